What follows belongs to an exercise in optimizing a design on an open flow for small area, a short achievable clock period and few clock cycles; a production flow would make more cautious choices. RTL that was checked went through simulation tests only; none was proved equivalent to the original. Order is by start time. A run may have started before the one above it ended, and the first run may already hold edits. The series may have gaps, and a smaller design here may also do less where the tests do not look. Function not checked in runs 5, 6, 13 and 14: the RTL went through the layout flow alone.

`flow/config.mk`:
```
export PLATFORM = sky130hd
export DESIGN_NAME = ifsb_codec
export DESIGN_NICKNAME = ifsb_codec
export VERILOG_FILES = /design/flow/design.v
export SDC_FILE = /design/flow/constraint.sdc
export NUM_CORES = 4
export LEC_CHECK = 0
export CAP_MARGIN = 20
export CORE_MARGIN = 2
export CORE_UTILIZATION = 40
export SLEW_MARGIN = 20
```
`flow/constraint.sdc`:
```
create_clock -name core_clock -period 10.0 [get_ports {clk}]
set_input_delay 2.0000 -clock core_clock [delete_from_list [all_inputs] [get_ports {clk}]]
set_output_delay 2.0000 -clock core_clock [all_outputs]
set_load 0.01 [all_outputs]
```
`flow/design.v`:
```
module ifsb_crc_rom (
    input  wire [7:0]  addr,
    output reg  [15:0] data
);
    always @* begin
        case (addr)
            8'h00: data = 16'h0000;
            8'h01: data = 16'h1189;
            8'h02: data = 16'h2312;
            8'h03: data = 16'h329B;
            8'h04: data = 16'h4624;
            8'h05: data = 16'h57AD;
            8'h06: data = 16'h6536;
            8'h07: data = 16'h74BF;
            8'h08: data = 16'h8C48;
            8'h09: data = 16'h9DC1;
            8'h0A: data = 16'hAF5A;
            8'h0B: data = 16'hBED3;
            8'h0C: data = 16'hCA6C;
            8'h0D: data = 16'hDBE5;
            8'h0E: data = 16'hE97E;
            8'h0F: data = 16'hF8F7;
            8'h10: data = 16'h1081;
            8'h11: data = 16'h0108;
            8'h12: data = 16'h3393;
            8'h13: data = 16'h221A;
            8'h14: data = 16'h56A5;
            8'h15: data = 16'h472C;
            8'h16: data = 16'h75B7;
            8'h17: data = 16'h643E;
            8'h18: data = 16'h9CC9;
            8'h19: data = 16'h8D40;
            8'h1A: data = 16'hBFDB;
            8'h1B: data = 16'hAE52;
            8'h1C: data = 16'hDAED;
            8'h1D: data = 16'hCB64;
            8'h1E: data = 16'hF9FF;
            8'h1F: data = 16'hE876;
            8'h20: data = 16'h2102;
            8'h21: data = 16'h308B;
            8'h22: data = 16'h0210;
            8'h23: data = 16'h1399;
            8'h24: data = 16'h6726;
            8'h25: data = 16'h76AF;
            8'h26: data = 16'h4434;
            8'h27: data = 16'h55BD;
            8'h28: data = 16'hAD4A;
            8'h29: data = 16'hBCC3;
            8'h2A: data = 16'h8E58;
            8'h2B: data = 16'h9FD1;
            8'h2C: data = 16'hEB6E;
            8'h2D: data = 16'hFAE7;
            8'h2E: data = 16'hC87C;
            8'h2F: data = 16'hD9F5;
            8'h30: data = 16'h3183;
            8'h31: data = 16'h200A;
            8'h32: data = 16'h1291;
            8'h33: data = 16'h0318;
            8'h34: data = 16'h77A7;
            8'h35: data = 16'h662E;
            8'h36: data = 16'h54B5;
            8'h37: data = 16'h453C;
            8'h38: data = 16'hBDCB;
            8'h39: data = 16'hAC42;
            8'h3A: data = 16'h9ED9;
            8'h3B: data = 16'h8F50;
            8'h3C: data = 16'hFBEF;
            8'h3D: data = 16'hEA66;
            8'h3E: data = 16'hD8FD;
            8'h3F: data = 16'hC974;
            8'h40: data = 16'h4204;
            8'h41: data = 16'h538D;
            8'h42: data = 16'h6116;
            8'h43: data = 16'h709F;
            8'h44: data = 16'h0420;
            8'h45: data = 16'h15A9;
            8'h46: data = 16'h2732;
            8'h47: data = 16'h36BB;
            8'h48: data = 16'hCE4C;
            8'h49: data = 16'hDFC5;
            8'h4A: data = 16'hED5E;
            8'h4B: data = 16'hFCD7;
            8'h4C: data = 16'h8868;
            8'h4D: data = 16'h99E1;
            8'h4E: data = 16'hAB7A;
            8'h4F: data = 16'hBAF3;
            8'h50: data = 16'h5285;
            8'h51: data = 16'h430C;
            8'h52: data = 16'h7197;
            8'h53: data = 16'h601E;
            8'h54: data = 16'h14A1;
            8'h55: data = 16'h0528;
            8'h56: data = 16'h37B3;
            8'h57: data = 16'h263A;
            8'h58: data = 16'hDECD;
            8'h59: data = 16'hCF44;
            8'h5A: data = 16'hFDDF;
            8'h5B: data = 16'hEC56;
            8'h5C: data = 16'h98E9;
            8'h5D: data = 16'h8960;
            8'h5E: data = 16'hBBFB;
            8'h5F: data = 16'hAA72;
            8'h60: data = 16'h6306;
            8'h61: data = 16'h728F;
            8'h62: data = 16'h4014;
            8'h63: data = 16'h519D;
            8'h64: data = 16'h2522;
            8'h65: data = 16'h34AB;
            8'h66: data = 16'h0630;
            8'h67: data = 16'h17B9;
            8'h68: data = 16'hEF4E;
            8'h69: data = 16'hFEC7;
            8'h6A: data = 16'hCC5C;
            8'h6B: data = 16'hDDD5;
            8'h6C: data = 16'hA96A;
            8'h6D: data = 16'hB8E3;
            8'h6E: data = 16'h8A78;
            8'h6F: data = 16'h9BF1;
            8'h70: data = 16'h7387;
            8'h71: data = 16'h620E;
            8'h72: data = 16'h5095;
            8'h73: data = 16'h411C;
            8'h74: data = 16'h35A3;
            8'h75: data = 16'h242A;
            8'h76: data = 16'h16B1;
            8'h77: data = 16'h0738;
            8'h78: data = 16'hFFCF;
            8'h79: data = 16'hEE46;
            8'h7A: data = 16'hDCDD;
            8'h7B: data = 16'hCD54;
            8'h7C: data = 16'hB9EB;
            8'h7D: data = 16'hA862;
            8'h7E: data = 16'h9AF9;
            8'h7F: data = 16'h8B70;
            8'h80: data = 16'h8408;
            8'h81: data = 16'h9581;
            8'h82: data = 16'hA71A;
            8'h83: data = 16'hB693;
            8'h84: data = 16'hC22C;
            8'h85: data = 16'hD3A5;
            8'h86: data = 16'hE13E;
            8'h87: data = 16'hF0B7;
            8'h88: data = 16'h0840;
            8'h89: data = 16'h19C9;
            8'h8A: data = 16'h2B52;
            8'h8B: data = 16'h3ADB;
            8'h8C: data = 16'h4E64;
            8'h8D: data = 16'h5FED;
            8'h8E: data = 16'h6D76;
            8'h8F: data = 16'h7CFF;
            8'h90: data = 16'h9489;
            8'h91: data = 16'h8500;
            8'h92: data = 16'hB79B;
            8'h93: data = 16'hA612;
            8'h94: data = 16'hD2AD;
            8'h95: data = 16'hC324;
            8'h96: data = 16'hF1BF;
            8'h97: data = 16'hE036;
            8'h98: data = 16'h18C1;
            8'h99: data = 16'h0948;
            8'h9A: data = 16'h3BD3;
            8'h9B: data = 16'h2A5A;
            8'h9C: data = 16'h5EE5;
            8'h9D: data = 16'h4F6C;
            8'h9E: data = 16'h7DF7;
            8'h9F: data = 16'h6C7E;
            8'hA0: data = 16'hA50A;
            8'hA1: data = 16'hB483;
            8'hA2: data = 16'h8618;
            8'hA3: data = 16'h9791;
            8'hA4: data = 16'hE32E;
            8'hA5: data = 16'hF2A7;
            8'hA6: data = 16'hC03C;
            8'hA7: data = 16'hD1B5;
            8'hA8: data = 16'h2942;
            8'hA9: data = 16'h38CB;
            8'hAA: data = 16'h0A50;
            8'hAB: data = 16'h1BD9;
            8'hAC: data = 16'h6F66;
            8'hAD: data = 16'h7EEF;
            8'hAE: data = 16'h4C74;
            8'hAF: data = 16'h5DFD;
            8'hB0: data = 16'hB58B;
            8'hB1: data = 16'hA402;
            8'hB2: data = 16'h9699;
            8'hB3: data = 16'h8710;
            8'hB4: data = 16'hF3AF;
            8'hB5: data = 16'hE226;
            8'hB6: data = 16'hD0BD;
            8'hB7: data = 16'hC134;
            8'hB8: data = 16'h39C3;
            8'hB9: data = 16'h284A;
            8'hBA: data = 16'h1AD1;
            8'hBB: data = 16'h0B58;
            8'hBC: data = 16'h7FE7;
            8'hBD: data = 16'h6E6E;
            8'hBE: data = 16'h5CF5;
            8'hBF: data = 16'h4D7C;
            8'hC0: data = 16'hC60C;
            8'hC1: data = 16'hD785;
            8'hC2: data = 16'hE51E;
            8'hC3: data = 16'hF497;
            8'hC4: data = 16'h8028;
            8'hC5: data = 16'h91A1;
            8'hC6: data = 16'hA33A;
            8'hC7: data = 16'hB2B3;
            8'hC8: data = 16'h4A44;
            8'hC9: data = 16'h5BCD;
            8'hCA: data = 16'h6956;
            8'hCB: data = 16'h78DF;
            8'hCC: data = 16'h0C60;
            8'hCD: data = 16'h1DE9;
            8'hCE: data = 16'h2F72;
            8'hCF: data = 16'h3EFB;
            8'hD0: data = 16'hD68D;
            8'hD1: data = 16'hC704;
            8'hD2: data = 16'hF59F;
            8'hD3: data = 16'hE416;
            8'hD4: data = 16'h90A9;
            8'hD5: data = 16'h8120;
            8'hD6: data = 16'hB3BB;
            8'hD7: data = 16'hA232;
            8'hD8: data = 16'h5AC5;
            8'hD9: data = 16'h4B4C;
            8'hDA: data = 16'h79D7;
            8'hDB: data = 16'h685E;
            8'hDC: data = 16'h1CE1;
            8'hDD: data = 16'h0D68;
            8'hDE: data = 16'h3FF3;
            8'hDF: data = 16'h2E7A;
            8'hE0: data = 16'hE70E;
            8'hE1: data = 16'hF687;
            8'hE2: data = 16'hC41C;
            8'hE3: data = 16'hD595;
            8'hE4: data = 16'hA12A;
            8'hE5: data = 16'hB0A3;
            8'hE6: data = 16'h8238;
            8'hE7: data = 16'h93B1;
            8'hE8: data = 16'h6B46;
            8'hE9: data = 16'h7ACF;
            8'hEA: data = 16'h4854;
            8'hEB: data = 16'h59DD;
            8'hEC: data = 16'h2D62;
            8'hED: data = 16'h3CEB;
            8'hEE: data = 16'h0E70;
            8'hEF: data = 16'h1FF9;
            8'hF0: data = 16'hF78F;
            8'hF1: data = 16'hE606;
            8'hF2: data = 16'hD49D;
            8'hF3: data = 16'hC514;
            8'hF4: data = 16'hB1AB;
            8'hF5: data = 16'hA022;
            8'hF6: data = 16'h92B9;
            8'hF7: data = 16'h8330;
            8'hF8: data = 16'h7BC7;
            8'hF9: data = 16'h6A4E;
            8'hFA: data = 16'h58D5;
            8'hFB: data = 16'h495C;
            8'hFC: data = 16'h3DE3;
            8'hFD: data = 16'h2C6A;
            8'hFE: data = 16'h1EF1;
            8'hFF: data = 16'h0F78;
            default: data = 16'h0000;
        endcase
    end
endmodule
module ifsb_codec (
    input  wire        clk,
    input  wire        rst,
    input  wire        req_valid,
    input  wire [7:0]  req_data,
    output wire        req_ready,
    output wire        dout_valid,
    output wire [7:0]  dout_data,
    input  wire        dout_ready,
    output wire        rsp_valid,
    input  wire        rsp_ready,
    output wire [3:0]  rsp_code,
    output wire        rsp_has_status,
    output wire [7:0]  rsp_status,
    output wire [15:0] rsp_value,
    output wire [7:0]  rsp_consumed,
    output wire [31:0] rsp_info
);
    localparam [3:0] R_OK          = 4'd0;
    localparam [3:0] R_NO_RESPONSE = 4'd1;
    localparam [3:0] R_NOOP        = 4'd2;
    localparam [3:0] R_SYNC_ERR    = 4'd3;
    localparam [3:0] R_TRUNCATED   = 4'd4;
    localparam [3:0] R_LEN_ERR     = 4'd5;
    localparam [3:0] R_CRC_ERR     = 4'd6;
    localparam [3:0] R_ENC_ERR     = 4'd7;
    localparam [3:0] R_ILLEGAL_OP  = 4'd11;
    localparam [3:0] OP_CRC_INIT = 4'h0;
    localparam [3:0] OP_CRC_BYTE = 4'h1;
    localparam [3:0] OP_CRC16    = 4'h2;
    localparam [3:0] OP_ENCODE   = 4'h3;
    localparam [3:0] OP_PARSE    = 4'h4;
    localparam [1:0] ST_LEN  = 2'd0;
    localparam [1:0] ST_CMD  = 2'd1;
    localparam [1:0] ST_DATA = 2'd2;
    localparam [1:0] ST_CRC  = 2'd3;
    localparam [3:0] S_HDR       = 4'd0;
    localparam [3:0] S_DECODE    = 4'd1;
    localparam [3:0] S_CRC16     = 4'd2;
    localparam [3:0] S_ENC_HEAD  = 4'd3;
    localparam [3:0] S_ENC_DATA  = 4'd4;
    localparam [3:0] S_ENC_TRAIL = 4'd5;
    localparam [3:0] S_PARSE     = 4'd6;
    localparam [3:0] S_DRAIN     = 4'd7;
    localparam [3:0] S_RSP       = 4'd8;
    localparam [2:0] P_SYNC  = 3'd0;
    localparam [2:0] P_LEN   = 3'd1;
    localparam [2:0] P_CMD   = 3'd2;
    localparam [2:0] P_DATA  = 3'd3;
    localparam [2:0] P_CRC0  = 3'd4;
    localparam [2:0] P_CRC1  = 3'd5;
    localparam [2:0] P_CHECK = 3'd6;
    reg [3:0]  state;
    reg [1:0]  hcnt;       
    reg [31:0] hdr;
    reg [7:0]  rem;        
    reg [15:0] crc_reg;    
    reg [15:0] acc;        
    reg [1:0]  sub;        
    reg [2:0]  pst;
    reg [7:0]  dlen;
    reg [7:0]  dcmd;
    reg [7:0]  dleft;
    reg [15:0] dcrc;
    reg        dout_v;
    reg [7:0]  dout_d;
    reg [3:0]  r_code;
    reg        r_has_status;
    reg [7:0]  r_status;
    reg [15:0] r_value;
    reg [7:0]  r_consumed;
    reg [31:0] r_info;
    wire [3:0] h_op   = hdr[3:0];
    wire [3:0] h_rsv0 = hdr[7:4];
    wire [7:0] h_cmd  = hdr[15:8];
    wire [7:0] h_n    = hdr[23:16];
    wire [7:0] h_rsv1 = hdr[31:24];
    wire out_free = !dout_v || dout_ready;
    wire [7:0] enc_head = (sub == 2'd0) ? 8'hFC :
                          (sub == 2'd1) ? (h_n + 8'd5) : h_cmd;
    reg  [15:0] step_c;
    reg  [7:0]  step_b;
    wire [15:0] rom_q;
    wire [15:0] step_out = {8'h00, step_c[15:8]} ^ rom_q;
    ifsb_crc_rom u_rom (
        .addr (step_c[7:0] ^ step_b),
        .data (rom_q)
    );
    always @* begin
        step_c = acc;
        step_b = req_data;
        if (state == S_DECODE) begin
            step_c = crc_reg;
            step_b = h_cmd;
        end else if (state == S_ENC_HEAD) begin
            step_b = enc_head;
        end
    end
    wire illegal = (h_op > OP_PARSE) || (h_rsv0 != 4'd0) || (h_rsv1 != 8'd0) ||
                   (h_op == OP_CRC_INIT && (h_cmd != 8'd0 || h_n != 8'd0)) ||
                   (h_op == OP_CRC_BYTE && h_n != 8'd0) ||
                   (h_op == OP_CRC16    && h_cmd != 8'd0) ||
                   (h_op == OP_PARSE    && h_cmd != 8'd0);
    reg rdy;
    always @* begin
        case (state)
            S_HDR:      rdy = 1'b1;
            S_CRC16:    rdy = (rem != 8'd0);
            S_ENC_DATA: rdy = (rem != 8'd0) && out_free;
            S_PARSE:    rdy = (rem != 8'd0) && (pst != P_CHECK) &&
                              (pst != P_DATA || out_free);
            S_DRAIN:    rdy = (rem != 8'd0);
            default:    rdy = 1'b0;
        endcase
    end
    assign req_ready = rdy;
    wire in_fire = req_valid && rdy;
    always @(posedge clk) begin
        if (rst) begin
            state   <= S_HDR;
            hcnt    <= 2'd0;
            crc_reg <= 16'h0000;
            dout_v  <= 1'b0;
        end else begin
            if (dout_v && dout_ready)
                dout_v <= 1'b0;
            case (state)
                S_HDR: begin
                    if (in_fire) begin
                        hdr  <= {req_data, hdr[31:8]};
                        hcnt <= hcnt + 2'd1;
                        if (hcnt == 2'd3)
                            state <= S_DECODE;
                    end
                end
                S_DECODE: begin
                    rem          <= h_n;
                    acc          <= 16'h0000;
                    sub          <= 2'd0;
                    pst          <= P_SYNC;
                    r_code       <= R_OK;
                    r_has_status <= 1'b0;
                    r_status     <= 8'h00;
                    r_value      <= 16'h0000;
                    r_consumed   <= 8'd0;
                    r_info       <= 32'd0;
                    if (illegal) begin
                        r_code <= R_ILLEGAL_OP;
                        state  <= S_DRAIN;
                    end else begin
                        case (h_op)
                            OP_CRC_INIT: begin
                                crc_reg <= 16'h0000;
                                state   <= S_RSP;
                            end
                            OP_CRC_BYTE: begin
                                crc_reg <= step_out;
                                r_value <= step_out;
                                state   <= S_RSP;
                            end
                            OP_CRC16: begin
                                state <= S_CRC16;
                            end
                            OP_ENCODE: begin
                                if (h_n > 8'd250) begin
                                    r_code <= R_ENC_ERR;
                                    r_info <= {24'd0, h_n};
                                    state  <= S_DRAIN;
                                end else begin
                                    state <= S_ENC_HEAD;
                                end
                            end
                            default: begin
                                state <= S_PARSE;
                            end
                        endcase
                    end
                end
                S_CRC16: begin
                    if (rem == 8'd0) begin
                        crc_reg <= acc;
                        r_value <= acc;
                        state   <= S_RSP;
                    end else if (in_fire) begin
                        acc <= step_out;
                        rem <= rem - 8'd1;
                    end
                end
                S_ENC_HEAD: begin
                    if (out_free) begin
                        dout_v <= 1'b1;
                        dout_d <= enc_head;
                        acc    <= step_out;
                        sub    <= sub + 2'd1;
                        if (sub == 2'd2)
                            state <= S_ENC_DATA;
                    end
                end
                S_ENC_DATA: begin
                    if (rem == 8'd0) begin
                        sub   <= 2'd0;
                        state <= S_ENC_TRAIL;
                    end else if (in_fire) begin
                        dout_v <= 1'b1;
                        dout_d <= req_data;
                        acc    <= step_out;
                        rem    <= rem - 8'd1;
                    end
                end
                S_ENC_TRAIL: begin
                    if (out_free) begin
                        dout_v <= 1'b1;
                        sub    <= sub + 2'd1;
                        if (sub == 2'd0) begin
                            dout_d <= acc[7:0];
                        end else begin
                            dout_d  <= acc[15:8];
                            r_value <= acc;
                            state   <= S_RSP;
                        end
                    end
                end
                S_PARSE: begin
                    if (in_fire) begin
                        rem        <= rem - 8'd1;
                        r_consumed <= r_consumed + 8'd1;
                    end
                    case (pst)
                        P_SYNC: begin
                            if (rem == 8'd0) begin
                                r_code <= R_NO_RESPONSE;
                                state  <= S_DRAIN;
                            end else if (in_fire) begin
                                if (req_data == 8'h00) begin
                                    r_code       <= R_NOOP;
                                    r_has_status <= 1'b1;
                                    r_status     <= 8'h00;
                                    state        <= S_DRAIN;
                                end else if (req_data != 8'hFC) begin
                                    r_code <= R_SYNC_ERR;
                                    r_info <= {24'd0, req_data};
                                    state  <= S_DRAIN;
                                end else begin
                                    acc <= step_out;
                                    pst <= P_LEN;
                                end
                            end
                        end
                        P_LEN: begin
                            if (rem == 8'd0) begin
                                r_code <= R_TRUNCATED;
                                r_info <= {22'd0, ST_LEN, 8'd0};
                                state  <= S_DRAIN;
                            end else if (in_fire) begin
                                dlen <= req_data;
                                if (req_data < 8'd5) begin
                                    r_code <= R_LEN_ERR;
                                    r_info <= {24'd0, req_data};
                                    state  <= S_DRAIN;
                                end else begin
                                    acc <= step_out;
                                    pst <= P_CMD;
                                end
                            end
                        end
                        P_CMD: begin
                            if (rem == 8'd0) begin
                                r_code <= R_TRUNCATED;
                                r_info <= {22'd0, ST_CMD, 8'd0};
                                state  <= S_DRAIN;
                            end else if (in_fire) begin
                                dcmd  <= req_data;
                                acc   <= step_out;
                                dleft <= dlen - 8'd5;
                                pst   <= (dlen == 8'd5) ? P_CRC0 : P_DATA;
                            end
                        end
                        P_DATA: begin
                            if (rem == 8'd0) begin
                                r_code <= R_TRUNCATED;
                                r_info <= {22'd0, ST_DATA, (dlen - 8'd5) - dleft};
                                state  <= S_DRAIN;
                            end else if (in_fire) begin
                                dout_v <= 1'b1;
                                dout_d <= req_data;
                                acc    <= step_out;
                                dleft  <= dleft - 8'd1;
                                if (dleft == 8'd1)
                                    pst <= P_CRC0;
                            end
                        end
                        P_CRC0: begin
                            if (rem == 8'd0) begin
                                r_code <= R_TRUNCATED;
                                r_info <= {22'd0, ST_CRC, 8'd0};
                                state  <= S_DRAIN;
                            end else if (in_fire) begin
                                dcrc[7:0] <= req_data;
                                pst       <= P_CRC1;
                            end
                        end
                        P_CRC1: begin
                            if (rem == 8'd0) begin
                                r_code <= R_TRUNCATED;
                                r_info <= {22'd0, ST_CRC, 8'd1};
                                state  <= S_DRAIN;
                            end else if (in_fire) begin
                                dcrc[15:8] <= req_data;
                                pst        <= P_CHECK;
                            end
                        end
                        default: begin  
                            if (dcrc == acc) begin
                                r_code       <= R_OK;
                                r_has_status <= 1'b1;
                                r_status     <= dcmd;
                            end else begin
                                r_code <= R_CRC_ERR;
                                r_info <= {acc, dcrc};
                            end
                            state <= S_DRAIN;
                        end
                    endcase
                end
                S_DRAIN: begin
                    if (rem == 8'd0)
                        state <= S_RSP;
                    else if (in_fire)
                        rem <= rem - 8'd1;
                end
                default: begin  
                    if (!dout_v && rsp_ready) begin
                        hcnt  <= 2'd0;
                        state <= S_HDR;
                    end
                end
            endcase
        end
    end
    assign dout_valid     = dout_v;
    assign dout_data      = dout_d;
    assign rsp_valid      = (state == S_RSP) && !dout_v;
    assign rsp_code       = r_code;
    assign rsp_has_status = r_has_status;
    assign rsp_status     = r_status;
    assign rsp_value      = r_value;
    assign rsp_consumed   = r_consumed;
    assign rsp_info       = r_info;
endmodule
```
`flow/run.sh`:
```
#!/bin/bash
# synth_recipe.tcl (not shown) runs the flow's synth.tcl, then flattens the netlist and writes it again
# the make line also repeats each setting of config.mk as NAME=value (left out here)
make -C /OpenROAD-flow-scripts/flow DESIGN_CONFIG=/design/flow/config.mk WORK_HOME=/design/flow/orfs CLKGATE_MAP_FILE= SYNTH_SCRIPT=/design/flow/synth_recipe.tcl finish
```
==> reports/metrics.csv, run 1 <==
stage,metric,value,unit
clock_network,clk_latency,0.52,ns
clock_network,ctsHoldBuffers,0,
worst_hold_path,hold_class,register to register,
global_routing,grt_pass1_vias,7959,
yosys,synth_edf_count,178,
global_routing,antenna_found_initial,0,
yosys,yosys_warnings,2,
outcome,status,"complete, no violations",
sta,hold_viol,0,
yosys,avgSynthCellArea,10.8,um2
clock_network,clock-sinks,201,
routing,drt_iter0_drc,1027,
yosys,muxShareOfSynthArea,0.0223,
floorplan,core,26700,um2
finish,drive_gt1_frac,0.0792,
yosys,synth_largest_area_cell,edfxtp_1,
finish,antenna_cells,0,
sta,fmax,169,MHz
yosys,seq_area_frac_synth,0.537,
setup_path,slowest_delay,0.48,ns
setup_path,critical_path_class,primary input to primary output,
placement,place.gp.congestion,0.915,
setup_path,r2r_start,state[0]$_SDFFE_PP0P_,
setup_path,cp-start-kind,primary input,
floorplan,die_area,28400,um2
global_routing,overflow,0,
sta,period_needed,5.91,ns
floorplan,ioPinCount,93,
floorplan,rows,60,
clock_network,ctsResizeCount,0,
clock_network,htree_num_levels,1,
yosys,synth_top_area_frac,0.495,
routing,routedWlPerCell,22.4,um
yosys,ys_seq_elements,201,
yosys,ys.flop_type,edfxtp_1,
routing,vias,8597,
yosys,synthAdderAreaFrac,0.0294,
setup_path,cp-end-kind,primary output,
finish,final_cell_mix,"edfxtp_1 (178), nor2_1 (93), clkdlybuf4s50_1 (92)",
clock_network,post_cts_buffers,0,
clock_network,root_buffer,clkbuf_16,
finish,areaGrowthSynthToFinish,19.7,%
yosys,ys_top_cells_by_area,"edfxtp_1 (49%), dfxtp_1 (4.3%), xnor2_1 (3.3%)",
sta,fin_crit_sh,0.591,
yosys,synthArstFlopShare,0,
sta,finalSetupTns,0,ns
floorplan,initial_core_util,0.404,
sta,rsz0062_at_grt,false,
yosys,synth-compound-area-share,0.161,
clock_network,cts_buffer_depth,3,
routing,wirelength,32200,um
setup_path,required,8.00,ns
sta,setup_viol,0,
global_routing,grt_max_degree,42,
routing,drt_pass1_iterations,6,
setup_path,reg2reg_slack,5.21,ns
setup_path,crit_slowest_cell,clkdlybuf4s50_1,
yosys,yosys.area_share.simple,0.156,
routing,via_per_inst,5.97,
yosys,synth_nets,1039,
setup_path,r2r_cells,12,
finish,mostFrequentLayoutCell,edfxtp_1,
setup_path,path_max_fanout,3,
finish,final_nets,1120,
clock_network,clk_pin_slew,0.06,ns
sta,final_max_slew_viol_count,0,
yosys,synth_cells,1002,
sta,relSlewSlack,0.266,
routing,drc,0,
clock_network,cts_tree,built,
floorplan,die_y,168,um
yosys,synth_comb_area_leader,compound AO/OA/AOI/OAI gates,
floorplan,dieWidth,168,um
global_routing,gr-usage-all-layers,0.223,
routing,ant_nets,0,
setup_path,reg2reg_to,acc[3]$_DFFE_PP_,
setup_path,cp_common_cell,clkdlybuf4s50_1,
global_routing,grt_pass1_wl,48900,um
job,maxCapViolCount,0,
yosys,synth_xor_area_frac,0.0583,
yosys,ys_types,78,
setup_path,crit_start,dout_ready,
setup_path,critPathCapture,req_ready,
sta,worst-slew-pin-transition,1.10,ns
clock_network,numCtsBuffers,23,
placement,portBuffers,92,
finish,fillerInstances,2400,
setup_path,crit_chain,clkdlybuf4s50_1 -> nand4bb_1 -> a211oi_1 -> o22ai_1 -> a21oi_1 -> inv_1 -> clkdlybuf4s50_1,
placement,dp_hpwl,22200,um
setup_path,crit_arrival,3.91,ns
sta,fin_skew,0.0218,ns
yosys,netlist_area,10800,um2
## worst max-delay path: cells and delay by family
family | cells | cell delay [ns]
compound gates | 3 | 0.71
buf+inv | 3 | 0.99
simple gates | 1 | 0.20
## cells in the mapped netlist (19+ instances only)
cell type,number
xor2_1,31
nand3_1,19
a22o_1,25
a21oi_1,62
xnor2_1,41
nand2_1,59
o21ai_0,49
inv_1,33
mux2i_1,23
and3_1,41
edfxtp_1,178
nor2_1,95
dfxtp_1,23
ha_1,23
nor3_1,38
clkbuf_1,47
## routing by layer
metal,global-route usage,up-vias,share of wire
li1,-,3961,-
met3,0.0371,47,0.087
met5,0,-,0
met1,0.334,4171,0.46
met2,0.338,418,0.43
met4,0.0547,0,0.020
## worst min path at each step
stage	from	cells past startpoint	slack (ns)	to
final	hdr[24]$_DFFE_PP_	0	0.45	hdr[16]$_DFFE_PP_
after global routing	hdr[29]$_DFFE_PP_	0	0.47	hdr[21]$_DFFE_PP_
after CTS	hdr[29]$_DFFE_PP_	0	0.45	hdr[21]$_DFFE_PP_
after detailed placement	hdr[29]$_DFFE_PP_	0	0.44	hdr[21]$_DFFE_PP_
after global placement	hdr[24]$_DFFE_PP_	0	0.43	hdr[16]$_DFFE_PP_
after floorplan	hdr[24]$_DFFE_PP_	0	0.42	hdr[16]$_DFFE_PP_
## cell families after synthesis
| kind of cell | Yosys count |
|---|---|
| muxes | 24 |
| xor gates and xnor gates | 72 |
| and+or+nand+nor | 331 |
| DFF | 201 |
| buffers and inverters | 97 |
| adders and majority gates | 25 |
| AOI/OAI and AO/OA | 252 |
## area by class of cell
cell class / instances / area [um2] / area share
clock inverter: 17 / 199 / 0.0154
timing repair buffer: 117 / 1110 / 0.0857
sequential: 201 / 5810 / 0.449
multi-input combinational: 704 / 4680 / 0.362
clock buffer: 24 / 579 / 0.0448
tap: 341 / 427 / 0.0330
inverter: 36 / 135 / 0.0104
## stage by stage
stage                     cells  utilization  hold WS (ns)  instance area [um2]  worst slack (ns)
after floorplan            1002            -         0.417                10800              4.73
after global placement     1399        0.454         0.427                12100              4.15
after detailed placement   1399        0.454         0.437                12100              4.10
after CTS                  1440        0.483         0.453                12900              4.10
after global routing       1440        0.484         0.470                12900              4.00
final                      1440        0.484         0.450                12900              4.09
Testbench counts, summed over its fixed seeds: cycles 87,877.
Power of run 1 is not shown: the default activity estimate is doubtful for this run.
==> inputs of run 2 (changes only) <==
==> flow/design.v (replaced) <==
module ifsb_crc_rom (
    input  wire [7:0]  addr,
    output wire [15:0] data
);
    wire [7:0] x = addr;
    wire [3:0] y = x[3:0] ^ x[7:4];
    assign data[0]  = y[0];
    assign data[1]  = y[1];
    assign data[2]  = y[2];
    assign data[3]  = y[3] ^ x[0];
    assign data[4]  = x[1];
    assign data[5]  = x[2];
    assign data[6]  = x[3];
    assign data[7]  = y[0];
    assign data[8]  = y[1] ^ x[0];
    assign data[9]  = y[2] ^ x[1];
    assign data[10] = y[3] ^ x[2];
    assign data[11] = x[3];
    assign data[12] = y[0];
    assign data[13] = y[1];
    assign data[14] = y[2];
    assign data[15] = y[3];
endmodule
module ifsb_codec (
    input  wire        clk,
    input  wire        rst,
    input  wire        req_valid,
    input  wire [7:0]  req_data,
    output wire        req_ready,
    output wire        dout_valid,
    output wire [7:0]  dout_data,
    input  wire        dout_ready,
    output wire        rsp_valid,
    input  wire        rsp_ready,
    output wire [3:0]  rsp_code,
    output wire        rsp_has_status,
    output wire [7:0]  rsp_status,
    output wire [15:0] rsp_value,
    output wire [7:0]  rsp_consumed,
    output wire [31:0] rsp_info
);
    localparam [3:0] R_OK          = 4'd0;
    localparam [3:0] R_NO_RESPONSE = 4'd1;
    localparam [3:0] R_NOOP        = 4'd2;
    localparam [3:0] R_SYNC_ERR    = 4'd3;
    localparam [3:0] R_TRUNCATED   = 4'd4;
    localparam [3:0] R_LEN_ERR     = 4'd5;
    localparam [3:0] R_CRC_ERR     = 4'd6;
    localparam [3:0] R_ENC_ERR     = 4'd7;
    localparam [3:0] R_ILLEGAL_OP  = 4'd11;
    localparam [4:0] E_IDLE  = 5'd0;    
    localparam [4:0] E_RSP   = 5'd1;    
    localparam [4:0] E_ELEN  = 5'd2;    
    localparam [4:0] E_ECMD  = 5'd3;    
    localparam [4:0] E_EDATA = 5'd4;    
    localparam [4:0] E_ELO   = 5'd5;    
    localparam [4:0] E_EHI   = 5'd6;    
    localparam [4:0] E_EEND  = 5'd7;    
    localparam [4:0] E_CRC   = 5'd8;    
    localparam [4:0] E_DRAIN = 5'd9;    
    localparam [4:0] E_PB0   = 5'd10;   
    localparam [4:0] E_PB1   = 5'd11;   
    localparam [4:0] E_PB2   = 5'd12;   
    localparam [4:0] E_PDATA = 5'd13;   
    localparam [4:0] E_PLO   = 5'd14;   
    localparam [4:0] E_PHI   = 5'd15;   
    localparam [4:0] E_PCHK  = 5'd16;   
    localparam [4:0] E_PDONE = 5'd17;   
    reg  [1:0]  hc;         
    reg         hv;         
    reg  [2:0]  op;
    reg         bad;        
    reg  [7:0]  cmd;
    reg  [7:0]  rem;        
    reg         dmode;      
    reg  [7:0]  abuf;       
    reg         dv;         
    reg         anew;       
    reg  [7:0]  bbuf;       
    reg         bv;
    reg  [15:0] acc;        
    reg  [15:0] crc_reg;    
    reg  [4:0]  est;
    reg         rr;
    reg         rsp_pend;
    reg  [3:0]  r_code;
    reg         r_hs;
    reg  [7:0]  r_status;
    reg  [7:0]  r_cons;
    reg  [15:0] r_info;     
    reg         valsel;     
    reg         errsel;     
    wire fire    = req_valid & rr;
    wire dfire   = fire & dmode;
    wire hfire   = fire & ~dmode;
    wire afree   = ~dv | dout_ready;
    wire rsp_go  = rsp_pend & rsp_ready;
    wire [15:0] rom_q;
    ifsb_crc_rom u_rom (
        .addr (acc[7:0] ^ abuf),
        .data (rom_q)
    );
    wire [15:0] step_out = {8'h00, acc[15:8]} ^ rom_q;
    wire [15:0] acc_now  = anew ? step_out : acc;
    wire        hdr_now  = hfire & (hc == 2'd3);
    wire        hdr_rdy  = hv | hdr_now;
    wire        exec_free = (est == E_IDLE) | ((est == E_RSP) & rsp_ready);
    wire        start    = hdr_rdy & exec_free;
    wire        b3bad    = ~hv & (req_data != 8'h00);
    wire        n_zero   = (rem == 8'd0);
    wire        cmd_zero = (cmd == 8'd0);
    wire        ill      = bad | b3bad |
                           ((op == 3'd0) & (~cmd_zero | ~n_zero)) |
                           ((op == 3'd1) & ~n_zero) |
                           ((op == 3'd2) & ~cmd_zero) |
                           ((op == 3'd4) & ~cmd_zero);
    wire is_pdata  = (est == E_EDATA) | (est == E_PDATA);
    reg  [4:0]  est_n;
    reg         dmode_n;
    reg  [7:0]  rem_n;
    reg         bv_n;
    reg         hv_n;
    always @* begin
        est_n   = est;
        dmode_n = dmode;
        rem_n   = rem;
        hv_n    = hv;
        bv_n    = bv;
        if (bv & afree)
            bv_n = 1'b0;
        if (dfire) begin
            rem_n = rem - 8'd1;
            if (rem == 8'd1)
                dmode_n = 1'b0;
            if (is_pdata & ~afree)
                bv_n = 1'b1;
        end
        if (hfire & (hc == 2'd2))
            rem_n = req_data;
        case (est)
            E_RSP:   if (rsp_ready) est_n = E_IDLE;
            E_ELEN:  if (afree) est_n = E_ECMD;
            E_ECMD:  if (afree) begin
                         est_n   = n_zero ? E_ELO : E_EDATA;
                         dmode_n = ~n_zero;
                     end
            E_EDATA: if (dfire & (rem == 8'd1)) est_n = E_ELO;
            E_ELO:   if (afree & ~bv) est_n = E_EHI;
            E_EHI:   if (afree) est_n = E_EEND;
            E_EEND:  if (dout_ready) est_n = E_RSP;
            E_CRC:   if (~dmode) est_n = E_RSP;
            E_DRAIN: if (~dmode) est_n = E_RSP;
            E_PB0:   if (~dmode) est_n = E_PDONE;
                     else if (dfire)
                         est_n = ((req_data == 8'h00) | (req_data != 8'hFC)) ? E_PDONE : E_PB1;
            E_PB1:   if (~dmode) est_n = E_PDONE;
                     else if (dfire)
                         est_n = (req_data < 8'd5) ? E_PDONE : E_PB2;
            E_PB2:   if (~dmode) est_n = E_PDONE;
                     else if (dfire)
                         est_n = (r_info[7:0] == 8'd0) ? E_PLO : E_PDATA;
            E_PDATA: if (~dmode) est_n = E_PDONE;
                     else if (dfire & (r_info[7:0] == 8'd1)) est_n = E_PLO;
            E_PLO:   if (~dmode) est_n = E_PDONE;
                     else if (dfire) est_n = E_PHI;
            E_PHI:   if (~dmode) est_n = E_PDONE;
                     else if (dfire) est_n = E_PCHK;
            E_PCHK:  if (~anew & ~bv) est_n = E_PDONE;
            E_PDONE: if (~dmode & ~bv & ~dv) est_n = E_RSP;
            default: ;
        endcase
        if (hdr_now & ~start)
            hv_n = 1'b1;
        if (start) begin
            hv_n    = 1'b0;
            dmode_n = ~n_zero;
            if (ill) begin
                est_n = n_zero ? E_RSP : E_DRAIN;
            end else begin
                case (op)
                    3'd0, 3'd2: est_n = E_CRC;
                    3'd1: begin est_n = E_CRC; dmode_n = 1'b0; end
                    3'd3: begin
                        if (rem > 8'd250) begin
                            est_n = E_DRAIN;
                        end else begin
                            est_n   = E_ELEN;
                            dmode_n = 1'b1;
                        end
                    end
                    default: est_n = E_PB0;
                endcase
            end
        end
    end
    wire data_ok = (est_n == E_EDATA) | (est_n == E_CRC) | (est_n == E_DRAIN) |
                   (est_n >= E_PB0);
    wire rr_n = dmode_n ? ((rem_n != 8'd0) & ~bv_n & data_ok) : ~hv_n;
    always @(posedge clk) begin
        if (rst) begin
            hc       <= 2'd0;
            hv       <= 1'b0;
            dmode    <= 1'b0;
            dv       <= 1'b0;
            anew     <= 1'b0;
            bv       <= 1'b0;
            est      <= E_IDLE;
            rr       <= 1'b1;
            rsp_pend <= 1'b0;
            crc_reg  <= 16'h0000;
        end else begin
            est   <= est_n;
            dmode <= dmode_n;
            rem   <= rem_n;
            hv    <= hv_n;
            bv    <= bv_n;
            rr    <= rr_n;
            anew  <= 1'b0;
            if (hfire) begin
                hc <= hc + 2'd1;
                case (hc)
                    2'd0: begin
                        op  <= req_data[2:0];
                        bad <= (req_data[7:3] != 5'd0) |
                               (req_data[2] & (req_data[1] | req_data[0]));
                    end
                    2'd1: cmd <= req_data;
                    2'd3: bad <= bad | (req_data != 8'h00);
                    default: ;
                endcase
            end
            if (dv & dout_ready)
                dv <= 1'b0;
            if (anew)
                acc <= step_out;
            if (bv & afree) begin
                abuf <= bbuf;
                dv   <= 1'b1;
                anew <= 1'b1;
            end
            if (rsp_go)
                rsp_pend <= 1'b0;
            case (est)
                E_ELEN: if (afree) begin
                    abuf <= rem + 8'd5;
                    dv   <= 1'b1;
                    anew <= 1'b1;
                end
                E_ECMD: if (afree) begin
                    abuf <= cmd;
                    dv   <= 1'b1;
                    anew <= 1'b1;
                end
                E_EDATA: if (dfire) begin
                    if (afree) begin
                        abuf <= req_data;
                        dv   <= 1'b1;
                        anew <= 1'b1;
                    end else begin
                        bbuf <= req_data;
                    end
                end
                E_ELO: if (afree & ~bv) begin
                    abuf <= acc_now[7:0];
                    dv   <= 1'b1;
                end
                E_EHI: if (afree) begin
                    abuf <= acc[15:8];
                    dv   <= 1'b1;
                end
                E_EEND: if (dout_ready) begin
                    rsp_pend <= 1'b1;
                    valsel   <= 1'b1;
                end
                E_CRC: begin
                    if (anew)
                        crc_reg <= step_out;
                    if (~dmode)
                        rsp_pend <= 1'b1;
                    else if (dfire) begin
                        abuf <= req_data;
                        anew <= 1'b1;
                    end
                end
                E_DRAIN: if (~dmode) rsp_pend <= 1'b1;
                E_PB0: begin
                    if (~dmode) begin
                        r_code <= R_NO_RESPONSE;
                    end else if (dfire) begin
                        abuf   <= req_data;
                        anew   <= 1'b1;
                        r_cons <= r_cons + 8'd1;
                        if (req_data == 8'h00) begin
                            r_code <= R_NOOP;
                            r_hs   <= 1'b1;
                        end else if (req_data != 8'hFC) begin
                            r_code      <= R_SYNC_ERR;
                            r_info[7:0] <= req_data;
                        end
                    end
                end
                E_PB1: begin
                    if (~dmode) begin
                        r_code <= R_TRUNCATED;
                        r_info <= {6'd0, 2'd0, 8'd0};
                    end else if (dfire) begin
                        abuf   <= req_data;
                        anew   <= 1'b1;
                        r_cons <= r_cons + 8'd1;
                        if (req_data < 8'd5) begin
                            r_code      <= R_LEN_ERR;
                            r_info[7:0] <= req_data;
                        end else begin
                            r_info[7:0] <= req_data - 8'd5;
                        end
                    end
                end
                E_PB2: begin
                    if (~dmode) begin
                        r_code <= R_TRUNCATED;
                        r_info <= {6'd0, 2'd1, 8'd0};
                    end else if (dfire) begin
                        abuf     <= req_data;
                        anew     <= 1'b1;
                        r_cons   <= r_cons + 8'd1;
                        r_status <= req_data;
                    end
                end
                E_PDATA: begin
                    if (~dmode) begin
                        r_code   <= R_TRUNCATED;
                        r_info   <= {6'd0, 2'd2, r_cons - 8'd3};
                        r_status <= 8'h00;
                    end else if (dfire) begin
                        r_cons      <= r_cons + 8'd1;
                        r_info[7:0] <= r_info[7:0] - 8'd1;
                        if (afree) begin
                            abuf <= req_data;
                            dv   <= 1'b1;
                            anew <= 1'b1;
                        end else begin
                            bbuf <= req_data;
                        end
                    end
                end
                E_PLO: begin
                    if (~dmode) begin
                        r_code   <= R_TRUNCATED;
                        r_info   <= {6'd0, 2'd3, 8'd0};
                        r_status <= 8'h00;
                    end else if (dfire) begin
                        r_cons      <= r_cons + 8'd1;
                        r_info[7:0] <= req_data;
                    end
                end
                E_PHI: begin
                    if (~dmode) begin
                        r_code   <= R_TRUNCATED;
                        r_info   <= {6'd0, 2'd3, 8'd1};
                        r_status <= 8'h00;
                    end else if (dfire) begin
                        r_cons       <= r_cons + 8'd1;
                        r_info[15:8] <= req_data;
                    end
                end
                E_PCHK: if (~anew & ~bv) begin
                    if (r_info == acc) begin
                        r_hs   <= 1'b1;
                        r_info <= 16'h0000;
                    end else begin
                        r_code   <= R_CRC_ERR;
                        r_status <= 8'h00;
                        errsel   <= 1'b1;
                    end
                end
                E_PDONE: if (~dmode & ~bv & ~dv) rsp_pend <= 1'b1;
                default: ;
            endcase
            if (start) begin
                r_code   <= R_OK;
                r_hs     <= 1'b0;
                r_status <= 8'h00;
                r_cons   <= 8'd0;
                r_info   <= 16'h0000;
                valsel   <= 1'b0;
                errsel   <= 1'b0;
                rsp_pend <= 1'b0;
                if (ill) begin
                    r_code <= R_ILLEGAL_OP;
                    if (n_zero)
                        rsp_pend <= 1'b1;
                end else begin
                    case (op)
                        3'd0, 3'd2: begin
                            acc     <= 16'h0000;
                            crc_reg <= 16'h0000;
                            valsel  <= 1'b1;
                        end
                        3'd1: begin
                            acc    <= crc_reg;
                            abuf   <= cmd;
                            anew   <= 1'b1;
                            valsel <= 1'b1;
                        end
                        3'd3: begin
                            if (rem > 8'd250) begin
                                r_code      <= R_ENC_ERR;
                                r_info[7:0] <= rem;
                            end else begin
                                acc  <= 16'h0000;
                                abuf <= 8'hFC;
                                dv   <= 1'b1;
                                anew <= 1'b1;
                            end
                        end
                        default: begin
                            acc <= 16'h0000;
                        end
                    endcase
                end
            end
        end
    end
    assign req_ready      = rr;
    assign dout_valid     = dv;
    assign dout_data      = abuf;
    assign rsp_valid      = rsp_pend;
    assign rsp_code       = r_code;
    assign rsp_has_status = r_hs;
    assign rsp_status     = r_status;
    assign rsp_value      = acc & {16{valsel}};
    assign rsp_consumed   = r_cons;
    assign rsp_info       = {acc & {16{errsel}}, r_info};
endmodule
==> reports/metrics.csv, run 2 <==
stage,metric,value,unit
floorplan,core,20200,um2
routing,wirelength,28900,um
clock_network,numCtsBuffers,17,
setup_path,r2r_start,est[4]$_SDFF_PP0_,
placement,place_inst,1255,
yosys,synth-compound-area-share,0.198,
yosys,yosys_warnings,1,
routing,vias,7797,
routing,drt_iter0_drc,1008,
yosys,synth_nets,968,
setup_path,critical_path_class,primary input to register,
routing,routedWlPerCell,22.4,um
setup_path,crit_family,buffers and inverters,
finish,utilization,0.492,
clock_network,ctsHoldBuffers,0,
yosys,ys_types,76,
setup_path,cp-end-kind,register,
clock_network,ctsResizeCount,0,
yosys,muxShareOfSynthArea,0.0122,
global_routing,gr-usage-all-layers,0.263,
yosys,ys_top_cells_by_count,"nand2_1 (93), edfxtp_1 (91), nor2_1 (84)",
floorplan,rows,52,
sta,final_max_slew_viol_count,0,
setup_path,worst-path-stages,6,
sta,period_needed,5.17,ns
routing,drt_pass1_iterations,8,
sta,setup_viol,0,
finish,mostFrequentLayoutCell,nand2_1,
clock_network,clk_latency,0.43,ns
yosys,yosys.area_share.simple,0.237,
setup_path,reg2reg_slack,6.12,ns
routing,drc,0,
sta,fin_skew,0.0119,ns
setup_path,required,10.18,ns
sta,hold_viol,0,
sta,worst-slew-pin-transition,1.06,ns
finish,drive_gt1_frac,0.0600,
floorplan,initial_core_util,0.407,
yosys,synth_comb_area_leader,simple AND/OR/NAND/NOR gates,
routing,ant_nets,0,
clock_network,clock-sinks,121,
outcome,status,"complete, no violations",
clock_network,post_cts_buffers,0,
worst_hold_path,hold_class,register to register,
finish,final_cells,1287,
floorplan,die_y,147,um
global_routing,antenna_found_initial,1,
setup_path,crit_arrival,5.35,ns
clock_network,cts_buffer_depth,2,
yosys,seq_area_frac_synth,0.405,
yosys,ys_top_cells_by_area,"edfxtp_1 (33%), dfxtp_1 (7.3%), xnor2_1 (5.8%)",
worst_hold_path,whs_path_depth,2,
placement,portBuffers,92,
yosys,ys_seq_elements,121,
clock_network,cts_tree,built,
finish,final_nets,1032,
yosys,netlist_area,8240,um2
setup_path,slowest_delay,0.86,ns
yosys,synth.most_common_cell,nand2_1,
setup_path,path_max_fanout,24,
global_routing,grt_pass1_wl,43400,um
yosys,avgSynthCellArea,8.76,um2
worst_hold_path,hold_end,crc_reg[1]$_SDFF_PP0_,
yosys,synthAdderAreaFrac,0.0228,
clock_network,root_buffer,clkbuf_16,
setup_path,r2r_cells,5,
yosys,synthArstFlopShare,0,
placement,dp_hpwl,20400,um
sta,rsz0062_at_grt,false,
placement,place.gp.congestion,0.998,
setup_path,reg2reg_to,abuf[2]$_DFFE_PN_,
yosys,ys.flop_type,edfxtp_1,
clock_network,htree_num_levels,4,
global_routing,grt_max_degree,44,
yosys,synth_largest_area_cell,edfxtp_1,
sta,fmax,193,MHz
floorplan,ioPinCount,93,
floorplan,die_area,21800,um2
setup_path,critical_path_buf_inv_count,2,
yosys,synth_top_area_frac,0.332,
job,maxCapViolCount,0,
yosys,synth_xor_area_frac,0.0816,
setup_path,crit_chain,clkdlybuf4s50_1 -> and4b_1 -> o211a_1 -> inv_1 -> or4_1 -> o31a_1,
sta,fin_crit_sh,0.517,
sta,relSlewSlack,0.281,
sta,finalSetupTns,0,ns
global_routing,overflow,0,
setup_path,crit_slowest_cell,or4_1,
floorplan,dieWidth,147,um
routing,via_per_inst,6.06,
setup_path,cp-start-kind,primary input,
finish,areaGrowthSynthToFinish,21.0,%
yosys,synth_cells,940,
clock_network,clk_pin_slew,0.06,ns
finish,final_cell_mix,"nand2_1 (93), clkdlybuf4s50_1 (92), edfxtp_1 (91)",
yosys,synth_edf_count,91,
global_routing,grt_pass1_vias,7119,
worst_hold_path,min_from,crc_reg[1]$_SDFF_PP0_,
==> run 2: cell count changes in the layout (fill, tap and decap cells not counted), sizes merged, moves of 12 or more <==
cell    before  now
and3        41    9
edfxtp     178   91
a22o        25    3
mux2i       23   10
nand2       59   93
and2         4   60
nor2        96   84
o21ai       51   67
a221oi      16    4
xor2        31   19
xnor2       41   55
==> run 2: area by class of cell <==
type / count / area (um2)
Antenna cell: 1 / 2.50
Clock buffer: 21 / 472
Clock inverter: 10 / 118
Fill cell: 1953 / 10300
Inverter: 27 / 101
Multi-Input combinational cell: 729 / 4560
Sequential cell: 121 / 3330
Tap cell: 270 / 338
Timing Repair Buffer: 108 / 1040
==> run 2: worst register-to-register path, stage by stage (launching register included) <==
cell     delay, ns
dfxtp_1       0.57
nor4_1        0.48
o211a_1       0.79
inv_1         0.58
or4_1         0.86
o31a_1        0.36
==> run 2: kinds of logic after synthesis <==
family,Yosys count
AO/OA/AOI/OAI,247
XOR/XNOR,75
adder cells (fa/ha/maj),15
buffers and inverters,90
flip-flops,121
multiplexers,10
AND/OR/NAND/NOR,382
==> run 2: layer usage <==
| metal | wire length, um | vias to the layer above | global-route usage |
|---|---|---|---|
| met3 | 2670 | 86 | 0.0531 |
| met5 | 0 | - | 0 |
| met4 | 1180 | 0 | 0.119 |
| met1 | 11900 | 3669 | 0.355 |
| li1 | - | 3579 | - |
| met2 | 13100 | 463 | 0.410 |
==> run 2: how the worst max path moves through the flow <==
stage	start	end	slack [ns]
floorplan	req_valid	r_info[0]$_DFFE_PP_	5.78
global placement	req_valid	r_info[10]$_SDFFCE_PP0P_	4.34
detailed placement	req_valid	r_info[15]$_SDFFCE_PP0P_	4.24
CTS	req_valid	r_info[9]$_SDFFCE_PP0P_	4.68
global route	req_valid	r_code[2]$_DFFE_PP_	4.61
finish	req_valid	abuf[2]$_DFFE_PN_	4.83
==> run 2: through the flow <==
| step | worst slack [ns] | hold WS (ns) | instance area [um2] |
|---|---|---|---|
| after detailed placement | 4.24 | 0.448 | 9370 |
| after floorplan | 5.78 | 0.436 | 8240 |
| after CTS | 4.68 | 0.456 | 9950 |
| final | 4.83 | 0.456 | 9960 |
| after global routing | 4.61 | 0.473 | 9960 |
| after global placement | 4.34 | 0.444 | 9370 |
Testbench counts for the RTL of run 2, summed over its fixed seeds: cycles 72,419.
Power of run 2 is not shown: the default activity estimate is doubtful for this run.
==> inputs of run 3 (changes only) <==
==> flow/flow/run.sh (new file) <==
#!/bin/bash
set -euo pipefail
bash standard.sh SETUP_SLACK_MARGIN=7.5 "BUFFER_PORTS_ARGS=-buffer_cell sky130_fd_sc_hd__buf_1" finish > standard_flow.log 2>&1
==> flow/standard.sh (new file) <==
#!/bin/bash
# synth_recipe.tcl (not shown) runs the flow's synth.tcl, then flattens the netlist and writes it again
# the make line also repeats each setting of config.mk as NAME=value (left out here)
make -C /OpenROAD-flow-scripts/flow DESIGN_CONFIG=/design/flow/config.mk WORK_HOME=/design/flow/orfs CLKGATE_MAP_FILE= SYNTH_SCRIPT=/design/flow/synth_recipe.tcl "${@:-finish}"
removed: flow/run.sh
==> reports/metrics.csv, run 3 <==
stage,metric,value,unit
outcome,status,"complete, no violations",
routing,ant_nets,0,
placement,portBuffers,92,
placement,dp_hpwl,20500,um
sta,worst-slew-pin-transition,1.10,ns
setup_path,critical_path_class,primary input to register,
clock_network,cts_tree,built,
global_routing,gr-usage-all-layers,0.298,
setup_path,path_max_fanout,5,
routing,via_per_inst,6.18,
routing,routedWlPerCell,23.7,um
yosys,ys_seq_elements,121,
clock_network,clk_latency,0.44,ns
job,maxCapViolCount,0,
global_routing,grt_max_degree,43,
floorplan,rows,52,
yosys,ys_top_cells_by_area,"edfxtp_1 (33%), dfxtp_1 (7.3%), xnor2_1 (5.8%)",
global_routing,grt_pass1_wl,49000,um
finish,areaGrowthSynthToFinish,48.1,%
yosys,synth_cells,940,
setup_path,cp-end-kind,register,
finish,final_nets,1186,
setup_path,r2r_cells,7,
sta,fin_skew,0.0146,ns
finish,final_cell_mix,"buf_4 (109), edfxtp_1 (91), nand2_1 (78)",
yosys,ys_top_cells_by_count,"nand2_1 (93), edfxtp_1 (91), nor2_1 (84)",
sta,rsz0062_at_grt,true,
yosys,yosys_warnings,1,
yosys,synth_comb_area_leader,simple AND/OR/NAND/NOR gates,
floorplan,initial_core_util,0.407,
global_routing,grt_pass1_vias,7989,
clock_network,cts_buffer_depth,2,
setup_path,r2r_start,est[3]$_SDFF_PP0_,
global_routing,antenna_found_initial,0,
yosys,synth-compound-area-share,0.198,
yosys,ys.flop_type,edfxtp_1,
setup_path,crit_arrival,3.96,ns
clock_network,htree_num_levels,4,
finish,antenna_cells,0,
sta,final_max_slew_viol_count,0,
finish,fillerInstances,1653,
sta,hold_viol,0,
yosys,muxShareOfSynthArea,0.0122,
sta,finalSetupTns,0,ns
sta,fin_crit_sh,0.378,
floorplan,die_area,21800,um2
yosys,synth_xor_area_frac,0.0816,
clock_network,clock-sinks,121,
finish,mostFrequentLayoutCell,buf_4,
clock_network,ctsHoldBuffers,0,
routing,drt_pass1_iterations,6,
global_routing,overflow,0,
clock_network,numCtsBuffers,17,
setup_path,reg2reg_to,r_info[5]$_DFFE_PP_,
yosys,synth_nets,968,
yosys,netlist_area,8240,um2
floorplan,ioPinCount,93,
yosys,yosys.area_share.simple,0.237,
yosys,synthAdderAreaFrac,0.0228,
floorplan,dieWidth,147,um
sta,period_needed,3.78,ns
setup_path,required,10.18,ns
yosys,synth.most_common_cell,nand2_1,
yosys,synth_top_area_frac,0.332,
clock_network,clk_pin_slew,0.06,ns
yosys,ys_types,76,
setup_path,cp-start-kind,primary input,
sta,fmax,264,MHz
sta,relSlewSlack,0.265,
yosys,avgSynthCellArea,8.76,um2
yosys,synth_edf_count,91,
clock_network,root_buffer,clkbuf_16,
routing,vias,8899,
worst_hold_path,hold_class,register to register,
routing,wirelength,34100,um
finish,drive_gt1_frac,0.379,
sta,setup_viol,0,
yosys,seq_area_frac_synth,0.405,
floorplan,core,20200,um2
yosys,synthArstFlopShare,0,
yosys,synth_largest_area_cell,edfxtp_1,
setup_path,reg2reg_slack,6.75,ns
routing,drc,0,
floorplan,die_y,147,um
placement,place.gp.congestion,0.961,
setup_path,critPathCapture,abuf[2]$_DFFE_PN_,
routing,drt_iter0_drc,1163,
setup_path,crit_start,req_data[5],
[run 3: metal layers]
metal,GRT usage,part of all wire
met5,0,0
met2,0.469,0.46
met1,0.385,0.38
met4,0.166,0.067
met3,0.0623,0.094
[run 3: cell families (layout without fill, tap and decap cells)]
kind of cell | count (synthesis) | count (layout)
xor+xnor | 75 | 75
mux | 10 | 10
simple gates | 382 | 383
fa+ha+maj | 15 | 15
compound gates | 247 | 247
flops | 121 | 121
buf+inv | 90 | 320
[run 3: how the worst min path moves through the flow]
stage	from	to	slack [ns]	cells after the start
6_report	crc_reg[6]$_SDFF_PP0_	crc_reg[6]$_SDFF_PP0_	0.48	2
3_5_place_dp	crc_reg[1]$_SDFF_PP0_	crc_reg[1]$_SDFF_PP0_	0.45	2
2_1_floorplan	crc_reg[0]$_SDFF_PP0_	crc_reg[0]$_SDFF_PP0_	0.44	2
5_1_grt	crc_reg[3]$_SDFF_PP0_	crc_reg[3]$_SDFF_PP0_	0.50	2
4_1_cts	crc_reg[3]$_SDFF_PP0_	crc_reg[3]$_SDFF_PP0_	0.46	2
3_3_place_gp	crc_reg[3]$_SDFF_PP0_	crc_reg[3]$_SDFF_PP0_	0.44	2
[run 3: timing repair]
| action | in CTS | in global routing |
|---|---|---|
| setup endpoints to repair | 271 | 250 |
| pin swaps | 40 | 40 |
| hold endpoints to repair | 0 | 0 |
| resized for setup | 162 | 161 |
| cloned | 3 | 3 |
| setup buffers | 117 | 26 |
[run 3: final cells by class]
| type | count | area [um2] | share of cell area |
|---|---|---|---|
| Clock buffer | 19 | 433 | 0.0355 |
| Clock inverter | 13 | 201 | 0.0165 |
| Inverter | 27 | 124 | 0.0102 |
| Multi-Input combinational cell | 730 | 5640 | 0.462 |
| Sequential cell | 121 | 3350 | 0.274 |
| Tap cell | 270 | 338 | 0.0277 |
| Timing Repair Buffer | 261 | 2120 | 0.174 |
[run 3: worst max-delay path, stage by stage]
cell	delay [ns]
buf_1	0.08
buf_6	0.13
nor4_4	0.34
a31oi_1	0.12
a2111o_1	0.37
or4_4	0.60
o31a_1	0.31
[run 3: metrics by stage]
stage          worst slack [ns]  utilization  cell area (um2)  cells  hold slack, ns
2_1_floorplan              6.00            -             8740    940           0.436
3_3_place_gp               5.29        0.453             9160   1260           0.444
3_5_place_dp               5.22        0.453             9160   1260           0.447
4_1_cts                    6.21        0.566            11400   1412           0.456
5_1_grt                    6.21        0.603            12200   1441           0.499
6_report                   6.22        0.603            12200   1441           0.479
Power of run 3 is not shown: the default activity estimate is doubtful for this run.
==> inputs of run 4 (changes only) <==
==> flow/flow/run.sh (replaced) <==
#!/bin/bash
set -euo pipefail
bash standard.sh SETUP_SLACK_MARGIN=7.5 finish > standard_flow.log 2>&1
==> reports/metrics.csv, run 4 <==
stage,metric,value,unit
outcome,status,"complete, no violations",
job,maxCapViolCount,0,
setup_path,cp-end-kind,register,
routing,vias,8935,
routing,drc,0,
clock_network,clk_pin_slew,0.06,ns
routing,drt_pass1_iterations,9,
yosys,ys.flop_type,edfxtp_1,
finish,final_nets,1196,
placement,dp_hpwl,20700,um
routing,ant_nets,0,
yosys,synth.most_common_cell,nand2_1,
setup_path,cp-start-kind,primary input,
yosys,ys_top_cells_by_area,"edfxtp_1 (33%), dfxtp_1 (7.3%), xnor2_1 (5.8%)",
clock_network,numCtsBuffers,17,
setup_path,critical_path_class,primary input to register,
yosys,ys_types,76,
yosys,synth_top_area_frac,0.332,
setup_path,r2r_cells,7,
yosys,synth_edf_count,91,
routing,drt_iter0_drc,1335,
yosys,synthArstFlopShare,0,
yosys,synth_largest_area_cell,edfxtp_1,
sta,fin_skew,0.0116,ns
yosys,ys_seq_elements,121,
clock_network,clock-sinks,121,
sta,worst-slew-pin-transition,1.01,ns
clock_network,root_buffer,clkbuf_16,
clock_network,ctsHoldBuffers,0,
finish,areaGrowthSynthToFinish,53.5,%
sta,fmax,262,MHz
floorplan,rows,52,
yosys,seq_area_frac_synth,0.405,
global_routing,grt_pass1_wl,50300,um
floorplan,dieWidth,147,um
global_routing,antenna_found_initial,1,
floorplan,initial_core_util,0.407,
global_routing,grt_max_degree,43,
global_routing,gr-usage-all-layers,0.305,
setup_path,required,10.16,ns
routing,wirelength,34600,um
yosys,avgSynthCellArea,8.76,um2
worst_hold_path,whs_path_depth,2,
yosys,ys_top_cells_by_count,"nand2_1 (93), edfxtp_1 (91), nor2_1 (84)",
routing,via_per_inst,6.15,
sta,period_needed,3.81,ns
clock_network,clk_latency,0.43,ns
global_routing,overflow,0,
sta,final_max_slew_viol_count,0,
sta,relSlewSlack,0.323,
yosys,synth_nets,968,
yosys,synth_cells,940,
yosys,yosys_warnings,1,
clock_network,cts_buffer_depth,2,
placement,portBuffers,92,
sta,rsz0062_at_grt,true,
finish,mostFrequentLayoutCell,buf_4,
yosys,netlist_area,8240,um2
floorplan,core,20200,um2
sta,finalSetupTns,0,ns
clock_network,htree_num_levels,4,
setup_path,path_max_fanout,7,
setup_path,crit_arrival,3.97,ns
global_routing,grt_pass1_vias,8258,
finish,drive_gt1_frac,0.402,
floorplan,die_area,21800,um2
sta,hold_viol,0,
worst_hold_path,hold_class,register to register,
finish,fillerInstances,1620,
sta,setup_viol,0,
routing,routedWlPerCell,23.8,um
clock_network,cts_tree,built,
finish,final_cell_mix,"buf_4 (110), edfxtp_1 (91), nand2_1 (87)",
floorplan,die_y,147,um
floorplan,ioPinCount,93,
placement,place.gp.congestion,0.985,
sta,fin_crit_sh,0.381,
==> run 4: final timing paths <==
| path | start | to | slack (ns) |
|---|---|---|---|
| worst min-delay path | crc_reg[0]$_SDFF_PP0_ | crc_reg[0]$_SDFF_PP0_ | 0.45 |
| worst min register to register | crc_reg[0]$_SDFF_PP0_ | crc_reg[0]$_SDFF_PP0_ | 0.45 |
| worst max-delay path | req_data[6] | abuf[3]$_DFFE_PN_ | 6.19 |
| worst max register to register | est[3]$_SDFF_PP0_ | r_info[3]$_DFFE_PP_ | 6.70 |
==> run 4: what timing repair did <==
item | CTS | global route
resized for setup | 570 | 75
endpoints found under the setup margin | 283 | 268
setup buffers | 111 | 40
pin swaps | 37 | 33
cloned | 9 | 4
==> run 4: metrics by stage <==
stage | util | hold slack (ns) | worst slack [ns] | std cells | instance area (um2)
floorplan | - | 0.436 | 6.00 | 940 | 8740
global placement | 0.479 | 0.443 | 4.93 | 1255 | 9700
detailed placement | 0.479 | 0.447 | 4.87 | 1255 | 9700
CTS | 0.591 | 0.454 | 6.15 | 1407 | 12000
global route | 0.625 | 0.469 | 6.16 | 1451 | 12600
finish | 0.625 | 0.451 | 6.19 | 1452 | 12600
==> run 4: worst max-delay path, cell delays in order <==
cell      delay (ns)
buf_6           0.09
buf_8           0.13
nor4_4          0.32
a31oi_1         0.14
a2111o_1        0.43
or4_4           0.57
buf_4           0.17
nor2_4          0.08
a41oi_2         0.04
==> run 4: cell families after synthesis <==
group / Yosys count / share of synthesized area
compound gates: 247 / 0.198
xor+xnor: 75 / 0.0816
fa+ha+maj: 15 / 0.0228
buf+inv: 90 / 0.0441
flops: 121 / 0.405
mux: 10 / 0.0122
simple gates: 382 / 0.237
==> run 4: area by class of cell <==
cell class                 instances  area (um2)  share of cell area
multi-input combinational        731        5470               0.432
tap                              270         338              0.0267
clock inverter                    12         143              0.0113
inverter                          27         134              0.0106
sequential                       121        3350               0.265
timing repair inverter             1        11.3            0.000891
timing repair buffer             269        2720               0.215
clock buffer                      20         479              0.0379
antenna                            1        2.50            0.000198
==> run 4: metal layers <==
layer / up-vias / wire [um] / track usage / share of wire
li1: 3907 / - / - / -
met1: 4233 / 13400 / 0.394 / 0.39
met2: 636 / 15200 / 0.473 / 0.44
met3: 159 / 3560 / 0.0741 / 0.10
met4: 0 / 2380 / 0.169 / 0.069
met5: - / 0 / 0 / 0
Power of run 4 is not shown: the default activity estimate is doubtful for this run.
==> inputs of run 5 (changes only) <==
==> flow/design.v (replaced) <==
module ifsb_crc_rom (
    input  wire [7:0]  addr,
    output wire [15:0] data
);
    wire [7:0] x = addr;
    wire [3:0] y = x[3:0] ^ x[7:4];
    assign data[0]  = y[0];
    assign data[1]  = y[1];
    assign data[2]  = y[2];
    assign data[3]  = y[3] ^ x[0];
    assign data[4]  = x[1];
    assign data[5]  = x[2];
    assign data[6]  = x[3];
    assign data[7]  = y[0];
    assign data[8]  = y[1] ^ x[0];
    assign data[9]  = y[2] ^ x[1];
    assign data[10] = y[3] ^ x[2];
    assign data[11] = x[3];
    assign data[12] = y[0];
    assign data[13] = y[1];
    assign data[14] = y[2];
    assign data[15] = y[3];
endmodule
module ifsb_codec (
    input  wire        clk,
    input  wire        rst,
    input  wire        req_valid,
    input  wire [7:0]  req_data,
    output wire        req_ready,
    output wire        dout_valid,
    output wire [7:0]  dout_data,
    input  wire        dout_ready,
    output wire        rsp_valid,
    input  wire        rsp_ready,
    output wire [3:0]  rsp_code,
    output wire        rsp_has_status,
    output wire [7:0]  rsp_status,
    output wire [15:0] rsp_value,
    output wire [7:0]  rsp_consumed,
    output wire [31:0] rsp_info
);
    localparam [3:0] R_OK          = 4'd0;
    localparam [3:0] R_NO_RESPONSE = 4'd1;
    localparam [3:0] R_NOOP        = 4'd2;
    localparam [3:0] R_SYNC_ERR    = 4'd3;
    localparam [3:0] R_TRUNCATED   = 4'd4;
    localparam [3:0] R_LEN_ERR     = 4'd5;
    localparam [3:0] R_CRC_ERR     = 4'd6;
    localparam [3:0] R_ENC_ERR     = 4'd7;
    localparam [3:0] R_ILLEGAL_OP  = 4'd11;
    reg  [1:0]  hc;         
    reg         hv;         
    reg  [2:0]  op;
    reg         bad;        
    reg  [7:0]  cmd;
    reg  [7:0]  rem;        
    reg         dmode;      
    reg         rr;         
    reg  [7:0]  abuf;       
    reg         dv;         
    reg         anew;       
    reg  [7:0]  bbuf;       
    reg         bv;
    reg  [15:0] acc;        
    reg  [15:0] crc_reg;    
    reg s_idle, s_rsp;
    reg s_elen, s_ecmd, s_edata, s_elo, s_ehi, s_eend;
    reg s_crc, s_drain;
    reg s_pb0, s_pb1, s_pb2, s_pdata, s_plo, s_phi, s_pchk, s_pdone;
    reg go_q;               
    reg chk3;               
    reg b3bad;              
    reg  [3:0]  r_code;
    reg         r_hs;
    reg  [7:0]  r_status;
    reg  [7:0]  r_cons;
    reg  [15:0] r_info;     
    reg         valsel;     
    reg         errsel;     
    wire fire   = req_valid & rr;
    wire dfire  = fire & dmode;
    wire hfire  = fire & ~dmode;
    wire afree  = ~dv | dout_ready;
    wire rem1   = (rem == 8'd1);
    wire remz   = (rem == 8'd0);
    wire cmdz   = (cmd == 8'd0);
    wire [15:0] rom_q;
    ifsb_crc_rom u_rom (
        .addr (acc[7:0] ^ abuf),
        .data (rom_q)
    );
    wire [15:0] step_out = {8'h00, acc[15:8]} ^ rom_q;
    wire [15:0] acc_now  = anew ? step_out : acc;
    wire hdr_last  = hfire & (hc == 2'd3);
    wire exec_free = s_idle | (s_rsp & rsp_ready);
    wire go        = (hv | hdr_last) & exec_free;
    wire op_is1    = (op == 3'd1);
    wire pre_ill   = bad |
                     ((op == 3'd0) & ~(cmdz & remz)) |
                     (op_is1 & ~remz) |
                     (((op == 3'd2) | (op == 3'd4)) & ~cmdz);
    wire op_crc    = ~pre_ill & ((op == 3'd0) | op_is1 | (op == 3'd2));
    wire op_enc    = ~pre_ill & (op == 3'd3);
    wire enc_err   = op_enc & (rem > 8'd250);
    wire op_encok  = op_enc & ~enc_err;
    wire op_parse  = ~pre_ill & (op == 3'd4);
    wire rsv1_bad  = (req_data != 8'h00);
    wire abort     = chk3 & b3bad;
    wire run       = ~abort;        
    wire outbyte   = s_edata | s_pdata;
    wire s_ptrunc  = s_pb1 | s_pb2 | s_pdata | s_plo | s_phi;   
    wire pend      = ~dmode;                                       
    wire d_zero    = (req_data == 8'h00);
    wire d_sync    = (req_data == 8'hFC);
    wire d_short   = (req_data < 8'd5);
    wire [7:0] cons_p3 = r_cons + 8'd3;
    wire [7:0] cons_m3 = r_cons - 8'd3;
    wire last_pay  = (cons_p3 == r_info[7:0]);
    wire len5      = (r_info[7:0] == 8'd5);
    wire crc_match = (r_info == acc);
    wire pb0_fire  = s_pb0 & dfire;
    wire pb1_fire  = s_pb1 & dfire;
    wire pb2_fire  = s_pb2 & dfire;
    wire pd_fire   = s_pdata & dfire;
    wire plo_fire  = s_plo & dfire;
    wire phi_fire  = s_phi & dfire;
    wire p_noresp  = s_pb0 & pend;
    wire p_trunc   = s_ptrunc & pend;
    wire p_noop    = pb0_fire & d_zero;
    wire p_sync    = pb0_fire & ~d_zero & ~d_sync;
    wire p_lenerr  = pb1_fire & d_short;
    wire p_check   = s_pchk & ~anew & ~bv;
    wire p_ok      = p_check & crc_match;
    wire p_crcerr  = p_check & ~crc_match;
    wire p_done_n  = s_pdone & pend & ~bv & ~dv;
    wire e_len     = s_elen & afree;
    wire e_cmd     = s_ecmd & afree;
    wire e_last    = s_edata & dfire & rem1;
    wire e_lo      = s_elo & afree & ~bv;
    wire e_hi      = s_ehi & afree;
    wire e_end     = s_eend & dout_ready;
    wire c_end     = s_crc & pend;
    wire dr_end    = s_drain & pend;
    wire rsp_done  = s_rsp & rsp_ready;
    wire bv_n     = bv ? ~afree : (dfire & outbyte & ~afree);
    wire hv_n     = ~go & (hv | hdr_last);
    wire s_elen_n = go ? op_encok : (s_elen & ~afree & run);
    wire s_ecmd_n = ~go & run & (e_len | (s_ecmd & ~afree));
    wire dmode_n  = go ? (op_encok | ~remz) :
                    (e_cmd & run) ? ~remz :
                    (dfire & rem1) ? 1'b0 : dmode;
    wire rr_n     = dmode_n ? (~bv_n & ~s_elen_n & ~s_ecmd_n) : ~hv_n;
    wire a_req  = dfire & ((outbyte & afree) | s_crc | s_pb0 | s_pb1 | s_pb2);
    wire a_b    = bv & afree;
    wire a_fc   = go & op_encok;
    wire a_len  = e_len;
    wire a_cmd  = e_cmd | (go & op_crc & op_is1);
    wire a_lo   = e_lo;
    wire a_hi   = e_hi;
    wire a_ld   = a_req | a_b | a_fc | a_len | a_cmd | a_lo | a_hi;
    wire [7:0] len_byte = rem + 8'd5;
    wire [7:0] abuf_d = ({8{a_req}} & req_data) |
                        ({8{a_b}}   & bbuf) |
                        ({8{a_fc}}  & 8'hFC) |
                        ({8{a_len}} & len_byte) |
                        ({8{a_cmd}} & cmd) |
                        ({8{a_lo}}  & acc_now[7:0]) |
                        ({8{a_hi}}  & acc[15:8]);
    wire dv_set  = (a_req & outbyte) | a_b | (a_fc & ~(hdr_last & rsv1_bad)) |
                   a_len | e_cmd | a_lo | a_hi;
    wire dv_d    = run & (dv_set | (dv & ~dout_ready));
    wire anew_d  = (a_req | a_b | a_fc | a_len | a_cmd);
    wire acc_zero = go & (op_encok | op_parse | (op_crc & ~op_is1));
    wire acc_crc  = go & op_crc & op_is1;
    wire acc_ld   = acc_zero | acc_crc | anew;
    wire [15:0] acc_d = ({16{acc_crc}} & crc_reg) |
                        ({16{~acc_zero & ~acc_crc}} & step_out);
    wire crc_ld   = s_crc & run;
    wire init     = go_q & run;           
    wire code_ld  = go | abort | p_noresp | p_trunc | p_noop | p_sync | p_lenerr | p_crcerr;
    wire [3:0] code_d = ({4{go & pre_ill}}  & R_ILLEGAL_OP) |
                        ({4{go & enc_err}}  & R_ENC_ERR) |
                        ({4{abort}}         & R_ILLEGAL_OP) |
                        ({4{p_noresp}}      & R_NO_RESPONSE) |
                        ({4{p_trunc}}       & R_TRUNCATED) |
                        ({4{p_noop}}        & R_NOOP) |
                        ({4{p_sync}}        & R_SYNC_ERR) |
                        ({4{p_lenerr}}      & R_LEN_ERR) |
                        ({4{p_crcerr}}      & R_CRC_ERR);
    wire hs_ld    = go_q | p_noop | p_ok;
    wire hs_d     = run & (p_noop | p_ok);
    wire st_req   = pb2_fire;
    wire st_clr   = go_q | p_trunc | p_crcerr;
    wire [7:0] status_d = {8{st_req}} & req_data;
    wire cons_clr = go_q;
    wire cons_inc = pb0_fire | pb1_fire | pb2_fire | pd_fire | plo_fire | phi_fire;
    wire [7:0] cons_d = cons_clr ? {7'd0, pb0_fire & run} : (r_cons + 8'd1);
    wire i_req_lo = run & (pb0_fire | pb1_fire | plo_fire);
    wire i_req_hi = phi_fire;
    wire i_n      = init & s_drain & (r_code == R_ENC_ERR);
    wire i_got    = s_pdata & pend;
    wire i_clr    = go_q | abort | p_ok | p_noresp | p_trunc;
    wire i_lo_ld  = i_req_lo | i_clr;
    wire i_hi_ld  = i_req_hi | i_clr;
    wire [7:0] info_lo_d = ({8{i_req_lo}} & req_data) |
                           ({8{i_n}}      & rem) |
                           ({8{i_got}}    & cons_m3) |
                           {7'd0, s_phi & pend};
    wire [7:0] info_hi_d = ({8{i_req_hi}} & req_data) |
                           {6'd0, (s_pdata | s_plo | s_phi) & pend,
                                  (s_pb2 | s_plo | s_phi) & pend};
    wire vs_ld    = go_q;
    wire vs_d     = run & (s_crc | s_elen | s_ecmd);
    wire es_ld    = go_q | p_crcerr;
    wire es_d     = run & p_crcerr;
    always @(posedge clk) begin
        if (rst) begin
            hc      <= 2'd0;
            hv      <= 1'b0;
            dmode   <= 1'b0;
            rr      <= 1'b1;
            dv      <= 1'b0;
            anew    <= 1'b0;
            bv      <= 1'b0;
            crc_reg <= 16'h0000;
            go_q    <= 1'b0;
            chk3    <= 1'b0;
            s_idle  <= 1'b1;
            s_rsp   <= 1'b0;
            s_elen  <= 1'b0;  s_ecmd  <= 1'b0;  s_edata <= 1'b0;
            s_elo   <= 1'b0;  s_ehi   <= 1'b0;  s_eend  <= 1'b0;
            s_crc   <= 1'b0;  s_drain <= 1'b0;
            s_pb0   <= 1'b0;  s_pb1   <= 1'b0;  s_pb2   <= 1'b0;
            s_pdata <= 1'b0;  s_plo   <= 1'b0;  s_phi   <= 1'b0;
            s_pchk  <= 1'b0;  s_pdone <= 1'b0;
        end else begin
            dmode <= dmode_n;
            hv    <= hv_n;
            bv    <= bv_n;
            rr    <= rr_n;
            dv    <= dv_d;
            anew  <= anew_d;
            go_q  <= go;
            chk3  <= go & ~hv & ~pre_ill;
            b3bad <= rsv1_bad;
            if (crc_ld)
                crc_reg <= acc_now;
            s_idle  <= go ? 1'b0 : (s_idle | rsp_done);
            s_rsp   <= ~go & run & ((s_rsp & ~rsp_ready) | e_end | c_end | dr_end | p_done_n);
            s_elen  <= s_elen_n;
            s_ecmd  <= s_ecmd_n;
            s_edata <= run & ((e_cmd & ~remz) | (s_edata & ~e_last));
            s_elo   <= (e_cmd & remz) | e_last | (s_elo & ~e_lo);
            s_ehi   <= e_lo | (s_ehi & ~e_hi);
            s_eend  <= e_hi | (s_eend & ~e_end);
            s_crc   <= (go & op_crc) | (s_crc & ~pend & run);
            s_drain <= (go & (pre_ill | enc_err)) | abort | (s_drain & ~pend);
            s_pb0   <= (go & op_parse) | (s_pb0 & ~pend & ~dfire & run);
            s_pb1   <= run & ((pb0_fire & d_sync) | (s_pb1 & ~pend & ~dfire));
            s_pb2   <= (pb1_fire & ~d_short) | (s_pb2 & ~pend & ~dfire);
            s_pdata <= (pb2_fire & ~len5) | (s_pdata & ~pend & ~(dfire & last_pay));
            s_plo   <= (pb2_fire & len5) | (pd_fire & last_pay) | (s_plo & ~pend & ~dfire);
            s_phi   <= plo_fire | (s_phi & ~pend & ~dfire);
            s_pchk  <= phi_fire | (s_pchk & ~p_check);
            s_pdone <= run & (p_noresp | p_trunc | p_noop | p_sync | p_lenerr | p_check |
                              (s_pdone & ~p_done_n));
        end
        if (hfire) begin
            hc <= hc + 2'd1;
            if (hc == 2'd0) begin
                op  <= req_data[2:0];
                bad <= (req_data[7:3] != 5'd0) |
                       (req_data[2] & (req_data[1] | req_data[0]));
            end
            if (hc == 2'd1)
                cmd <= req_data;
            if (hc == 2'd3)
                bad <= bad | rsv1_bad;
        end
        if (hfire & (hc == 2'd2))
            rem <= req_data;
        else if (dfire)
            rem <= rem - 8'd1;
        if (rst)
            hc <= 2'd0;
        if (~bv)
            bbuf <= req_data;
        if (a_ld)
            abuf <= abuf_d;
        if (acc_ld)
            acc <= acc_d;
        if (code_ld)
            r_code <= code_d;
        if (hs_ld)
            r_hs <= hs_d;
        if (st_req | st_clr)
            r_status <= status_d;
        if (cons_clr | cons_inc)
            r_cons <= cons_d;
        if (i_lo_ld)
            r_info[7:0] <= info_lo_d;
        if (i_hi_ld)
            r_info[15:8] <= info_hi_d;
        if (vs_ld)
            valsel <= vs_d;
        if (es_ld)
            errsel <= es_d;
    end
    assign req_ready      = rr;
    assign dout_valid     = dv;
    assign dout_data      = abuf;
    assign rsp_valid      = s_rsp;
    assign rsp_code       = r_code;
    assign rsp_has_status = r_hs;
    assign rsp_status     = r_status;
    assign rsp_value      = acc & {16{valsel}};
    assign rsp_consumed   = r_cons;
    assign rsp_info       = {acc & {16{errsel}}, r_info};
endmodule
==> flow/flow/run.sh (replaced) <==
#!/bin/bash
set -euo pipefail
bash standard.sh SETUP_SLACK_MARGIN=7.5 \
  "BUFFER_PORTS_ARGS=-buffer_cell sky130_fd_sc_hd__buf_1" \
  "CTS_BUF_LIST=sky130_fd_sc_hd__clkbuf_4 sky130_fd_sc_hd__clkbuf_8" \
  finish > standard_flow.log 2>&1
==> reports/metrics.csv, run 5 <==
stage,metric,value,unit
sta,fin_crit_sh,0.333,
setup_path,cp-end-kind,primary output,
sta,final_max_slew_viol_count,0,
floorplan,initial_core_util,0.404,
yosys,synth.most_common_cell,edfxtp_1,
routing,drc,0,
sta,fmax,300,MHz
global_routing,grt_pass1_wl,40300,um
outcome,status,"complete, no violations",
finish,final_cells,1235,
yosys,ys_top_cells_by_area,"edfxtp_1 (37%), dfxtp_1 (12%), xnor2_1 (5.8%)",
global_routing,overflow,0,
yosys,netlist_area,7490,um2
sta,setup_viol,0,
yosys,synthArstFlopShare,0,
yosys,synth_largest_area_cell,edfxtp_1,
floorplan,die_area,19800,um2
global_routing,grt_pass1_vias,6743,
job,maxCapViolCount,0,
setup_path,crit_chain,buf_12 -> and2_4 -> buf_1,
worst_hold_path,whs_path_depth,2,
yosys,ys_seq_elements,136,
setup_path,crit_arrival,1.33,ns
finish,antenna_cells,0,
clock_network,root_buffer,clkbuf_8,
setup_path,crit_slowest_cell,edfxtp_1,
global_routing,antenna_found_initial,0,
setup_path,r2r_cells,5,
finish,seq_area,3650,um2
setup_path,crit_family,flip-flops,
clock_network,cts_buffer_depth,2,
routing,via_per_inst,5.97,
yosys,ys.flop_type,edfxtp_1,
clock_network,clk_latency,0.47,ns
routing,routedWlPerCell,22.5,um
setup_path,required,8.00,ns
clock_network,clock-sinks,136,
setup_path,slowest_delay,0.42,ns
clock_network,htree_num_levels,4,
yosys,avgSynthCellArea,9.89,um2
routing,ant_nets,0,
yosys,synth_edf_count,92,
sta,worst-slew-pin-transition,1.00,ns
worst_hold_path,hold_class,register to register,
placement,place_inst,1043,
yosys,synth_top_area_frac,0.369,
floorplan,rows,50,
floorplan,dieWidth,141,um
worst_hold_path,hold_end,s_eend$_SDFF_PP0_,
placement,portBuffers,92,
global_routing,gr-usage-all-layers,0.268,
worst_hold_path,min_from,s_eend$_SDFF_PP0_,
setup_path,critical_path_class,register to primary output,
setup_path,critical_path_buf_inv_count,2,
routing,wirelength,27700,um
finish,mostFrequentLayoutCell,buf_4,
sta,fin_skew,0.0225,ns
yosys,yosys_warnings,1,
floorplan,core,18500,um2
yosys,ys_top_cells_by_count,"edfxtp_1 (92), nor2_1 (72), nand2_1 (62)",
setup_path,reg2reg_to,r_code[1]$_DFFE_PP_,
sta,rsz0062_at_grt,true,
sta,finalSetupTns,0,ns
clock_network,clk_pin_slew,0.08,ns
clock_network,ctsHoldBuffers,0,
floorplan,die_y,141,um
setup_path,reg2reg_slack,7.32,ns
routing,drt_iter0_drc,829,
floorplan,ioPinCount,93,
placement,place.gp.congestion,0.870,
setup_path,path_max_fanout,16,
finish,areaGrowthSynthToFinish,48.8,%
routing,vias,7373,
finish,drive_gt1_frac,0.442,
sta,hold_viol,0,
sta,period_needed,3.33,ns
yosys,ys_types,70,
finish,multiInputGateArea,4610,um2
global_routing,grt_max_degree,30,
yosys,synth_cells,757,
placement,dp_hpwl,16700,um
setup_path,cp-start-kind,register,
sta,relSlewSlack,0.329,
setup_path,r2r_start,rem[4]$_DFFE_PP_,
finish,final_cell_mix,"buf_4 (108), edfxtp_1 (92), nor2_1 (67)",
routing,drt_pass1_iterations,10,
finish,final_nets,1012,
clock_network,numCtsBuffers,17,
clock_network,cts_tree,built,
yosys,synth_nets,781,
finish,fillerInstances,1482,
yosys,seq_area_frac_synth,0.487,
[run 5: logic make-up after synthesis]
| logic type | Yosys count | share of synthesized area |
|---|---|---|
| flip-flops | 136 | 0.487 |
| adder cells (fa/ha/maj) | 11 | 0.0184 |
| multiplexers | 2 | 0.00284 |
| AO/OA/AOI/OAI | 171 | 0.156 |
| buffers and inverters | 68 | 0.0378 |
| AND/OR/NAND/NOR | 294 | 0.207 |
| XOR/XNOR | 75 | 0.0916 |
[run 5: final cells by class]
cell class	instances	share of cell area
timing repair buffer	257	0.184
inverter	22	0.00786
clock buffer	21	0.0248
multi-input combinational	554	0.414
sequential	136	0.328
clock inverter	11	0.0155
tap	234	0.0263
[run 5: worst max-delay path by stage]
stage / startpoint / end / cells past startpoint
after global placement: req_valid / acc[4]$_DFFE_PP_ / 6
final: valsel$_DFFE_PP_ / rsp_value[0] / 3
after floorplan: req_valid / acc[0]$_DFFE_PP_ / 6
after CTS: valsel$_DFFE_PP_ / rsp_value[6] / 3
after detailed placement: req_valid / acc[7]$_DFFE_PP_ / 6
after global routing: valsel$_DFFE_PP_ / rsp_value[0] / 3
[run 5: what timing repair did]
action                     CTS  global route
setup endpoints to repair  248           219
gates resized for setup    193           131
cloned                       3             1
setup buffers              123            33
pin swaps                   53            43
[run 5: metal layers]
layer	global-route usage	vias to the layer above	wire [um]
met4	0.123	0	1070
met5	0	-	0
li1	-	3254	-
met3	0.0611	100	2620
met2	0.418	491	13000
met1	0.357	3528	11100
[run 5: tightest hold or removal path, stage by stage (launching register included)]
cell	delay, ns
dfxtp_1	0.31
nand2b_1	0.08
a21oi_2	0.05
[run 5: metrics by stage]
step / worst slack (ns) / hold WS, ns / cell area, um2 / util
2_1_floorplan: 6.51 / 0.429 / 7930 / -
3_3_place_gp: 5.80 / 0.445 / 8270 / 0.447
3_5_place_dp: 5.75 / 0.447 / 8270 / 0.447
4_1_cts: 6.67 / 0.462 / 10400 / 0.562
5_1_grt: 6.63 / 0.519 / 11100 / 0.602
6_report: 6.67 / 0.488 / 11100 / 0.602
Power of run 5 is not shown: the default activity estimate is doubtful for this run.
==> inputs of run 6 (changes only) <==
==> flow/flow/run.sh (replaced) <==
#!/bin/bash
set -euo pipefail
bash standard.sh SETUP_SLACK_MARGIN=7.0 \
  "BUFFER_PORTS_ARGS=-buffer_cell sky130_fd_sc_hd__buf_1" \
  finish > standard_flow.log 2>&1
==> reports/metrics.csv, run 6 <==
stage,metric,value,unit
outcome,status,"complete, no violations",
job,maxCapViolCount,0,
sta,finalSetupTns,0,ns
floorplan,dieWidth,141,um
global_routing,grt_pass1_vias,6602,
sta,worst-slew-pin-transition,1.17,ns
clock_network,root_buffer,clkbuf_16,
sta,rsz0062_at_grt,true,
floorplan,rows,50,
floorplan,initial_core_util,0.404,
setup_path,path_max_fanout,4,
routing,via_per_inst,5.91,
routing,drc,0,
setup_path,required,8.00,ns
placement,dp_hpwl,16600,um
finish,final_cell_mix,"edfxtp_1 (92), buf_4 (92), nor2_1 (69)",
sta,setup_viol,0,
sta,final_max_slew_viol_count,0,
sta,fmax,303,MHz
yosys,ys_top_cells_by_count,"edfxtp_1 (92), nor2_1 (72), nand2_1 (62)",
routing,drt_iter0_drc,938,
clock_network,htree_num_levels,4,
finish,areaGrowthSynthToFinish,36.6,%
yosys,yosys_warnings,1,
floorplan,die_area,19800,um2
sta,fin_crit_sh,0.330,
floorplan,die_y,141,um
clock_network,cts_tree,built,
clock_network,cts_buffer_depth,2,
finish,antenna_cells,0,
sta,fin_skew,0.0106,ns
yosys,netlist_area,7490,um2
finish,drive_gt1_frac,0.306,
placement,place.gp.congestion,0.860,
yosys,ys_types,70,
global_routing,overflow,0,
setup_path,crit_arrival,1.30,ns
floorplan,ioPinCount,93,
yosys,ys.flop_type,edfxtp_1,
sta,hold_viol,0,
clock_network,clk_pin_slew,0.06,ns
yosys,ys_seq_elements,136,
yosys,avgSynthCellArea,9.89,um2
clock_network,clock-sinks,136,
yosys,synth_edf_count,92,
yosys,synth.most_common_cell,edfxtp_1,
setup_path,critical_path_class,register to primary output,
yosys,synthArstFlopShare,0,
clock_network,ctsHoldBuffers,0,
yosys,ys_top_cells_by_area,"edfxtp_1 (37%), dfxtp_1 (12%), xnor2_1 (5.8%)",
global_routing,grt_max_degree,31,
yosys,synth_largest_area_cell,edfxtp_1,
sta,relSlewSlack,0.216,
yosys,seq_area_frac_synth,0.487,
routing,vias,7015,
floorplan,core,18500,um2
setup_path,cp-end-kind,primary output,
finish,final_nets,964,
setup_path,cp-start-kind,register,
clock_network,numCtsBuffers,17,
global_routing,gr-usage-all-layers,0.259,
sta,period_needed,3.30,ns
routing,drt_pass1_iterations,7,
yosys,synth_top_area_frac,0.369,
global_routing,grt_pass1_wl,39100,um
placement,portBuffers,92,
yosys,synth_cells,757,
yosys,synth_nets,781,
clock_network,clk_latency,0.43,ns
global_routing,antenna_found_initial,0,
worst_hold_path,hold_class,register to register,
routing,ant_nets,0,
routing,routedWlPerCell,21.8,um
routing,wirelength,25900,um
[run 6: cell counts after synthesis]
No cell type changed its count.
[run 6: worst max-delay path, stage by stage, from the launching register on]
cell	delay (ns)
edfxtp_1	0.52
and2_1	0.22
clkbuf_2	0.12
[run 6: cells by family after synthesis]
kind of cell / count (synthesis) / share of synthesized area
fa+ha+maj: 11 / 0.0184
flops: 136 / 0.487
simple gates: 294 / 0.207
xor+xnor: 75 / 0.0916
compound gates: 171 / 0.156
buf+inv: 68 / 0.0378
mux: 2 / 0.00284
[run 6: worst paths after layout]
| kind | startpoint | end | slack [ns] | cells past startpoint |
|---|---|---|---|---|
| worst max-delay path | acc[2]$_DFFE_PP_ | rsp_info[18] | 6.70 | 2 |
| worst min register to register | crc_reg[8]$_SDFFE_PP0P_ | crc_reg[8]$_SDFFE_PP0P_ | 0.45 | 2 |
| worst min-delay path | crc_reg[8]$_SDFFE_PP0P_ | crc_reg[8]$_SDFFE_PP0P_ | 0.45 | 2 |
| worst max register to register | rem[0]$_DFFE_PP_ | abuf[6]$_DFFE_PP_ | 7.40 | 8 |
[run 6: routing by layer]
| metal | global-route usage | wire length, um | vias to the layer above |
|---|---|---|---|
| li1 | - | - | 3160 |
| met1 | 0.366 | 11300 | 3439 |
| met2 | 0.401 | 12100 | 365 |
| met3 | 0.0472 | 1860 | 51 |
| met4 | 0.0926 | 660 | 0 |
| met5 | 0 | 0 | - |
[run 6: final cells by class]
type | count | area (um2)
Clock buffer | 21 | 472
Fill cell | 1615 | 8290
Sequential cell | 136 | 3650
Multi-Input combinational cell | 554 | 3950
Inverter | 22 | 86.3
Tap cell | 234 | 293
Clock inverter | 11 | 144
Timing Repair Buffer | 209 | 1640
[run 6: what timing repair did]
action | CTS | global route
setup buffers | 92 | 19
pin swaps | 36 | 19
setup endpoints to repair | 159 | 136
cloned | 1 | 1
gates resized for setup | 114 | 101
[run 6: metrics by stage]
step	util	hold WS, ns	cells	area [um2]	setup WS (ns)
floorplan	-	0.432	757	7640	6.51
global placement	0.436	0.449	1042	8070	5.83
detailed placement	0.436	0.450	1042	8070	5.76
CTS	0.526	0.459	1167	9740	6.72
global route	0.552	0.488	1187	10200	6.68
finish	0.552	0.455	1187	10200	6.70
Power of run 6 is not shown: the default activity estimate is doubtful for this run.
==> inputs of run 7 (changes only) <==
--- a/flow/design.v
+++ b/flow/design.v
@@ -48,6 +48,7 @@
     localparam [3:0] R_CRC_ERR     = 4'd6;
     localparam [3:0] R_ENC_ERR     = 4'd7;
     localparam [3:0] R_ILLEGAL_OP  = 4'd11;
+    localparam [15:0] K_FC = 16'h3DE3;    
     reg  [1:0]  hc;         
     reg         hv;         
     reg  [2:0]  op;
@@ -75,8 +76,7 @@
     reg  [7:0]  r_status;
     reg  [7:0]  r_cons;
     reg  [15:0] r_info;     
-    reg         valsel;     
-    reg         errsel;     
+    reg  [15:0] r_err;      
     wire fire   = req_valid & rr;
     wire dfire  = fire & dmode;
     wire hfire  = fire & ~dmode;
@@ -107,6 +107,7 @@
     wire rsv1_bad  = (req_data != 8'h00);
     wire abort     = chk3 & b3bad;
     wire run       = ~abort;        
+    wire init      = go_q & run;    
     wire outbyte   = s_edata | s_pdata;
     wire s_ptrunc  = s_pb1 | s_pb2 | s_pdata | s_plo | s_phi;   
     wire pend      = ~dmode;                                       
@@ -139,7 +140,7 @@
     wire e_lo      = s_elo & afree & ~bv;
     wire e_hi      = s_ehi & afree;
     wire e_end     = s_eend & dout_ready;
-    wire c_end     = s_crc & pend;
+    wire c_end     = s_crc & pend & ~anew & ~go_q;
     wire dr_end    = s_drain & pend;
     wire rsp_done  = s_rsp & rsp_ready;
     wire bv_n     = bv ? ~afree : (dfire & outbyte & ~afree);
@@ -154,7 +155,7 @@
     wire a_b    = bv & afree;
     wire a_fc   = go & op_encok;
     wire a_len  = e_len;
-    wire a_cmd  = e_cmd | (go & op_crc & op_is1);
+    wire a_cmd  = e_cmd | (init & s_crc & op_is1);
     wire a_lo   = e_lo;
     wire a_hi   = e_hi;
     wire a_ld   = a_req | a_b | a_fc | a_len | a_cmd | a_lo | a_hi;
@@ -169,14 +170,15 @@
     wire dv_set  = (a_req & outbyte) | a_b | (a_fc & ~(hdr_last & rsv1_bad)) |
                    a_len | e_cmd | a_lo | a_hi;
     wire dv_d    = run & (dv_set | (dv & ~dout_ready));
-    wire anew_d  = (a_req | a_b | a_fc | a_len | a_cmd);
-    wire acc_zero = go & (op_encok | op_parse | (op_crc & ~op_is1));
-    wire acc_crc  = go & op_crc & op_is1;
-    wire acc_ld   = acc_zero | acc_crc | anew;
+    wire anew_d  = run & (a_req | a_b | a_fc | a_len | a_cmd);
+    wire acc_fc   = init & s_elen;
+    wire acc_crc  = init & s_crc & op_is1;
+    wire acc_ld   = go_q | p_done_n | anew;
+    wire acc_stp  = ~go_q & ~p_done_n;
     wire [15:0] acc_d = ({16{acc_crc}} & crc_reg) |
-                        ({16{~acc_zero & ~acc_crc}} & step_out);
-    wire crc_ld   = s_crc & run;
-    wire init     = go_q & run;           
+                        ({16{acc_fc}}  & K_FC) |
+                        ({16{acc_stp}} & step_out);
+    wire crc_ld   = s_crc & run & ~go_q;
     wire code_ld  = go | abort | p_noresp | p_trunc | p_noop | p_sync | p_lenerr | p_crcerr;
     wire [3:0] code_d = ({4{go & pre_ill}}  & R_ILLEGAL_OP) |
                         ({4{go & enc_err}}  & R_ENC_ERR) |
@@ -209,10 +211,8 @@
     wire [7:0] info_hi_d = ({8{i_req_hi}} & req_data) |
                            {6'd0, (s_pdata | s_plo | s_phi) & pend,
                                   (s_pb2 | s_plo | s_phi) & pend};
-    wire vs_ld    = go_q;
-    wire vs_d     = run & (s_crc | s_elen | s_ecmd);
-    wire es_ld    = go_q | p_crcerr;
-    wire es_d     = run & p_crcerr;
+    wire err_ld   = go_q | p_crcerr;
+    wire [15:0] err_d = {16{p_crcerr}} & acc;
     always @(posedge clk) begin
         if (rst) begin
             hc      <= 2'd0;
@@ -253,7 +253,7 @@
             s_elo   <= (e_cmd & remz) | e_last | (s_elo & ~e_lo);
             s_ehi   <= e_lo | (s_ehi & ~e_hi);
             s_eend  <= e_hi | (s_eend & ~e_end);
-            s_crc   <= (go & op_crc) | (s_crc & ~pend & run);
+            s_crc   <= (go & op_crc) | (s_crc & ~c_end & run);
             s_drain <= (go & (pre_ill | enc_err)) | abort | (s_drain & ~pend);
             s_pb0   <= (go & op_parse) | (s_pb0 & ~pend & ~dfire & run);
             s_pb1   <= run & ((pb0_fire & d_sync) | (s_pb1 & ~pend & ~dfire));
@@ -301,10 +301,8 @@
             r_info[7:0] <= info_lo_d;
         if (i_hi_ld)
             r_info[15:8] <= info_hi_d;
-        if (vs_ld)
-            valsel <= vs_d;
-        if (es_ld)
-            errsel <= es_d;
+        if (err_ld)
+            r_err <= err_d;
     end
     assign req_ready      = rr;
     assign dout_valid     = dv;
@@ -313,7 +311,7 @@
     assign rsp_code       = r_code;
     assign rsp_has_status = r_hs;
     assign rsp_status     = r_status;
-    assign rsp_value      = acc & {16{valsel}};
+    assign rsp_value      = acc;
     assign rsp_consumed   = r_cons;
-    assign rsp_info       = {acc & {16{errsel}}, r_info};
+    assign rsp_info       = {r_err, r_info};
 endmodule
==> reports/metrics.csv, run 7 <==
stage,metric,value,unit
outcome,status,"complete, no violations",
placement,portBuffers,92,
setup_path,required,10.14,ns
placement,dp_hpwl,16800,um
routing,wirelength,25100,um
setup_path,crit_chain,buf_8 -> nor2b_4 -> buf_6 -> nor2_4 -> o31a_1 -> a222oi_1 -> o211ai_1,
yosys,ys_top_cells_by_count,"edfxtp_1 (106), nor2_1 (79), xnor2_1 (55)",
routing,drt_pass1_iterations,6,
finish,utilization,0.527,
global_routing,gr-usage-all-layers,0.244,
routing,drt_iter0_drc,767,
floorplan,die_y,143,um
setup_path,crit_slowest_cell,a222oi_1,
finish,antenna_cells,0,
global_routing,overflow,0,
yosys,netlist_area,7720,um2
setup_path,critical_path_class,primary input to register,
sta,fin_crit_sh,0.312,
finish,final_nets,917,
sta,period_needed,3.12,ns
sta,finalSetupTns,0,ns
sta,final_max_slew_viol_count,0,
clock_network,htree_num_levels,4,
floorplan,initial_core_util,0.410,
setup_path,crit_arrival,3.26,ns
floorplan,core,18800,um2
routing,routedWlPerCell,21.5,um
global_routing,antenna_found_initial,0,
finish,drive_gt1_frac,0.236,
yosys,synth_edf_count,106,
clock_network,cts_buffer_depth,2,
yosys,seq_area_frac_synth,0.526,
yosys,yosys_warnings,1,
setup_path,cp-end-kind,register,
sta,fin_skew,0.0160,ns
yosys,synth_cells,724,
setup_path,reg2reg_slack,7.20,ns
worst_hold_path,hold_class,register to register,
global_routing,grt_pass1_vias,6450,
floorplan,dieWidth,143,um
clock_network,root_buffer,clkbuf_16,
clock_network,clk_pin_slew,0.06,ns
global_routing,grt_pass1_wl,37300,um
floorplan,die_area,20400,um2
setup_path,path_max_fanout,6,
worst_hold_path,hold_end,crc_reg[14]$_SDFFE_PP0P_,
clock_network,clock-sinks,150,
setup_path,crit_family,compound AO/OA/AOI/OAI gates,
yosys,synth.most_common_cell,edfxtp_1,
sta,rsz0062_at_grt,true,
yosys,synth_top_area_frac,0.412,
clock_network,ctsHoldBuffers,0,
routing,vias,6786,
yosys,avgSynthCellArea,10.7,um2
routing,via_per_inst,5.82,
sta,relSlewSlack,0.301,
sta,worst-slew-pin-transition,1.05,ns
floorplan,ioPinCount,93,
clock_network,numCtsBuffers,17,
placement,place.gp.congestion,0.918,
routing,drc,0,
worst_hold_path,whs_path_depth,2,
clock_network,clk_latency,0.43,ns
yosys,ys_top_cells_by_area,"edfxtp_1 (41%), dfxtp_1 (11%), xnor2_1 (6.2%)",
yosys,ys.flop_type,edfxtp_1,
yosys,ys_seq_elements,150,
clock_network,cts_tree,built,
yosys,synth_largest_area_cell,edfxtp_1,
sta,hold_viol,0,
setup_path,cp-start-kind,primary input,
finish,final_cell_mix,"edfxtp_1 (106), buf_4 (93), nor2_1 (74)",
finish,areaGrowthSynthToFinish,28.5,%
setup_path,r2r_cells,8,
sta,setup_viol,0,
yosys,synth_nets,748,
setup_path,r2r_start,acc[12]$_DFFE_PP_,
worst_hold_path,min_from,crc_reg[14]$_SDFFE_PP0P_,
routing,ant_nets,0,
global_routing,grt_max_degree,30,
finish,mostFrequentLayoutCell,edfxtp_1,
sta,fmax,320,MHz
yosys,synthArstFlopShare,0,
setup_path,reg2reg_to,r_err[5]$_DFFE_PP_,
floorplan,rows,50,
setup_path,slowest_delay,0.43,ns
yosys,ys_types,71,
job,maxCapViolCount,0,
setup_path,critical_path_buf_inv_count,2,
[run 7: cell types whose count changed after synthesis, moves of 6 or more]
cell,previous run,this run
a21oi_1,46,40
a221o_1,2,8
and2_1,36,22
edfxtp_1,92,106
mux2i_1,1,10
nand2_1,62,42
nor2_1,72,79
o21ai_0,42,30
[run 7: kinds of logic (layout without fill, tap and decap cells)]
group,after synthesis,after routing,synth area share
adder cells (fa/ha/maj),11,11,0.0178
flip-flops,150,150,0.526
buffers and inverters,61,242,0.0316
multiplexers,10,10,0.0130
AO/OA/AOI/OAI,167,167,0.154
AND/OR/NAND/NOR,249,250,0.165
XOR/XNOR,76,76,0.0920
[run 7: area by class of cell]
| cell class | instances | area, um2 |
|---|---|---|
| clock buffers | 27 | 493 |
| clock inverters | 5 | 27.5 |
| fillers | 1656 | 8910 |
| inverters | 20 | 78.8 |
| multi-input cells | 514 | 3660 |
| flip-flops and latches | 150 | 4070 |
| well taps | 260 | 325 |
| repair buffers | 190 | 1260 |
[run 7: worst max-delay path by stage]
stage	from	endpoint	cells past startpoint
floorplan	req_valid	abuf[0]$_DFFE_PP_	5
global route	dout_ready	abuf[2]$_DFFE_PP_	8
global placement	req_valid	abuf[4]$_DFFE_PP_	5
detailed placement	req_valid	abuf[5]$_DFFE_PP_	5
finish	dout_ready	abuf[3]$_DFFE_PP_	7
CTS	dout_ready	abuf[3]$_DFFE_PP_	7
[run 7: per-layer routing]
| layer | part of all wire | vias to the layer above | track usage |
|---|---|---|---|
| met5 | 0 | - | 0 |
| met4 | 0.021 | 0 | 0.0865 |
| met3 | 0.075 | 47 | 0.0416 |
| met2 | 0.49 | 353 | 0.406 |
| met1 | 0.41 | 3332 | 0.321 |
| li1 | - | 3054 | - |
[run 7: tightest hold or removal path, delay by kind of cell, from the launching register on]
family / cells / cell delay, ns
DFF: 1 / 0.31
and+or+nand+nor: 1 / 0.05
AOI/OAI and AO/OA: 1 / 0.05
[run 7: per-stage QoR]
| stage | hold WS, ns | instance area [um2] | setup WS (ns) | std cells |
|---|---|---|---|---|
| CTS | 0.459 | 9590 | 6.89 | 1141 |
| finish | 0.456 | 9920 | 6.88 | 1166 |
| floorplan | 0.432 | 7890 | 6.51 | 724 |
| global placement | 0.442 | 8430 | 5.80 | 1044 |
| detailed placement | 0.452 | 8430 | 5.68 | 1044 |
| global route | 0.478 | 9920 | 6.86 | 1166 |
[run 7: repair_timing]
action                                  in CTS  in global routing
setup buffers                               64                 25
pin swaps                                   14                 14
endpoints found under the setup margin     133                 75
cloned                                       1                  0
gates resized for setup                     45                 54
Testbench counts for the RTL of run 7, summed over its fixed seeds: cycles 72,419.
Power of run 7 is not shown: the default activity estimate is doubtful for this run.
==> inputs of run 8 (changes only) <==
==> flow/flow/run.sh (replaced) <==
#!/bin/bash
set -euo pipefail
bash standard.sh SETUP_SLACK_MARGIN=7.2 \
  "BUFFER_PORTS_ARGS=-buffer_cell sky130_fd_sc_hd__buf_1" \
  finish > standard_flow.log 2>&1
==> reports/metrics.csv, run 8 <==
stage,metric,value,unit
floorplan,dieWidth,143,um
yosys,synth.most_common_cell,edfxtp_1,
sta,rsz0062_at_grt,true,
yosys,yosys_warnings,1,
global_routing,grt_pass1_wl,39100,um
yosys,ys.flop_type,edfxtp_1,
sta,period_needed,3.21,ns
routing,ant_nets,0,
finish,antenna_cells,0,
global_routing,antenna_found_initial,0,
yosys,avgSynthCellArea,10.7,um2
floorplan,initial_core_util,0.410,
placement,place.gp.congestion,0.908,
yosys,synth_nets,748,
global_routing,grt_max_degree,30,
sta,hold_viol,0,
yosys,synth_largest_area_cell,edfxtp_1,
setup_path,cp-end-kind,register,
yosys,synthAdderAreaFrac,0.0178,
setup_path,reg2reg_to,r_err[6]$_DFFE_PP_,
finish,final_cells,1205,
setup_path,critPathCapture,abuf[3]$_DFFE_PP_,
routing,drt_iter0_drc,866,
yosys,synthArstFlopShare,0,
clock_network,clk_latency,0.43,ns
yosys,synth_comb_area_leader,simple AND/OR/NAND/NOR gates,
routing,via_per_inst,5.85,
job,maxCapViolCount,0,
yosys,seq_area_frac_synth,0.526,
sta,fin_skew,0.0134,ns
yosys,synth_xor_area_frac,0.0920,
finish,multiInputGateArea,3860,um2
yosys,synth_top_area_frac,0.412,
routing,drc,0,
finish,areaGrowthSynthToFinish,37.4,%
yosys,ys_seq_elements,150,
setup_path,r2r_cells,8,
sta,final_max_slew_viol_count,0,
routing,drt_pass1_iterations,7,
global_routing,grt_pass1_vias,6639,
finish,fillerInstances,1544,
yosys,ys_types,71,
yosys,muxShareOfSynthArea,0.0130,
setup_path,reg2reg_slack,7.29,ns
clock_network,clk_pin_slew,0.07,ns
routing,wirelength,26800,um
floorplan,rows,50,
setup_path,crit_arrival,3.36,ns
outcome,status,"complete, no violations",
worst_hold_path,hold_class,register to register,
floorplan,core,18800,um2
sta,setup_viol,0,
clock_network,htree_num_levels,4,
yosys,synth-compound-area-share,0.154,
sta,relSlewSlack,0.352,
setup_path,required,10.15,ns
clock_network,clock-sinks,150,
finish,seq_area,4070,um2
sta,whs,0.459,ns
yosys,yosys.area_share.simple,0.165,
global_routing,overflow,0,
finish,mostFrequentLayoutCell,buf_4,
yosys,ys_top_cells_by_count,"edfxtp_1 (106), nor2_1 (79), xnor2_1 (55)",
clock_network,numCtsBuffers,17,
setup_path,path_max_fanout,6,
yosys,ys_top_cells_by_area,"edfxtp_1 (41%), dfxtp_1 (11%), xnor2_1 (6.2%)",
placement,place_inst,1045,
yosys,synth_cells,724,
routing,vias,7050,
yosys,synth_edf_count,106,
setup_path,crit_start,dout_ready,
floorplan,die_y,143,um
sta,finalSetupTns,0,ns
finish,final_cell_mix,"buf_4 (119), edfxtp_1 (106), nor2_1 (72)",
finish,drive_gt1_frac,0.341,
sta,fmax,312,MHz
floorplan,ioPinCount,93,
finish,utilization,0.563,
sta,worst-slew-pin-transition,0.971,ns
clock_network,cts_tree,built,
yosys,netlist_area,7720,um2
placement,dp_hpwl,17000,um
setup_path,cp-start-kind,primary input,
setup_path,critical_path_class,primary input to register,
finish,final_nets,956,
setup_path,r2r_start,acc[2]$_DFFE_PP_,
placement,portBuffers,92,
clock_network,root_buffer,clkbuf_16,
sta,fin_crit_sh,0.321,
clock_network,cts_buffer_depth,2,
routing,routedWlPerCell,22.2,um
floorplan,die_area,20400,um2
global_routing,gr-usage-all-layers,0.258,
==> run 8: changes by cell type in the layout (fill, tap and decap cells not counted), moves of 5 or more <==
cell      before  now
clkbuf_1       7    0
o21ai_1        2    7
buf_6          8   22
nand2_4        1    6
o21ai_0       28   23
clkbuf_2      28   69
inv_6          0    6
buf_1         51    9
buf_4         93  119
==> run 8: layer usage <==
layer | vias to the layer above | global-route usage | part of all wire
li1 | 3133 | - | -
met3 | 90 | 0.0584 | 0.086
met5 | - | 0 | 0
met2 | 426 | 0.417 | 0.47
met4 | 0 | 0.129 | 0.047
met1 | 3401 | 0.327 | 0.39
==> run 8: cell families (layout without fill, tap and decap cells) <==
kind of cell / count (synthesis) / count (layout)
flops: 150 / 150
xor+xnor: 76 / 76
buf+inv: 61 / 281
fa+ha+maj: 11 / 11
compound gates: 167 / 168
mux: 10 / 10
simple gates: 249 / 249
==> run 8: worst min path at each step <==
stage | cells after the start | endpoint | from
after floorplan | 2 | crc_reg[14]$_SDFFE_PP0P_ | crc_reg[14]$_SDFFE_PP0P_
after global routing | 2 | crc_reg[14]$_SDFFE_PP0P_ | crc_reg[14]$_SDFFE_PP0P_
after global placement | 2 | crc_reg[15]$_SDFFE_PP0P_ | crc_reg[15]$_SDFFE_PP0P_
after detailed placement | 2 | crc_reg[14]$_SDFFE_PP0P_ | crc_reg[14]$_SDFFE_PP0P_
final | 2 | crc_reg[14]$_SDFFE_PP0P_ | crc_reg[14]$_SDFFE_PP0P_
after CTS | 2 | crc_reg[14]$_SDFFE_PP0P_ | crc_reg[14]$_SDFFE_PP0P_
==> run 8: cell type report <==
cell class / instances / area share
clock inverter: 15 / 0.0126
sequential: 150 / 0.384
clock buffer: 17 / 0.0401
timing repair buffer: 229 / 0.161
multi-input combinational: 514 / 0.364
tap: 260 / 0.0307
inverter: 20 / 0.00743
==> run 8: what timing repair did <==
action / in CTS / in global routing
endpoints found under the setup margin: 186 / 154
cloned: 2 / 0
hold buffers: 0 / 0
resized for setup: 86 / 103
pin swaps: 26 / 25
setup buffers: 101 / 25
==> run 8: per-stage QoR <==
step,worst slack [ns],cell area (um2)
floorplan,6.51,7970
global placement,6.13,8480
detailed placement,6.06,8480
CTS,6.89,10200
global route,6.79,10600
finish,6.79,10600
==> run 8: worst max-delay path: stages <==
cell and delay, ns:
buf_8 0.10, nor2b_4 0.10, buf_6 0.12, nor2_4 0.03, o31a_1 0.33, a222oi_1 0.51, o211ai_1 0.15
Power of run 8 is not shown: the default activity estimate is doubtful for this run.
==> inputs of run 9 (changes only) <==
--- a/flow/design.v
+++ b/flow/design.v
@@ -69,14 +69,12 @@
     reg s_crc, s_drain;
     reg s_pb0, s_pb1, s_pb2, s_pdata, s_plo, s_phi, s_pchk, s_pdone;
     reg go_q;               
-    reg chk3;               
-    reg b3bad;              
+    reg abort;              
     reg  [3:0]  r_code;
     reg         r_hs;
     reg  [7:0]  r_status;
     reg  [7:0]  r_cons;
     reg  [15:0] r_info;     
-    reg  [15:0] r_err;      
     wire fire   = req_valid & rr;
     wire dfire  = fire & dmode;
     wire hfire  = fire & ~dmode;
@@ -105,7 +103,6 @@
     wire op_encok  = op_enc & ~enc_err;
     wire op_parse  = ~pre_ill & (op == 3'd4);
     wire rsv1_bad  = (req_data != 8'h00);
-    wire abort     = chk3 & b3bad;
     wire run       = ~abort;        
     wire init      = go_q & run;    
     wire outbyte   = s_edata | s_pdata;
@@ -143,6 +140,10 @@
     wire c_end     = s_crc & pend & ~anew & ~go_q;
     wire dr_end    = s_drain & pend;
     wire rsp_done  = s_rsp & rsp_ready;
+    wire rsp_raise = run & ~go & (e_end | c_end | dr_end | p_done_n);
+    wire err_end   = p_done_n & (r_code == R_CRC_ERR);
+    wire b_ld      = rsp_raise | (~bv & ~s_rsp);
+    wire [7:0] bbuf_d = rsp_raise ? ({8{err_end}} & acc[7:0]) : req_data;
     wire bv_n     = bv ? ~afree : (dfire & outbyte & ~afree);
     wire hv_n     = ~go & (hv | hdr_last);
     wire s_elen_n = go ? op_encok : (s_elen & ~afree & run);
@@ -157,8 +158,8 @@
     wire a_len  = e_len;
     wire a_cmd  = e_cmd | (init & s_crc & op_is1);
     wire a_lo   = e_lo;
-    wire a_hi   = e_hi;
-    wire a_ld   = a_req | a_b | a_fc | a_len | a_cmd | a_lo | a_hi;
+    wire a_hi   = e_hi | err_end;
+    wire a_ld   = a_req | a_b | a_fc | a_len | a_cmd | a_lo | a_hi | rsp_raise;
     wire [7:0] len_byte = rem + 8'd5;
     wire [7:0] abuf_d = ({8{a_req}} & req_data) |
                         ({8{a_b}}   & bbuf) |
@@ -168,7 +169,7 @@
                         ({8{a_lo}}  & acc_now[7:0]) |
                         ({8{a_hi}}  & acc[15:8]);
     wire dv_set  = (a_req & outbyte) | a_b | (a_fc & ~(hdr_last & rsv1_bad)) |
-                   a_len | e_cmd | a_lo | a_hi;
+                   a_len | e_cmd | a_lo | e_hi;
     wire dv_d    = run & (dv_set | (dv & ~dout_ready));
     wire anew_d  = run & (a_req | a_b | a_fc | a_len | a_cmd);
     wire acc_fc   = init & s_elen;
@@ -211,8 +212,6 @@
     wire [7:0] info_hi_d = ({8{i_req_hi}} & req_data) |
                            {6'd0, (s_pdata | s_plo | s_phi) & pend,
                                   (s_pb2 | s_plo | s_phi) & pend};
-    wire err_ld   = go_q | p_crcerr;
-    wire [15:0] err_d = {16{p_crcerr}} & acc;
     always @(posedge clk) begin
         if (rst) begin
             hc      <= 2'd0;
@@ -224,7 +223,7 @@
             bv      <= 1'b0;
             crc_reg <= 16'h0000;
             go_q    <= 1'b0;
-            chk3    <= 1'b0;
+            abort   <= 1'b0;
             s_idle  <= 1'b1;
             s_rsp   <= 1'b0;
             s_elen  <= 1'b0;  s_ecmd  <= 1'b0;  s_edata <= 1'b0;
@@ -241,12 +240,11 @@
             dv    <= dv_d;
             anew  <= anew_d;
             go_q  <= go;
-            chk3  <= go & ~hv & ~pre_ill;
-            b3bad <= rsv1_bad;
+            abort <= go & ~hv & ~pre_ill & rsv1_bad;
             if (crc_ld)
                 crc_reg <= acc_now;
             s_idle  <= go ? 1'b0 : (s_idle | rsp_done);
-            s_rsp   <= ~go & run & ((s_rsp & ~rsp_ready) | e_end | c_end | dr_end | p_done_n);
+            s_rsp   <= (~go & run & s_rsp & ~rsp_ready) | rsp_raise;
             s_elen  <= s_elen_n;
             s_ecmd  <= s_ecmd_n;
             s_edata <= run & ((e_cmd & ~remz) | (s_edata & ~e_last));
@@ -283,8 +281,8 @@
             rem <= rem - 8'd1;
         if (rst)
             hc <= 2'd0;
-        if (~bv)
-            bbuf <= req_data;
+        if (b_ld)
+            bbuf <= bbuf_d;
         if (a_ld)
             abuf <= abuf_d;
         if (acc_ld)
@@ -301,8 +299,6 @@
             r_info[7:0] <= info_lo_d;
         if (i_hi_ld)
             r_info[15:8] <= info_hi_d;
-        if (err_ld)
-            r_err <= err_d;
     end
     assign req_ready      = rr;
     assign dout_valid     = dv;
@@ -313,5 +309,5 @@
     assign rsp_status     = r_status;
     assign rsp_value      = acc;
     assign rsp_consumed   = r_cons;
-    assign rsp_info       = {r_err, r_info};
+    assign rsp_info       = {abuf, bbuf, r_info};
 endmodule
==> flow/flow/run.sh (replaced) <==
#!/bin/bash
set -euo pipefail
bash standard.sh SETUP_SLACK_MARGIN=7.0 \
  "BUFFER_PORTS_ARGS=-buffer_cell sky130_fd_sc_hd__buf_1" \
  finish > standard_flow.log 2>&1
==> reports/metrics.csv, run 9 <==
stage,metric,value,unit
setup_path,required,10.20,ns
yosys,ys_types,78,
floorplan,rows,49,
worst_hold_path,hold_end,crc_reg[15]$_SDFFE_PP0P_,
clock_network,cts_buffer_depth,2,
yosys,avgSynthCellArea,10.1,um2
yosys,ys_top_cells_by_count,"edfxtp_1 (89), nor2_1 (72), nand2_1 (62)",
setup_path,slowest_delay,0.29,ns
yosys,yosys_warnings,1,
finish,mostFrequentLayoutCell,buf_4,
placement,dp_slack,5.59,ns
worst_hold_path,whs_path_depth,2,
worst_hold_path,hold_class,register to register,
routing,vias,6987,
clock_network,htree_num_levels,4,
yosys,seq_area_frac_synth,0.481,
yosys,ys_top_cells_by_area,"edfxtp_1 (36%), dfxtp_1 (12%), xnor2_1 (6.0%)",
global_routing,overflow,0,
setup_path,reg2reg_slack,7.30,ns
yosys,muxShareOfSynthArea,0.00677,
yosys,synthArstFlopShare,0,
global_routing,grt_pass1_wl,40100,um
setup_path,r2r_start,s_phi$_SDFF_PP0_,
placement,place.gp.congestion,0.953,
sta,setup_viol,0,
finish,fin_area,9850,um2
clock_network,clk_pin_slew,0.06,ns
sta,relSlewSlack,0.346,
yosys,ys.flop_type,edfxtp_1,
worst_hold_path,min_from,crc_reg[15]$_SDFFE_PP0P_,
floorplan,ioPinCount,93,
setup_path,cp-end-kind,register,
placement,portBuffers,92,
clock_network,root_buffer,clkbuf_16,
finish,final_cell_mix,"buf_4 (108), edfxtp_1 (89), nor2_1 (64)",
setup_path,crit_slowest_cell,and3b_2,
routing,drc,0,
floorplan,die_y,140,um
floorplan,core,18000,um2
setup_path,path_max_fanout,4,
floorplan,dieWidth,140,um
clock_network,clock-sinks,133,
setup_path,r2r_cells,5,
yosys,synth_nets,757,
routing,drt_iter0_drc,767,
yosys,synth_largest_area_cell,edfxtp_1,
setup_path,crit_arrival,3.39,ns
sta,finalSetupTns,0,ns
yosys,synth.most_common_cell,edfxtp_1,
global_routing,grt_max_degree,35,
floorplan,initial_core_util,0.410,
sta,finalWorstSetupSlack,6.82,ns
sta,fin_skew,0.00879,ns
yosys,yosys.area_share.simple,0.183,
placement,placed_cell_area,7930,um2
sta,fin_crit_sh,0.318,
job,maxCapViolCount,0,
global_routing,antenna_found_initial,2,
clock_network,clk_latency,0.44,ns
setup_path,crit_chain,buf_8 -> and4b_2 -> o21ai_4 -> and3b_2 -> nor4b_4 -> nand3b_1 -> buf_4,
yosys,synth_top_area_frac,0.362,
routing,wirelength,27000,um
sta,worst-slew-pin-transition,0.977,ns
floorplan,die_area,19600,um2
yosys,synth-compound-area-share,0.172,
routing,ant_nets,0,
setup_path,critical_path_class,primary input to register,
clock_network,cts_tree,built,
routing,via_per_inst,6.05,
yosys,synth_xor_area_frac,0.0948,
sta,final_max_slew_viol_count,0,
finish,final_nets,936,
global_routing,gr-usage-all-layers,0.270,
finish,areaGrowthSynthToFinish,33.3,%
yosys,synth_comb_area_leader,simple AND/OR/NAND/NOR gates,
sta,period_needed,3.18,ns
clock_network,numCtsBuffers,17,
finish,drive_gt1_frac,0.309,
sta,fmax,314,MHz
outcome,status,"complete, no violations",
routing,drt_pass1_iterations,6,
setup_path,reg2reg_to,r_info[13]$_DFFE_PP_,
yosys,ys_seq_elements,133,
routing,routedWlPerCell,23.4,um
placement,dp_hpwl,17600,um
sta,rsz0062_at_grt,true,
setup_path,cp-start-kind,primary input,
yosys,synth_cells,733,
yosys,netlist_area,7390,um2
sta,hold_viol,0,
global_routing,grt_pass1_vias,6594,
yosys,synthAdderAreaFrac,0.0186,
yosys,synth_edf_count,89,
-- run 9: cell count changes in the layout (fill, tap and decap cells not counted), sizes merged, moves of 5 or more --
cell / change
mux2i: -5
and2: -18
nand2b: +5
nand2: +20
inv: -11
buf: +8
a21oi: +10
nor2: -7
a221oi: -6
a31oi: -5
edfxtp: -17
clkbuf: -26
-- run 9: timing repair --
item / in CTS / in global routing
resized for setup: 60 / 82
cloned: 1 / 2
pin swaps: 16 / 24
endpoints found under the setup margin: 137 / 140
setup buffers: 79 / 35
hold buffers: 0 / 0
-- run 9: critical path, delay by kind of cell --
family / cells / cell delay (ns)
compound gates: 1 / 0.18
buf+inv: 2 / 0.26
simple gates: 4 / 0.95
-- run 9: cell families after synthesis --
kind of cell / after synthesis
flip-flops: 133
AND/OR/NAND/NOR: 259
AO/OA/AOI/OAI: 182
adder cells (fa/ha/maj): 11
multiplexers: 5
XOR/XNOR: 74
buffers and inverters: 69
-- run 9: how the worst max path moves through the flow --
| stage | slack, ns | startpoint | cells after the start | endpoint |
|---|---|---|---|---|
| after floorplan | 6.58 | req_valid | 6 | abuf[0]$_DFFE_PP_ |
| after global placement | 5.73 | req_valid | 6 | abuf[4]$_DFFE_PP_ |
| after detailed placement | 5.59 | req_valid | 6 | abuf[1]$_DFFE_PP_ |
| after CTS | 6.76 | req_valid | 7 | abuf[0]$_DFFE_PP_ |
| after global routing | 6.74 | req_valid | 7 | abuf[4]$_DFFE_PP_ |
| final | 6.82 | req_valid | 7 | abuf[0]$_DFFE_PP_ |
-- run 9: metal layers --
layer / wire length (um) / GRT usage / vias to the layer above / share of wire
met5: 14 / 0 / - / 0.00052
met4: 1190 / 0.111 / 2 / 0.044
met3: 2190 / 0.0591 / 83 / 0.081
met2: 13200 / 0.457 / 418 / 0.49
met1: 10400 / 0.334 / 3389 / 0.39
li1: - / - / 3095 / -
-- run 9: stage by stage --
| step | hold WS, ns | cells | util |
|---|---|---|---|
| after CTS | 0.460 | 1116 | 0.516 |
| after floorplan | 0.432 | 733 | - |
| after global routing | 0.487 | 1154 | 0.546 |
| final | 0.459 | 1155 | 0.546 |
| after detailed placement | 0.449 | 1004 | 0.440 |
| after global placement | 0.440 | 1004 | 0.440 |
-- run 9: cell type report --
| class | count | area (um2) |
|---|---|---|
| fillers | 1562 | 8180 |
| multi-input cells | 533 | 3960 |
| flip-flops and latches | 133 | 3560 |
| repair buffers | 210 | 1410 |
| clock buffers | 17 | 425 |
| well taps | 229 | 287 |
| clock inverters | 15 | 139 |
| inverters | 17 | 63.8 |
| diodes | 1 | 2.50 |
Testbench counts for the RTL of run 9, summed over its fixed seeds: cycles 72,419.
Power of run 9 is not shown: the default activity estimate is doubtful for this run.
==> inputs of run 10 (changes only) <==
==> flow/flow/run.sh (replaced) <==
#!/bin/bash
set -euo pipefail
bash standard.sh SETUP_SLACK_MARGIN=7.0 \
  "BUFFER_PORTS_ARGS=-buffer_cell sky130_fd_sc_hd__buf_1" \
  "CTS_BUF_LIST=sky130_fd_sc_hd__clkbuf_8 sky130_fd_sc_hd__clkbuf_16" \
  CTS_CLUSTER_SIZE=50 CTS_CLUSTER_DIAMETER=60 \
  finish > standard_flow.log 2>&1
==> reports/metrics.csv, run 10 <==
stage,metric,value,unit
yosys,avgSynthCellArea,10.1,um2
yosys,synth_edf_count,89,
yosys,synth_top_area_frac,0.362,
setup_path,crit_arrival,3.39,ns
yosys,ys_types,78,
floorplan,die_area,19600,um2
routing,drt_pass1_iterations,6,
setup_path,crit_chain,buf_8 -> and4b_2 -> o21ai_4 -> and3b_2 -> nor4b_4 -> nand3b_1 -> buf_4,
global_routing,gr-usage-all-layers,0.270,
yosys,yosys_warnings,1,
floorplan,dieWidth,140,um
sta,fmax,314,MHz
global_routing,overflow,0,
outcome,status,"complete, no violations",
setup_path,critical_path_buf_inv_count,2,
sta,fin_crit_sh,0.318,
yosys,synth_nets,757,
sta,relSlewSlack,0.346,
setup_path,path_max_fanout,4,
routing,vias,6987,
global_routing,grtUsageMet3,0.0591,
global_routing,top_usage_layer,met2,
clock_network,root_buffer,clkbuf_16,
clock_network,numCtsBuffers,17,
setup_path,cp-end-kind,register,
setup_path,critical_path_class,primary input to register,
floorplan,die_y,140,um
clock_network,clock-sinks,133,
global_routing,grt_pass1_wl,40100,um
routing,ant_nets,0,
placement,portBuffers,92,
setup_path,crit_family,simple AND/OR/NAND/NOR gates,
sta,final_max_slew_viol_count,0,
routing,drc,0,
sta,hold_viol,0,
finish,mostFrequentLayoutCell,buf_4,
finish,drive_gt1_frac,0.309,
finish,final_cells,1155,
floorplan,initial_core_util,0.410,
yosys,synth_largest_area_cell,edfxtp_1,
clock_network,cts_buffer_depth,2,
finish,final_cell_mix,"buf_4 (108), edfxtp_1 (89), nor2_1 (64)",
worst_hold_path,hold_class,register to register,
routing,via_per_inst,6.05,
global_routing,use_met1,0.334,
clock_network,ctsHoldBuffers,0,
global_routing,grt_pass1_vias,6594,
sta,period_needed,3.18,ns
finish,fillerInstances,1562,
placement,dp_slack,5.59,ns
sta,setup_viol,0,
clock_network,clk_pin_slew,0.06,ns
placement,place.gp.congestion,0.953,
global_routing,met2_usage,0.457,
routing,drt_iter0_drc,767,
floorplan,core,18000,um2
sta,finalWorstSetupSlack,6.82,ns
yosys,seq_area_frac_synth,0.481,
sta,worst-slew-pin-transition,0.977,ns
finish,final_nets,936,
setup_path,crit_slowest_cell,and3b_2,
setup_path,cp-start-kind,primary input,
clock_network,htree_num_levels,4,
yosys,synthArstFlopShare,0,
routing,wirelength,27000,um
global_routing,grt_max_degree,35,
job,maxCapViolCount,0,
yosys,synth.most_common_cell,edfxtp_1,
placement,place_inst,1004,
sta,finalSetupTns,0,ns
clock_network,clk_latency,0.44,ns
routing,routedWlPerCell,23.4,um
yosys,ys.flop_type,edfxtp_1,
yosys,ys_top_cells_by_area,"edfxtp_1 (36%), dfxtp_1 (12%), xnor2_1 (6.0%)",
yosys,ys_top_cells_by_count,"edfxtp_1 (89), nor2_1 (72), nand2_1 (62)",
setup_path,required,10.20,ns
yosys,netlist_area,7390,um2
floorplan,ioPinCount,93,
placement,dp_hpwl,17600,um
yosys,ys_seq_elements,133,
sta,fin_skew,0.00879,ns
clock_network,cts_tree,built,
global_routing,antenna_found_initial,2,
sta,rsz0062_at_grt,true,
setup_path,slowest_delay,0.29,ns
finish,areaGrowthSynthToFinish,33.3,%
yosys,synth_cells,733,
floorplan,rows,49,
==> run 10: cell counts after synthesis <==
No cell type changed its count.
==> run 10: cell families (layout without fill, tap and decap cells) <==
group / count (synthesis) / count (layout) / synth area share
simple gates: 259 / 261 / 0.183
compound gates: 182 / 182 / 0.172
flops: 133 / 133 / 0.481
xor+xnor: 74 / 74 / 0.0948
buf+inv: 69 / 259 / 0.0440
fa+ha+maj: 11 / 11 / 0.0186
mux: 5 / 5 / 0.00677
other cells: 0 / 1 / 0
==> run 10: path summary, 6_finish.rpt <==
check | startpoint | to | slack (ns) | cells after the start
worst min register to register | crc_reg[15]$_SDFFE_PP0P_ | crc_reg[15]$_SDFFE_PP0P_ | 0.46 | 2
worst min-delay path | crc_reg[15]$_SDFFE_PP0P_ | crc_reg[15]$_SDFFE_PP0P_ | 0.46 | 2
worst max register to register | s_phi$_SDFF_PP0_ | r_info[13]$_DFFE_PP_ | 7.30 | 5
worst max-delay path | req_valid | abuf[0]$_DFFE_PP_ | 6.82 | 7
==> run 10: stage by stage <==
step | area [um2] | util | hold WS, ns
2_1_floorplan | 7600 | - | 0.432
3_3_place_gp | 7930 | 0.440 | 0.440
3_5_place_dp | 7930 | 0.440 | 0.449
4_1_cts | 9300 | 0.516 | 0.460
5_1_grt | 9850 | 0.546 | 0.487
6_report | 9850 | 0.546 | 0.459
==> run 10: worst register-to-register path: stages, from the launching register on <==
cell       delay [ns]
dfxtp_1          0.42
nor3_1           0.47
a21o_1           0.25
nand2_1          0.15
a2111oi_1        0.79
nand2_2          0.31
==> run 10: layout make-up <==
class                      instances  area [um2]  area share
timing repair buffer             210        1410       0.143
inverter                          17        63.8     0.00648
tap                              229         287      0.0291
antenna                            1        2.50    0.000254
sequential                       133        3560       0.362
multi-input combinational        533        3960       0.402
clock inverter                    15         139      0.0141
clock buffer                      17         425      0.0432
==> run 10: metal layers <==
| layer | vias up | share of wire | wire (um) |
|---|---|---|---|
| met5 | - | 0.00052 | 14 |
| met4 | 2 | 0.044 | 1190 |
| met3 | 83 | 0.081 | 2190 |
| met2 | 418 | 0.49 | 13200 |
| met1 | 3389 | 0.39 | 10400 |
| li1 | 3095 | - | - |
==> run 10: timing repair <==
item,4_1_cts,5_1_grt
pin swaps,16,24
setup buffers,79,35
endpoints found under the setup margin,137,140
gates cloned,1,2
gates resized for setup,60,82
Power of run 10 is not shown: the default activity estimate is doubtful for this run.
==> inputs of run 11 (changes only) <==
--- a/flow/design.v
+++ b/flow/design.v
@@ -140,10 +140,11 @@
     wire c_end     = s_crc & pend & ~anew & ~go_q;
     wire dr_end    = s_drain & pend;
     wire rsp_done  = s_rsp & rsp_ready;
-    wire rsp_raise = run & ~go & (e_end | c_end | dr_end | p_done_n);
+    wire rsp_raise = run & (e_end | c_end | dr_end | p_done_n);
     wire err_end   = p_done_n & (r_code == R_CRC_ERR);
-    wire b_ld      = rsp_raise | (~bv & ~s_rsp);
-    wire [7:0] bbuf_d = rsp_raise ? ({8{err_end}} & acc[7:0]) : req_data;
+    wire err_st    = s_pdone & (r_code == R_CRC_ERR);
+    wire b_ld      = ~bv & ~s_rsp;
+    wire [7:0] bbuf_d = outbyte ? req_data : ({8{err_st}} & acc[7:0]);
     wire bv_n     = bv ? ~afree : (dfire & outbyte & ~afree);
     wire hv_n     = ~go & (hv | hdr_last);
     wire s_elen_n = go ? op_encok : (s_elen & ~afree & run);
@@ -159,15 +160,34 @@
     wire a_cmd  = e_cmd | (init & s_crc & op_is1);
     wire a_lo   = e_lo;
     wire a_hi   = e_hi | err_end;
-    wire a_ld   = a_req | a_b | a_fc | a_len | a_cmd | a_lo | a_hi | rsp_raise;
+    wire hc3    = (hc == 2'd3);
+    wire al_p0  = (bv & ~dv) | (~dv & (s_elen | s_ecmd | (s_elo & ~bv) | s_ehi)) |
+                  (go_q & s_crc & op_is1 & run) |
+                  (run & ((s_crc & pend & ~anew & ~go_q) | (s_drain & pend) |
+                          (s_pdone & pend & ~bv & ~dv))) |
+                  (hv & s_idle & op_encok);
+    wire al_p1  = rr & dmode & ((outbyte & ~dv) | s_crc | s_pb0 | s_pb1 | s_pb2);
+    wire al_p1i = rr & ~dmode & hc3 & s_idle & op_encok;
+    wire al_p2  = bv | s_elen | s_ecmd | (s_elo & ~bv) | s_ehi | (s_eend & run);
+    wire al_p3  = rr & dmode & outbyte;
+    wire al_p4  = hv & s_rsp & op_encok;
+    wire al_p5  = rr & ~dmode & hc3 & s_rsp & op_encok;
+    wire a_ld   = al_p0 | (req_valid & (al_p1 | al_p1i)) | (dout_ready & al_p2) |
+                  (req_valid & dout_ready & al_p3) | (rsp_ready & al_p4) |
+                  (req_valid & rsp_ready & al_p5);
     wire [7:0] len_byte = rem + 8'd5;
-    wire [7:0] abuf_d = ({8{a_req}} & req_data) |
-                        ({8{a_b}}   & bbuf) |
-                        ({8{a_fc}}  & 8'hFC) |
-                        ({8{a_len}} & len_byte) |
-                        ({8{a_cmd}} & cmd) |
-                        ({8{a_lo}}  & acc_now[7:0]) |
-                        ({8{a_hi}}  & acc[15:8]);
+    wire sel_req = dmode & ~bv & (outbyte | s_crc | s_pb0 | s_pb1 | s_pb2);
+    wire sel_fc  = s_idle | s_rsp;
+    wire sel_cmd = s_ecmd | (go_q & s_crc & op_is1);
+    wire sel_lo  = s_elo & ~bv;
+    wire sel_hi  = s_ehi | (err_st & ~bv);
+    wire [7:0] abuf_d = ({8{sel_req}} & req_data) |
+                        ({8{bv}}      & bbuf) |
+                        ({8{sel_fc}}  & 8'hFC) |
+                        ({8{s_elen}}  & len_byte) |
+                        ({8{sel_cmd}} & cmd) |
+                        ({8{sel_lo}}  & acc_now[7:0]) |
+                        ({8{sel_hi}}  & acc[15:8]);
     wire dv_set  = (a_req & outbyte) | a_b | (a_fc & ~(hdr_last & rsv1_bad)) |
                    a_len | e_cmd | a_lo | e_hi;
     wire dv_d    = run & (dv_set | (dv & ~dout_ready));
@@ -179,7 +199,7 @@
     wire [15:0] acc_d = ({16{acc_crc}} & crc_reg) |
                         ({16{acc_fc}}  & K_FC) |
                         ({16{acc_stp}} & step_out);
-    wire crc_ld   = s_crc & run & ~go_q;
+    wire crc_ld   = c_end;              
     wire code_ld  = go | abort | p_noresp | p_trunc | p_noop | p_sync | p_lenerr | p_crcerr;
     wire [3:0] code_d = ({4{go & pre_ill}}  & R_ILLEGAL_OP) |
                         ({4{go & enc_err}}  & R_ENC_ERR) |
@@ -194,7 +214,7 @@
     wire hs_d     = run & (p_noop | p_ok);
     wire st_req   = pb2_fire;
     wire st_clr   = go_q | p_trunc | p_crcerr;
-    wire [7:0] status_d = {8{st_req}} & req_data;
+    wire [7:0] status_d = {8{s_pb2 & dmode}} & req_data;
     wire cons_clr = go_q;
     wire cons_inc = pb0_fire | pb1_fire | pb2_fire | pd_fire | plo_fire | phi_fire;
     wire [7:0] cons_d = cons_clr ? {7'd0, pb0_fire & run} : (r_cons + 8'd1);
@@ -205,11 +225,13 @@
     wire i_clr    = go_q | abort | p_ok | p_noresp | p_trunc;
     wire i_lo_ld  = i_req_lo | i_clr;
     wire i_hi_ld  = i_req_hi | i_clr;
-    wire [7:0] info_lo_d = ({8{i_req_lo}} & req_data) |
+    wire i_sel_lo = run & dmode & (s_pb0 | s_pb1 | s_plo);
+    wire i_sel_hi = dmode & s_phi;
+    wire [7:0] info_lo_d = ({8{i_sel_lo}} & req_data) |
                            ({8{i_n}}      & rem) |
                            ({8{i_got}}    & cons_m3) |
                            {7'd0, s_phi & pend};
-    wire [7:0] info_hi_d = ({8{i_req_hi}} & req_data) |
+    wire [7:0] info_hi_d = ({8{i_sel_hi}} & req_data) |
                            {6'd0, (s_pdata | s_plo | s_phi) & pend,
                                   (s_pb2 | s_plo | s_phi) & pend};
     always @(posedge clk) begin
@@ -242,7 +264,7 @@
             go_q  <= go;
             abort <= go & ~hv & ~pre_ill & rsv1_bad;
             if (crc_ld)
-                crc_reg <= acc_now;
+                crc_reg <= acc;
             s_idle  <= go ? 1'b0 : (s_idle | rsp_done);
             s_rsp   <= (~go & run & s_rsp & ~rsp_ready) | rsp_raise;
             s_elen  <= s_elen_n;
==> flow/flow/run.sh (replaced) <==
#!/bin/bash
set -euo pipefail
bash standard.sh SETUP_SLACK_MARGIN=7.0 \
  "BUFFER_PORTS_ARGS=-buffer_cell sky130_fd_sc_hd__buf_1" \
  finish > standard_flow.log 2>&1
==> reports/metrics.csv, run 11 <==
stage,metric,value,unit
outcome,status,"complete, no violations",
global_routing,gr-usage-all-layers,0.249,
yosys,synth.most_common_cell,edfxtp_1,
sta,rsz0062_at_grt,true,
yosys,synth_cells,719,
setup_path,cp-end-kind,register,
finish,final_nets,888,
global_routing,grt_max_degree,41,
setup_path,crit_chain,buf_12 -> or2_4 -> or3_4 -> nand3_4 -> nor2_1 -> or3b_1,
setup_path,r2r_start,acc[6]$_DFFE_PP_,
setup_path,reg2reg_slack,7.26,ns
worst_hold_path,min_from,crc_reg[1]$_SDFFE_PP0P_,
floorplan,die_area,19200,um2
setup_path,critical_path_class,primary input to register,
finish,areaGrowthSynthToFinish,27.7,%
routing,vias,6513,
sta,fmax,323,MHz
setup_path,path_max_fanout,3,
routing,routedWlPerCell,21.6,um
clock_network,clock-sinks,133,
finish,mostFrequentLayoutCell,edfxtp_1,
finish,antenna_cells,0,
finish,drive_gt1_frac,0.252,
setup_path,cp-start-kind,primary input,
worst_hold_path,whs_path_depth,2,
setup_path,crit_family,simple AND/OR/NAND/NOR gates,
finish,multiInputGateArea,3540,um2
finish,fillerInstances,1631,
yosys,ys_top_cells_by_area,"edfxtp_1 (37%), dfxtp_1 (12%), xnor2_1 (6.2%)",
clock_network,cts_tree,built,
sta,fin_crit_sh,0.309,
floorplan,initial_core_util,0.406,
sta,hold_viol,0,
clock_network,root_buffer,clkbuf_16,
routing,drt_pass1_iterations,6,
yosys,yosys_warnings,1,
yosys,synth_nets,743,
clock_network,cts_buffer_depth,2,
routing,ant_nets,0,
yosys,synthArstFlopShare,0,
global_routing,antenna_found_initial,0,
clock_network,numCtsBuffers,17,
yosys,ys_top_cells_by_count,"edfxtp_1 (89), nand2_1 (73), a21oi_1 (56)",
job,maxCapViolCount,0,
floorplan,dieWidth,138,um
placement,dp_hpwl,16300,um
placement,place.gp.congestion,0.900,
yosys,ys_types,71,
sta,whs,0.457,ns
yosys,netlist_area,7240,um2
yosys,synth_top_area_frac,0.369,
worst_hold_path,hold_class,register to register,
clock_network,clk_pin_slew,0.06,ns
routing,drt_iter0_drc,740,
global_routing,grt_pass1_vias,6249,
yosys,synth_largest_area_cell,edfxtp_1,
setup_path,slowest_delay,0.37,ns
setup_path,worst-path-stages,6,
clock_network,clk_latency,0.43,ns
yosys,avgSynthCellArea,10.1,um2
sta,period_needed,3.09,ns
floorplan,die_y,138,um
routing,wirelength,23900,um
routing,via_per_inst,5.89,
setup_path,crit_slowest_cell,or3b_1,
setup_path,required,10.16,ns
routing,drc,0,
yosys,synth_edf_count,89,
finish,seq_area,3560,um2
yosys,ys.flop_type,edfxtp_1,
floorplan,rows,49,
setup_path,critical_path_buf_inv_count,1,
sta,finalSetupTns,0,ns
sta,relSlewSlack,0.282,
sta,fin_skew,0.0118,ns
sta,setup_viol,0,
setup_path,crit_arrival,3.25,ns
clock_network,htree_num_levels,4,
setup_path,reg2reg_to,r_info[11]$_DFFE_PP_,
finish,final_cell_mix,"edfxtp_1 (89), buf_4 (81), nand2_1 (71)",
yosys,ys_seq_elements,133,
placement,portBuffers,92,
yosys,seq_area_frac_synth,0.491,
floorplan,ioPinCount,93,
global_routing,grt_pass1_wl,36700,um
worst_hold_path,hold_end,crc_reg[1]$_SDFFE_PP0P_,
sta,final_max_slew_viol_count,0,
setup_path,r2r_cells,7,
global_routing,overflow,0,
floorplan,core,17800,um2
sta,worst-slew-pin-transition,1.07,ns
-- run 11: cell types whose count changed in the layout (fill, tap and decap cells not counted), sizes merged, moves of 7 or more --
| cell | before | now |
|---|---|---|
| xnor2 | 58 | 51 |
| inv | 18 | 31 |
| buf | 167 | 124 |
| nand3 | 13 | 20 |
| o21ai | 34 | 25 |
| clkbuf | 60 | 69 |
| nor2 | 72 | 49 |
| nand2 | 62 | 73 |
| a211oi | 9 | 1 |
-- run 11: per-layer routing --
layer  global-route usage  part of all wire  vias to the layer above
li1                     -                 -                     2925
met1                0.333              0.42                     3153
met2                0.390              0.47                      369
met3               0.0481             0.077                       66
met4                0.119             0.039                        0
met5                    0                 0                        -
-- run 11: kinds of logic after synthesis --
kind of cell,count (synthesis),synth area share
and+or+nand+nor,259,0.185
DFF,133,0.491
AOI/OAI and AO/OA,163,0.151
adders and majority gates,11,0.0190
buffers and inverters,73,0.0444
xor gates and xnor gates,73,0.0991
muxes,7,0.0102
-- run 11: timing repair --
action / CTS / global route
pin swaps: 8 / 4
gates resized for setup: 44 / 62
setup buffers: 59 / 21
hold buffers: 0 / 0
gates cloned: 0 / 0
setup endpoints to repair: 106 / 102
-- run 11: worst min-delay path: cells and delay by family, from the launching register on --
family,cells,cell delay (ns)
AOI/OAI and AO/OA,1,0.05
DFF,1,0.31
and+or+nand+nor,1,0.05
-- run 11: worst max path at each step --
stage	from	to
after global placement	req_data[2]	r_code[0]$_DFFE_PP_
after floorplan	req_data[1]	r_code[0]$_DFFE_PP_
final	req_data[0]	r_code[0]$_DFFE_PP_
after detailed placement	req_data[2]	r_code[2]$_DFFE_PP_
after CTS	abuf[3]$_DFFE_PP_	dout_data[3]
after global routing	req_data[0]	r_code[0]$_DFFE_PP_
-- run 11: through the flow --
step | util | cell area [um2] | std cells | setup slack (ns)
floorplan | - | 7360 | 719 | 6.70
global placement | 0.435 | 7750 | 994 | 6.18
detailed placement | 0.435 | 7750 | 994 | 6.07
CTS | 0.502 | 8950 | 1085 | 6.92
global route | 0.518 | 9240 | 1106 | 6.90
finish | 0.518 | 9240 | 1106 | 6.91
-- run 11: final cells by class --
type	instances	area share
Sequential cell	133	0.385
Tap cell	229	0.0310
Inverter	24	0.00975
Multi-Input combinational cell	513	0.383
Clock buffer	18	0.0487
Timing Repair Buffer	175	0.125
Clock inverter	14	0.0175
Testbench counts for the RTL of run 11, summed over its fixed seeds: cycles 72,419.
Power of run 11 is not shown: the default activity estimate is doubtful for this run.
==> inputs of run 12 (changes only) <==
==> flow/flow/run.sh (replaced) <==
#!/bin/bash
set -euo pipefail
bash standard.sh SETUP_SLACK_MARGIN=6.8 \
  "BUFFER_PORTS_ARGS=-buffer_cell sky130_fd_sc_hd__buf_1" \
  finish > standard_flow.log 2>&1
==> reports/metrics.csv, run 12 <==
stage,metric,value,unit
yosys,synth_cells,719,
routing,routedWlPerCell,21.7,um
sta,fmax,316,MHz
sta,rsz0062_at_grt,false,
placement,place_inst,994,
setup_path,crit_chain,buf_1,
yosys,ys_top_cells_by_count,"edfxtp_1 (89), nand2_1 (73), a21oi_1 (56)",
yosys,synth_largest_area_cell,edfxtp_1,
setup_path,path_max_fanout,6,
global_routing,overflow,0,
sta,finalWorstSetupSlack,6.83,ns
floorplan,core,17800,um2
yosys,synth_nets,743,
setup_path,cp-start-kind,register,
finish,final_cells,1050,
sta,relSlewSlack,0.279,
clock_network,htree_num_levels,4,
global_routing,grt_max_degree,41,
placement,dp_slack,6.14,ns
routing,vias,6260,
worst_hold_path,hold_class,register to register,
yosys,synth.most_common_cell,edfxtp_1,
yosys,synth_top_area_frac,0.369,
clock_network,clk_latency,0.43,ns
outcome,status,"complete, no violations",
global_routing,antenna_found_initial,0,
global_routing,grt_pass1_vias,5971,
sta,final_max_slew_viol_count,0,
sta,fin_skew,0.00985,ns
sta,finalSetupTns,0,ns
yosys,synth_edf_count,89,
finish,mostFrequentLayoutCell,edfxtp_1,
yosys,seq_area_frac_synth,0.491,
clock_network,cts_tree,built,
sta,worst-slew-pin-transition,1.07,ns
clock_network,root_buffer,clkbuf_16,
setup_path,slowest_delay,0.54,ns
finish,areaGrowthSynthToFinish,18.1,%
finish,drive_gt1_frac,0.122,
setup_path,crit_family,flip-flops,
clock_network,clock-sinks,133,
yosys,netlist_area,7240,um2
setup_path,critical_path_class,register to primary output,
floorplan,die_y,138,um
finish,utilization,0.479,
routing,ant_nets,0,
clock_network,numCtsBuffers,17,
yosys,ys_types,71,
job,maxCapViolCount,0,
setup_path,crit_arrival,1.17,ns
setup_path,critical_path_buf_inv_count,1,
global_routing,gr-usage-all-layers,0.236,
clock_network,ctsHoldBuffers,0,
clock_network,clk_pin_slew,0.06,ns
sta,fin_crit_sh,0.317,
placement,portBuffers,92,
floorplan,ioPinCount,93,
routing,wirelength,22800,um
finish,fillerInstances,1659,
finish,antenna_cells,0,
placement,dp_hpwl,16200,um
global_routing,grt_pass1_wl,35000,um
sta,hold_viol,0,
yosys,ys.flop_type,edfxtp_1,
yosys,yosys_warnings,1,
routing,drc,0,
floorplan,die_area,19200,um2
floorplan,initial_core_util,0.406,
floorplan,dieWidth,138,um
yosys,synthArstFlopShare,0,
setup_path,cp-end-kind,primary output,
floorplan,rows,49,
setup_path,crit_slowest_cell,edfxtp_1,
sta,setup_viol,0,
clock_network,cts_buffer_depth,2,
sta,period_needed,3.17,ns
yosys,ys_seq_elements,133,
yosys,ys_top_cells_by_area,"edfxtp_1 (37%), dfxtp_1 (12%), xnor2_1 (6.2%)",
routing,via_per_inst,5.96,
finish,final_nets,832,
setup_path,required,8.00,ns
routing,drt_pass1_iterations,6,
routing,drt_iter0_drc,607,
placement,place.gp.congestion,0.964,
yosys,avgSynthCellArea,10.1,um2
finish,final_cell_mix,"edfxtp_1 (89), buf_1 (82), nand2_1 (71)",
-- run 12: cell counts after synthesis --
No cell type changed its count.
-- run 12: metrics by stage --
stage                     cell area, um2  hold WS (ns)
after detailed placement            7740         0.448
final                               8550         0.455
after floorplan                     7340         0.424
after global routing                8550         0.476
after global placement              7740         0.442
after CTS                           8420         0.456
-- run 12: layer usage --
layer / up-vias / global-route usage / wire length (um)
met2: 348 / 0.377 / 10700
li1: 2813 / - / -
met5: - / 0 / 0
met1: 3043 / 0.324 / 9660
met4: 0 / 0.0881 / 669
met3: 56 / 0.0405 / 1740
-- run 12: worst min-delay path, stage by stage, from the launching register on --
cell and delay, ns:
dfxtp_1 0.31, nand2_1 0.05, a21oi_1 0.05
-- run 12: worst paths after layout --
check	start	to	slack (ns)	cells past startpoint
max	acc[4]$_DFFE_PP_	rsp_value[4]	6.83	1
min	crc_reg[1]$_SDFFE_PP0P_	crc_reg[1]$_SDFFE_PP0P_	0.46	2
max reg2reg	go_q$_SDFF_PP0_	r_info[0]$_DFFE_PP_	7.25	4
min reg2reg	crc_reg[1]$_SDFFE_PP0P_	crc_reg[1]$_SDFFE_PP0P_	0.46	2
-- run 12: cells by family (layout without fill, tap and decap cells) --
group | after synthesis | count (layout) | share of synthesized area
AND/OR/NAND/NOR | 259 | 259 | 0.185
flip-flops | 133 | 133 | 0.491
AO/OA/AOI/OAI | 163 | 163 | 0.151
XOR/XNOR | 73 | 73 | 0.0991
buffers and inverters | 73 | 175 | 0.0444
multiplexers | 7 | 7 | 0.0102
adder cells (fa/ha/maj) | 11 | 11 | 0.0190
-- run 12: cell type report --
type / count / area (um2) / area share
Clock inverter: 14 / 128 / 0.0149
Inverter: 24 / 90.1 / 0.0105
Clock buffer: 18 / 439 / 0.0514
Multi-Input combinational cell: 513 / 3480 / 0.407
Timing Repair Buffer: 119 / 576 / 0.0673
Tap cell: 229 / 287 / 0.0335
Sequential cell: 133 / 3550 / 0.416
-- run 12: timing repair --
action	4_1_cts	5_1_grt
setup buffers	9	15
pin swaps	1	3
gates resized for setup	14	5
hold endpoints to repair	0	0
setup endpoints to repair	40	39
Power of run 12 is not shown: the default activity estimate is doubtful for this run.
==> inputs of run 13 (changes only) <==
--- a/flow/design.v
+++ b/flow/design.v
@@ -111,10 +111,9 @@
     wire d_zero    = (req_data == 8'h00);
     wire d_sync    = (req_data == 8'hFC);
     wire d_short   = (req_data < 8'd5);
-    wire [7:0] cons_p3 = r_cons + 8'd3;
     wire [7:0] cons_m3 = r_cons - 8'd3;
-    wire last_pay  = (cons_p3 == r_info[7:0]);
-    wire len5      = (r_info[7:0] == 8'd5);
+    wire last_pay  = (r_info[7:0] == 8'd5);
+    wire len5      = last_pay;
     wire crc_match = (r_info == acc);
     wire pb0_fire  = s_pb0 & dfire;
     wire pb1_fire  = s_pb1 & dfire;
@@ -223,11 +222,14 @@
     wire i_n      = init & s_drain & (r_code == R_ENC_ERR);
     wire i_got    = s_pdata & pend;
     wire i_clr    = go_q | abort | p_ok | p_noresp | p_trunc;
-    wire i_lo_ld  = i_req_lo | i_clr;
+    wire i_dec    = run & (pb2_fire | pd_fire);
+    wire i_lo_ld  = i_req_lo | i_dec | i_clr;
     wire i_hi_ld  = i_req_hi | i_clr;
     wire i_sel_lo = run & dmode & (s_pb0 | s_pb1 | s_plo);
     wire i_sel_hi = dmode & s_phi;
+    wire i_sel_dec = dmode & (s_pb2 | s_pdata);
     wire [7:0] info_lo_d = ({8{i_sel_lo}} & req_data) |
+                           ({8{i_sel_dec}} & (r_info[7:0] - 8'd1)) |
                            ({8{i_n}}      & rem) |
                            ({8{i_got}}    & cons_m3) |
                            {7'd0, s_phi & pend};
==> flow/flow/run.sh (replaced) <==
#!/bin/bash
set -euo pipefail
bash standard.sh SETUP_SLACK_MARGIN=6.5 \
  "BUFFER_PORTS_ARGS=-buffer_cell sky130_fd_sc_hd__buf_1" \
  finish > standard_flow.log 2>&1
==> reports/metrics.csv, run 13 <==
stage,metric,value,unit
yosys,yosys.area_share.simple,0.189,
routing,routedWlPerCell,22.2,um
clock_network,clk_latency,0.43,ns
sta,finalWorstSetupSlack,6.52,ns
setup_path,crit_slowest_cell,or4b_4,
setup_path,required,10.17,ns
yosys,muxShareOfSynthArea,0.00418,
sta,worst-slew-pin-transition,0.999,ns
routing,top_layer,met4,
sta,fmax,287,MHz
clock_network,cts_tree,built,
yosys,ys_top_cells_by_count,"edfxtp_1 (89), nand2_1 (72), nor2_1 (64)",
placement,dp_hpwl,16600,um
floorplan,rows,48,
clock_network,cts_buffer_depth,2,
yosys,synth.most_common_cell,edfxtp_1,
sta,fin_skew,0.00985,ns
finish,areaGrowthSynthToFinish,16.0,%
setup_path,path_max_fanout,4,
clock_network,htree_num_levels,4,
sta,relSlewSlack,0.329,
finish,fillerInstances,1678,
yosys,synth_xor_area_frac,0.0854,
sta,rsz0062_at_grt,true,
clock_network,clock-sinks,133,
finish,seq_area,3550,um2
placement,portBuffers,92,
routing,drc,0,
floorplan,die_y,138,um
yosys,ys_types,60,
routing,ant_nets,0,
yosys,ys_seq_elements,133,
setup_path,cp-end-kind,register,
yosys,avgSynthCellArea,9.86,um2
sta,setup_viol,0,
sta,hold_viol,0,
yosys,ys.flop_type,edfxtp_1,
yosys,netlist_area,7180,um2
yosys,synthAdderAreaFrac,0.0209,
yosys,yosys_warnings,1,
finish,multiInputGateArea,3380,um2
finish,final_cell_mix,"edfxtp_1 (89), buf_1 (84), nand2_1 (71)",
routing,vias,6262,
floorplan,initial_core_util,0.412,
worst_hold_path,hold_class,register to register,
setup_path,cp-start-kind,primary input,
global_routing,overflow,0,
finish,final_nets,826,
yosys,synth_top_area_frac,0.372,
setup_path,crit_arrival,3.65,ns
finish,mostFrequentLayoutCell,edfxtp_1,
clock_network,numCtsBuffers,17,
job,maxCapViolCount,0,
routing,drt_iter0_drc,691,
yosys,synth_cells,728,
sta,final_max_slew_viol_count,0,
yosys,synth_largest_area_cell,edfxtp_1,
placement,dp_slack,5.68,ns
floorplan,die_area,19000,um2
yosys,synthArstFlopShare,0,
yosys,synth-compound-area-share,0.163,
floorplan,dieWidth,138,um
global_routing,grt_pass1_wl,34600,um
yosys,seq_area_frac_synth,0.495,
clock_network,ctsHoldBuffers,0,
sta,period_needed,3.48,ns
finish,antenna_cells,0,
placement,place.gp.congestion,0.951,
routing,dr_wl_met2,10700,um
routing,dr_wl_met3,1880,um
outcome,status,"complete, no violations",
routing,wirelength,23000,um
yosys,ys_top_cells_by_area,"edfxtp_1 (37%), dfxtp_1 (12%), xnor2_1 (6.2%)",
setup_path,critical_path_class,primary input to register,
clock_network,root_buffer,clkbuf_16,
global_routing,grt_max_degree,37,
placement,placed_cell_area,7600,um2
floorplan,core,17400,um2
setup_path,crit_chain,buf_12 -> or3_4 -> nor4b_4 -> o31ai_2 -> a22oi_2 -> or4b_4,
yosys,synth_nets,753,
setup_path,critical_path_buf_inv_count,1,
sta,fin_crit_sh,0.348,
routing,via_per_inst,6.03,
clock_network,clk_pin_slew,0.06,ns
finish,drive_gt1_frac,0.0971,
global_routing,gr-usage-all-layers,0.247,
setup_path,crit_family,simple AND/OR/NAND/NOR gates,
yosys,synth_comb_area_leader,simple AND/OR/NAND/NOR gates,
routing,wl_met1,9490,um
yosys,synth_edf_count,89,
sta,finalSetupTns,0,ns
routing,drt_pass1_iterations,9,
setup_path,slowest_delay,0.53,ns
finish,fin_area,8330,um2
global_routing,grt_pass1_vias,5923,
sta,whs,0.460,ns
floorplan,ioPinCount,93,
global_routing,antenna_found_initial,0,
run 13: cell count changes after synthesis, sizes merged, moves of 4 or more:
cell,before,now
a221o,9,13
buf,20,14
xnor3,4,0
inv,24,15
clkbuf,29,40
o21ai,25,31
nand2b,11,7
nor2,49,64
nand3,20,15
run 13: path summary, 6_finish.rpt:
| kind | end | slack (ns) | depth (start not counted) | from |
|---|---|---|---|---|
| hold reg to reg | crc_reg[14]$_SDFFE_PP0P_ | 0.46 | 2 | crc_reg[14]$_SDFFE_PP0P_ |
| setup reg to reg | r_info[1]$_DFFE_PP_ | 7.24 | 5 | r_info[6]$_DFFE_PP_ |
| setup / recovery | r_code[1]$_DFFE_PP_ | 6.52 | 6 | req_data[2] |
| hold / removal | crc_reg[14]$_SDFFE_PP0P_ | 0.46 | 2 | crc_reg[14]$_SDFFE_PP0P_ |
run 13: timing repair:
| action | CTS | global route |
|---|---|---|
| setup buffers | 11 | 1 |
| pin swaps | 4 | 3 |
| hold endpoints to repair | 0 | 0 |
| gates resized for setup | 22 | 6 |
| setup endpoints to repair | 5 | 14 |
run 13: per-layer routing:
| layer | global-route usage | vias to the layer above |
|---|---|---|
| li1 | - | 2819 |
| met1 | 0.321 | 3059 |
| met2 | 0.386 | 325 |
| met3 | 0.0559 | 59 |
| met4 | 0.128 | 0 |
| met5 | 0 | - |
run 13: tightest hold or removal path: stages, from the launching register on:
cell,delay (ns)
dfxtp_1,0.31
nand2_1,0.05
a21oi_1,0.05
run 13: cells by family after synthesis:
group / count (synthesis)
AOI/OAI and AO/OA: 175
and+or+nand+nor: 266
buffers and inverters: 69
xor gates and xnor gates: 70
DFF: 133
muxes: 3
adders and majority gates: 12
run 13: per-stage QoR:
step	instances	utilization
final	1039	0.478
after global routing	1039	0.478
after CTS	1038	0.476
after detailed placement	995	0.436
after global placement	995	0.436
after floorplan	728	-
run 13: cell type report:
type	count	area share
multi-input combinational	526	0.406
clock inverter	15	0.0146
sequential	133	0.426
inverter	15	0.00676
tap	225	0.0338
timing repair buffer	108	0.0614
clock buffer	17	0.0511
Power of run 13 is not shown: the default activity estimate is doubtful for this run.
==> inputs of run 14 (changes only) <==
==> flow/flow/run.sh (replaced) <==
#!/bin/bash
set -euo pipefail
bash standard.sh SETUP_SLACK_MARGIN=6.8 \
  "BUFFER_PORTS_ARGS=-buffer_cell sky130_fd_sc_hd__buf_1" \
  finish > standard_flow.log 2>&1
==> reports/metrics.csv, run 14 <==
stage,metric,value,unit
yosys,ys_seq_elements,133,
floorplan,die_area,19000,um2
yosys,synth_top_area_frac,0.372,
sta,fin_skew,0.00651,ns
floorplan,dieWidth,138,um
global_routing,grt_max_degree,37,
sta,fmax,291,MHz
clock_network,root_buffer,clkbuf_16,
finish,drive_gt1_frac,0.120,
routing,ant_nets,0,
finish,mostFrequentLayoutCell,edfxtp_1,
global_routing,overflow,0,
finish,antenna_cells,0,
floorplan,ioPinCount,93,
worst_hold_path,hold_class,register to register,
floorplan,die_y,138,um
routing,routedWlPerCell,23.1,um
clock_network,clk_latency,0.43,ns
yosys,synthArstFlopShare,0,
routing,drt_pass1_iterations,5,
placement,portBuffers,92,
clock_network,clk_pin_slew,0.06,ns
yosys,synth_cells,728,
sta,fin_crit_sh,0.344,
yosys,synth_edf_count,89,
yosys,ys_top_cells_by_count,"edfxtp_1 (89), nand2_1 (72), nor2_1 (64)",
placement,place.gp.congestion,0.940,
clock_network,ctsHoldBuffers,0,
yosys,ys.flop_type,edfxtp_1,
clock_network,numCtsBuffers,17,
yosys,avgSynthCellArea,9.86,um2
floorplan,initial_core_util,0.412,
finish,areaGrowthSynthToFinish,18.3,%
sta,hold_viol,0,
yosys,seq_area_frac_synth,0.495,
yosys,synth_largest_area_cell,edfxtp_1,
outcome,status,"complete, no violations",
placement,dp_hpwl,17300,um
sta,relSlewSlack,0.276,
setup_path,cp-end-kind,register,
routing,vias,6378,
yosys,yosys_warnings,1,
yosys,synth_nets,753,
finish,final_cell_mix,"edfxtp_1 (89), buf_1 (84), nand2_1 (70)",
sta,worst-slew-pin-transition,1.08,ns
setup_path,crit_arrival,3.61,ns
job,maxCapViolCount,0,
routing,drc,0,
clock_network,cts_buffer_depth,2,
yosys,ys_types,60,
sta,final_max_slew_viol_count,0,
setup_path,required,10.17,ns
yosys,synth.most_common_cell,edfxtp_1,
clock_network,clock-sinks,133,
finish,final_nets,838,
yosys,ys_top_cells_by_area,"edfxtp_1 (37%), dfxtp_1 (12%), xnor2_1 (6.2%)",
routing,via_per_inst,6.07,
global_routing,grt_pass1_vias,6054,
global_routing,gr-usage-all-layers,0.260,
sta,finalSetupTns,0,ns
routing,drt_iter0_drc,744,
floorplan,core,17400,um2
sta,setup_viol,0,
clock_network,cts_tree,built,
clock_network,htree_num_levels,4,
setup_path,path_max_fanout,4,
yosys,netlist_area,7180,um2
sta,rsz0062_at_grt,true,
setup_path,critical_path_class,primary input to register,
sta,period_needed,3.44,ns
global_routing,antenna_found_initial,0,
routing,wirelength,24300,um
floorplan,rows,48,
setup_path,cp-start-kind,primary input,
global_routing,grt_pass1_wl,36200,um
-- run 14: cell counts after synthesis --
No cell type changed its count.
-- run 14: what timing repair did --
item / 4_1_cts / 5_1_grt
pin swaps: 6 / 5
setup buffers: 12 / 12
endpoints found under the setup margin: 30 / 49
hold endpoints to repair: 0 / 0
resized for setup: 28 / 11
-- run 14: stage by stage --
stage / setup slack (ns) / area, um2 / hold WS [ns] / utilization / std cells
after floorplan: 6.16 / 7200 / 0.436 / - / 728
after global placement: 5.69 / 7600 / 0.442 / 0.436 / 995
after detailed placement: 5.66 / 7600 / 0.447 / 0.436 / 995
after CTS: 6.46 / 8370 / 0.455 / 0.480 / 1039
after global routing: 6.55 / 8500 / 0.468 / 0.488 / 1051
final: 6.56 / 8500 / 0.458 / 0.488 / 1051
-- run 14: worst max-delay path, cell delays in order --
cell and delay [ns]:
buf_12 0.10, or3_4 0.39, nor4b_4 0.27, o31ai_2 0.11, a22oi_2 0.20, or4b_4 0.53
-- run 14: layout make-up --
cell class / count / area [um2]
clock inverter: 13 / 118
sequential: 133 / 3550
timing repair buffer: 120 / 602
tap: 225 / 282
fill: 1658 / 8920
inverter: 15 / 56.3
clock buffer: 19 / 475
multi-input combinational: 526 / 3410
-- run 14: cells by family after synthesis --
group,Yosys count,synth area share
AND/OR/NAND/NOR,266,0.189
XOR/XNOR,70,0.0854
multiplexers,3,0.00418
AO/OA/AOI/OAI,175,0.163
adder cells (fa/ha/maj),12,0.0209
buffers and inverters,69,0.0423
flip-flops,133,0.495
-- run 14: final timing paths --
path,cells past startpoint,from,to,slack (ns)
min reg2reg,2,crc_reg[8]$_SDFFE_PP0P_,crc_reg[8]$_SDFFE_PP0P_,0.46
max,6,req_data[1],r_code[1]$_DFFE_PP_,6.56
max reg2reg,6,acc[6]$_DFFE_PP_,r_info[6]$_DFFE_PP_,7.04
min,2,crc_reg[8]$_SDFFE_PP0P_,crc_reg[8]$_SDFFE_PP0P_,0.46
-- run 14: metal layers --
layer	vias to the layer above	routed length, um	global-route usage
met4	0	770	0.104
li1	2846	-	-
met1	3097	10000	0.344
met3	61	2160	0.0629
met2	374	11300	0.412
met5	-	0	0
Power of run 14 is not shown: the default activity estimate is doubtful for this run.
==> inputs of run 15 (changes only) <==
--- a/flow/design.v
+++ b/flow/design.v
@@ -199,16 +199,15 @@
                         ({16{acc_fc}}  & K_FC) |
                         ({16{acc_stp}} & step_out);
     wire crc_ld   = c_end;              
-    wire code_ld  = go | abort | p_noresp | p_trunc | p_noop | p_sync | p_lenerr | p_crcerr;
-    wire [3:0] code_d = ({4{go & pre_ill}}  & R_ILLEGAL_OP) |
-                        ({4{go & enc_err}}  & R_ENC_ERR) |
-                        ({4{abort}}         & R_ILLEGAL_OP) |
-                        ({4{p_noresp}}      & R_NO_RESPONSE) |
-                        ({4{p_trunc}}       & R_TRUNCATED) |
-                        ({4{p_noop}}        & R_NOOP) |
-                        ({4{p_sync}}        & R_SYNC_ERR) |
-                        ({4{p_lenerr}}      & R_LEN_ERR) |
-                        ({4{p_crcerr}}      & R_CRC_ERR);
+    wire code_ld  = go | abort | (s_pb0 & pend) | p_trunc | (pb0_fire & ~d_sync) |
+                    p_lenerr | p_crcerr;
+    wire [3:0] code_d = abort    ? R_ILLEGAL_OP :
+                        s_pb0    ? (~dmode ? R_NO_RESPONSE : d_zero ? R_NOOP : R_SYNC_ERR) :
+                        s_pb1    ? (~dmode ? R_TRUNCATED : R_LEN_ERR) :
+                        s_ptrunc ? R_TRUNCATED :
+                        s_pchk   ? R_CRC_ERR :
+                        pre_ill  ? R_ILLEGAL_OP :
+                        enc_err  ? R_ENC_ERR : R_OK;
     wire hs_ld    = go_q | p_noop | p_ok;
     wire hs_d     = run & (p_noop | p_ok);
     wire st_req   = pb2_fire;
==> flow/flow/run.sh (replaced) <==
#!/bin/bash
set -euo pipefail
bash standard.sh SETUP_SLACK_MARGIN=6.5 \
  "BUFFER_PORTS_ARGS=-buffer_cell sky130_fd_sc_hd__buf_1" \
  finish > standard_flow.log 2>&1
==> reports/metrics.csv, run 15 <==
stage,metric,value,unit
outcome,status,"complete, no violations",
setup_path,crit_arrival,3.50,ns
placement,dp_hpwl,15500,um
global_routing,overflow,0,
sta,hold_viol,0,
finish,final_cell_mix,"edfxtp_1 (89), buf_1 (87), nand2_1 (84)",
sta,relSlewSlack,0.374,
floorplan,die_y,138,um
sta,finalWorstSetupSlack,6.60,ns
yosys,synth_cells,718,
setup_path,required,10.10,ns
worst_hold_path,hold_class,register to register,
sta,setup_viol,0,
yosys,synthArstFlopShare,0,
global_routing,grt_pass1_wl,33300,um
routing,drt_iter0_drc,708,
yosys,synth_largest_area_cell,edfxtp_1,
sta,rsz0062_at_grt,true,
clock_network,clock-sinks,133,
clock_network,ctsHoldBuffers,0,
setup_path,cp-end-kind,register,
setup_path,crit_chain,buf_2 -> nand4_1 -> nor4_2 -> o22ai_1 -> a21oi_1 -> nand3_1,
yosys,ys_top_cells_by_area,"edfxtp_1 (37%), dfxtp_1 (12%), xor2_1 (4.7%)",
placement,place.gp.congestion,0.940,
floorplan,dieWidth,138,um
yosys,ys.flop_type,edfxtp_1,
placement,placed_cell_area,7590,um2
yosys,synth_top_area_frac,0.371,
yosys,ys_seq_elements,133,
yosys,synth_edf_count,89,
routing,wirelength,21300,um
finish,final_nets,807,
sta,fin_skew,0.00996,ns
clock_network,cts_buffer_depth,2,
global_routing,grt_pass1_vias,5569,
yosys,synth_nets,743,
clock_network,ctsResizeCount,2,
yosys,ys_top_cells_by_count,"edfxtp_1 (89), nand2_1 (86), nor2_1 (53)",
sta,fmax,294,MHz
floorplan,die_area,19100,um2
setup_path,crit_slowest_cell,nor4_2,
routing,via_per_inst,5.80,
global_routing,grt_max_degree,40,
finish,fillerInstances,1698,
clock_network,numCtsBuffers,17,
sta,final_max_slew_viol_count,0,
setup_path,path_max_fanout,11,
yosys,seq_area_frac_synth,0.493,
routing,routedWlPerCell,20.8,um
yosys,ys_types,68,
global_routing,antenna_found_initial,0,
routing,drt_pass1_iterations,7,
yosys,synth.most_common_cell,edfxtp_1,
clock_network,clk_pin_slew,0.06,ns
yosys,yosys_warnings,1,
floorplan,rows,49,
routing,drc,0,
clock_network,root_buffer,clkbuf_16,
finish,multiInputGateArea,3350,um2
finish,antenna_cells,0,
setup_path,crit_family,simple AND/OR/NAND/NOR gates,
yosys,avgSynthCellArea,10.0,um2
placement,dp_slack,5.91,ns
finish,fin_area,8270,um2
clock_network,cts_tree,built,
sta,worst-slew-pin-transition,0.940,ns
finish,seq_area,3550,um2
floorplan,ioPinCount,93,
yosys,netlist_area,7200,um2
setup_path,slowest_delay,0.44,ns
clock_network,clk_latency,0.42,ns
sta,period_needed,3.40,ns
routing,vias,5940,
placement,portBuffers,92,
clock_network,post_cts_buffers,0,
finish,drive_gt1_frac,0.0843,
finish,mostFrequentLayoutCell,edfxtp_1,
setup_path,cp-start-kind,primary input,
global_routing,gr-usage-all-layers,0.224,
sta,finalSetupTns,0,ns
job,maxCapViolCount,0,
sta,fin_crit_sh,0.340,
floorplan,core,17800,um2
routing,ant_nets,0,
setup_path,critical_path_class,primary input to register,
setup_path,critical_path_buf_inv_count,1,
finish,areaGrowthSynthToFinish,14.8,%
floorplan,initial_core_util,0.404,
clock_network,htree_num_levels,4,
-- run 15: final cells by class --
type,instances,area share
clock buffer,24,0.0596
clock inverter,8,0.0176
inverter,17,0.00772
multi-input combinational,518,0.405
sequential,133,0.430
tap,229,0.0347
timing repair buffer,95,0.0453
-- run 15: worst paths after layout --
check | start | end | slack, ns | depth (start not counted)
max | req_data[2] | r_code[3]$_SDFFCE_PP1P_ | 6.60 | 6
min | crc_reg[9]$_SDFFE_PP0P_ | crc_reg[9]$_SDFFE_PP0P_ | 0.45 | 2
max reg2reg | bv$_SDFF_PP0_ | acc[11]$_DFFE_PP_ | 7.02 | 3
min reg2reg | crc_reg[9]$_SDFFE_PP0P_ | crc_reg[9]$_SDFFE_PP0P_ | 0.45 | 2
-- run 15: metrics by stage --
| step | hold slack [ns] | std cells | utilization |
|---|---|---|---|
| CTS | 0.455 | 1024 | 0.462 |
| detailed placement | 0.446 | 992 | 0.426 |
| floorplan | 0.429 | 718 | - |
| finish | 0.453 | 1024 | 0.463 |
| global placement | 0.443 | 992 | 0.425 |
| global route | 0.469 | 1024 | 0.463 |
-- run 15: layer usage --
layer / GRT usage / wire, um / vias up
met5: 0 / 0 / -
met4: 0.0505 / 391 / 0
met3: 0.0478 / 1600 / 32
met2: 0.359 / 10100 / 275
met1: 0.313 / 9210 / 2875
li1: - / - / 2758
-- run 15: worst reg2reg max path, stage by stage, from the launching register on --
cell	delay (ns)
dfxtp_1	0.82
nor3_1	0.21
a21oi_2	0.76
nand2b_1	0.72
-- run 15: kinds of logic (layout without fill, tap and decap cells) --
family          count (synthesis)  after routing  synth area share
simple gates                  269            269             0.189
compound gates                164            164             0.160
flops                         133            133             0.493
xor+xnor                       70             70            0.0862
buf+inv                        67            144            0.0466
fa+ha+maj                      12             12            0.0209
mux                             3              3           0.00434
Testbench counts for the RTL of run 15, summed over its fixed seeds: cycles 72,419.
Power of run 15 is not shown: the default activity estimate is doubtful for this run.
==> inputs of run 16 (changes only) <==
==> flow/flow/run.sh (replaced) <==
#!/bin/bash
set -euo pipefail
bash standard.sh SETUP_SLACK_MARGIN=6.8 \
  "BUFFER_PORTS_ARGS=-buffer_cell sky130_fd_sc_hd__buf_1" \
  finish > standard_flow.log 2>&1
==> reports/metrics.csv, run 16 <==
stage,metric,value,unit
floorplan,ioPinCount,93,
job,maxCapViolCount,0,
clock_network,clk_latency,0.43,ns
clock_network,numCtsBuffers,17,
sta,final_max_slew_viol_count,0,
yosys,synth_edf_count,89,
sta,worst-slew-pin-transition,0.945,ns
floorplan,die_area,19100,um2
global_routing,antenna_found_initial,0,
setup_path,crit_slowest_cell,edfxtp_1,
finish,drive_gt1_frac,0.126,
setup_path,crit_chain,buf_1,
floorplan,die_y,138,um
outcome,status,"complete, no violations",
floorplan,dieWidth,138,um
yosys,ys_top_cells_by_area,"edfxtp_1 (37%), dfxtp_1 (12%), xor2_1 (4.7%)",
placement,dp_slack,6.14,ns
setup_path,r2r_cells,3,
yosys,avgSynthCellArea,10.0,um2
setup_path,critical_path_buf_inv_count,1,
sta,fin_crit_sh,0.317,
routing,drc,0,
finish,final_cell_mix,"edfxtp_1 (89), nand2_1 (83), buf_1 (83)",
sta,relSlewSlack,0.370,
placement,portBuffers,92,
routing,wirelength,21800,um
routing,vias,5982,
finish,final_cells,1044,
sta,fin_skew,0.00864,ns
yosys,ys_types,68,
yosys,ys.flop_type,edfxtp_1,
sta,hold_viol,0,
setup_path,cp-end-kind,primary output,
clock_network,cts_tree,built,
floorplan,rows,49,
yosys,synth_top_area_frac,0.371,
setup_path,crit_family,flip-flops,
yosys,ys_top_cells_by_count,"edfxtp_1 (89), nand2_1 (86), nor2_1 (53)",
setup_path,critical_path_class,register to primary output,
routing,ant_nets,0,
yosys,ys_seq_elements,133,
clock_network,cts_buffer_depth,2,
global_routing,grt_pass1_wl,33200,um
global_routing,grt_max_degree,40,
global_routing,grt_pass1_vias,5584,
clock_network,clk_pin_slew,0.06,ns
floorplan,core,17800,um2
placement,dp_hpwl,15500,um
sta,finalSetupTns,0,ns
floorplan,initial_core_util,0.404,
placement,place.gp.congestion,0.927,
setup_path,required,8.00,ns
clock_network,clock-sinks,133,
finish,antenna_cells,0,
finish,final_nets,827,
routing,routedWlPerCell,20.9,um
yosys,yosys.area_share.simple,0.189,
yosys,muxShareOfSynthArea,0.00434,
sta,finalWorstSetupSlack,6.83,ns
yosys,synth_nets,743,
yosys,synth-compound-area-share,0.160,
finish,areaGrowthSynthToFinish,17.1,%
finish,mostFrequentLayoutCell,edfxtp_1,
clock_network,root_buffer,clkbuf_16,
yosys,synth_cells,718,
yosys,synth_largest_area_cell,edfxtp_1,
yosys,netlist_area,7200,um2
sta,fmax,316,MHz
yosys,synthAdderAreaFrac,0.0209,
routing,via_per_inst,5.73,
setup_path,path_max_fanout,6,
yosys,synth_comb_area_leader,simple AND/OR/NAND/NOR gates,
routing,drt_pass1_iterations,5,
yosys,synthArstFlopShare,0,
sta,rsz0062_at_grt,false,
setup_path,crit_arrival,1.17,ns
clock_network,htree_num_levels,4,
sta,period_needed,3.17,ns
yosys,seq_area_frac_synth,0.493,
worst_hold_path,hold_class,register to register,
global_routing,overflow,0,
setup_path,cp-start-kind,register,
setup_path,slowest_delay,0.55,ns
placement,place_inst,993,
yosys,yosys_warnings,1,
yosys,synth.most_common_cell,edfxtp_1,
global_routing,gr-usage-all-layers,0.227,
yosys,synth_xor_area_frac,0.0862,
worst_hold_path,whs_path_depth,2,
routing,drt_iter0_drc,529,
setup_path,worst-path-stages,1,
sta,setup_viol,0,
==> run 16: final timing paths <==
path / slack, ns / to / startpoint
min reg2reg: 0.46 / crc_reg[1]$_SDFFE_PP0P_ / crc_reg[1]$_SDFFE_PP0P_
max: 6.83 / rsp_value[6] / acc[6]$_DFFE_PP_
max reg2reg: 7.05 / acc[3]$_DFFE_PP_ / bv$_SDFF_PP0_
min: 0.46 / crc_reg[1]$_SDFFE_PP0P_ / crc_reg[1]$_SDFFE_PP0P_
==> run 16: per-layer routing <==
| metal | GRT usage | up-vias | share of wire |
|---|---|---|---|
| li1 | - | 2802 | - |
| met1 | 0.311 | 2901 | 0.45 |
| met2 | 0.356 | 244 | 0.47 |
| met3 | 0.0533 | 35 | 0.062 |
| met4 | 0.0773 | 0 | 0.020 |
| met5 | 0 | - | 0 |
==> run 16: logic make-up after synthesis <==
logic type / count (synthesis)
simple gates: 269
compound gates: 164
flops: 133
xor+xnor: 70
buf+inv: 67
fa+ha+maj: 12
mux: 3
==> run 16: worst min-delay path, cell delays in order (launching register included) <==
cell and delay, ns:
dfxtp_1 0.31, nand2_1 0.05, a21oi_1 0.05
==> run 16: repair_timing <==
action / CTS / global route
setup buffers: 5 / 14
setup endpoints to repair: 10 / 32
pin swaps: 1 / 0
resized for setup: 8 / 10
hold endpoints to repair: 0 / 0
hold buffers: 0 / 0
==> run 16: layout make-up <==
class	count	area, um2
clock buffers	20	489
flip-flops and latches	133	3550
fillers	1741	9410
well taps	229	287
multi-input cells	518	3400
clock inverters	12	113
repair buffers	115	529
inverters	17	63.8
==> run 16: per-stage QoR <==
stage	cell area, um2	utilization	hold slack [ns]
after floorplan	7270	-	0.429
after global placement	7640	0.429	0.443
after detailed placement	7640	0.429	0.448
after CTS	8290	0.465	0.456
after global routing	8430	0.473	0.469
final	8430	0.473	0.455
Power of run 16 is not shown: the default activity estimate is doubtful for this run.
==> inputs of run 17 (changes only) <==
==> flow/flow/run.sh (replaced) <==
#!/bin/bash
set -euo pipefail
bash standard.sh SETUP_SLACK_MARGIN=6.8 \
  "BUFFER_PORTS_ARGS=-buffer_cell sky130_fd_sc_hd__buf_1" \
  "CTS_BUF_LIST=sky130_fd_sc_hd__clkbuf_4 sky130_fd_sc_hd__clkbuf_8" \
  finish > standard_flow.log 2>&1
==> reports/metrics.csv, run 17 <==
stage,metric,value,unit
floorplan,initial_core_util,0.404,
global_routing,grt_max_degree,40,
floorplan,die_area,19100,um2
yosys,ys_top_cells_by_area,"edfxtp_1 (37%), dfxtp_1 (12%), xor2_1 (4.7%)",
setup_path,r2r_cells,3,
sta,fmax,316,MHz
sta,hold_viol,0,
setup_path,crit_chain,buf_2 -> nand4_1 -> nor4_2 -> o22ai_1 -> a21oi_1 -> nand3_1,
routing,wirelength,21900,um
finish,mostFrequentLayoutCell,edfxtp_1,
yosys,synth_largest_area_cell,edfxtp_1,
yosys,ys_seq_elements,133,
yosys,muxShareOfSynthArea,0.00434,
clock_network,clock-sinks,133,
yosys,synth.most_common_cell,edfxtp_1,
global_routing,antenna_found_initial,0,
routing,drc,0,
outcome,status,"complete, no violations",
finish,utilization,0.467,
placement,place.gp.congestion,0.927,
clock_network,clk_pin_slew,0.08,ns
sta,rsz0062_at_grt,false,
sta,worst-slew-pin-transition,0.911,ns
floorplan,die_y,138,um
floorplan,core,17800,um2
yosys,yosys_warnings,1,
global_routing,gr-usage-all-layers,0.230,
clock_network,ctsHoldBuffers,0,
setup_path,path_max_fanout,11,
yosys,ys.flop_type,edfxtp_1,
clock_network,numCtsBuffers,17,
job,maxCapViolCount,0,
clock_network,htree_num_levels,4,
global_routing,grt_pass1_vias,5659,
clock_network,cts_buffer_depth,2,
worst_hold_path,whs_path_depth,2,
global_routing,overflow,0,
setup_path,r2r_start,bv$_SDFF_PP0_,
yosys,synth_comb_area_leader,simple AND/OR/NAND/NOR gates,
routing,routedWlPerCell,20.7,um
finish,antenna_cells,0,
yosys,ys_top_cells_by_count,"edfxtp_1 (89), nand2_1 (86), nor2_1 (53)",
floorplan,ioPinCount,93,
setup_path,reg2reg_to,acc[5]$_DFFE_PP_,
clock_network,cts_tree,built,
setup_path,cp-start-kind,primary input,
setup_path,reg2reg_slack,7.05,ns
setup_path,crit_arrival,3.33,ns
finish,final_cell_mix,"edfxtp_1 (89), buf_1 (84), nand2_1 (83)",
yosys,synth_xor_area_frac,0.0862,
finish,final_nets,841,
sta,fin_skew,0.0138,ns
routing,vias,6118,
routing,drt_pass1_iterations,5,
placement,portBuffers,92,
clock_network,root_buffer,clkbuf_8,
sta,setup_viol,0,
routing,via_per_inst,5.78,
worst_hold_path,min_from,crc_reg[1]$_SDFFE_PP0P_,
placement,placed_cell_area,7640,um2
sta,relSlewSlack,0.393,
routing,ant_nets,0,
finish,fin_area,8330,um2
yosys,avgSynthCellArea,10.0,um2
yosys,seq_area_frac_synth,0.493,
yosys,synth_edf_count,89,
yosys,synth_top_area_frac,0.371,
finish,drive_gt1_frac,0.135,
setup_path,required,10.17,ns
clock_network,clk_latency,0.48,ns
sta,period_needed,3.16,ns
sta,fin_crit_sh,0.316,
finish,areaGrowthSynthToFinish,15.7,%
floorplan,dieWidth,138,um
yosys,netlist_area,7200,um2
setup_path,slowest_delay,0.28,ns
setup_path,crit_slowest_cell,buf_2,
yosys,synth_cells,718,
yosys,synthArstFlopShare,0,
sta,final_max_slew_viol_count,0,
yosys,synthAdderAreaFrac,0.0209,
floorplan,rows,49,
placement,dp_hpwl,15500,um
yosys,synth-compound-area-share,0.160,
worst_hold_path,hold_class,register to register,
sta,finalSetupTns,0,ns
yosys,synth_nets,743,
yosys,ys_types,68,
yosys,yosys.area_share.simple,0.189,
setup_path,cp-end-kind,register,
worst_hold_path,hold_end,crc_reg[1]$_SDFFE_PP0P_,
setup_path,critical_path_class,primary input to register,
routing,drt_iter0_drc,626,
global_routing,grt_pass1_wl,33700,um
-- run 17: cell counts after synthesis --
No cell type changed its count.
-- run 17: cell type report --
cell class / count / area (um2)
multi-input cells: 518 / 3370
flip-flops and latches: 133 / 3550
well taps: 229 / 287
inverters: 17 / 63.8
fillers: 1741 / 9510
clock buffers: 18 / 248
repair buffers: 129 / 633
clock inverters: 14 / 173
-- run 17: cell families (layout without fill, tap and decap cells) --
family / count (synthesis) / in the layout
buf+inv: 67 / 178
flops: 133 / 133
xor+xnor: 70 / 70
compound gates: 164 / 164
simple gates: 269 / 269
mux: 3 / 3
fa+ha+maj: 12 / 12
-- run 17: worst max path at each step --
| stage | from | end | cells past startpoint |
|---|---|---|---|
| floorplan | req_valid | rr$_SDFF_PP1_ | 7 |
| global placement | req_data[2] | r_code[2]$_SDFFCE_PP0P_ | 6 |
| detailed placement | req_data[2] | r_code[2]$_SDFFCE_PP0P_ | 6 |
| CTS | r_info[4]$_DFFE_PP_ | rsp_info[4] | 1 |
| global route | r_cons[4]$_SDFFCE_PP0P_ | rsp_consumed[4] | 1 |
| finish | req_data[2] | r_code[2]$_SDFFCE_PP0P_ | 6 |
-- run 17: repair_timing --
| item | CTS | global route |
|---|---|---|
| setup buffers | 20 | 13 |
| pin swaps | 0 | 1 |
| hold endpoints to repair | 0 | 0 |
| gates resized for setup | 6 | 5 |
| endpoints found under the setup margin | 25 | 19 |
-- run 17: stage by stage --
stage | setup WS, ns | hold WS [ns] | cells
floorplan | 6.73 | 0.429 | 718
global placement | 6.17 | 0.443 | 993
detailed placement | 6.14 | 0.448 | 993
CTS | 6.80 | 0.459 | 1045
global route | 6.80 | 0.472 | 1058
finish | 6.84 | 0.458 | 1058
-- run 17: metal layers --
| layer | vias to the layer above | GRT usage | routed length [um] |
|---|---|---|---|
| li1 | 2830 | - | - |
| met1 | 2986 | 0.315 | 9780 |
| met2 | 254 | 0.363 | 10200 |
| met3 | 48 | 0.0461 | 1390 |
| met4 | 0 | 0.0886 | 621 |
| met5 | - | 0 | 0 |
-- run 17: critical path, delay by kind of cell --
family,cells,cell delay (ns)
AOI/OAI and AO/OA,2,0.34
buffers and inverters,1,0.28
and+or+nand+nor,3,0.69
Power of run 17 is not shown: the default activity estimate is doubtful for this run.
==> inputs of run 18 (changes only) <==
--- a/flow/design.v
+++ b/flow/design.v
@@ -88,7 +88,7 @@
         .data (rom_q)
     );
     wire [15:0] step_out = {8'h00, acc[15:8]} ^ rom_q;
-    wire [15:0] acc_now  = anew ? step_out : acc;
+    wire        crc_hold = s_elo & ~bv & dv & ~dout_ready;
     wire hdr_last  = hfire & (hc == 2'd3);
     wire exec_free = s_idle | (s_rsp & rsp_ready);
     wire go        = (hv | hdr_last) & exec_free;
@@ -185,15 +185,15 @@
                         ({8{sel_fc}}  & 8'hFC) |
                         ({8{s_elen}}  & len_byte) |
                         ({8{sel_cmd}} & cmd) |
-                        ({8{sel_lo}}  & acc_now[7:0]) |
+                        ({8{sel_lo}}  & step_out[7:0]) |
                         ({8{sel_hi}}  & acc[15:8]);
     wire dv_set  = (a_req & outbyte) | a_b | (a_fc & ~(hdr_last & rsv1_bad)) |
                    a_len | e_cmd | a_lo | e_hi;
     wire dv_d    = run & (dv_set | (dv & ~dout_ready));
-    wire anew_d  = run & (a_req | a_b | a_fc | a_len | a_cmd);
+    wire anew_d  = run & (a_req | a_b | a_fc | a_len | a_cmd | (anew & crc_hold));
     wire acc_fc   = init & s_elen;
     wire acc_crc  = init & s_crc & op_is1;
-    wire acc_ld   = go_q | p_done_n | anew;
+    wire acc_ld   = go_q | p_done_n | (anew & ~crc_hold);
     wire acc_stp  = ~go_q & ~p_done_n;
     wire [15:0] acc_d = ({16{acc_crc}} & crc_reg) |
                         ({16{acc_fc}}  & K_FC) |
==> flow/flow/run.sh (replaced) <==
#!/bin/bash
set -euo pipefail
bash standard.sh SETUP_SLACK_MARGIN=6.8 \
  "BUFFER_PORTS_ARGS=-buffer_cell sky130_fd_sc_hd__buf_2" \
  finish > standard_flow.log 2>&1
==> reports/metrics.csv, run 18 <==
stage,metric,value,unit
global_routing,antenna_found_initial,0,
floorplan,die_area,18900,um2
finish,areaGrowthSynthToFinish,16.9,%
sta,finalSetupTns,0,ns
clock_network,clk_pin_slew,0.06,ns
yosys,ys_top_cells_by_area,"edfxtp_1 (37%), dfxtp_1 (12%), xnor2_1 (4.4%)",
floorplan,core,17400,um2
floorplan,die_y,138,um
yosys,ys_top_cells_by_count,"edfxtp_1 (89), nand2_1 (79), a21oi_1 (52)",
setup_path,cp-start-kind,register,
yosys,ys.flop_type,edfxtp_1,
yosys,synth.most_common_cell,edfxtp_1,
setup_path,crit_chain,buf_2,
routing,wirelength,22400,um
routing,drc,0,
clock_network,htree_num_levels,4,
floorplan,rows,48,
global_routing,grt_pass1_wl,33900,um
yosys,synthArstFlopShare,0,
global_routing,grt_pass1_vias,5776,
setup_path,path_max_fanout,5,
global_routing,gr-usage-all-layers,0.240,
worst_hold_path,hold_class,register to register,
yosys,yosys_warnings,1,
finish,mostFrequentLayoutCell,buf_2,
placement,dp_hpwl,16100,um
floorplan,ioPinCount,93,
global_routing,overflow,0,
sta,final_max_slew_viol_count,0,
yosys,synth_nets,741,
yosys,synth_cells,716,
finish,final_nets,806,
yosys,synth_edf_count,89,
global_routing,grt_max_degree,42,
floorplan,dieWidth,138,um
routing,drt_pass1_iterations,7,
setup_path,crit_slowest_cell,edfxtp_1,
routing,vias,6219,
clock_network,cts_tree,built,
yosys,synth_largest_area_cell,edfxtp_1,
sta,fmax,314,MHz
yosys,netlist_area,7140,um2
yosys,ys_types,69,
setup_path,crit_start,acc[13]$_DFFE_PP_,
sta,fin_skew,0.0117,ns
placement,portBuffers,92,
clock_network,clk_latency,0.44,ns
finish,final_cell_mix,"buf_2 (91), edfxtp_1 (89), nand2_1 (76)",
yosys,avgSynthCellArea,9.97,um2
setup_path,critical_path_class,register to primary output,
sta,rsz0062_at_grt,false,
yosys,synth_top_area_frac,0.374,
finish,antenna_cells,0,
setup_path,required,8.00,ns
routing,ant_nets,0,
routing,drt_iter0_drc,792,
sta,worst-slew-pin-transition,0.914,ns
finish,drive_gt1_frac,0.193,
routing,routedWlPerCell,22.0,um
routing,via_per_inst,6.10,
setup_path,slowest_delay,0.54,ns
setup_path,crit_family,flip-flops,
sta,setup_viol,0,
outcome,status,"complete, no violations",
clock_network,root_buffer,clkbuf_16,
sta,fin_crit_sh,0.318,
setup_path,crit_arrival,1.18,ns
clock_network,numCtsBuffers,17,
finish,seq_area,3550,um2
finish,fillerInstances,1636,
sta,period_needed,3.18,ns
placement,place.gp.congestion,0.918,
yosys,ys_seq_elements,133,
floorplan,initial_core_util,0.411,
setup_path,critical_path_buf_inv_count,1,
finish,multiInputGateArea,3330,um2
setup_path,cp-end-kind,primary output,
worst_hold_path,min_from,crc_reg[9]$_SDFFE_PP0P_,
setup_path,r2r_start,rem[0]$_DFFE_PP_,
sta,relSlewSlack,0.390,
job,maxCapViolCount,0,
clock_network,clock-sinks,133,
yosys,seq_area_frac_synth,0.498,
sta,hold_viol,0,
clock_network,cts_buffer_depth,2,
run 18: changes by cell type after synthesis, sizes merged, moves of 4 or more:
cell    before  now
nand3       20   14
o21ai       23   31
nor3        22   17
nand2       87   79
a222oi       2    8
xnor2       30   36
a221o       21   12
xor2        40   34
buf         13   17
inv         17   22
run 18: layout make-up:
cell class                      count  share of cell area
Clock inverter                     13              0.0177
Timing Repair Buffer               99              0.0618
Multi-Input combinational cell    508               0.399
Tap cell                          225              0.0337
Inverter                           22             0.00989
Sequential cell                   133               0.426
Clock buffer                       19              0.0519
run 18: path summary, 6_finish.rpt:
kind	to	slack (ns)	cells after the start
setup reg to reg	abuf[6]$_DFFE_PP_	7.14	7
hold reg to reg	crc_reg[9]$_SDFFE_PP0P_	0.45	2
setup / recovery	rsp_value[13]	6.82	1
hold / removal	crc_reg[9]$_SDFFE_PP0P_	0.45	2
run 18: metrics by stage:
step           cell area [um2]  setup WS, ns  utilization  hold slack [ns]  instances
6_report                  8350          6.82        0.481            0.455       1019
5_1_grt                   8350          6.80        0.481            0.490       1019
4_1_cts                   8290          6.80        0.477            0.456       1017
3_5_place_dp              7670          6.32        0.442            0.447        982
3_3_place_gp              7670          6.30        0.442            0.441        982
2_1_floorplan             7170          6.78            -            0.436        716
run 18: what timing repair did:
| action | CTS | global route |
|---|---|---|
| resized for setup | 2 | 7 |
| setup endpoints to repair | 12 | 31 |
| hold buffers | 0 | 0 |
| setup buffers | 3 | 2 |
run 18: cells by family after synthesis:
family          count (synthesis)  share of synthesized area
compound gates                176                      0.170
fa+ha+maj                      12                     0.0210
simple gates                  248                      0.175
flops                         133                      0.498
xor+xnor                       70                     0.0859
buf+inv                        75                     0.0471
mux                             2                    0.00280
run 18: tightest hold or removal path, delay by kind of cell (launching register included):
kind | cells | cell delay (ns)
flip-flops | 1 | 0.31
AND/OR/NAND/NOR | 1 | 0.05
AO/OA/AOI/OAI | 1 | 0.05
run 18: routing by layer:
layer	share of wire	GRT usage	vias up
met5	0	0	-
met4	0.020	0.0785	0
met3	0.085	0.0482	52
met2	0.48	0.383	372
met1	0.42	0.328	3016
li1	-	-	2779
Testbench counts for the RTL of run 18, summed over its fixed seeds: cycles 72,419.
Power of run 18 is not shown: the default activity estimate is doubtful for this run.
==> inputs of run 19 (changes only) <==
==> flow/flow/run.sh (replaced) <==
#!/bin/bash
set -euo pipefail
bash standard.sh SETUP_SLACK_MARGIN=6.9 \
  "BUFFER_PORTS_ARGS=-buffer_cell sky130_fd_sc_hd__buf_1" \
  finish > standard_flow.log 2>&1
==> reports/metrics.csv, run 19 <==
stage,metric,value,unit
global_routing,grt_pass1_vias,6017,
yosys,muxShareOfSynthArea,0.00280,
floorplan,dieWidth,138,um
routing,vias,6319,
global_routing,met2_usage,0.388,
sta,rsz0062_at_grt,true,
clock_network,clk_pin_slew,0.06,ns
sta,fin_crit_sh,0.308,
yosys,yosys_warnings,1,
routing,drc,0,
yosys,synth_cells,716,
setup_path,critical_path_buf_inv_count,1,
global_routing,gr-usage-all-layers,0.246,
setup_path,slowest_delay,0.46,ns
yosys,ys_top_cells_by_area,"edfxtp_1 (37%), dfxtp_1 (12%), xnor2_1 (4.4%)",
outcome,status,"complete, no violations",
placement,dp_hpwl,16300,um
setup_path,cp-start-kind,register,
finish,mostFrequentLayoutCell,edfxtp_1,
routing,routedWlPerCell,22.0,um
clock_network,clk_latency,0.43,ns
yosys,synth-compound-area-share,0.170,
routing,wirelength,23100,um
routing,drt_iter0_drc,824,
finish,utilization,0.496,
yosys,synth_top_area_frac,0.374,
setup_path,critical_path_class,register to primary output,
clock_network,numCtsBuffers,17,
yosys,synth_largest_area_cell,edfxtp_1,
setup_path,crit_family,flip-flops,
yosys,synth_edf_count,89,
sta,whs,0.456,ns
yosys,ys.flop_type,edfxtp_1,
job,maxCapViolCount,0,
placement,portBuffers,92,
setup_path,required,8.00,ns
clock_network,htree_num_levels,4,
yosys,synth_nets,741,
setup_path,reg2reg_slack,7.01,ns
yosys,synth.most_common_cell,edfxtp_1,
floorplan,initial_core_util,0.411,
sta,final_max_slew_viol_count,0,
global_routing,antenna_found_initial,0,
routing,ant_nets,0,
clock_network,clock-sinks,133,
setup_path,cp-end-kind,primary output,
finish,areaGrowthSynthToFinish,20.7,%
global_routing,grt_pass1_wl,34600,um
global_routing,grtUsageMet3,0.0552,
setup_path,crit_slowest_cell,dfxtp_1,
sta,fmax,325,MHz
finish,antenna_cells,0,
sta,relSlewSlack,0.378,
global_routing,overflow,0,
finish,final_nets,838,
sta,worst-slew-pin-transition,0.933,ns
yosys,ys_seq_elements,133,
sta,period_needed,3.08,ns
yosys,synthAdderAreaFrac,0.0210,
yosys,synthArstFlopShare,0,
routing,drt_pass1_iterations,8,
sta,hold_viol,0,
yosys,synth_xor_area_frac,0.0859,
sta,setup_viol,0,
yosys,avgSynthCellArea,9.97,um2
setup_path,crit_chain,buf_1,
yosys,netlist_area,7140,um2
clock_network,root_buffer,clkbuf_16,
clock_network,cts_tree,built,
yosys,yosys.area_share.simple,0.175,
sta,fin_skew,0.00992,ns
sta,finalSetupTns,0,ns
setup_path,crit_arrival,1.08,ns
floorplan,core,17400,um2
yosys,ys_types,69,
worst_hold_path,hold_class,register to register,
floorplan,ioPinCount,93,
setup_path,path_max_fanout,6,
placement,place.gp.congestion,0.917,
clock_network,ctsHoldBuffers,0,
routing,via_per_inst,6.01,
yosys,synth_comb_area_leader,simple AND/OR/NAND/NOR gates,
floorplan,die_y,138,um
floorplan,die_area,18900,um2
global_routing,top_usage_layer,met2,
clock_network,cts_buffer_depth,2,
finish,drive_gt1_frac,0.133,
yosys,seq_area_frac_synth,0.498,
global_routing,use_met1,0.330,
floorplan,rows,48,
finish,final_cell_mix,"edfxtp_1 (89), buf_1 (83), nand2_1 (73)",
yosys,ys_top_cells_by_count,"edfxtp_1 (89), nand2_1 (79), a21oi_1 (52)",
global_routing,grt_max_degree,42,
==> run 19: area by class of cell <==
type                            instances  area [um2]
Fill cell                            1569        8740
Multi-Input combinational cell        508        3360
Clock buffer                           21         493
Timing Repair Buffer                  131         652
Clock inverter                         11         193
Inverter                               22        82.6
Sequential cell                       133        3550
Tap cell                              225         282
==> run 19: cell families after synthesis <==
kind of cell	count (synthesis)
muxes	2
buffers and inverters	75
AOI/OAI and AO/OA	176
DFF	133
xor gates and xnor gates	70
adders and majority gates	12
and+or+nand+nor	248
==> run 19: path summary, 6_finish.rpt <==
check                                from                 endpoint  cells after the start
setup / recovery         s_rsp$_SDFF_PP0_                rsp_valid                      1
hold / removal    crc_reg[9]$_SDFFE_PP0P_  crc_reg[9]$_SDFFE_PP0P_                      2
setup reg to reg         rem[0]$_DFFE_PP_        abuf[5]$_DFFE_PP_                      7
hold reg to reg   crc_reg[9]$_SDFFE_PP0P_  crc_reg[9]$_SDFFE_PP0P_                      2
==> run 19: repair_timing <==
action | 4_1_cts | 5_1_grt
setup endpoints to repair | 70 | 51
pin swaps | 1 | 3
resized for setup | 13 | 7
setup buffers | 28 | 8
hold endpoints to repair | 0 | 0
==> run 19: per-layer routing <==
layer / routed length [um] / part of all wire / vias up
li1: - / - / 2839
met1: 9500 / 0.41 / 3046
met2: 10800 / 0.47 / 377
met3: 2140 / 0.092 / 57
met4: 616 / 0.027 / 0
met5: 0 / 0 / -
==> run 19: per-stage QoR <==
step	setup WS [ns]	std cells	area, um2
global route	6.86	1051	8620
finish	6.92	1051	8620
CTS	6.90	1043	8530
global placement	6.28	983	7600
floorplan	6.80	716	7250
detailed placement	6.19	983	7600
Power of run 19 is not shown: the default activity estimate is doubtful for this run.
==> inputs of run 20 (changes only) <==
==> flow/flow/run.sh (replaced) <==
#!/bin/bash
set -euo pipefail
bash standard.sh SETUP_SLACK_MARGIN=6.8 \
  "BUFFER_PORTS_ARGS=-buffer_cell sky130_fd_sc_hd__buf_1" \
  finish > standard_flow.log 2>&1
==> reports/metrics.csv, run 20 <==
stage,metric,value,unit
outcome,status,"complete, no violations",
sta,whs,0.455,ns
yosys,yosys_warnings,1,
yosys,synth_largest_area_cell,edfxtp_1,
setup_path,r2r_cells,7,
sta,fin_skew,0.00986,ns
yosys,avgSynthCellArea,9.97,um2
sta,final_max_slew_viol_count,0,
worst_hold_path,whs_path_depth,2,
yosys,synthArstFlopShare,0,
yosys,ys_top_cells_by_count,"edfxtp_1 (89), nand2_1 (79), a21oi_1 (52)",
clock_network,cts_tree,built,
finish,fin_area,8280,um2
routing,drt_pass1_iterations,7,
routing,drc,0,
clock_network,clk_latency,0.42,ns
floorplan,rows,48,
setup_path,path_max_fanout,5,
yosys,ys.flop_type,edfxtp_1,
routing,vias,6171,
clock_network,cts_buffer_depth,2,
placement,placed_cell_area,7560,um2
setup_path,reg2reg_slack,7.02,ns
routing,wirelength,22300,um
placement,portBuffers,92,
yosys,seq_area_frac_synth,0.498,
sta,hold_viol,0,
setup_path,r2r_start,rem[0]$_DFFE_PP_,
clock_network,root_buffer,clkbuf_16,
setup_path,critical_path_class,register to primary output,
clock_network,numCtsBuffers,17,
global_routing,gr-usage-all-layers,0.240,
yosys,ys_top_cells_by_area,"edfxtp_1 (37%), dfxtp_1 (12%), xnor2_1 (4.4%)",
finish,mostFrequentLayoutCell,edfxtp_1,
sta,worst-slew-pin-transition,1.02,ns
yosys,synth-compound-area-share,0.170,
yosys,netlist_area,7140,um2
floorplan,ioPinCount,93,
yosys,synth_comb_area_leader,simple AND/OR/NAND/NOR gates,
global_routing,grt_pass1_wl,33600,um
finish,final_cell_mix,"edfxtp_1 (89), buf_1 (83), nand2_1 (76)",
clock_network,clock-sinks,133,
sta,finalSetupTns,0,ns
floorplan,die_area,18900,um2
setup_path,crit_chain,buf_1,
clock_network,ctsHoldBuffers,0,
global_routing,antenna_found_initial,0,
worst_hold_path,min_from,crc_reg[0]$_SDFFE_PP0P_,
global_routing,grt_pass1_vias,5655,
setup_path,required,8.00,ns
finish,utilization,0.477,
floorplan,dieWidth,138,um
job,maxCapViolCount,0,
setup_path,crit_arrival,1.17,ns
floorplan,initial_core_util,0.411,
finish,drive_gt1_frac,0.0915,
yosys,yosys.area_share.simple,0.175,
floorplan,core,17400,um2
sta,fin_crit_sh,0.317,
yosys,ys_seq_elements,133,
yosys,synth_nets,741,
clock_network,htree_num_levels,4,
global_routing,grt_max_degree,42,
yosys,muxShareOfSynthArea,0.00280,
finish,areaGrowthSynthToFinish,16.0,%
worst_hold_path,hold_end,crc_reg[0]$_SDFFE_PP0P_,
routing,drt_iter0_drc,770,
routing,via_per_inst,6.03,
sta,fmax,315,MHz
setup_path,slowest_delay,0.56,ns
yosys,ys_types,69,
worst_hold_path,hold_class,register to register,
placement,dp_hpwl,16400,um
sta,period_needed,3.17,ns
setup_path,reg2reg_to,abuf[5]$_DFFE_PP_,
yosys,synth_edf_count,89,
setup_path,cp-start-kind,register,
sta,rsz0062_at_grt,false,
routing,ant_nets,0,
yosys,synthAdderAreaFrac,0.0210,
global_routing,overflow,0,
sta,relSlewSlack,0.317,
yosys,synth_top_area_frac,0.374,
routing,routedWlPerCell,21.8,um
sta,setup_viol,0,
clock_network,clk_pin_slew,0.06,ns
yosys,synth_cells,716,
setup_path,crit_slowest_cell,edfxtp_1,
finish,fillerInstances,1608,
yosys,synth.most_common_cell,edfxtp_1,
finish,antenna_cells,0,
placement,place.gp.congestion,0.933,
setup_path,cp-end-kind,primary output,
floorplan,die_y,138,um
setup_path,critical_path_buf_inv_count,1,
yosys,synth_xor_area_frac,0.0859,
setup_path,crit_family,flip-flops,
finish,final_nets,810,
[run 20: area by class of cell]
cell class	count	area, um2	area share
clock buffers	26	544	0.0657
multi-input cells	508	3350	0.404
flip-flops and latches	133	3550	0.429
well taps	225	282	0.0340
clock inverters	6	35.0	0.00423
inverters	22	82.6	0.00997
repair buffers	103	442	0.0533
[run 20: worst max path at each step]
stage,from,endpoint,slack (ns),cells past startpoint
floorplan,req_valid,abuf[0]$_DFFE_PP_,6.78,5
finish,acc[6]$_DFFE_PP_,rsp_value[6],6.83,1
global route,acc[4]$_DFFE_PP_,rsp_value[4],6.81,1
detailed placement,req_data[4],r_hs$_DFFE_PP_,6.13,6
CTS,req_data[6],r_code[0]$_SDFFCE_PP1P_,6.75,6
global placement,req_data[4],r_hs$_DFFE_PP_,6.19,6
[run 20: layer usage]
metal | vias up | global-route usage | share of wire
li1 | 2779 | - | -
met1 | 3031 | 0.328 | 0.43
met2 | 320 | 0.384 | 0.47
met3 | 41 | 0.0489 | 0.083
met4 | 0 | 0.0739 | 0.018
met5 | - | 0 | 0
[run 20: per-stage QoR]
stage / worst slack, ns / instances
finish: 6.83 / 1023
global route: 6.81 / 1023
CTS: 6.75 / 1015
detailed placement: 6.13 / 983
global placement: 6.19 / 983
floorplan: 6.78 / 716
[run 20: repair_timing]
item,4_1_cts,5_1_grt
pin swaps,0,3
setup buffers,0,8
hold endpoints to repair,0,0
setup endpoints to repair,18,45
gates resized for setup,8,13
[run 20: cell families after synthesis]
logic type      after synthesis
buf+inv                      75
xor+xnor                     70
compound gates              176
mux                           2
flops                       133
simple gates                248
fa+ha+maj                    12
Power of run 20 is not shown: the default activity estimate is doubtful for this run.
==> inputs of run 21 (changes only) <==
==> flow/flow/run.sh (replaced) <==
#!/bin/bash
set -euo pipefail
bash standard.sh SETUP_SLACK_MARGIN=6.75 \
  "BUFFER_PORTS_ARGS=-buffer_cell sky130_fd_sc_hd__buf_1" \
  finish > standard_flow.log 2>&1
==> reports/metrics.csv, run 21 <==
stage,metric,value,unit
clock_network,cts_buffer_depth,2,
yosys,ys_top_cells_by_count,"edfxtp_1 (89), nand2_1 (79), a21oi_1 (52)",
clock_network,clk_latency,0.43,ns
setup_path,required,8.00,ns
outcome,status,"complete, no violations",
floorplan,die_y,138,um
setup_path,crit_chain,buf_1,
floorplan,initial_core_util,0.411,
finish,final_nets,807,
floorplan,core,17400,um2
global_routing,grt_pass1_wl,33800,um
sta,period_needed,3.20,ns
finish,areaGrowthSynthToFinish,15.2,%
sta,fmax,312,MHz
yosys,ys_seq_elements,133,
sta,finalSetupTns,0,ns
sta,fin_skew,0.0117,ns
placement,portBuffers,92,
yosys,ys_types,69,
finish,drive_gt1_frac,0.0881,
floorplan,die_area,18900,um2
clock_network,ctsHoldBuffers,0,
setup_path,crit_family,flip-flops,
clock_network,numCtsBuffers,17,
placement,place_inst,983,
setup_path,crit_arrival,1.20,ns
routing,vias,6110,
setup_path,path_max_fanout,6,
yosys,ys.flop_type,edfxtp_1,
setup_path,slowest_delay,0.57,ns
yosys,synth_top_area_frac,0.374,
routing,drc,0,
clock_network,clock-sinks,133,
finish,antenna_cells,0,
placement,place.gp.congestion,0.948,
sta,hold_viol,0,
sta,worst-slew-pin-transition,0.915,ns
finish,final_cells,1020,
job,maxCapViolCount,0,
sta,final_max_slew_viol_count,0,
yosys,ys_top_cells_by_area,"edfxtp_1 (37%), dfxtp_1 (12%), xnor2_1 (4.4%)",
routing,drt_pass1_iterations,6,
yosys,synth_cells,716,
yosys,synth_largest_area_cell,edfxtp_1,
setup_path,critical_path_class,register to primary output,
yosys,synthArstFlopShare,0,
global_routing,grt_pass1_vias,5722,
routing,drt_iter0_drc,729,
global_routing,grt_max_degree,42,
clock_network,root_buffer,clkbuf_16,
yosys,synth.most_common_cell,edfxtp_1,
yosys,netlist_area,7140,um2
yosys,synth_edf_count,89,
sta,fin_crit_sh,0.320,
setup_path,cp-end-kind,primary output,
placement,dp_hpwl,16300,um
yosys,avgSynthCellArea,9.97,um2
worst_hold_path,hold_class,register to register,
clock_network,cts_tree,built,
global_routing,overflow,0,
routing,wirelength,22300,um
clock_network,clk_pin_slew,0.06,ns
routing,ant_nets,0,
finish,mostFrequentLayoutCell,edfxtp_1,
floorplan,dieWidth,138,um
sta,rsz0062_at_grt,false,
routing,via_per_inst,5.99,
yosys,synth_nets,741,
floorplan,rows,48,
setup_path,critical_path_buf_inv_count,1,
setup_path,cp-start-kind,register,
yosys,seq_area_frac_synth,0.498,
yosys,yosys_warnings,1,
global_routing,gr-usage-all-layers,0.240,
sta,setup_viol,0,
global_routing,antenna_found_initial,0,
routing,routedWlPerCell,21.9,um
setup_path,crit_slowest_cell,edfxtp_1,
floorplan,ioPinCount,93,
finish,final_cell_mix,"edfxtp_1 (89), buf_1 (84), nand2_1 (77)",
clock_network,htree_num_levels,4,
sta,relSlewSlack,0.385,
-- run 21: metrics by stage --
| stage | instance area, um2 | hold slack, ns | worst slack (ns) | utilization |
|---|---|---|---|---|
| after floorplan | 7160 | 0.436 | 6.75 | - |
| after global placement | 7560 | 0.441 | 6.19 | 0.435 |
| after detailed placement | 7560 | 0.448 | 6.12 | 0.435 |
| after CTS | 8160 | 0.456 | 6.75 | 0.470 |
| after global routing | 8230 | 0.481 | 6.75 | 0.474 |
| final | 8230 | 0.460 | 6.80 | 0.474 |
-- run 21: kinds of logic (layout without fill, tap and decap cells) --
logic type,count (synthesis),after routing,synth area share
AO/OA/AOI/OAI,176,176,0.170
XOR/XNOR,70,70,0.0859
adder cells (fa/ha/maj),12,12,0.0210
buffers and inverters,75,154,0.0471
flip-flops,133,133,0.498
multiplexers,2,2,0.00280
AND/OR/NAND/NOR,248,248,0.175
-- run 21: worst paths after layout --
path | from | to | slack (ns) | cells past startpoint
worst min-delay path | crc_reg[2]$_SDFFE_PP0P_ | crc_reg[2]$_SDFFE_PP0P_ | 0.46 | 2
worst max-delay path | acc[15]$_DFFE_PP_ | rsp_value[15] | 6.80 | 1
worst min register to register | crc_reg[2]$_SDFFE_PP0P_ | crc_reg[2]$_SDFFE_PP0P_ | 0.46 | 2
worst max register to register | rem[0]$_DFFE_PP_ | abuf[1]$_DFFE_PP_ | 7.04 | 7
-- run 21: repair_timing --
| item | CTS | global route |
|---|---|---|
| setup buffers | 0 | 5 |
| endpoints found under the hold margin | 0 | 0 |
| endpoints found under the setup margin | 16 | 45 |
| pin swaps | 0 | 2 |
| resized for setup | 6 | 10 |
-- run 21: cell type report --
type / instances / area (um2)
multi-input combinational: 508 / 3310
clock inverter: 11 / 100
sequential: 133 / 3550
fill: 1602 / 9130
tap: 225 / 282
inverter: 22 / 82.6
timing repair buffer: 100 / 418
clock buffer: 21 / 482
-- run 21: metal layers --
metal  share of wire  global-route usage  vias up
li1                -                   -     2767
met1            0.43               0.331     2966
met2            0.47               0.383      320
met3           0.077              0.0408       57
met4           0.027              0.0779        0
met5               0                   0        -
Power of run 21 is not shown: the default activity estimate is doubtful for this run.
==> inputs of run 22 (changes only) <==
==> flow/flow/run.sh (replaced) <==
#!/bin/bash
set -euo pipefail
bash standard.sh SETUP_SLACK_MARGIN=6.85 \
  "BUFFER_PORTS_ARGS=-buffer_cell sky130_fd_sc_hd__buf_1" \
  finish > standard_flow.log 2>&1
==> reports/metrics.csv, run 22 <==
stage,metric,value,unit
outcome,status,"complete, no violations",
placement,place.gp.congestion,0.936,
yosys,synth_edf_count,89,
finish,final_cells,1044,
sta,rsz0062_at_grt,false,
finish,multiInputGateArea,3370,um2
floorplan,die_area,18900,um2
global_routing,gr-usage-all-layers,0.246,
sta,finalSetupTns,0,ns
job,maxCapViolCount,0,
sta,fin_skew,0.00801,ns
yosys,synth_cells,716,
finish,drive_gt1_frac,0.120,
floorplan,initial_core_util,0.411,
finish,antenna_cells,0,
routing,ant_nets,0,
sta,setup_viol,0,
yosys,netlist_area,7140,um2
routing,drt_pass1_iterations,6,
setup_path,cp-start-kind,register,
clock_network,ctsHoldBuffers,0,
sta,relSlewSlack,0.347,
placement,dp_hpwl,16100,um
setup_path,cp-end-kind,primary output,
routing,vias,6183,
finish,mostFrequentLayoutCell,edfxtp_1,
clock_network,clk_latency,0.43,ns
yosys,ys_top_cells_by_area,"edfxtp_1 (37%), dfxtp_1 (12%), xnor2_1 (4.4%)",
routing,drc,0,
clock_network,clock-sinks,133,
placement,place_inst,983,
finish,fillerInstances,1603,
setup_path,crit_slowest_cell,edfxtp_1,
yosys,synth_largest_area_cell,edfxtp_1,
yosys,ys_top_cells_by_count,"edfxtp_1 (89), nand2_1 (79), a21oi_1 (52)",
routing,drt_iter0_drc,1073,
routing,via_per_inst,5.92,
yosys,ys_types,69,
worst_hold_path,hold_class,register to register,
setup_path,crit_chain,buf_1,
setup_path,path_max_fanout,5,
placement,portBuffers,92,
routing,wirelength,22600,um
setup_path,critical_path_buf_inv_count,1,
sta,whs,0.457,ns
routing,routedWlPerCell,21.6,um
yosys,seq_area_frac_synth,0.498,
yosys,ys_seq_elements,133,
yosys,synth_nets,741,
sta,worst-slew-pin-transition,0.980,ns
yosys,ys.flop_type,edfxtp_1,
sta,final_max_slew_viol_count,0,
finish,seq_area,3550,um2
clock_network,clk_pin_slew,0.06,ns
yosys,synth.most_common_cell,edfxtp_1,
global_routing,grt_pass1_wl,34400,um
sta,fmax,321,MHz
global_routing,grt_max_degree,42,
sta,fin_crit_sh,0.312,
floorplan,core,17400,um2
clock_network,numCtsBuffers,17,
finish,final_nets,833,
finish,final_cell_mix,"edfxtp_1 (89), buf_1 (83), nand2_1 (75)",
floorplan,dieWidth,138,um
setup_path,crit_family,flip-flops,
yosys,synth_top_area_frac,0.374,
clock_network,root_buffer,clkbuf_16,
setup_path,critical_path_class,register to primary output,
global_routing,antenna_found_initial,0,
clock_network,htree_num_levels,4,
yosys,yosys_warnings,1,
sta,period_needed,3.12,ns
setup_path,required,8.00,ns
finish,areaGrowthSynthToFinish,19.3,%
floorplan,die_y,138,um
floorplan,ioPinCount,93,
yosys,avgSynthCellArea,9.97,um2
global_routing,grt_pass1_vias,5732,
setup_path,crit_arrival,1.12,ns
clock_network,cts_buffer_depth,2,
sta,hold_viol,0,
setup_path,slowest_delay,0.51,ns
clock_network,cts_tree,built,
floorplan,rows,48,
global_routing,overflow,0,
yosys,synthArstFlopShare,0,
==> run 22: cell counts after synthesis <==
Identical to the previous run, type by type.
==> run 22: final timing paths <==
path,slack [ns],from,endpoint,depth (start not counted)
setup / recovery,6.88,acc[6]$_DFFE_PP_,rsp_value[6],1
hold / removal,0.46,crc_reg[12]$_SDFFE_PP0P_,crc_reg[12]$_SDFFE_PP0P_,2
setup reg to reg,7.23,acc[8]$_DFFE_PP_,r_info[11]$_DFFE_PP_,6
hold reg to reg,0.46,crc_reg[12]$_SDFFE_PP0P_,crc_reg[12]$_SDFFE_PP0P_,2
==> run 22: repair_timing <==
item,CTS,global route
setup buffers,12,19
resized for setup,11,10
pin swaps,0,3
setup endpoints to repair,45,74
==> run 22: through the flow <==
step / utilization / area, um2 / setup slack [ns]
after floorplan: - / 7200 / 6.80
after global placement: 0.437 / 7580 / 6.26
after detailed placement: 0.437 / 7580 / 6.19
after CTS: 0.479 / 8310 / 6.85
after global routing: 0.491 / 8520 / 6.85
final: 0.491 / 8520 / 6.88
==> run 22: cells by family (layout without fill, tap and decap cells) <==
logic type	count (synthesis)	in the layout	share of synthesized area
AOI/OAI and AO/OA	176	176	0.170
xor gates and xnor gates	70	70	0.0859
adders and majority gates	12	12	0.0210
buffers and inverters	75	178	0.0471
DFF	133	133	0.498
muxes	2	2	0.00280
and+or+nand+nor	248	248	0.175
==> run 22: per-layer routing <==
layer / part of all wire / vias to the layer above / GRT usage
met1: 0.42 / 2949 / 0.343
met4: 0.026 / 0 / 0.0825
met2: 0.47 / 350 / 0.378
met5: 0 / - / 0
met3: 0.090 / 62 / 0.0533
li1: - / 2822 / -
==> run 22: layout make-up <==
cell class | count | share of cell area
inverters | 22 | 0.00969
flip-flops and latches | 133 | 0.417
well taps | 225 | 0.0330
clock inverters | 8 | 0.0109
repair buffers | 126 | 0.0733
clock buffers | 22 | 0.0608
multi-input cells | 508 | 0.395
Power of run 22 is not shown: the default activity estimate is doubtful for this run.
==> inputs of run 23 (changes only) <==
==> flow/flow/run.sh (replaced) <==
#!/bin/bash
set -euo pipefail
bash standard.sh SETUP_SLACK_MARGIN=6.8 \
  "BUFFER_PORTS_ARGS=-buffer_cell sky130_fd_sc_hd__buf_1" \
  "CTS_BUF_LIST=sky130_fd_sc_hd__clkbuf_8" \
  finish > standard_flow.log 2>&1
==> reports/metrics.csv, run 23 <==
stage,metric,value,unit
placement,place.gp.congestion,0.933,
yosys,ys_types,69,
clock_network,cts_buffer_depth,2,
floorplan,core,17400,um2
yosys,avgSynthCellArea,9.97,um2
worst_hold_path,hold_class,register to register,
clock_network,clk_latency,0.47,ns
routing,via_per_inst,6.00,
routing,wirelength,22600,um
sta,rsz0062_at_grt,false,
setup_path,cp-end-kind,register,
floorplan,initial_core_util,0.411,
yosys,synth_top_area_frac,0.374,
floorplan,rows,48,
global_routing,antenna_found_initial,0,
routing,routedWlPerCell,21.7,um
yosys,synth_cells,716,
sta,fin_skew,0.0157,ns
setup_path,crit_chain,buf_1 -> nor3_2 -> nand2_1 -> nor4_4 -> buf_4 -> a311o_1 -> o221ai_1,
global_routing,overflow,0,
sta,finalSetupTns,0,ns
yosys,synth_xor_area_frac,0.0859,
clock_network,cts_tree,built,
yosys,ys_top_cells_by_area,"edfxtp_1 (37%), dfxtp_1 (12%), xnor2_1 (4.4%)",
yosys,seq_area_frac_synth,0.498,
sta,fmax,316,MHz
yosys,muxShareOfSynthArea,0.00280,
finish,areaGrowthSynthToFinish,15.2,%
clock_network,ctsHoldBuffers,0,
floorplan,die_y,138,um
placement,portBuffers,92,
yosys,ys_top_cells_by_count,"edfxtp_1 (89), nand2_1 (79), a21oi_1 (52)",
routing,drc,0,
clock_network,htree_num_levels,4,
floorplan,die_area,18900,um2
yosys,synthArstFlopShare,0,
finish,final_nets,827,
floorplan,ioPinCount,93,
sta,final_max_slew_viol_count,0,
clock_network,clock-sinks,133,
setup_path,cp-start-kind,primary input,
clock_network,clk_pin_slew,0.08,ns
sta,fin_crit_sh,0.317,
global_routing,gr-usage-all-layers,0.241,
sta,relSlewSlack,0.368,
setup_path,required,10.20,ns
finish,final_cell_mix,"edfxtp_1 (89), buf_1 (84), nand2_1 (76)",
yosys,yosys_warnings,1,
sta,worst-slew-pin-transition,0.939,ns
setup_path,crit_arrival,3.36,ns
finish,antenna_cells,0,
setup_path,slowest_delay,0.29,ns
sta,period_needed,3.17,ns
finish,drive_gt1_frac,0.108,
yosys,synthAdderAreaFrac,0.0210,
outcome,status,"complete, no violations",
yosys,synth_comb_area_leader,simple AND/OR/NAND/NOR gates,
sta,setup_viol,0,
yosys,synth_edf_count,89,
placement,dp_hpwl,16400,um
yosys,synth_largest_area_cell,edfxtp_1,
sta,hold_viol,0,
routing,drt_iter0_drc,828,
yosys,synth.most_common_cell,edfxtp_1,
setup_path,critical_path_class,primary input to register,
clock_network,numCtsBuffers,17,
yosys,synth-compound-area-share,0.170,
global_routing,grt_max_degree,42,
yosys,ys.flop_type,edfxtp_1,
clock_network,root_buffer,clkbuf_8,
global_routing,grt_pass1_vias,5670,
global_routing,grt_pass1_wl,33700,um
routing,vias,6238,
yosys,netlist_area,7140,um2
routing,ant_nets,0,
yosys,ys_seq_elements,133,
floorplan,dieWidth,138,um
yosys,yosys.area_share.simple,0.175,
job,maxCapViolCount,0,
routing,drt_pass1_iterations,7,
setup_path,crit_slowest_cell,nor3_2,
finish,mostFrequentLayoutCell,edfxtp_1,
yosys,synth_nets,741,
setup_path,path_max_fanout,9,
==> run 23: cell counts after synthesis <==
No cell type changed its count.
==> run 23: worst paths after layout <==
| check | startpoint | to | slack, ns | depth (start not counted) |
|---|---|---|---|---|
| max | req_data[6] | r_code[0]$_SDFFCE_PP1P_ | 6.83 | 7 |
| min | crc_reg[0]$_SDFFE_PP0P_ | crc_reg[0]$_SDFFE_PP0P_ | 0.46 | 2 |
| min reg2reg | crc_reg[0]$_SDFFE_PP0P_ | crc_reg[0]$_SDFFE_PP0P_ | 0.46 | 2 |
| max reg2reg | rem[0]$_DFFE_PP_ | abuf[2]$_DFFE_PP_ | 7.07 | 7 |
==> run 23: timing repair <==
action	in CTS	in global routing
endpoints found under the setup margin	28	40
setup buffers	12	13
gates resized for setup	6	10
pin swaps	0	3
==> run 23: final cells by class <==
cell class	instances	area [um2]
clock inverters	15	174
well taps	225	282
fillers	1622	9130
multi-input cells	508	3330
clock buffers	17	234
inverters	22	82.6
flip-flops and latches	133	3550
repair buffers	120	566
==> run 23: cell families (layout without fill, tap and decap cells) <==
group | Yosys count | count (layout)
compound gates | 176 | 176
xor+xnor | 70 | 70
fa+ha+maj | 12 | 12
buf+inv | 75 | 174
flops | 133 | 133
mux | 2 | 2
simple gates | 248 | 248
==> run 23: through the flow <==
stage	hold WS [ns]	cells	setup WS [ns]	area (um2)	util
2_1_floorplan	0.436	716	6.78	7170	-
3_3_place_gp	0.442	983	6.19	7560	0.436
3_5_place_dp	0.447	983	6.13	7560	0.436
4_1_cts	0.458	1027	6.77	8080	0.465
5_1_grt	0.476	1040	6.80	8220	0.474
6_report	0.456	1040	6.83	8220	0.474
==> run 23: layer usage <==
| layer | part of all wire | vias to the layer above | global-route usage |
|---|---|---|---|
| li1 | - | 2818 | - |
| met1 | 0.42 | 3048 | 0.328 |
| met2 | 0.47 | 326 | 0.385 |
| met3 | 0.088 | 46 | 0.0589 |
| met4 | 0.019 | 0 | 0.0624 |
| met5 | 0 | - | 0 |
==> run 23: critical path: cells and delay by family <==
| kind | cells | cell delay, ns |
|---|---|---|
| AND/OR/NAND/NOR | 3 | 0.62 |
| buffers and inverters | 2 | 0.42 |
| AO/OA/AOI/OAI | 2 | 0.32 |
Power of run 23 is not shown: the default activity estimate is doubtful for this run.
==> inputs of run 24 (changes only) <==
==> flow/flow/run.sh (replaced) <==
#!/bin/bash
set -euo pipefail
bash standard.sh SETUP_SLACK_MARGIN=6.8 \
  "BUFFER_PORTS_ARGS=-buffer_cell sky130_fd_sc_hd__buf_1" \
  "CTS_ARGS=-sink_clustering_enable -repair_clock_nets -root_buf sky130_fd_sc_hd__clkbuf_16 -buf_list sky130_fd_sc_hd__clkbuf_4" \
  finish > standard_flow.log 2>&1
==> reports/metrics.csv, run 24 <==
stage,metric,value,unit
routing,ant_nets,0,
yosys,synth_nets,741,
setup_path,required,8.00,ns
floorplan,die_area,18900,um2
setup_path,reg2reg_slack,6.99,ns
routing,drt_pass1_iterations,6,
routing,drt_iter0_drc,805,
floorplan,initial_core_util,0.411,
setup_path,critical_path_class,register to primary output,
yosys,avgSynthCellArea,9.97,um2
floorplan,rows,48,
global_routing,grt_pass1_wl,33300,um
setup_path,r2r_start,rem[0]$_DFFE_PP_,
yosys,ys_types,69,
setup_path,crit_family,flip-flops,
worst_hold_path,hold_class,register to register,
sta,worst-slew-pin-transition,0.930,ns
clock_network,clk_pin_slew,0.11,ns
worst_hold_path,whs_path_depth,2,
placement,dp_hpwl,16400,um
sta,rsz0062_at_grt,false,
finish,fillerInstances,1640,
finish,drive_gt1_frac,0.100,
yosys,synth_cells,716,
placement,portBuffers,92,
floorplan,die_y,138,um
yosys,ys_top_cells_by_count,"edfxtp_1 (89), nand2_1 (79), a21oi_1 (52)",
yosys,synth_largest_area_cell,edfxtp_1,
floorplan,core,17400,um2
setup_path,cp-end-kind,primary output,
clock_network,clock-sinks,133,
clock_network,root_buffer,clkbuf_16,
setup_path,crit_slowest_cell,edfxtp_1,
worst_hold_path,hold_end,crc_reg[0]$_SDFFE_PP0P_,
setup_path,crit_arrival,1.16,ns
sta,setup_viol,0,
routing,drc,0,
global_routing,antenna_found_initial,0,
floorplan,dieWidth,138,um
yosys,ys.flop_type,edfxtp_1,
job,maxCapViolCount,0,
setup_path,path_max_fanout,5,
setup_path,r2r_cells,7,
setup_path,slowest_delay,0.59,ns
routing,wirelength,22500,um
floorplan,ioPinCount,93,
yosys,netlist_area,7140,um2
sta,fin_skew,0.0291,ns
sta,finalSetupTns,0,ns
clock_network,cts_tree,built,
finish,final_cell_mix,"edfxtp_1 (89), buf_1 (83), nand2_1 (75)",
global_routing,grt_pass1_vias,5632,
sta,fmax,316,MHz
worst_hold_path,min_from,crc_reg[0]$_SDFFE_PP0P_,
yosys,yosys_warnings,1,
setup_path,cp-start-kind,register,
yosys,ys_top_cells_by_area,"edfxtp_1 (37%), dfxtp_1 (12%), xnor2_1 (4.4%)",
sta,final_max_slew_viol_count,0,
yosys,synth_top_area_frac,0.374,
clock_network,clk_latency,0.39,ns
global_routing,overflow,0,
sta,period_needed,3.16,ns
yosys,synth.most_common_cell,edfxtp_1,
finish,areaGrowthSynthToFinish,12.6,%
sta,relSlewSlack,0.374,
routing,routedWlPerCell,21.9,um
finish,final_nets,811,
finish,antenna_cells,0,
global_routing,gr-usage-all-layers,0.238,
sta,hold_viol,0,
clock_network,htree_num_levels,4,
finish,seq_area,3550,um2
clock_network,numCtsBuffers,17,
setup_path,reg2reg_to,abuf[3]$_DFFE_PP_,
finish,mostFrequentLayoutCell,edfxtp_1,
sta,fin_crit_sh,0.316,
clock_network,cts_buffer_depth,2,
yosys,synth_edf_count,89,
yosys,ys_seq_elements,133,
outcome,status,"complete, no violations",
yosys,synthArstFlopShare,0,
setup_path,crit_chain,buf_1,
placement,place.gp.congestion,0.933,
routing,via_per_inst,6.05,
routing,vias,6195,
finish,multiInputGateArea,3340,um2
yosys,seq_area_frac_synth,0.498,
setup_path,critical_path_buf_inv_count,1,
global_routing,grt_max_degree,42,
run 24: cell count changes in the layout (fill, tap and decap cells not counted), moves of 5 or more:
| cell | delta |
|---|---|
| buf_4 | -16 |
| clkbuf_4 | +22 |
| clkbuf_8 | -17 |
| inv_1 | -5 |
run 24: cell families after synthesis:
family          synth area share
compound gates             0.170
xor+xnor                  0.0859
fa+ha+maj                 0.0210
buf+inv                   0.0471
flops                      0.498
mux                      0.00280
simple gates               0.175
run 24: per-stage QoR:
step	area (um2)	setup WS (ns)	util	instances	hold WS (ns)
floorplan	7170	6.78	-	716	0.436
global placement	7560	6.19	0.436	983	0.442
CTS	7940	6.73	0.457	1017	0.463
detailed placement	7560	6.13	0.436	983	0.447
global route	8040	6.80	0.463	1024	0.481
finish	8040	6.84	0.463	1024	0.462
run 24: layout make-up:
class                      instances  area share
timing repair buffer             104      0.0559
clock buffer                      22      0.0227
sequential                       133       0.442
clock inverter                    10      0.0193
inverter                          22      0.0103
multi-input combinational        508       0.415
tap                              225      0.0350
run 24: how the worst max path moves through the flow:
stage,start,end,slack (ns),cells past startpoint
global placement,req_data[4],r_hs$_DFFE_PP_,6.19,6
global route,rsp_ready,abuf[1]$_DFFE_PP_,6.80,6
detailed placement,req_data[4],r_hs$_DFFE_PP_,6.13,6
floorplan,req_valid,abuf[0]$_DFFE_PP_,6.78,5
CTS,req_data[6],r_code[0]$_SDFFCE_PP1P_,6.73,6
finish,acc[6]$_DFFE_PP_,rsp_value[6],6.84,1
run 24: repair_timing:
item                                    CTS  global route
setup buffers                             2             7
hold endpoints to repair                  0             0
pin swaps                                 1             3
resized for setup                         8            12
endpoints found under the setup margin   29            46
hold buffers                              0             0
run 24: per-layer routing:
layer  global-route usage  up-vias  share of wire
li1                     -     2784              -
met1                0.327     3040           0.42
met2                0.381      335           0.48
met3               0.0515       36          0.084
met4               0.0647        0          0.016
met5                    0        -              0
Power of run 24 is not shown: the default activity estimate is doubtful for this run.
==> inputs of run 25 (changes only) <==
==> flow/flow/run.sh (replaced) <==
#!/bin/bash
set -euo pipefail
bash standard.sh SETUP_SLACK_MARGIN=6.8 \
  "BUFFER_PORTS_ARGS=-buffer_cell sky130_fd_sc_hd__buf_1" \
  "CTS_ARGS=-sink_clustering_enable -repair_clock_nets -root_buf sky130_fd_sc_hd__clkbuf_16 -buf_list sky130_fd_sc_hd__clkbuf_8" \
  finish > standard_flow.log 2>&1
==> reports/metrics.csv, run 25 <==
stage,metric,value,unit
setup_path,slowest_delay,0.56,ns
clock_network,htree_num_levels,4,
setup_path,crit_start,acc[10]$_DFFE_PP_,
clock_network,clk_pin_slew,0.07,ns
setup_path,r2r_start,rem[0]$_DFFE_PP_,
floorplan,die_area,18900,um2
floorplan,rows,48,
setup_path,worst-path-stages,1,
sta,fmax,319,MHz
yosys,synth.most_common_cell,edfxtp_1,
floorplan,die_y,138,um
finish,drive_gt1_frac,0.0919,
yosys,seq_area_frac_synth,0.498,
routing,drc,0,
clock_network,root_buffer,clkbuf_16,
clock_network,clock-sinks,133,
sta,finalSetupTns,0,ns
setup_path,cp-end-kind,primary output,
sta,fin_crit_sh,0.314,
routing,routedWlPerCell,21.9,um
clock_network,cts_tree,built,
setup_path,crit_slowest_cell,edfxtp_1,
worst_hold_path,hold_class,register to register,
finish,final_cell_mix,"edfxtp_1 (89), buf_1 (83), nand2_1 (76)",
sta,hold_viol,0,
yosys,synthArstFlopShare,0,
finish,antenna_cells,0,
global_routing,antenna_found_initial,0,
sta,final_max_slew_viol_count,0,
placement,place.gp.congestion,0.933,
outcome,status,"complete, no violations",
finish,fin_area,8100,um2
clock_network,cts_buffer_depth,2,
routing,wirelength,22300,um
setup_path,required,8.00,ns
global_routing,overflow,0,
routing,drt_pass1_iterations,6,
yosys,ys_seq_elements,133,
clock_network,clk_latency,0.38,ns
global_routing,grt_pass1_wl,33400,um
sta,setup_viol,0,
yosys,synth_largest_area_cell,edfxtp_1,
setup_path,crit_chain,buf_1,
setup_path,crit_family,flip-flops,
yosys,synth_cells,716,
setup_path,cp-start-kind,register,
routing,via_per_inst,5.99,
placement,portBuffers,92,
yosys,ys_top_cells_by_area,"edfxtp_1 (37%), dfxtp_1 (12%), xnor2_1 (4.4%)",
yosys,ys_top_cells_by_count,"edfxtp_1 (89), nand2_1 (79), a21oi_1 (52)",
routing,drt_iter0_drc,808,
setup_path,r2r_cells,7,
routing,ant_nets,0,
finish,final_nets,806,
yosys,yosys_warnings,1,
floorplan,core,17400,um2
setup_path,critical_path_buf_inv_count,1,
global_routing,grt_pass1_vias,5634,
yosys,synth_top_area_frac,0.374,
routing,vias,6103,
yosys,ys_types,69,
sta,worst-slew-pin-transition,0.981,ns
job,maxCapViolCount,0,
setup_path,path_max_fanout,6,
finish,utilization,0.467,
setup_path,crit_arrival,1.14,ns
worst_hold_path,whs_path_depth,2,
worst_hold_path,min_from,crc_reg[0]$_SDFFE_PP0P_,
floorplan,ioPinCount,93,
yosys,avgSynthCellArea,9.97,um2
sta,fin_skew,0.0163,ns
clock_network,numCtsBuffers,17,
placement,dp_hpwl,16400,um
yosys,ys.flop_type,edfxtp_1,
floorplan,initial_core_util,0.411,
sta,rsz0062_at_grt,true,
finish,areaGrowthSynthToFinish,13.5,%
global_routing,grt_max_degree,42,
global_routing,gr-usage-all-layers,0.239,
clock_network,ctsHoldBuffers,0,
floorplan,dieWidth,138,um
yosys,netlist_area,7140,um2
sta,period_needed,3.14,ns
setup_path,critical_path_class,register to primary output,
sta,whs,0.457,ns
placement,placed_cell_area,7560,um2
finish,fillerInstances,1624,
sta,relSlewSlack,0.340,
finish,mostFrequentLayoutCell,edfxtp_1,
yosys,synth_nets,741,
yosys,synth_edf_count,89,
==> run 25: cell counts after synthesis <==
No cell type changed its count.
==> run 25: cells by family (layout without fill, tap and decap cells) <==
kind of cell,Yosys count,count (layout),synth area share
flip-flops,133,133,0.498
adder cells (fa/ha/maj),12,12,0.0210
buffers and inverters,75,153,0.0471
AO/OA/AOI/OAI,176,176,0.170
multiplexers,2,2,0.00280
XOR/XNOR,70,70,0.0859
AND/OR/NAND/NOR,248,248,0.175
==> run 25: final timing paths <==
check                       endpoint  slack (ns)
min          crc_reg[0]$_SDFFE_PP0P_        0.46
max                    rsp_value[10]        6.86
min reg2reg  crc_reg[0]$_SDFFE_PP0P_        0.46
max reg2reg        abuf[2]$_DFFE_PP_        7.03
==> run 25: layout make-up <==
class / instances / area [um2] / area share
sequential: 133 / 3550 / 0.438
clock buffer: 17 / 245 / 0.0303
inverter: 22 / 82.6 / 0.0102
multi-input combinational: 508 / 3360 / 0.414
clock inverter: 15 / 174 / 0.0215
timing repair buffer: 99 / 412 / 0.0508
tap: 225 / 282 / 0.0347
==> run 25: timing repair <==
action	in CTS	in global routing
endpoints found under the setup margin	30	53
setup buffers	4	0
pin swaps	3	3
gates resized for setup	10	14
==> run 25: metal layers <==
| layer | track usage | wire length [um] | vias up |
|---|---|---|---|
| met4 | 0.0636 | 493 | 0 |
| li1 | - | - | 2770 |
| met2 | 0.382 | 10400 | 325 |
| met3 | 0.0574 | 1950 | 59 |
| met5 | 0 | 0 | - |
| met1 | 0.325 | 9460 | 2949 |
==> run 25: stage by stage <==
step / std cells / setup WS [ns]
after global routing: 1019 / 6.80
after CTS: 1019 / 6.81
after floorplan: 716 / 6.78
after global placement: 983 / 6.19
final: 1019 / 6.86
after detailed placement: 983 / 6.13
Power of run 25 is not shown: the default activity estimate is doubtful for this run.
==> inputs of run 26 (changes only) <==
==> flow/flow/run.sh (replaced) <==
#!/bin/bash
set -euo pipefail
bash standard.sh SETUP_SLACK_MARGIN=6.7 \
  "BUFFER_PORTS_ARGS=-buffer_cell sky130_fd_sc_hd__buf_1" \
  "CTS_ARGS=-sink_clustering_enable -repair_clock_nets -root_buf sky130_fd_sc_hd__clkbuf_16 -buf_list sky130_fd_sc_hd__clkbuf_8" \
  finish > standard_flow.log 2>&1
==> reports/metrics.csv, run 26 <==
stage,metric,value,unit
global_routing,gr-usage-all-layers,0.238,
routing,drc,0,
clock_network,clock-sinks,133,
placement,placed_cell_area,7550,um2
floorplan,die_area,18900,um2
yosys,ys_top_cells_by_area,"edfxtp_1 (37%), dfxtp_1 (12%), xnor2_1 (4.4%)",
global_routing,grt_pass1_wl,33500,um
sta,period_needed,3.25,ns
routing,vias,6129,
floorplan,initial_core_util,0.411,
setup_path,reg2reg_slack,6.95,ns
sta,worst-slew-pin-transition,0.926,ns
yosys,ys_types,69,
placement,dp_slack,6.05,ns
yosys,synth_top_area_frac,0.374,
sta,fmax,308,MHz
clock_network,numCtsBuffers,17,
finish,drive_gt1_frac,0.0796,
setup_path,slowest_delay,0.34,ns
sta,rsz0062_at_grt,false,
setup_path,crit_slowest_cell,nor2_1,
clock_network,htree_num_levels,4,
setup_path,r2r_start,rem[0]$_DFFE_PP_,
setup_path,path_max_fanout,17,
setup_path,cp_common_cell,nand2_2,
yosys,synthArstFlopShare,0,
yosys,ys_top_cells_by_count,"edfxtp_1 (89), nand2_1 (79), a21oi_1 (52)",
sta,setup_viol,0,
routing,wirelength,22100,um
routing,drt_iter0_drc,961,
sta,finalWorstSetupSlack,6.75,ns
worst_hold_path,hold_end,crc_reg[9]$_SDFFE_PP0P_,
setup_path,cp-end-kind,register,
clock_network,cts_tree,built,
yosys,seq_area_frac_synth,0.498,
yosys,netlist_area,7140,um2
setup_path,r2r_cells,7,
clock_network,cts_buffer_depth,2,
floorplan,die_y,138,um
yosys,avgSynthCellArea,9.97,um2
clock_network,root_buffer,clkbuf_16,
setup_path,crit_family,simple AND/OR/NAND/NOR gates,
worst_hold_path,min_from,crc_reg[9]$_SDFFE_PP0P_,
setup_path,critical_path_buf_inv_count,1,
worst_hold_path,hold_class,register to register,
placement,portBuffers,92,
worst_hold_path,whs_path_depth,2,
finish,fin_area,8050,um2
floorplan,dieWidth,138,um
setup_path,critical_path_class,primary input to register,
global_routing,grt_max_degree,42,
finish,areaGrowthSynthToFinish,12.7,%
placement,place.gp.congestion,0.972,
setup_path,reg2reg_to,abuf[6]$_DFFE_PP_,
yosys,ys.flop_type,edfxtp_1,
routing,routedWlPerCell,21.8,um
yosys,ys_seq_elements,133,
yosys,yosys_warnings,1,
finish,final_cell_mix,"edfxtp_1 (89), buf_1 (84), nand2_1 (76)",
yosys,synth_largest_area_cell,edfxtp_1,
setup_path,required,10.07,ns
job,maxCapViolCount,0,
global_routing,grt_pass1_vias,5723,
setup_path,crit_chain,buf_1 -> nand2_1 -> nor2_1 -> nand2_2 -> nand2_2,
yosys,synth.most_common_cell,edfxtp_1,
outcome,status,"complete, no violations",
sta,fin_crit_sh,0.325,
sta,final_max_slew_viol_count,0,
setup_path,crit_arrival,3.32,ns
sta,hold_viol,0,
floorplan,core,17400,um2
setup_path,cp-start-kind,primary input,
global_routing,overflow,0,
routing,drt_pass1_iterations,6,
floorplan,rows,48,
clock_network,clk_latency,0.39,ns
sta,finalSetupTns,0,ns
clock_network,clk_pin_slew,0.07,ns
yosys,synth_cells,716,
finish,final_nets,803,
finish,antenna_cells,0,
yosys,synth_nets,741,
finish,mostFrequentLayoutCell,edfxtp_1,
yosys,synth_edf_count,89,
routing,via_per_inst,6.03,
floorplan,ioPinCount,93,
sta,fin_skew,0.0188,ns
global_routing,antenna_found_initial,0,
placement,dp_hpwl,16300,um
routing,ant_nets,0,
sta,relSlewSlack,0.381,
run 26: cells by family (layout without fill, tap and decap cells):
logic type | Yosys count | after routing | synth area share
compound gates | 176 | 176 | 0.170
xor+xnor | 70 | 70 | 0.0859
fa+ha+maj | 12 | 12 | 0.0210
buf+inv | 75 | 150 | 0.0471
flops | 133 | 133 | 0.498
mux | 2 | 2 | 0.00280
simple gates | 248 | 248 | 0.175
run 26: area by class of cell:
class,instances,area (um2)
multi-input cells,508,3320
inverters,22,82.6
fillers,1652,9310
flip-flops and latches,133,3550
repair buffers,96,388
well taps,225,282
clock inverters,15,175
clock buffers,17,245
run 26: worst max path at each step:
stage	slack [ns]	end	start	cells past startpoint
floorplan	6.69	rem[0]$_DFFE_PP_	req_valid	5
global placement	6.16	r_code[1]$_SDFFCE_PP1P_	req_data[2]	6
detailed placement	6.05	r_code[3]$_SDFFCE_PP1P_	req_data[2]	6
CTS	6.72	abuf[6]$_DFFE_PP_	req_valid	6
global route	6.71	rem[0]$_DFFE_PP_	req_valid	5
finish	6.75	rem[4]$_DFFE_PP_	req_valid	5
run 26: worst register-to-register path: stages (launching register included):
cell and delay (ns):
edfxtp_1 0.58, inv_1 0.18, ha_1 0.22, nand2b_1 0.15
a2111oi_2 0.88, nor4b_1 0.16, a21oi_1 0.19, o2111ai_2 0.34
run 26: metrics by stage:
step	utilization	cells	hold slack [ns]
floorplan	-	716	0.436
global placement	0.435	983	0.442
detailed placement	0.435	983	0.448
CTS	0.461	1015	0.459
global route	0.464	1016	0.480
finish	0.464	1016	0.457
run 26: repair_timing:
action | 4_1_cts | 5_1_grt
pin swaps | 0 | 1
setup buffers | 0 | 1
hold endpoints to repair | 0 | 0
setup endpoints to repair | 15 | 23
gates resized for setup | 10 | 8
hold buffers | 0 | 0
run 26: metal layers:
layer	up-vias	track usage	share of wire
met4	0	0.0825	0.024
met2	330	0.375	0.47
li1	2763	-	-
met5	-	0	0
met3	56	0.0603	0.077
met1	2980	0.317	0.43
Power of run 26 is not shown: the default activity estimate is doubtful for this run.
==> inputs of run 27 (changes only) <==
==> flow/flow/run.sh (replaced) <==
#!/bin/bash
set -euo pipefail
bash standard.sh SETUP_SLACK_MARGIN=6.9 \
  "BUFFER_PORTS_ARGS=-buffer_cell sky130_fd_sc_hd__buf_1" \
  "CTS_ARGS=-sink_clustering_enable -repair_clock_nets -root_buf sky130_fd_sc_hd__clkbuf_16 -buf_list sky130_fd_sc_hd__clkbuf_8" \
  finish > standard_flow.log 2>&1
==> reports/metrics.csv, run 27 <==
stage,metric,value,unit
yosys,synth_top_area_frac,0.374,
yosys,yosys.area_share.simple,0.175,
finish,final_nets,835,
yosys,ys_top_cells_by_area,"edfxtp_1 (37%), dfxtp_1 (12%), xnor2_1 (4.4%)",
setup_path,r2r_start,rem[0]$_DFFE_PP_,
setup_path,critical_path_class,register to primary output,
setup_path,crit_slowest_cell,dfxtp_1,
setup_path,cp-end-kind,primary output,
finish,final_cell_mix,"edfxtp_1 (89), buf_1 (82), nand2_1 (73)",
finish,utilization,0.487,
setup_path,critical_path_buf_inv_count,1,
outcome,status,"complete, no violations",
floorplan,ioPinCount,93,
global_routing,gr-usage-all-layers,0.243,
clock_network,cts_buffer_depth,2,
yosys,synth_xor_area_frac,0.0859,
sta,fmax,325,MHz
setup_path,reg2reg_to,abuf[0]$_DFFE_PP_,
routing,via_per_inst,6.00,
setup_path,crit_family,flip-flops,
global_routing,antenna_found_initial,0,
finish,fillerInstances,1604,
global_routing,grt_pass1_wl,34000,um
placement,place.gp.congestion,0.917,
worst_hold_path,hold_class,register to register,
yosys,synth_nets,741,
yosys,synth.most_common_cell,edfxtp_1,
yosys,avgSynthCellArea,9.97,um2
setup_path,critPathCapture,dout_valid,
setup_path,reg2reg_slack,7.01,ns
yosys,synth_edf_count,89,
routing,vias,6286,
clock_network,cts_tree,built,
global_routing,grt_max_degree,42,
floorplan,die_y,138,um
sta,worst-slew-pin-transition,0.951,ns
yosys,ys.flop_type,edfxtp_1,
yosys,synth-compound-area-share,0.170,
global_routing,overflow,0,
finish,mostFrequentLayoutCell,edfxtp_1,
setup_path,r2r_cells,7,
routing,routedWlPerCell,21.8,um
yosys,synth_comb_area_leader,simple AND/OR/NAND/NOR gates,
setup_path,slowest_delay,0.49,ns
setup_path,path_max_fanout,6,
setup_path,crit_chain,buf_1,
yosys,ys_seq_elements,133,
sta,rsz0062_at_grt,true,
sta,final_max_slew_viol_count,0,
sta,setup_viol,0,
finish,drive_gt1_frac,0.132,
routing,drc,0,
yosys,ys_top_cells_by_count,"edfxtp_1 (89), nand2_1 (79), a21oi_1 (52)",
sta,fin_skew,0.0141,ns
setup_path,required,8.00,ns
clock_network,root_buffer,clkbuf_16,
yosys,synth_cells,716,
job,maxCapViolCount,0,
floorplan,dieWidth,138,um
setup_path,worst-path-stages,1,
sta,period_needed,3.08,ns
clock_network,numCtsBuffers,17,
clock_network,clk_latency,0.39,ns
finish,antenna_cells,0,
yosys,muxShareOfSynthArea,0.00280,
sta,relSlewSlack,0.366,
floorplan,initial_core_util,0.411,
yosys,synthArstFlopShare,0,
floorplan,rows,48,
yosys,synthAdderAreaFrac,0.0210,
sta,hold_viol,0,
placement,place_inst,983,
placement,dp_hpwl,16300,um
floorplan,core,17400,um2
yosys,seq_area_frac_synth,0.498,
finish,final_cells,1048,
sta,finalWorstSetupSlack,6.92,ns
yosys,netlist_area,7140,um2
routing,wirelength,22800,um
sta,fin_crit_sh,0.308,
setup_path,crit_arrival,1.08,ns
floorplan,die_area,18900,um2
sta,finalSetupTns,0,ns
yosys,synth_largest_area_cell,edfxtp_1,
clock_network,clock-sinks,133,
setup_path,cp-start-kind,register,
placement,dp_slack,6.19,ns
clock_network,htree_num_levels,4,
yosys,ys_types,69,
yosys,yosys_warnings,1,
routing,drt_pass1_iterations,6,
clock_network,clk_pin_slew,0.08,ns
routing,ant_nets,0,
global_routing,grt_pass1_vias,5943,
finish,areaGrowthSynthToFinish,18.4,%
routing,drt_iter0_drc,752,
setup_path,crit_start,dv$_SDFF_PP0_,
placement,portBuffers,92,
[run 27: area by class of cell]
class	count	area (um2)	share of cell area
multi-input combinational	508	3380	0.400
clock buffer	18	259	0.0306
inverter	22	82.6	0.00977
timing repair buffer	128	636	0.0752
tap	225	282	0.0333
sequential	133	3550	0.420
clock inverter	14	256	0.0303
[run 27: through the flow]
stage               hold WS, ns  cell area [um2]
finish                    0.456             8450
global route              0.483             8450
CTS                       0.460             8310
detailed placement        0.449             7600
global placement          0.442             7600
floorplan                 0.436             7250
[run 27: worst min-delay path by stage]
stage | from | endpoint | slack (ns) | cells past startpoint
after detailed placement | crc_reg[9]$_SDFFE_PP0P_ | crc_reg[9]$_SDFFE_PP0P_ | 0.45 | 2
after CTS | crc_reg[9]$_SDFFE_PP0P_ | crc_reg[9]$_SDFFE_PP0P_ | 0.46 | 2
after global placement | crc_reg[15]$_SDFFE_PP0P_ | crc_reg[15]$_SDFFE_PP0P_ | 0.44 | 2
after global routing | crc_reg[0]$_SDFFE_PP0P_ | crc_reg[0]$_SDFFE_PP0P_ | 0.48 | 2
final | crc_reg[9]$_SDFFE_PP0P_ | crc_reg[9]$_SDFFE_PP0P_ | 0.46 | 2
after floorplan | crc_reg[14]$_SDFFE_PP0P_ | crc_reg[14]$_SDFFE_PP0P_ | 0.44 | 2
[run 27: per-layer routing]
layer  global-route usage  routed length [um]  up-vias
met5                    0                   0        -
met4               0.0968                 593        0
met3               0.0581                1950       51
met2                0.378               10700      349
met1                0.326                9550     3056
li1                     -                   -     2830
[run 27: cells by family after synthesis]
logic type | count (synthesis)
buffers and inverters | 75
multiplexers | 2
adder cells (fa/ha/maj) | 12
XOR/XNOR | 70
flip-flops | 133
AND/OR/NAND/NOR | 248
AO/OA/AOI/OAI | 176
[run 27: worst register-to-register path, delay by kind of cell, from the launching register on]
family          cells  cell delay (ns)
buf+inv             1             0.17
fa+ha+maj           1             0.22
flops               1             0.60
simple gates        2             0.30
compound gates      3             1.39
[run 27: repair_timing]
action,4_1_cts,5_1_grt
hold endpoints to repair,0,0
gates resized for setup,17,11
setup buffers,19,14
hold buffers,0,0
setup endpoints to repair,68,65
pin swaps,5,5
Power of run 27 is not shown: the default activity estimate is doubtful for this run.

==> port drivers added, routing unchanged <==
How much do the figures lean on ideal ports? The routed layouts below were timed once more, with nothing changed but the port constraints.
Step 1 (the two cells are an assumption about what drives the block):
set clk [get_ports {clk}]
set_driving_cell -lib_cell sky130_fd_sc_hd__clkbuf_16 $clk
set_driving_cell -lib_cell sky130_fd_sc_hd__buf_2 [delete_from_list [all_inputs] $clk]
Step 2 times the ports against the registers' clock, not the clock port: input delays grow and output delays shrink by t, the midpoint of the rising clock arrivals with the driver on.
Three values: no drivers, after step 1, after step 2; two values: the first two.
run | shift t [ns] | setup WS [ns] | clock arrival spread, ns | worst data-port slew with drivers (ns) | cell pins on the clock port's net
run 1 | 0.563 | 4.085 / 4.040 / 4.040 | 0.022 / 0.022 | 0.06 | 1
run 2 | 0.470 | 4.826 / 4.848 / 4.378 | 0.012 / 0.012 | 0.03 | 1
run 3 | 0.486 | 6.218 / 6.250 / 5.763 | 0.015 / 0.015 | 0.06 | 1
run 4 | 0.469 | 6.190 / 6.205 / 5.736 | 0.012 / 0.012 | 0.06 | 1
run 5 | 0.495 | 6.672 / 6.632 / 6.360 | 0.022 / 0.023 | 0.06 | 1
run 6 | 0.472 | 6.704 / 6.661 / 6.426 | 0.010 / 0.010 | 0.08 | 1
run 7 | 0.468 | 6.878 / 6.884 / 6.416 | 0.016 / 0.017 | 0.06 | 1
run 8 | 0.473 | 6.791 / 6.801 / 6.328 | 0.013 / 0.013 | 0.06 | 1
run 9 | 0.479 | 6.816 / 6.825 / 6.345 | 0.009 / 0.009 | 0.08 | 1
run 10 | 0.479 | 6.816 / 6.825 / 6.345 | 0.009 / 0.009 | 0.08 | 1
run 11 | 0.465 | 6.907 / 6.900 / 6.435 | 0.012 / 0.012 | 0.07 | 1
run 12 | 0.468 | 6.833 / 6.790 / 6.394 | 0.010 / 0.009 | 0.04 | 1
run 13 | 0.465 | 6.522 / 6.515 / 6.050 | 0.009 / 0.010 | 0.06 | 1
run 14 | 0.469 | 6.564 / 6.561 / 6.092 | 0.007 / 0.007 | 0.06 | 1
run 15 | 0.455 | 6.604 / 6.623 / 6.168 | 0.011 / 0.011 | 0.04 | 1
run 16 | 0.465 | 6.831 / 6.790 / 6.435 | 0.010 / 0.010 | 0.04 | 1
run 17 | 0.509 | 6.838 / 6.813 / 6.344 | 0.014 / 0.014 | 0.04 | 1
run 18 | 0.476 | 6.817 / 6.774 / 6.396 | 0.012 / 0.012 | 0.04 | 1
run 19 | 0.468 | 6.921 / 6.880 / 6.488 | 0.010 / 0.010 | 0.04 | 1
run 20 | 0.467 | 6.827 / 6.780 / 6.442 | 0.011 / 0.010 | 0.03 | 1
run 21 | 0.465 | 6.799 / 6.757 / 6.394 | 0.011 / 0.012 | 0.03 | 1
run 22 | 0.468 | 6.880 / 6.835 / 6.455 | 0.008 / 0.008 | 0.04 | 1
run 23 | 0.495 | 6.835 / 6.803 / 6.351 | 0.016 / 0.016 | 0.03 | 1
run 24 | 0.422 | 6.837 / 6.790 / 6.465 | 0.030 / 0.030 | 0.03 | 1
run 25 | 0.421 | 6.864 / 6.817 / 6.490 | 0.017 / 0.016 | 0.03 | 1
run 26 | 0.419 | 6.752 / 6.771 / 6.351 | 0.019 / 0.019 | 0.04 | 1
run 27 | 0.423 | 6.924 / 6.881 / 6.544 | 0.015 / 0.015 | 0.04 | 1
After both steps setup and hold are still met in every run listed. For run 17, which loses most, drivers alone change the setup slack by -0.025 ns; drivers and shift together by -0.494 ns.
